Background: an optimization exercise with open tools, aiming at small area, a short achievable clock period and few clock cycles per item. Do not read the settings as production practice. RTL that was checked went through simulation tests only; none was proved equivalent to the original. Runs are listed by start time; runs that overlapped did not see each other's results, and the first one shown may already differ from the original design. The series may have gaps, and a smaller design here may also do less where the tests do not look. No functional check of the RTL was part of runs 2 and 3. Power figures rest on the tool's default switching activity, not on a simulated workload.

==> design.v <==
module lwis_alu (
    input  wire        clk,
    input  wire        rst,         
    input  wire        in_valid,
    output wire        in_ready,
    input  wire [3:0]  op,
    input  wire [1:0]  last_src,    
    input  wire [31:0] src0,
    input  wire [31:0] src1,
    input  wire [31:0] src2,
    input  wire [31:0] src3,
    output reg         out_valid,
    output reg  [31:0] result,
    output reg  [31:0] remainder,
    output reg         fault
);
    localparam [3:0] OP_DIV = 4'd0,
                     OP_MUL = 4'd1,
                     OP_ADD = 4'd2,
                     OP_SUB = 4'd3,
                     OP_AND = 4'd4,
                     OP_OR  = 4'd5,
                     OP_XOR = 4'd6,
                     OP_SHR = 4'd7,
                     OP_SHL = 4'd8,
                     OP_LT  = 4'd9,
                     OP_GT  = 4'd10,
                     OP_EQ  = 4'd11,
                     OP_GE  = 4'd12,
                     OP_LE  = 4'd13;
    localparam [1:0] S_IDLE   = 2'd0,
                     S_STEP   = 2'd1,
                     S_DIVIDE = 2'd2;
    reg  [1:0]  state;
    reg  [3:0]  op_r;
    reg  [1:0]  last_r;
    reg  [1:0]  idx;
    reg  [31:0] acc;
    reg  [31:0] s1, s2, s3;
    reg  [31:0] div_q;      
    reg  [31:0] div_r;      
    reg  [4:0]  div_cnt;
    assign in_ready = (state == S_IDLE);
    wire accept = in_valid && in_ready;
    reg [31:0] b;
    always @(*) begin
        case (idx)
            2'd1:    b = s1;
            2'd2:    b = s2;
            default: b = s3;
        endcase
    end
    wire two_operand = (op >= OP_SHR);
    wire div_zero = (src1 == 32'd0) ||
                    (!two_operand && last_src >= 2'd2 && src2 == 32'd0) ||
                    (!two_operand && last_src == 2'd3 && src3 == 32'd0);
    reg [31:0] step_val;
    always @(*) begin
        case (op_r)
            OP_MUL:  step_val = acc * b;
            OP_ADD:  step_val = acc + b;
            OP_SUB:  step_val = acc - b;
            OP_AND:  step_val = acc & b;
            OP_OR:   step_val = acc | b;
            OP_XOR:  step_val = acc ^ b;
            OP_SHR:  step_val = (b >= 32'd32) ? 32'd0 : (acc >> b[4:0]);
            OP_SHL:  step_val = (b >= 32'd32) ? 32'd0 : (acc << b[4:0]);
            OP_LT:   step_val = {31'd0, acc <  b};
            OP_GT:   step_val = {31'd0, acc >  b};
            OP_EQ:   step_val = {31'd0, acc == b};
            OP_GE:   step_val = {31'd0, acc >= b};
            OP_LE:   step_val = {31'd0, acc <= b};
            default: step_val = 32'd0;
        endcase
    end
    wire [32:0] div_shift = {div_r, div_q[31]};
    wire [32:0] div_trial = div_shift - {1'b0, b};
    wire        div_fits  = !div_trial[32];
    wire [31:0] div_r_nx  = div_fits ? div_trial[31:0] : div_shift[31:0];
    wire [31:0] div_q_nx  = {div_q[30:0], div_fits};
    always @(posedge clk) begin
        if (rst) begin
            state     <= S_IDLE;
            out_valid <= 1'b0;
        end else begin
            out_valid <= 1'b0;
            case (state)
                S_IDLE: begin
                    if (accept) begin
                        op_r    <= op;
                        last_r  <= two_operand ? 2'd1 : last_src;
                        acc     <= src0;
                        s1      <= src1;
                        s2      <= src2;
                        s3      <= src3;
                        idx     <= 2'd1;
                        div_q   <= src0;
                        div_r   <= 32'd0;
                        div_cnt <= 5'd0;
                        if (op == OP_DIV) begin
                            if (div_zero) begin
                                out_valid <= 1'b1;
                                fault     <= 1'b1;
                            end else begin
                                state <= S_DIVIDE;
                            end
                        end else begin
                            state <= S_STEP;
                        end
                    end
                end
                S_STEP: begin
                    acc <= step_val;
                    if (idx == last_r) begin
                        state     <= S_IDLE;
                        out_valid <= 1'b1;
                        fault     <= 1'b0;
                        result    <= step_val;
                    end else begin
                        idx <= idx + 2'd1;
                    end
                end
                S_DIVIDE: begin
                    div_q   <= div_q_nx;
                    div_r   <= div_r_nx;
                    div_cnt <= div_cnt + 5'd1;
                    if (div_cnt == 5'd31) begin
                        if (idx == last_r) begin
                            state     <= S_IDLE;
                            out_valid <= 1'b1;
                            fault     <= 1'b0;
                            result    <= div_q_nx;
                            remainder <= div_r_nx;
                        end else begin
                            idx   <= idx + 2'd1;
                            div_q <= div_q_nx;
                            div_r <= 32'd0;
                        end
                    end
                end
                default: state <= S_IDLE;
            endcase
        end
    end
endmodule
==> run.sh <==
#!/bin/bash
# synth_recipe.tcl (not shown) runs the flow's synth.tcl, then flattens the netlist and writes it again
# the make line also repeats each setting of config.mk as NAME=value (left out here)
make -C /OpenROAD-flow-scripts/flow DESIGN_CONFIG=/design/flow/config.mk WORK_HOME=/design/flow/orfs CLKGATE_MAP_FILE= SYNTH_SCRIPT=/design/flow/synth_recipe.tcl finish
==> config.mk <==
export PLATFORM = sky130hd
export DESIGN_NAME = lwis_alu
export DESIGN_NICKNAME = lwis_alu
export VERILOG_FILES = /design/flow/design.v
export SDC_FILE = /design/flow/constraint.sdc
export NUM_CORES = 4
export LEC_CHECK = 0
export CAP_MARGIN = 20
export CORE_MARGIN = 2
export CORE_UTILIZATION = 40
export SLEW_MARGIN = 20
==> constraint.sdc <==
create_clock -name core_clock -period 11.0 [get_ports {clk}]
set_input_delay 2.2000 -clock core_clock [delete_from_list [all_inputs] [get_ports {clk}]]
set_output_delay 2.2000 -clock core_clock [all_outputs]
set_load 0.01 [all_outputs]
==> tab_implementation.tex, run 1 <==
\begin{tabular}{lr}
\hline
Metric & Value \\
\hline
\multicolumn{2}{l}{\textbf{Die}} \\
Height of the chip & 306.9 um \\
Initial standard-cell utilization of the core & 40.21\% \\
Floorplan row count & 111 \\
Area of the die & 94,170 um2 \\
Horizontal extent of the die & 306.9 um \\
Core region area & 91,250 um2 \\
Number of I/O pins & $\sim$200 \\
\multicolumn{2}{l}{\textbf{Routing}} \\
DRC & 0 \\
Detail-routed via count per cell & 5.993 \\
Post-DR wirelength/cell & 28.36 um \\
Total via count after detailed routing & 32,310 \\
Detailed-routing iteration count for the pre-antenna-repair pass & 6 \\
Count of nets left with antenna violations after detail routing & 0 \\
Total Wirelength & 152,900 um \\
Number of design-rule violations left by the first detailed-router iteration & 3,507 \\
\multicolumn{2}{l}{\textbf{Synth}} \\
Netlist Area Pre-Place & 36,690 um2 \\
Basic-gate share of the synthesized area counting and, or, nand and nor cells & 15.40\% \\
Syn. warnings & 1 \\
Cell count after synthesis & a little over 4,000 \\
Register bit total from synthesis & between 200 and 300 \\
Net count after synthesis & 4,874 \\
Compound-cell area share of the yosys netlist & 15.71\% \\
Portion of netlist area occupied by mux cells & between 4 and 5\% \\
Portion of the post-synthesis area used by sequential elements & 22.26\% \\
Average cell area after synthesis & 9.024 um2 \\
Adder-cell area share of the yosys netlist & 31.29\% \\
Largest family of logic cells by synthesized area & adder cells \\
Xor-xnor portion of the synthesized cell area & 2.813\% \\
Top FF cell, synth & edfxtp\_1 \\
Distinct cell type count of the synthesized netlist & 109 \\
Number of synthesized flops with an enable pin & 270 \\
Async SR Flop Fraction & 0\% \\
\multicolumn{2}{l}{\textbf{Timing}} \\
Endpoints failing setup & 0 \\
Slew @ Worst Pin & about 1.1 ns \\
Max-slew violation total from the final report & 0 \\
Final hold viol count & 0 \\
Final total negative setup slack & 0 ns \\
Fmax & between 90 and 100 MHz \\
Portion of the clock cycle consumed by the worst path in the final layout & 93.69\% \\
Slew headroom & 26.34\% \\
Clk\_skew & 0.04957 ns \\
Tmin final & $\sim$10 ns \\
Unrepaired setup endpoints after global routing & no \\
\multicolumn{2}{l}{\textbf{Worst setup path}} \\
Required @ worst endpoint & 11.46 ns \\
Worst-path maximum fanout & 19 \\
Launching element type of the critical path & flop \\
Cell with the largest stage delay on the worst path & clkinv\_1 \\
Crit. End Element & flop \\
Cell seen most often among critical-path stages & fa\_1 \\
Worst endpoint data arrival time & 10.77 ns \\
Slowest cell delay on critical path & 0.91 ns \\
Type of the setup path with the least slack & reg2reg \\
\multicolumn{2}{l}{\textbf{Placement}} \\
Port-buffer cells & a little over 200 \\
Total half-perimeter wirelength after legalization and detailed placement & 117,600 um \\
Global placement routability congestion & slightly above 1 \\
\multicolumn{2}{l}{\textbf{Worst hold path}} \\
Class of the tightest hold or removal check & reg2reg \\
\multicolumn{2}{l}{\textbf{Global routing}} \\
Largest net degree at the start of global routing & 83 \\
Via count of the first global-routing pass & 32,260 \\
Global-route wire length before repair & 222,200 um \\
Final global-route overflow total & 0 \\
Number of antenna violations at the first check in global routing & 4 \\
GR Util All Layers & 32.33\% \\
\multicolumn{2}{l}{\textbf{Finish}} \\
Top library cells by usage in the layout, fill and taps aside & nor2\_1 (510), inv\_1 (494), fa\_1 (411), nand2\_1 (366), edfxtp\_1 (270) \\
Area used by multi-input combinational logic & 25,620 um2 \\
Share of layout cells above drive strength 1 & under 10\% \\
Synthesis-to-layout area growth & 11.99\% \\
Flip-flop and latch area & 8168 um2 \\
Commonest non-fill, non-tap cell in the layout & nor2\_1 \\
\# nets final & approximately 5,000 \\
Fillers & slightly below 9,000 \\
\multicolumn{2}{l}{\textbf{CTS}} \\
Post-CTS setup-driven buffer insertion count & 0 \\
Longest Clk Path Bufs & 3 \\
CTS tree & done \\
Clock latency on the worst-skew pair & approximately 0.66 ns \\
H-Tree Level Count & 1 \\
Post-cts repair resize count & 0 \\
Number of sinks driven by the clock tree & 273 \\
Clk Tree Root Cell & clkbuf\_16 \\
Num CTS Buffers & 31 \\
Hold\_buf cts & 0 \\
Clock-pin slew of the registers on the worst-case setup and hold paths & approximately 0.060 ns \\
\multicolumn{2}{l}{\textbf{Run}} \\
Count of maximum capacitance violations & 0 \\
\multicolumn{2}{l}{\textbf{Outcome}} \\
Result of the run & no timing/DRC/antenna violations \\
\hline
\end{tabular}
==> routing by layer <==
metal | GRT usage [%] | routed length (um) | part of all wire, % | vias up
li1 | - | - | - | 14130
met1 | 42.46 | 60700 | 40 | 16000
met2 | 48.70 | 66040 | 43 | 1764
met3 | 8.008 | 15910 | 10 | 411
met4 | 18.26 | 10200 | 6.7 | 4
met5 | 0 | 22 | 0.014 | -
==> area by class of cell <==
cell class / instances / share of cell area (%)
antenna: 4 / 0.02436
clock buffer: 36 / 1.934
clock inverter: 21 / 0.4415
inverter: 513 / 4.689
multi-input combinational: 3040 / 62.35
sequential: 273 / 19.88
tap: 1186 / 3.611
timing repair buffer: 318 / 7.076
==> logic make-up (layout without fill, tap and decap cells) <==
kind of cell / Yosys count / count (layout)
DFF: 273 / 273
buffers and inverters: 753 / 888
AOI/OAI and AO/OA: 855 / 855
other: 0 / 4
adders and majority gates: 671 / 671
muxes: 129 / 129
and+or+nand+nor: 1275 / 1275
xor gates and xnor gates: 110 / 110
==> state kept, by name, indices dropped and copies added (netlist names) <==
| signal | cells |
|---|---|
| acc | 32 |
| div_cnt | 5 |
| div_q | 32 |
| div_r | 32 |
| fault | 1 |
| idx | 2 |
| last_r | 2 |
| op_r | 4 |
| out_valid | 1 |
| remainder | 32 |
| result | 32 |
| s1 | 32 |
| s2 | 32 |
| s3 | 32 |
| state | 2 |
==> worst max-delay path: cells and delay by family (launching register included) <==
kind | cells | cell delay, ns
compound gates | 3 | 1.19
xor+xnor | 8 | 1.89
fa+ha+maj | 9 | 4.51
buf+inv | 6 | 1.59
flops | 1 | 0.45
simple gates | 2 | 0.49
==> synthesized netlist by cell type (all sizes together), types with 36 or more instances <==
library cell	n	area, um2
a211oi	79	598.1
a21o	48	361.6
a21oi	246	1295
a22oi	36	275.3
a31oi	44	275.3
and2	39	244.0
buf	90	520.5
clkbuf	150	563.0
edfxtp	270	8108
fa	411	8228
ha	260	3253
inv	502	1884
mux2	92	1036
nand2	366	1374
nand3	39	200.2
nor2	515	1941
nor3	135	690.7
nor4	37	231.5
o21ai	153	807.0
xnor2	76	665.6
==> worst paths after layout <==
kind                                            from             endpoint  slack, ns  depth (start not counted)
worst max-delay path            idx[1]$_SDFFCE_PP0P_    acc[31]$_DFFE_PP_       0.69                         28
worst min-delay path             fault$_SDFFCE_PP1P_  fault$_SDFFCE_PP1P_       0.56                          2
worst max register to register  idx[1]$_SDFFCE_PP0P_    acc[31]$_DFFE_PP_       0.69                         28
worst min register to register   fault$_SDFFCE_PP1P_  fault$_SDFFCE_PP1P_       0.56                          2
==> stage by stage <==
stage	cell area, um2	util (%)	cells	hold slack [ns]	setup WS (ns)
2_1_floorplan	36690	-	4066	0.5085	1.996
3_3_place_gp	40110	43.95	5330	0.5454	0.8117
3_5_place_dp	40110	43.95	5330	0.5576	0.8220
4_1_cts	41080	45.02	5387	0.5712	0.7394
5_1_grt	41080	45.02	5387	0.5946	0.3218
6_report	41090	45.03	5391	0.5613	0.6939
Testbench counts, summed over its fixed seeds: cycles 105,326, items 12,000.
Power of run 1 is not shown: default switching activity piles up to over one toggle a cycle in this logic, so the estimate is an artifact.
==> inputs of run 2 (changes only) <==
==> design.v (replaced) <==
module lwis_alu (
    input  wire        clk,
    input  wire        rst,         
    input  wire        in_valid,
    output wire        in_ready,
    input  wire [3:0]  op,
    input  wire [1:0]  last_src,    
    input  wire [31:0] src0,
    input  wire [31:0] src1,
    input  wire [31:0] src2,
    input  wire [31:0] src3,
    output reg         out_valid,
    output reg  [31:0] result,
    output reg  [31:0] remainder,
    output reg         fault
);
    localparam [3:0] OP_DIV = 4'd0,
                     OP_MUL = 4'd1,
                     OP_ADD = 4'd2,
                     OP_SUB = 4'd3,
                     OP_AND = 4'd4,
                     OP_OR  = 4'd5,
                     OP_XOR = 4'd6,
                     OP_SHR = 4'd7,
                     OP_SHL = 4'd8,
                     OP_LT  = 4'd9,
                     OP_GT  = 4'd10,
                     OP_EQ  = 4'd11,
                     OP_GE  = 4'd12,
                     OP_LE  = 4'd13;
    function [31:0] rev32(input [31:0] x);
        integer i;
        for (i = 0; i < 32; i = i + 1) rev32[i] = x[31-i];
    endfunction
    function [4:0] topidx(input [31:0] x);
        integer i;
        begin
            topidx = 5'd0;
            for (i = 1; i < 32; i = i + 1)
                if (x[i]) topidx = i[4:0];
        end
    endfunction
    function pow2(input [31:0] x);
        reg [31:0] above;
        integer i;
        begin
            above[31] = 1'b0;
            for (i = 30; i >= 0; i = i - 1)
                above[i] = above[i+1] | x[i+1];
            pow2 = ((x & above) == 32'd0);
        end
    endfunction
    function [11:0] benc(input [8:0] w);
        integer i;
        begin
            for (i = 0; i < 4; i = i + 1) begin
                benc[i]   = w[2*i+1] ^ w[2*i];
                benc[4+i] = (w[2*i+2] & ~w[2*i+1] & ~w[2*i]) |
                            (~w[2*i+2] & w[2*i+1] & w[2*i]);
                benc[8+i] = w[2*i+2];
            end
        end
    endfunction
    reg         rdy;        
    reg         busy;       
    reg         k_div, k_mul, k_add, k_sub, k_shr, k_shl;
    reg  [3:0]  opr;
    reg  [1:0]  more;       
    reg         fz;         
    reg         iter;       
    reg         first;      
    reg         mcpa;       
    reg  [4:0]  cnt;        
    reg  [4:0]  ka, kb;     
    reg         za;         
    reg         pb;         
    reg         qz;         
    reg         ms;         
    reg         dfix;       
    reg  [31:0] A, B, C, D;
    reg         a_xam, a_xbr, a_inv;     
    reg  [3:0]  bs_one, bs_two, bs_neg;  
    wire [32:0] xa   = a_xam ? {ms, remainder} : {1'b0, A};
    wire [32:0] xb   = a_xbr ? {1'b0, result} : {a_inv, (a_inv ? ~B : B)};
    wire [33:0] ysum = {xa, 1'b1} + {xb, a_inv};
    wire [31:0] y    = ysum[32:1];
    wire        yneg = ysum[33];       
    wire        cy   = !yneg;
    reg  [31:0] row [0:3];
    always @(*) begin : booth
        integer i;
        reg [31:0] m;
        for (i = 0; i < 4; i = i + 1) begin
            m      = (bs_one[i] ? A : 32'd0) | (bs_two[i] ? {A[30:0], 1'b0} : 32'd0);
            row[i] = (m << (2*i)) ^ {32{bs_neg[i]}};
        end
    end
    wire [31:0] ps = iter ? result    : 32'd0;
    wire [31:0] pc = iter ? remainder : 32'd0;
    wire [31:0] l1s_a = ps ^ pc ^ row[0];
    wire [31:0] l1c_a = {((ps & pc) | (ps & row[0]) | (pc & row[0])), bs_neg[0]};
    wire [31:0] l1s_b = row[1] ^ row[2] ^ row[3];
    wire [31:0] l1c_b = {((row[1] & row[2]) | (row[1] & row[3]) | (row[2] & row[3])), bs_neg[1]};
    wire [31:0] l2s   = l1s_a ^ l1c_a ^ l1s_b;
    wire [31:0] l2c   = {((l1s_a & l1c_a) | (l1s_a & l1s_b) | (l1c_a & l1s_b)), bs_neg[2]};
    wire [31:0] csa_s = l2s ^ l2c ^ l1c_b;
    wire [31:0] csa_c = {((l2s & l2c) | (l2s & l1c_b) | (l2c & l1c_b)), bs_neg[3]};
    wire        mul_done = ((B[31:8] == 24'd0) && !B[7]) || (A[23:0] == 24'd0);
    wire [4:0]  salign  = ka - kb;
    wire        qzero   = qz;
    wire        d_align = k_div && !pb;
    wire [31:0] sh_in   = k_shl ? rev32(A) : d_align ? rev32(B) : A;
    wire [4:0]  sh_amt  = k_div ? (pb ? kb : salign) : B[4:0];
    wire [31:0] sh_out  = sh_in >> sh_amt;
    wire [31:0] sh_rev  = rev32(sh_out);
    wire        big_sh  = (B[31:5] != 27'd0);
    wire n2 = (more != 2'd0);
    wire n3 = (more == 2'd2);
    wire eq = (A == B);
    reg [31:0] misc;
    always @(*) begin
        case (opr)
            OP_AND:  misc = A & B & (n2 ? C : 32'hFFFFFFFF) & (n3 ? D : 32'hFFFFFFFF);
            OP_OR:   misc = A | B | (n2 ? C : 32'd0) | (n3 ? D : 32'd0);
            OP_XOR:  misc = A ^ B ^ (n2 ? C : 32'd0) ^ (n3 ? D : 32'd0);
            OP_LT:   misc = {31'd0, !cy};
            OP_GT:   misc = {31'd0, cy && !eq};
            OP_EQ:   misc = {31'd0, eq};
            OP_GE:   misc = {31'd0, cy};
            default: misc = {31'd0, !cy || eq};    
        endcase
    end
    reg [31:0] mask;    
    always @(*) begin : mk
        integer i;
        for (i = 0; i < 32; i = i + 1) mask[i] = (i < kb);
    end
    wire        div_done = iter ? (cnt == 5'd0) : (qzero || pb);
    wire [31:0] dq = iter ? {result[30:0], cy} : (qzero ? 32'd0 : sh_out);
    wire [31:0] dr = iter ? y : (qzero ? A : (A & mask));
    reg  [4:0] ka_nx;
    reg        za_nx;
    always @(*) begin
        if (!iter) begin
            ka_nx = ka - kb;           
            za_nx = qzero;
        end else if (first) begin
            ka_nx = 5'd0;
            za_nx = !cy;
        end else begin
            ka_nx = ka;
            za_nx = za;
        end
    end
    wire [31:0] wb_in = in_ready ? src1 : C;
    wire [4:0]  kb_nx = topidx(wb_in);
    wire        pb_nx = pow2(wb_in);
    wire [4:0]  ka_in = topidx(src0);
    wire        za_in = (src0 == 32'd0);
    wire        qz_in = za_in || (ka_in < kb_nx);
    wire        qz_nx = (iter && first) ? (!cy || (kb_nx != 5'd0)) :
                        (za_nx || (ka_nx < kb_nx));
    wire dsd = busy && k_div && !iter && !fz && (more == 2'd0) && (qz || pb);
    assign in_ready = rdy || dsd;
    wire fin = busy && (k_div ? (fz || dfix || (!iter && div_done && more == 2'd0)) :
                        k_mul ? (mcpa && more == 2'd0) :
                        (k_add | k_sub) ? (more == 2'd0) : 1'b1);
    reg will_fin;
    always @(*) begin
        will_fin = 1'b0;
        if (k_div)
            will_fin = iter && div_done && (more == 2'd0);
        else if (k_mul)
            will_fin = !mcpa && mul_done && (more == 2'd0);
        else
            will_fin = (more == 2'd1);
    end
    wire chained = (op <= OP_XOR);
    wire [1:0] in_more = chained ? last_src - 2'd1 : 2'd0;
    wire in_zero = (src1 == 32'd0) ||
                   (last_src >= 2'd2 && src2 == 32'd0) ||
                   (last_src == 2'd3 && src3 == 32'd0);
    reg in_fin;
    always @(*) begin
        case (op)
            OP_DIV:  in_fin = in_zero;
            OP_MUL:  in_fin = 1'b0;
            OP_ADD,
            OP_SUB:  in_fin = (last_src == 2'd1);
            default: in_fin = 1'b1;
        endcase
    end
    wire [2:0] g0 = {src0[31:23] != 9'd0, src0[31:15] != 17'd0, src0[31:7] != 25'd0};
    wire [2:0] g1 = {src1[31:23] != 9'd0, src1[31:15] != 17'd0, src1[31:7] != 25'd0};
    wire swap = (op == OP_MUL) && ((g1 & ~g0) != 3'd0);
    wire [11:0] be_src0 = benc({src0[7:0], 1'b0});
    wire [11:0] be_src1 = benc({src1[7:0], 1'b0});
    wire [11:0] be_c    = benc({C[7:0], 1'b0});
    wire [11:0] be_b    = benc(B[15:7]);
    wire [11:0] be_nx   = in_ready ? (swap ? be_src0 : be_src1) :
                          mcpa ? be_c : be_b;
    wire accept = in_ready && in_valid;
    wire free   = fin || !busy;    
    always @(posedge clk) begin
        if (rst) begin
            busy      <= 1'b0;
            rdy       <= 1'b1;
            out_valid <= 1'b0;
        end else begin
            out_valid <= fin;
            if (free) begin
                busy <= accept;
                rdy  <= accept ? in_fin : 1'b1;
            end else begin
                rdy  <= will_fin;
            end
        end
    end
    reg [31:0] a_nx, b_nx, r_nx, m_nx;
    always @(*) begin
        a_nx = y;
        b_nx = C;
        r_nx = misc;
        m_nx = csa_c;
        if (k_mul) begin
            r_nx = mcpa ? y : csa_s;
            if (!mcpa) begin
                a_nx = {A[23:0], 8'd0};
                b_nx = {8'd0, B[31:8]};
            end
        end else if (k_div) begin
            a_nx = dq;
            r_nx = dq;
            m_nx = dr;
            if (dfix) begin
                r_nx = result;
                m_nx = ms ? y : remainder;
            end else if (!div_done) begin
                if (!iter) begin
                    r_nx = 32'd0;
                    m_nx = A;
                    b_nx = sh_rev;
                end else begin
                    b_nx = {1'b0, B[31:1]};
                end
            end else if (iter && more == 2'd0) begin
                b_nx = B;              
            end
        end else if (k_add || k_sub) begin
            r_nx = y;
        end else if (k_shr) begin
            r_nx = big_sh ? 32'd0 : sh_out;
        end else if (k_shl) begin
            r_nx = big_sh ? 32'd0 : sh_rev;
        end
        if (in_ready) begin
            a_nx = swap ? src1 : src0;
            b_nx = swap ? src0 : src1;
        end
    end
    always @(posedge clk) begin
        {bs_neg, bs_two, bs_one} <= be_nx;
        A         <= a_nx;
        B         <= b_nx;
        result    <= r_nx;
        remainder <= m_nx;
        if (fin)
            fault <= k_div && fz;
        if (busy) begin
            if (k_mul) begin
                if (!mcpa) begin
                    if (mul_done)
                        mcpa <= 1'b1;
                    else
                        iter <= 1'b1;
                end else begin
                    C      <= D;
                    more   <= more - 2'd1;
                    mcpa   <= 1'b0;
                    iter   <= 1'b0;
                end
            end else if (k_div) begin
                if (iter) begin
                    ms    <= yneg;
                    a_inv <= cy;
                end
                if (div_done && iter && more == 2'd0) begin
                    dfix      <= 1'b1;
                end else if (div_done) begin
                    C         <= D;
                    more      <= more - 2'd1;
                    iter      <= 1'b0;
                    ka        <= ka_nx;
                    za        <= za_nx;
                    kb        <= kb_nx;
                    pb        <= pb_nx;
                    qz        <= qz_nx;
                    ms        <= 1'b0;
                    a_inv     <= 1'b1;
                end else if (!iter) begin
                    cnt       <= salign;
                    iter      <= 1'b1;
                    first     <= 1'b1;
                    ms        <= 1'b0;
                end else begin
                    cnt       <= cnt - 5'd1;
                    first     <= 1'b0;
                    if (first) begin
                        ka    <= cy ? cnt : cnt - 5'd1;
                        za    <= 1'b0;
                    end
                end
            end else if (k_add || k_sub) begin
                C      <= D;
                more   <= more - 2'd1;
            end
        end
        if (in_ready) begin
            opr   <= op;
            k_div <= (op == OP_DIV);
            k_mul <= (op == OP_MUL);
            k_add <= (op == OP_ADD);
            k_sub <= (op == OP_SUB);
            k_shr <= (op == OP_SHR);
            k_shl <= (op == OP_SHL);
            a_xam <= (op == OP_DIV) || (op == OP_MUL);
            a_xbr <= (op == OP_MUL);
            a_inv <= (op == OP_DIV) || (op == OP_SUB) || (op >= OP_LT);
            more  <= in_more;
            fz    <= in_zero;
            iter  <= 1'b0;
            mcpa  <= 1'b0;
            dfix  <= 1'b0;
            ms    <= 1'b0;
            qz    <= qz_in;
            ka    <= ka_in;
            za    <= za_in;
            kb    <= kb_nx;
            pb    <= pb_nx;
            C     <= src2;
            D     <= src3;
        end
    end
endmodule
==> flow/run.sh (new file) <==
#!/bin/bash
set -euo pipefail
bash standard.sh SETUP_SLACK_MARGIN=6.5 finish > standard.log 2>&1
==> standard.sh (new file) <==
#!/bin/bash
# synth_recipe.tcl (not shown) runs the flow's synth.tcl, then flattens the netlist and writes it again
# the make line also repeats each setting of config.mk as NAME=value (left out here)
make -C /OpenROAD-flow-scripts/flow DESIGN_CONFIG=/design/flow/config.mk WORK_HOME=/design/flow/orfs CLKGATE_MAP_FILE= SYNTH_SCRIPT=/design/flow/synth_recipe.tcl "${@:-finish}"
--- a/config.mk
+++ b/config.mk
@@ -5,7 +5,8 @@
 export SDC_FILE = /design/flow/constraint.sdc
 export NUM_CORES = 4
 export LEC_CHECK = 0
-export CAP_MARGIN = 20
+export ABC_AREA = 1
+export CAP_MARGIN = 30
 export CORE_MARGIN = 2
 export CORE_UTILIZATION = 40
-export SLEW_MARGIN = 20
+export SLEW_MARGIN = 30
removed: run.sh
==> run 2 against run 1 <==
Effect of this change: synthesized cell count rose by 7.9%; global-route usage rose by 15 points; worst hold slack got worse by 0.016 ns; still clean on timing, DRC and antenna; flip-flop and latch count fell by 27; die area fell by 18%; sequential share of layout area fell by 1.1 points; first-iteration DRC count rose by 57%; maximum frequency rose by 130%; routed wire length rose by 26%; cell count rose by 3.4%; critical path type unchanged.
==> tab_implementation.tex, run 2 <==
\begin{tabular}{lr}
\hline
Metric & Value \\
\hline
\multicolumn{2}{l}{\textbf{Worst setup path}} \\
Cell with the largest stage delay on the worst path & o21ai\_0 (was clkinv\_1) \\
Number of cells on the worst reg-to-reg path & 18 (was 28) \\
Worst-path maximum fanout & 70 (was 19) \\
Launching element type of the critical path & flop (unchanged) \\
Crit. End Element & flop (unchanged) \\
Type of the setup path with the least slack & reg2reg (unchanged) \\
Worst r2r src & k\_shl\$\_DFFE\_PN\_ (was idx[1]\$\_SDFFCE\_PP0P\_) \\
Required @ worst endpoint & 11.29 ns (was 11.46 ns) \\
Worst R2R End & B[12]\$\_DFFE\_PP\_ (was acc[31]\$\_DFFE\_PP\_) \\
Worst endpoint data arrival time & 4.85 ns (was 10.77 ns) \\
Slowest cell delay on critical path & 0.77 ns (was 0.91 ns) \\
CP Cell Sequence & buf\_6 > inv\_4 > buf\_12 > o21ai\_0 > or2\_1 > o21ai\_0 > nand2\_1 > o21ai\_0 > nand2\_1 > o21ai\_0 > nand2\_1 > nand2\_1 > inv\_2 > nor2\_2 > nand2\_4 > a221oi\_1 > a221oi\_1 > a21oi\_1 \\
Register-to-Register Setup Slack & 6.44 ns (was 0.69 ns) \\
\multicolumn{2}{l}{\textbf{Routing}} \\
Detailed-routing iteration count for the pre-antenna-repair pass & 7 (was 6) \\
DRC & 0 (unchanged) \\
Number of design-rule violations left by the first detailed-router iteration & 5,513 (was 3,507) \\
Total via count after detailed routing & 36,080 (was 32,310) \\
Count of nets left with antenna violations after detail routing & 0 (unchanged) \\
Detail-routed via count per cell & 6.476 (was 5.993) \\
Total Wirelength & 192,100 um (was 152,900 um) \\
Post-DR wirelength/cell & 34.48 um (was 28.36 um) \\
\multicolumn{2}{l}{\textbf{CTS}} \\
Clk Tree Root Cell & clkbuf\_16 (unchanged) \\
Clock latency on the worst-skew pair & 0.59 ns (was 0.66 ns) \\
Longest Clk Path Bufs & 3 (unchanged) \\
Number of sinks driven by the clock tree & 246 (was 273) \\
Clock-pin slew of the registers on the worst-case setup and hold paths & 0.06 ns (about the same) \\
CTS tree & done (unchanged) \\
Num CTS Buffers & 35 (was 31) \\
H-Tree Level Count & 2 (was 1) \\
Hold\_buf cts & 0 (unchanged) \\
\multicolumn{2}{l}{\textbf{Placement}} \\
Setup slack at placement & 5.318 ns (was 0.8220 ns) \\
Total half-perimeter wirelength after legalization and detailed placement & 143,000 um (was 117,600 um) \\
Port-buffer cells & 203 (unchanged) \\
Global placement routability congestion & 1.119 (was 1.035) \\
\multicolumn{2}{l}{\textbf{Synth}} \\
Netlist Area Pre-Place & 30,190 um2 (was 36,690 um2) \\
Net count after synthesis & 4,770 (was 4,874) \\
Portion of the post-synthesis area used by sequential elements & 22.78\% (was 22.26\%) \\
Number of synthesized flops with an enable pin & 195 (was 270) \\
Most area-consuming cells after synthesis & edfxtp\_1 (19\%), nand2\_1 (11\%), fa\_1 (8.3\%), inv\_1 (7.3\%), o21ai\_0 (7.0\%) (was fa\_1 (22\%), edfxtp\_1 (22\%), ha\_1 (8.9\%), nor2\_1 (5.2\%), inv\_1 (5.1\%)) \\
Top cells by instance count after synthesis & nand2\_1 (895), inv\_1 (584), o21ai\_0 (422) (was nor2\_1 (512), inv\_1 (495), fa\_1 (411)) \\
Top FF cell, synth & edfxtp\_1 (unchanged) \\
Register bit total from synthesis & 246 (was 273) \\
Distinct cell type count of the synthesized netlist & 70 (was 109) \\
Syn. warnings & 2 (was 1) \\
Largest area contributor in the synthesized netlist & edfxtp\_1 (was fa\_1) \\
Cell count after synthesis & 4,388 (was 4,066) \\
Proportion of netlist area held by the largest area contributor & 19.40\% (was 22.42\%) \\
Async SR Flop Fraction & 0\% (unchanged) \\
Average cell area after synthesis & 6.879 um2 (was 9.024 um2) \\
Dominant cell by count in the synthesized netlist & nand2\_1 (was nor2\_1) \\
\multicolumn{2}{l}{\textbf{Outcome}} \\
Result of the run & no timing/DRC/antenna violations (unchanged) \\
\multicolumn{2}{l}{\textbf{Finish}} \\
Synthesis-to-layout area growth & 21.64\% (was 11.99\%) \\
Final Util & 49.24\% (was 45.03\%) \\
Fillers & 7,552 (was 8,774) \\
Top library cells by usage in the layout, fill and taps aside & nand2\_1 (865), inv\_1 (546), o21ai\_0 (386), nor2\_1 (288), a21oi\_1 (268) (was nor2\_1 (510), inv\_1 (494), fa\_1 (411), nand2\_1 (366), edfxtp\_1 (270)) \\
Flip-flop and latch area & 6883 um2 (was 8168 um2) \\
Commonest non-fill, non-tap cell in the layout & nand2\_1 (was nor2\_1) \\
Share of layout cells above drive strength 1 & 13.06\% (was 8.141\%) \\
\# nets final & 4,948 (was 4,985) \\
Area used by multi-input combinational logic & 20,960 um2 (was 25,620 um2) \\
\multicolumn{2}{l}{\textbf{Power}} \\
VDD IR max & 0.1078 mV \\
Leakage power summed over all cells & 16.04 nW \\
P per Cell Area & 217.1 nW/um2 \\
\multicolumn{2}{l}{\textbf{Die}} \\
Number of I/O pins & 204 (unchanged) \\
Initial standard-cell utilization of the core & 40.48\% (was 40.21\%) \\
Floorplan row count & 100 (was 111) \\
Area of the die & 77,680 um2 (was 94,170 um2) \\
Core region area & 74,570 um2 (was 91,250 um2) \\
Horizontal extent of the die & 278.7 um (was 306.9 um) \\
Height of the chip & 278.7 um (was 306.9 um) \\
\multicolumn{2}{l}{\textbf{Timing}} \\
Portion of the clock cycle consumed by the worst path in the final layout & 41.44\% (was 93.69\%) \\
Final total negative setup slack & 0 ns (unchanged) \\
Final hold viol count & 0 (unchanged) \\
Slew @ Worst Pin & 1.046 ns (was 1.105 ns) \\
Clk\_skew & 0.04592 ns (was 0.04957 ns) \\
Tmin final & 4.558 ns (was 10.31 ns) \\
Setup WS post-layout & 6.442 ns (was 0.6939 ns) \\
Fmax & 219.4 MHz (was 97.03 MHz) \\
Slew headroom & 29.95\% (was 26.34\%) \\
Unrepaired setup endpoints after global routing & yes (was no) \\
Endpoints failing setup & 0 (unchanged) \\
Max-slew violation total from the final report & 0 (unchanged) \\
\multicolumn{2}{l}{\textbf{Global routing}} \\
Number of antenna violations at the first check in global routing & 20 (was 4) \\
Via count of the first global-routing pass & 32,950 (was 32,260) \\
Global-route wire length before repair & 260,200 um (was 222,200 um) \\
Largest net degree at the start of global routing & 88 (was 83) \\
Final global-route overflow total & 0 (unchanged) \\
GR Util All Layers & 47.79\% (was 32.33\%) \\
\multicolumn{2}{l}{\textbf{Worst hold path}} \\
Worst min-delay path startpoint & ms\$\_SDFFE\_PN0P\_ (was fault\$\_SDFFCE\_PP1P\_) \\
End point of the most critical hold path & ms\$\_SDFFE\_PN0P\_ (was fault\$\_SDFFCE\_PP1P\_) \\
Class of the tightest hold or removal check & reg2reg (unchanged) \\
Worst hold path depth & 2 (unchanged) \\
\multicolumn{2}{l}{\textbf{Run}} \\
Count of maximum capacitance violations & 0 (unchanged) \\
\hline
\end{tabular}
==> run 2: cell count changes in the layout (fill, tap and decap cells not counted), moves of 52 or more <==
| cell | previous run | this run |
|---|---|---|
| inv_1 | 494 | 546 |
| xor2_1 | 29 | 142 |
| o21ai_0 | 124 | 386 |
| nor3_1 | 128 | 32 |
| ha_1 | 257 | 115 |
| nand3_1 | 37 | 98 |
| edfxtp_1 | 270 | 195 |
| mux2_2 | 71 | 0 |
| a211oi_1 | 78 | 11 |
| o22ai_1 | 21 | 131 |
| nand2_1 | 366 | 865 |
| fa_1 | 411 | 124 |
| buf_4 | 114 | 189 |
| nor2_1 | 510 | 288 |
==> run 2: cell type report <==
type                       instances  share of cell area, %
multi-input combinational       3237                  57.09
sequential                       246                  18.75
timing repair buffer             423                  10.88
inverter                         619                  6.567
tap                              969                  3.302
clock buffer                      46                  2.607
clock inverter                    18                 0.6509
timing repair inverter             4                0.08519
antenna                           10                0.06815
==> run 2: per-stage QoR <==
| stage | cell area [um2] | power [W] | hold WS (ns) | std cells |
|---|---|---|---|---|
| 6_report | 36720 | 0.007971 | 0.5457 | 5572 |
| 5_1_grt | 36690 | 0.008263 | 0.5861 | 5562 |
| 4_1_cts | 35390 | 0.007452 | 0.5332 | 5489 |
| 3_5_place_dp | 33190 | 0.006072 | 0.5218 | 5379 |
| 3_3_place_gp | 33170 | 0.006058 | 0.5177 | 5378 |
| 2_1_floorplan | 30200 | 0.004038 | 0.4726 | 4388 |
==> run 2: per-layer routing <==
metal  up-vias  wire, um  global-route usage [%]  part of all wire (%)
li1      15280         -                       -                     -
met1     17130     70930                   60.98                    37
met2      2938     77220                   67.55                    40
met3       722     25900                   14.86                    13
met4        12     18000                   35.43                   9.4
met5         -        76                       0                 0.040
==> run 2: kinds of logic after synthesis <==
group                      count (synthesis)  synth area share, %
buffers and inverters                    908                11.54
DFF                                      246                22.78
and+or+nand+nor                         1509                20.85
AOI/OAI and AO/OA                       1248                24.80
muxes                                      8               0.2653
xor gates and xnor gates                 224                6.499
adders and majority gates                245                13.26
==> run 2: power breakdown <==
part           switching (W)  leakage, nW  internal [W]  total [W]
Combinational        0.00339         13.0       0.00171    0.00510
Clock               0.000515        0.568      0.000715    0.00123
Sequential          0.000370         2.51       0.00127    0.00164
==> run 2: how the worst max path moves through the flow <==
stage                       from                    to  slack, ns
6_report         k_shl$_DFFE_PN_       B[12]$_DFFE_PP_       6.44
5_1_grt                 src1[20]          qz$_DFFE_PP_       6.40
4_1_cts          kb[0]$_DFFE_PP_  result[12]$_DFFE_PP_       6.43
3_5_place_dp     k_mul$_DFFE_PN_         A[27]$_DFF_P_       5.32
3_3_place_gp             src1[3]          qz$_DFFE_PP_       5.41
2_1_floorplan  more[0]$_DFFE_PP_              in_ready       5.84
==> run 2: worst max-delay path, delay by kind of cell (launching register included) <==
family / cells / cell delay [ns]
buffers and inverters: 4 / 0.90
flip-flops: 1 / 0.34
AND/OR/NAND/NOR: 7 / 0.77
AO/OA/AOI/OAI: 7 / 2.15
==> run 2: what timing repair did <==
| item | in CTS | in global routing |
|---|---|---|
| cloned | 9 | 5 |
| pin swaps | 16 | 60 |
| setup buffers | 37 | 67 |
| gates resized for setup | 183 | 219 |
| endpoints found under the setup margin | 128 | 101 |
==> inputs of run 3 (changes only) <==
==> run.sh (new file) <==
#!/bin/bash
# synth_recipe.tcl (not shown) runs the flow's synth.tcl, then flattens the netlist and writes it again
# the make line also repeats each setting of config.mk as NAME=value (left out here)
make -C /OpenROAD-flow-scripts/flow DESIGN_CONFIG=/design/flow/config.mk WORK_HOME=/design/flow/orfs CLKGATE_MAP_FILE= SYNTH_SCRIPT=/design/flow/synth_recipe.tcl finish
--- a/config.mk
+++ b/config.mk
@@ -9,4 +9,5 @@
 export CAP_MARGIN = 30
 export CORE_MARGIN = 2
 export CORE_UTILIZATION = 40
+export SETUP_SLACK_MARGIN = 5
 export SLEW_MARGIN = 30
removed: flow/run.sh
removed: standard.sh
==> run 3 against run 2 <==
Effect of this change: via count decreased by 2.5%; area after synthesis unchanged; final area decreased by 6.3%; synthesized cell count unchanged; critical endpoint is now in_ready.
==> tab_implementation.tex, run 3 <==
\begin{tabular}{lr}
\hline
Metric & Value \\
\hline
\multicolumn{2}{l}{\textbf{Outcome}} \\
Result of the run & no timing/DRC/antenna violations (unchanged) \\
\multicolumn{2}{l}{\textbf{Finish}} \\
Non-filler cells, final & 5,468 (was 5,572) \\
Synthesis-to-layout area growth & 13.94\% (was 21.64\%) \\
Fillers & 7,918 (was 7,552) \\
Top library cells by usage in the layout, fill and taps aside & nand2\_1 (895), inv\_1 (581), o21ai\_0 (420), nor2\_1 (306), a21oi\_1 (292) (was nand2\_1 (865), inv\_1 (546), o21ai\_0 (386), nor2\_1 (288), a21oi\_1 (268)) \\
Commonest non-fill, non-tap cell in the layout & nand2\_1 (unchanged) \\
\# nets final & 4,839 (was 4,948) \\
Share of layout cells above drive strength 1 & 5.957\% (was 13.06\%) \\
Final instance area & 34,390 um2 (was 36,720 um2) \\
\multicolumn{2}{l}{\textbf{Die}} \\
Core region area & 74,570 um2 (unchanged) \\
Floorplan row count & 100 (unchanged) \\
Number of I/O pins & 204 (unchanged) \\
Initial standard-cell utilization of the core & 40.48\% (unchanged) \\
Area of the die & 77,680 um2 (unchanged) \\
Height of the chip & 278.7 um (unchanged) \\
Horizontal extent of the die & 278.7 um (unchanged) \\
\multicolumn{2}{l}{\textbf{Worst setup path}} \\
Worst-path maximum fanout & 82 (was 70) \\
Crit. End Element & output port (was flop) \\
Launching element type of the critical path & flop (unchanged) \\
Cell with the largest stage delay on the worst path & clkdlybuf4s50\_1 (was o21ai\_0) \\
CP Cell Sequence & inv\_1 > ha\_1 > nand2\_1 > nor2\_2 > nand2\_4 > nand2\_8 > buf\_6 > clkdlybuf4s50\_1 (was buf\_6 > inv\_4 > buf\_12 > o21ai\_0 > or2\_1 > o21ai\_0 > nand2\_1 > o21ai\_0 > nand2\_1 > o21ai\_0 > nand2\_1 > nand2\_1 > inv\_2 > nor2\_2 > nand2\_4 > a221oi\_1 > a221oi\_1 > a21oi\_1) \\
Worst endpoint data arrival time & 3.51 ns (was 4.85 ns) \\
Required @ worst endpoint & 8.80 ns (was 11.29 ns) \\
Type of the setup path with the least slack & reg2out (was reg2reg) \\
Cell type group with the largest total delay on the critical path & buffers and inverters (was compound AO/OA/AOI/OAI gates) \\
Combined buffer and inverter count along the critical path & 3 (was 4) \\
Slowest cell delay on critical path & 0.65 ns (was 0.77 ns) \\
\multicolumn{2}{l}{\textbf{CTS}} \\
Post-cts repair resize count & 0 (was 183) \\
H-Tree Level Count & 1 (was 2) \\
Longest Clk Path Bufs & 3 (unchanged) \\
CTS tree & done (unchanged) \\
Num CTS Buffers & 31 (was 35) \\
Clock-pin slew of the registers on the worst-case setup and hold paths & 0.07 ns (was 0.06 ns) \\
Clk Tree Root Cell & clkbuf\_16 (unchanged) \\
Clock latency on the worst-skew pair & 0.65 ns (was 0.59 ns) \\
Hold\_buf cts & 0 (unchanged) \\
Post-CTS setup-driven buffer insertion count & 0 (was 37) \\
Number of sinks driven by the clock tree & 246 (unchanged) \\
\multicolumn{2}{l}{\textbf{Synth}} \\
Portion of the post-synthesis area used by sequential elements & 22.78\% (unchanged) \\
Number of synthesized flops with an enable pin & 195 (unchanged) \\
Net count after synthesis & 4,770 (unchanged) \\
Top FF cell, synth & edfxtp\_1 (unchanged) \\
Async SR Flop Fraction & 0\% (unchanged) \\
Average cell area after synthesis & 6.879 um2 (unchanged) \\
Cell count after synthesis & 4,388 (unchanged) \\
Register bit total from synthesis & 246 (unchanged) \\
Top cells by instance count after synthesis & nand2\_1 (895), inv\_1 (584), o21ai\_0 (422) (unchanged) \\
Distinct cell type count of the synthesized netlist & 70 (unchanged) \\
Proportion of netlist area held by the largest area contributor & 19.40\% (unchanged) \\
Netlist Area Pre-Place & 30,190 um2 (unchanged) \\
Syn. warnings & 2 (unchanged) \\
Largest area contributor in the synthesized netlist & edfxtp\_1 (unchanged) \\
Dominant cell by count in the synthesized netlist & nand2\_1 (unchanged) \\
Most area-consuming cells after synthesis & edfxtp\_1 (19\%), nand2\_1 (11\%), fa\_1 (8.3\%), inv\_1 (7.3\%), o21ai\_0 (7.0\%) (unchanged) \\
\multicolumn{2}{l}{\textbf{Timing}} \\
Unrepaired setup endpoints after global routing & yes (unchanged) \\
Endpoints failing setup & 0 (unchanged) \\
Clk\_skew & 0.05437 ns (was 0.04592 ns) \\
Portion of the clock cycle consumed by the worst path in the final layout & 51.91\% (was 41.44\%) \\
Slew headroom & 20.42\% (was 29.95\%) \\
Final hold viol count & 0 (unchanged) \\
Final total negative setup slack & 0 ns (unchanged) \\
Fmax & 175.1 MHz (was 219.4 MHz) \\
Slew @ Worst Pin & 1.181 ns (was 1.046 ns) \\
Max-slew violation total from the final report & 0 (unchanged) \\
Tmin final & 5.710 ns (was 4.558 ns) \\
\multicolumn{2}{l}{\textbf{Routing}} \\
Post-DR wirelength/cell & 34.01 um (was 34.48 um) \\
Detail-routed via count per cell & 6.433 (was 6.476) \\
Count of nets left with antenna violations after detail routing & 0 (unchanged) \\
Detailed-routing iteration count for the pre-antenna-repair pass & 8 (was 7) \\
Total via count after detailed routing & 35,180 (was 36,080) \\
Total Wirelength & 186,000 um (was 192,100 um) \\
Number of design-rule violations left by the first detailed-router iteration & 5,435 (was 5,513) \\
DRC & 0 (unchanged) \\
\multicolumn{2}{l}{\textbf{Global routing}} \\
Via count of the first global-routing pass & 32,650 (was 32,950) \\
Largest net degree at the start of global routing & 91 (was 88) \\
Number of antenna violations at the first check in global routing & 19 (was 20) \\
Global-route wire length before repair & 255,300 um (was 260,200 um) \\
Final global-route overflow total & 0 (unchanged) \\
GR Util All Layers & 46.77\% (was 47.79\%) \\
\multicolumn{2}{l}{\textbf{Placement}} \\
Global placement routability congestion & 1.147 (was 1.119) \\
Count of placed standard cells including taps & 5,393 (was 5,379) \\
Port-buffer cells & 203 (unchanged) \\
Total half-perimeter wirelength after legalization and detailed placement & 143,400 um (was 143,000 um) \\
Placed Area & 33,300 um2 (was 33,190 um2) \\
\multicolumn{2}{l}{\textbf{Power}} \\
Clk network pwr share & 14.7\% (was 15.4\%) \\
Switching power & 0.004054 W (was 0.004274 W) \\
Total internal power & 0.003411 W (was 0.003697 W) \\
P per Cell Area & 217.1 nW/um2 (about the same) \\
Sw Ratio & 54.30\% (was 53.61\%) \\
VDD IR max & 0.1674 mV (was 0.1078 mV) \\
Combinational power share & 63.2\% (was 64.0\%) \\
Proportion of power drawn by flip-flops and latches & 22.0\% (was 20.6\%) \\
Leakage power summed over all cells & 15.07 nW (was 16.04 nW) \\
\multicolumn{2}{l}{\textbf{Run}} \\
Count of maximum capacitance violations & 0 (unchanged) \\
\multicolumn{2}{l}{\textbf{Worst hold path}} \\
Class of the tightest hold or removal check & reg2reg (unchanged) \\
\hline
\end{tabular}
-- run 3: metrics by stage --
stage	hold slack [ns]	setup slack, ns	power, W	util [%]
2_1_floorplan	0.4726	5.221	0.004039	-
3_3_place_gp	0.5158	5.365	0.006076	44.64
3_5_place_dp	0.5203	5.356	0.006090	44.65
4_1_cts	0.5295	5.120	0.007204	46.04
5_1_grt	0.5457	4.985	0.007755	46.07
6_report	0.5367	5.290	0.007465	46.12
-- run 3: power groups by stage --
stage	Clock, W	Combinational [W]	Sequential (W)
2_1_floorplan	0	0.00258	0.00146
3_3_place_gp	0	0.00444	0.00164
3_5_place_dp	0	0.00446	0.00163
4_1_cts	0.00109	0.00450	0.00161
5_1_grt	0.00112	0.00500	0.00163
6_report	0.00110	0.00472	0.00164
-- run 3: per-layer routing --
metal  wire length (um)  global-route usage [%]
met5                 58                       0
met2              74740                   65.92
met3              24030                   13.04
met4              16590                   35.43
met1              70550                   60.48
-- run 3: kinds of logic (layout without fill, tap and decap cells) --
| group | count (synthesis) | in the layout | synth area share (%) |
|---|---|---|---|
| adders and majority gates | 245 | 245 | 13.26 |
| buffers and inverters | 908 | 1002 | 11.54 |
| AOI/OAI and AO/OA | 1248 | 1248 | 24.80 |
| and+or+nand+nor | 1509 | 1509 | 20.85 |
| muxes | 8 | 8 | 0.2653 |
| xor gates and xnor gates | 224 | 224 | 6.499 |
| other | 0 | 17 | 0 |
| DFF | 246 | 246 | 22.78 |
-- run 3: final timing paths --
path	from	cells after the start	slack, ns	endpoint
worst min-delay path	ms$_SDFFE_PN0P_	2	0.54	ms$_SDFFE_PN0P_
worst min register to register	ms$_SDFFE_PN0P_	2	0.54	ms$_SDFFE_PN0P_
worst max register to register	k_mul$_DFFE_PN_	28	5.48	result[29]$_DFFE_PP_
worst max-delay path	more[0]$_DFFE_PP_	8	5.29	in_ready
-- run 3: layout make-up --
cell class                      count  area [um2]  area share (%)
Antenna cell                       17       42.54          0.1237
Clock buffer                       39       868.3           2.525
Clock inverter                     19       165.2          0.4802
Inverter                          619        2323           6.756
Multi-Input combinational cell   3234       19940           57.99
Sequential cell                   246        6882           20.01
Tap cell                          969        1212           3.525
Timing Repair Buffer              325        2955           8.593
-- run 3: worst reg2reg max path: cells and delay by family (launching register included) --
kind,cells,cell delay (ns)
AOI/OAI and AO/OA,8,1.60
buffers and inverters,6,1.42
and+or+nand+nor,12,1.07
xor gates and xnor gates,1,0.51
adders and majority gates,1,0.43
DFF,1,0.35
==> inputs of run 4 (changes only) <==
--- a/design.v
+++ b/design.v
@@ -33,21 +33,43 @@
         for (i = 0; i < 32; i = i + 1) rev32[i] = x[31-i];
     endfunction
     function [4:0] topidx(input [31:0] x);
+        reg [7:0] g;
+        reg [3:0] nib;
+        reg [2:0] gi;
         integer i;
         begin
-            topidx = 5'd0;
-            for (i = 1; i < 32; i = i + 1)
-                if (x[i]) topidx = i[4:0];
+            for (i = 0; i < 8; i = i + 1) g[i] = (x[4*i +: 4] != 4'd0);
+            gi[2] = (g[7:4] != 4'd0);
+            gi[1] = gi[2] ? (g[7:6] != 2'd0) : (g[3:2] != 2'd0);
+            gi[0] = gi[2] ? (gi[1] ? g[7] : g[5]) : (gi[1] ? g[3] : g[1]);
+            nib = x[4*gi +: 4];
+            topidx = {gi, nib[3] | nib[2], nib[3] | (!nib[2] & nib[1])};
         end
     endfunction
     function pow2(input [31:0] x);
-        reg [31:0] above;
+        reg [15:0] a1, m1;
+        reg [7:0]  a2, m2;
+        reg [3:0]  a3, m3;
+        reg [1:0]  a4, m4;
         integer i;
         begin
-            above[31] = 1'b0;
-            for (i = 30; i >= 0; i = i - 1)
-                above[i] = above[i+1] | x[i+1];
-            pow2 = ((x & above) == 32'd0);
+            for (i = 0; i < 16; i = i + 1) begin
+                a1[i] = x[2*i] | x[2*i+1];
+                m1[i] = x[2*i] & x[2*i+1];
+            end
+            for (i = 0; i < 8; i = i + 1) begin
+                a2[i] = a1[2*i] | a1[2*i+1];
+                m2[i] = m1[2*i] | m1[2*i+1] | (a1[2*i] & a1[2*i+1]);
+            end
+            for (i = 0; i < 4; i = i + 1) begin
+                a3[i] = a2[2*i] | a2[2*i+1];
+                m3[i] = m2[2*i] | m2[2*i+1] | (a2[2*i] & a2[2*i+1]);
+            end
+            for (i = 0; i < 2; i = i + 1) begin
+                a4[i] = a3[2*i] | a3[2*i+1];
+                m4[i] = m3[2*i] | m3[2*i+1] | (a3[2*i] & a3[2*i+1]);
+            end
+            pow2 = !(m4[0] | m4[1] | (a4[0] & a4[1]));
         end
     endfunction
     function [11:0] benc(input [8:0] w);
@@ -78,10 +100,10 @@
     reg         ms;         
     reg         dfix;       
     reg  [31:0] A, B, C, D;
-    reg         a_xam, a_xbr, a_inv;     
+    reg         a_inv;                   
     reg  [3:0]  bs_one, bs_two, bs_neg;  
-    wire [32:0] xa   = a_xam ? {ms, remainder} : {1'b0, A};
-    wire [32:0] xb   = a_xbr ? {1'b0, result} : {a_inv, (a_inv ? ~B : B)};
+    wire [32:0] xa   = {ms, A};
+    wire [32:0] xb   = {a_inv, (a_inv ? ~B : B)};
     wire [33:0] ysum = {xa, 1'b1} + {xb, a_inv};
     wire [31:0] y    = ysum[32:1];
     wire        yneg = ysum[33];       
@@ -137,7 +159,7 @@
     end
     wire        div_done = iter ? (cnt == 5'd0) : (qzero || pb);
     wire [31:0] dq = iter ? {result[30:0], cy} : (qzero ? 32'd0 : sh_out);
-    wire [31:0] dr = iter ? y : (qzero ? A : (A & mask));
+    wire [31:0] dr = iter ? y : (qzero ? A : (A & mask));    
     reg  [4:0] ka_nx;
     reg        za_nx;
     always @(*) begin
@@ -225,8 +247,13 @@
         if (k_mul) begin
             r_nx = mcpa ? y : csa_s;
             if (!mcpa) begin
-                a_nx = {A[23:0], 8'd0};
-                b_nx = {8'd0, B[31:8]};
+                if (mul_done) begin
+                    a_nx = csa_s;
+                    b_nx = csa_c;
+                end else begin
+                    a_nx = {A[23:0], 8'd0};
+                    b_nx = {8'd0, B[31:8]};
+                end
             end
         end else if (k_div) begin
             a_nx = dq;
@@ -237,13 +264,15 @@
                 m_nx = ms ? y : remainder;
             end else if (!div_done) begin
                 if (!iter) begin
+                    a_nx = A;          
                     r_nx = 32'd0;
-                    m_nx = A;
                     b_nx = sh_rev;
                 end else begin
+                    a_nx = y;
                     b_nx = {1'b0, B[31:1]};
                 end
             end else if (iter && more == 2'd0) begin
+                a_nx = y;
                 b_nx = B;              
             end
         end else if (k_add || k_sub) begin
@@ -323,8 +352,6 @@
             k_sub <= (op == OP_SUB);
             k_shr <= (op == OP_SHR);
             k_shl <= (op == OP_SHL);
-            a_xam <= (op == OP_DIV) || (op == OP_MUL);
-            a_xbr <= (op == OP_MUL);
             a_inv <= (op == OP_DIV) || (op == OP_SUB) || (op >= OP_LT);
             more  <= in_more;
             fz    <= in_zero;
==> run 4 against run 3 <==
Effect of this change: sequential power barely moved; routed wire length increased by 16%; via count grew 8.7%; largest cell class unchanged.
==> tab_implementation.tex, run 4 <==
\begin{tabular}{lr}
\hline
Metric & Value \\
\hline
\multicolumn{2}{l}{\textbf{Synth}} \\
Proportion of netlist area held by the largest area contributor & 21.86\% (was 19.40\%) \\
Top cells by instance count after synthesis & nand2\_1 (1,035), inv\_1 (549), o21ai\_0 (436) (was nand2\_1 (895), inv\_1 (584), o21ai\_0 (422)) \\
Average cell area after synthesis & 6.831 um2 (was 6.879 um2) \\
Dominant cell by count in the synthesized netlist & nand2\_1 (unchanged) \\
Net count after synthesis & 4,923 (was 4,770) \\
Netlist Area Pre-Place & 31,040 um2 (was 30,190 um2) \\
Most area-consuming cells after synthesis & edfxtp\_1 (22\%), nand2\_1 (13\%), fa\_1 (8.0\%), o21ai\_0 (7.0\%), inv\_1 (6.6\%) (was edfxtp\_1 (19\%), nand2\_1 (11\%), fa\_1 (8.3\%), inv\_1 (7.3\%), o21ai\_0 (7.0\%)) \\
Largest area contributor in the synthesized netlist & edfxtp\_1 (unchanged) \\
Register bit total from synthesis & 245 (was 246) \\
Portion of the post-synthesis area used by sequential elements & 23.09\% (was 22.78\%) \\
Top FF cell, synth & edfxtp\_1 (unchanged) \\
Cell count after synthesis & 4,544 (was 4,388) \\
Syn. warnings & 2 (unchanged) \\
Async SR Flop Fraction & 0\% (unchanged) \\
Number of synthesized flops with an enable pin & 226 (was 195) \\
Distinct cell type count of the synthesized netlist & 64 (was 70) \\
\multicolumn{2}{l}{\textbf{Timing}} \\
Unrepaired setup endpoints after global routing & no (was yes) \\
Max-slew violation total from the final report & 0 (unchanged) \\
Tmin final & 5.990 ns (was 5.710 ns) \\
Fmax & 166.9 MHz (was 175.1 MHz) \\
Clk\_skew & 0.05788 ns (was 0.05437 ns) \\
Slew headroom & 16.84\% (was 20.42\%) \\
Final hold viol count & 0 (unchanged) \\
Portion of the clock cycle consumed by the worst path in the final layout & 54.46\% (was 51.91\%) \\
Slew @ Worst Pin & 1.247 ns (was 1.181 ns) \\
Endpoints failing setup & 0 (unchanged) \\
Final total negative setup slack & 0 ns (unchanged) \\
Setup WS post-layout & 5.010 ns (was 5.290 ns) \\
\multicolumn{2}{l}{\textbf{Worst setup path}} \\
Launching element type of the critical path & flop (unchanged) \\
Crit. End Element & flop (was output port) \\
Worst-path maximum fanout & 39 (was 82) \\
Required @ worst endpoint & 11.43 ns (was 8.80 ns) \\
Type of the setup path with the least slack & reg2reg (was reg2out) \\
Worst R2R End & A[21]\$\_DFFE\_PP\_ (was result[29]\$\_DFFE\_PP\_) \\
Worst endpoint data arrival time & 6.42 ns (was 3.51 ns) \\
Register-to-Register Setup Slack & 5.01 ns (was 5.48 ns) \\
Worst r2r src & kb[0]\$\_DFFE\_PP\_ (was k\_mul\$\_DFFE\_PN\_) \\
Number of cells on the worst reg-to-reg path & 19 (was 28) \\
\multicolumn{2}{l}{\textbf{CTS}} \\
H-Tree Level Count & 2 (was 1) \\
CTS tree & done (unchanged) \\
Clk Tree Root Cell & clkbuf\_16 (unchanged) \\
Number of sinks driven by the clock tree & 245 (was 246) \\
Num CTS Buffers & 35 (was 31) \\
Clock-pin slew of the registers on the worst-case setup and hold paths & 0.07 ns (about the same) \\
Longest Clk Path Bufs & 3 (unchanged) \\
Clock latency on the worst-skew pair & 0.62 ns (was 0.65 ns) \\
Hold\_buf cts & 0 (unchanged) \\
\multicolumn{2}{l}{\textbf{Finish}} \\
Synthesis-to-layout area growth & 14.57\% (was 13.94\%) \\
Fillers & 8,166 (was 7,918) \\
Top library cells by usage in the layout, fill and taps aside & nand2\_1 (1,030), inv\_1 (546), o21ai\_0 (434), nor2\_1 (298), a21oi\_1 (246) (was nand2\_1 (895), inv\_1 (581), o21ai\_0 (420), nor2\_1 (306), a21oi\_1 (292)) \\
Commonest non-fill, non-tap cell in the layout & nand2\_1 (unchanged) \\
\# nets final & 5,018 (was 4,839) \\
Share of layout cells above drive strength 1 & 6.602\% (was 5.957\%) \\
\multicolumn{2}{l}{\textbf{Die}} \\
Initial standard-cell utilization of the core & 40.27\% (was 40.48\%) \\
Number of I/O pins & 204 (unchanged) \\
Core region area & 77,080 um2 (was 74,570 um2) \\
Area of the die & 79,840 um2 (was 77,680 um2) \\
Height of the chip & 282.6 um (was 278.7 um) \\
Floorplan row count & 102 (was 100) \\
Horizontal extent of the die & 282.6 um (was 278.7 um) \\
\multicolumn{2}{l}{\textbf{Placement}} \\
Total half-perimeter wirelength after legalization and detailed placement & 165,900 um (was 143,400 um) \\
Setup slack at placement & 4.672 ns (was 5.356 ns) \\
Port-buffer cells & 203 (unchanged) \\
Global placement routability congestion & 1.142 (was 1.147) \\
\multicolumn{2}{l}{\textbf{Power}} \\
VDD IR max & 0.1412 mV (was 0.1674 mV) \\
P per Cell Area & 230.5 nW/um2 (was 217.1 nW/um2) \\
Sw Ratio & 57.12\% (was 54.30\%) \\
Leakage power summed over all cells & 15.66 nW (was 15.07 nW) \\
Combinational power share & 65.3\% (was 63.2\%) \\
Total internal power & 0.003514 W (was 0.003411 W) \\
Clk network pwr share & 15.0\% (was 14.7\%) \\
Switching power & 0.004681 W (was 0.004054 W) \\
Final total power & 0.008196 W (was 0.007465 W) \\
Proportion of power drawn by flip-flops and latches & 19.7\% (was 22.0\%) \\
\multicolumn{2}{l}{\textbf{Global routing}} \\
Global-route wire length before repair & 287,900 um (was 255,300 um) \\
Number of antenna violations at the first check in global routing & 24 (was 19) \\
Largest net degree at the start of global routing & 111 (was 91) \\
GR Util All Layers & 52.94\% (was 46.77\%) \\
Final global-route overflow total & 0 (unchanged) \\
Via count of the first global-routing pass & 34,570 (was 32,650) \\
\multicolumn{2}{l}{\textbf{Routing}} \\
Detail-routed via count per cell & 6.688 (was 6.433) \\
Count of nets left with antenna violations after detail routing & 0 (unchanged) \\
Total Wirelength & 215,400 um (was 186,000 um) \\
DRC & 0 (unchanged) \\
Post-DR wirelength/cell & 37.67 um (was 34.01 um) \\
Detailed-routing iteration count for the pre-antenna-repair pass & 9 (was 8) \\
Number of design-rule violations left by the first detailed-router iteration & 7,034 (was 5,435) \\
Total via count after detailed routing & 38,250 (was 35,180) \\
\multicolumn{2}{l}{\textbf{Worst hold path}} \\
Class of the tightest hold or removal check & reg2reg (unchanged) \\
End point of the most critical hold path & fault\$\_DFFE\_PP\_ (was ms\$\_SDFFE\_PN0P\_) \\
Worst hold path depth & 2 (unchanged) \\
Worst min-delay path startpoint & fz\$\_DFFE\_PN\_ (was ms\$\_SDFFE\_PN0P\_) \\
\multicolumn{2}{l}{\textbf{Outcome}} \\
Result of the run & no timing/DRC/antenna violations (unchanged) \\
\multicolumn{2}{l}{\textbf{Run}} \\
Count of maximum capacitance violations & 0 (unchanged) \\
\hline
\end{tabular}
==> run 4: cell types whose count changed in the layout (fill, tap and decap cells not counted), sizes merged, moves of 31 or more <==
cell,delta
nand2,+154
nand3,+106
a21oi,-44
xnor2,-44
xor2,+42
dfxtp,-32
edfxtp,+31
inv,-31
==> run 4: cell type report <==
| cell class | count | area (um2) | share of cell area [%] |
|---|---|---|---|
| antenna | 14 | 35.03 | 0.09852 |
| clock buffer | 38 | 918.4 | 2.583 |
| clock inverter | 25 | 245.2 | 0.6896 |
| inverter | 594 | 2231 | 6.274 |
| multi-input combinational | 3448 | 20750 | 58.34 |
| sequential | 245 | 7172 | 20.17 |
| tap | 1040 | 1301 | 3.659 |
| timing repair buffer | 315 | 2912 | 8.188 |
==> run 4: layer usage <==
metal / routed length (um) / track usage (%)
met5: 230 / 1.893
met4: 23650 / 45.72
met3: 32800 / 23.27
met2: 83240 / 72.84
met1: 75500 / 62.22
==> run 4: worst max-delay path: stages, from the launching register on <==
cell      delay (ns)
edfxtp_1        0.84
ha_1            0.28
inv_1           0.06
fa_1            0.41
xor2_1          0.22
or2_2           0.31
a22oi_2         0.14
buf_4           0.41
inv_1           0.46
nand2_1         0.16
o21ai_0         0.11
nand2_1         0.10
nand2_1         0.08
nor2_1          0.38
nand2_1         0.43
o21ai_0         0.45
o21ai_0         0.24
a21oi_1         0.44
o21ai_0         0.18
nand2_1         0.10
==> run 4: cells by family (layout without fill, tap and decap cells) <==
group,after synthesis,count (layout),synth area share [%]
and+or+nand+nor,1766,1766,23.99
AOI/OAI and AO/OA,1216,1216,23.28
buffers and inverters,851,972,10.56
DFF,245,245,23.09
adders and majority gates,242,242,12.75
xor gates and xnor gates,222,222,6.264
muxes,2,2,0.06450
other,0,14,0
==> run 4: how the worst max path moves through the flow <==
stage | from | end | slack [ns]
4_1_cts | src0[28] | qz$_DFFE_PP_ | 5.23
3_3_place_gp | src0[29] | qz$_DFFE_PP_ | 4.61
5_1_grt | more[0]$_DFFE_PP_ | qz$_DFFE_PP_ | 5.04
3_5_place_dp | src0[28] | qz$_DFFE_PP_ | 4.67
6_report | kb[0]$_DFFE_PP_ | A[21]$_DFFE_PP_ | 5.01
2_1_floorplan | more[0]$_DFFE_PP_ | in_ready | 5.52
==> run 4: metrics by stage <==
| stage | hold WS (ns) | util [%] | instances | cell area (um2) |
|---|---|---|---|---|
| after floorplan | 0.4826 | - | 4544 | 31040 |
| after global placement | 0.5368 | 44.40 | 5635 | 34220 |
| after detailed placement | 0.5357 | 44.46 | 5638 | 34270 |
| after CTS | 0.5587 | 45.97 | 5701 | 35430 |
| after global routing | 0.5907 | 46.10 | 5710 | 35540 |
| final | 0.5540 | 46.13 | 5719 | 35560 |
==> run 4: what timing repair did <==
action                                  in CTS  in global routing
endpoints found under the hold margin        0                  0
gates resized for setup                      0                  4
endpoints found under the setup margin       0                  1
setup buffers                                0                  0
==> run 4: power groups by stage <==
stage | clock network (W) | logic (W) | registers [W]
2_1_floorplan | 0 | 0.00259 | 0.00147
3_5_place_dp | 0 | 0.00493 | 0.00159
3_3_place_gp | 0 | 0.00491 | 0.00159
4_1_cts | 0.00122 | 0.00497 | 0.00158
6_report | 0.00123 | 0.00535 | 0.00162
5_1_grt | 0.00125 | 0.00549 | 0.00160
Testbench counts for the RTL of run 4, summed over its fixed seeds: cycles 27,347, items 12,000.
==> inputs of run 5 (changes only) <==
--- a/design.v
+++ b/design.v
@@ -100,10 +100,10 @@
     reg         ms;         
     reg         dfix;       
     reg  [31:0] A, B, C, D;
-    reg         a_inv;                   
+    reg         a_xam, a_xbr, a_inv;     
     reg  [3:0]  bs_one, bs_two, bs_neg;  
-    wire [32:0] xa   = {ms, A};
-    wire [32:0] xb   = {a_inv, (a_inv ? ~B : B)};
+    wire [32:0] xa   = a_xam ? {ms, remainder} : {1'b0, A};
+    wire [32:0] xb   = a_xbr ? {1'b0, result} : {a_inv, (a_inv ? ~B : B)};
     wire [33:0] ysum = {xa, 1'b1} + {xb, a_inv};
     wire [31:0] y    = ysum[32:1];
     wire        yneg = ysum[33];       
@@ -159,7 +159,7 @@
     end
     wire        div_done = iter ? (cnt == 5'd0) : (qzero || pb);
     wire [31:0] dq = iter ? {result[30:0], cy} : (qzero ? 32'd0 : sh_out);
-    wire [31:0] dr = iter ? y : (qzero ? A : (A & mask));    
+    wire [31:0] dr = iter ? y : (qzero ? A : (A & mask));
     reg  [4:0] ka_nx;
     reg        za_nx;
     always @(*) begin
@@ -247,13 +247,8 @@
         if (k_mul) begin
             r_nx = mcpa ? y : csa_s;
             if (!mcpa) begin
-                if (mul_done) begin
-                    a_nx = csa_s;
-                    b_nx = csa_c;
-                end else begin
-                    a_nx = {A[23:0], 8'd0};
-                    b_nx = {8'd0, B[31:8]};
-                end
+                a_nx = {A[23:0], 8'd0};
+                b_nx = {8'd0, B[31:8]};
             end
         end else if (k_div) begin
             a_nx = dq;
@@ -264,15 +259,13 @@
                 m_nx = ms ? y : remainder;
             end else if (!div_done) begin
                 if (!iter) begin
-                    a_nx = A;          
                     r_nx = 32'd0;
+                    m_nx = A;
                     b_nx = sh_rev;
                 end else begin
-                    a_nx = y;
                     b_nx = {1'b0, B[31:1]};
                 end
             end else if (iter && more == 2'd0) begin
-                a_nx = y;
                 b_nx = B;              
             end
         end else if (k_add || k_sub) begin
@@ -352,6 +345,8 @@
             k_sub <= (op == OP_SUB);
             k_shr <= (op == OP_SHR);
             k_shl <= (op == OP_SHL);
+            a_xam <= (op == OP_DIV) || (op == OP_MUL);
+            a_xbr <= (op == OP_MUL);
             a_inv <= (op == OP_DIV) || (op == OP_SUB) || (op >= OP_LT);
             more  <= in_more;
             fz    <= in_zero;
==> flow/run.sh (new file) <==
#!/bin/bash
set -euo pipefail
bash standard.sh SETUP_SLACK_MARGIN=7.0 \
    "BUFFER_PORTS_ARGS=-buffer_cell sky130_fd_sc_hd__buf_4" \
    finish > standard.log 2>&1
==> standard.sh (new file) <==
#!/bin/bash
# synth_recipe.tcl (not shown) runs the flow's synth.tcl, then flattens the netlist and writes it again
# the make line also repeats each setting of config.mk as NAME=value (left out here)
make -C /OpenROAD-flow-scripts/flow DESIGN_CONFIG=/design/flow/config.mk WORK_HOME=/design/flow/orfs CLKGATE_MAP_FILE= SYNTH_SCRIPT=/design/flow/synth_recipe.tcl "${@:-finish}"
--- a/config.mk
+++ b/config.mk
@@ -9,5 +9,4 @@
 export CAP_MARGIN = 30
 export CORE_MARGIN = 2
 export CORE_UTILIZATION = 40
-export SETUP_SLACK_MARGIN = 5
 export SLEW_MARGIN = 30
removed: run.sh
==> run 5 against run 4 <==
Effect of this change: die area down 1.9%; largest cell class unchanged; area after synthesis down 1.9%; clock skew down 0.019 ns.
==> tab_implementation.tex, run 5 <==
\begin{tabular}{lr}
\hline
Metric & Value \\
\hline
\multicolumn{2}{l}{\textbf{Synth}} \\
Netlist Area Pre-Place & 30,440 um2 (was 31,040 um2) \\
Most area-consuming cells after synthesis & edfxtp\_1 (19\%), nand2\_1 (13\%), fa\_1 (8.2\%), inv\_1 (7.0\%), o21ai\_0 (7.0\%) (was edfxtp\_1 (22\%), nand2\_1 (13\%), fa\_1 (8.0\%), o21ai\_0 (7.0\%), inv\_1 (6.6\%)) \\
Syn. warnings & 2 (unchanged) \\
Number of synthesized flops with an enable pin & 195 (was 226) \\
Average cell area after synthesis & 6.747 um2 (was 6.831 um2) \\
Portion of the post-synthesis area used by sequential elements & 22.59\% (was 23.09\%) \\
Distinct cell type count of the synthesized netlist & 64 (unchanged) \\
Register bit total from synthesis & 246 (was 245) \\
Top FF cell, synth & edfxtp\_1 (unchanged) \\
Proportion of netlist area held by the largest area contributor & 19.24\% (was 21.86\%) \\
Largest area contributor in the synthesized netlist & edfxtp\_1 (unchanged) \\
Async SR Flop Fraction & 0\% (unchanged) \\
Top cells by instance count after synthesis & nand2\_1 (1,061), inv\_1 (571), o21ai\_0 (425) (was nand2\_1 (1,035), inv\_1 (549), o21ai\_0 (436)) \\
Cell count after synthesis & 4,511 (was 4,544) \\
Dominant cell by count in the synthesized netlist & nand2\_1 (unchanged) \\
Net count after synthesis & 4,888 (was 4,923) \\
\multicolumn{2}{l}{\textbf{Power}} \\
Total internal power & 0.003852 W (was 0.003514 W) \\
Clk network pwr share & 15.1\% (was 15.0\%) \\
Proportion of power drawn by flip-flops and latches & 19.9\% (was 19.7\%) \\
Leakage power summed over all cells & 17.57 nW (was 15.66 nW) \\
VDD IR max & 0.1245 mV (was 0.1412 mV) \\
Sw Ratio & 53.99\% (was 57.12\%) \\
Final total power & 0.008372 W (was 0.008196 W) \\
Combinational power share & 65.0\% (was 65.3\%) \\
Switching power & 0.004520 W (was 0.004681 W) \\
P per Cell Area & 215.1 nW/um2 (was 230.5 nW/um2) \\
\multicolumn{2}{l}{\textbf{Worst hold path}} \\
Class of the tightest hold or removal check & reg2reg (unchanged) \\
Worst min-delay path startpoint & fz\$\_DFFE\_PN\_ (unchanged) \\
Worst hold path depth & 2 (unchanged) \\
End point of the most critical hold path & fault\$\_DFFE\_PP\_ (unchanged) \\
\multicolumn{2}{l}{\textbf{Worst setup path}} \\
Worst endpoint data arrival time & 4.49 ns (was 6.42 ns) \\
Crit. End Element & flop (unchanged) \\
Launching element type of the critical path & input port (was flop) \\
Number of cells on the worst reg-to-reg path & 19 (unchanged) \\
Worst R2R End & result[27]\$\_DFFE\_PP\_ (was A[21]\$\_DFFE\_PP\_) \\
Worst-path maximum fanout & 6 (was 39) \\
Worst r2r src & kb[0]\$\_DFFE\_PP\_ (unchanged) \\
Type of the setup path with the least slack & in2reg (was reg2reg) \\
Required @ worst endpoint & 11.33 ns (was 11.43 ns) \\
Register-to-Register Setup Slack & 6.85 ns (was 5.01 ns) \\
\multicolumn{2}{l}{\textbf{Global routing}} \\
Largest net degree at the start of global routing & 68 (was 111) \\
Final global-route overflow total & 0 (unchanged) \\
GR Util All Layers & 50.66\% (was 52.94\%) \\
Global-route wire length before repair & 276,400 um (was 287,900 um) \\
Number of antenna violations at the first check in global routing & 18 (was 24) \\
Via count of the first global-routing pass & 34,660 (was 34,570) \\
\multicolumn{2}{l}{\textbf{Routing}} \\
Detail-routed via count per cell & 6.554 (was 6.688) \\
DRC & 0 (unchanged) \\
Number of design-rule violations left by the first detailed-router iteration & 6,260 (was 7,034) \\
Total via count after detailed routing & 38,120 (was 38,250) \\
Total Wirelength & 206,200 um (was 215,400 um) \\
Post-DR wirelength/cell & 35.44 um (was 37.67 um) \\
Detailed-routing iteration count for the pre-antenna-repair pass & 8 (was 9) \\
Count of nets left with antenna violations after detail routing & 0 (unchanged) \\
\multicolumn{2}{l}{\textbf{CTS}} \\
H-Tree Level Count & 2 (unchanged) \\
Longest Clk Path Bufs & 3 (unchanged) \\
Hold\_buf cts & 0 (unchanged) \\
Number of sinks driven by the clock tree & 246 (was 245) \\
Clock-pin slew of the registers on the worst-case setup and hold paths & 0.07 ns (about the same) \\
Clk Tree Root Cell & clkbuf\_16 (unchanged) \\
Clock latency on the worst-skew pair & 0.61 ns (was 0.62 ns) \\
CTS tree & done (unchanged) \\
Num CTS Buffers & 35 (unchanged) \\
\multicolumn{2}{l}{\textbf{Finish}} \\
Share of layout cells above drive strength 1 & 22.40\% (was 6.602\%) \\
\# nets final & 5,184 (was 5,018) \\
Top library cells by usage in the layout, fill and taps aside & nand2\_1 (958), inv\_1 (526), buf\_4 (455), o21ai\_0 (321), nor2\_1 (247) (was nand2\_1 (1,030), inv\_1 (546), o21ai\_0 (434), nor2\_1 (298), a21oi\_1 (246)) \\
Synthesis-to-layout area growth & 27.89\% (was 14.57\%) \\
Commonest non-fill, non-tap cell in the layout & nand2\_1 (unchanged) \\
Fillers & 7,661 (was 8,166) \\
\multicolumn{2}{l}{\textbf{Timing}} \\
Tmin final & 4.161 ns (was 5.990 ns) \\
Final hold viol count & 0 (unchanged) \\
Final total negative setup slack & 0 ns (unchanged) \\
Endpoints failing setup & 0 (unchanged) \\
Max-slew violation total from the final report & 0 (unchanged) \\
Slew @ Worst Pin & 1.054 ns (was 1.247 ns) \\
Unrepaired setup endpoints after global routing & yes (was no) \\
Slew headroom & 29.49\% (was 16.84\%) \\
Clk\_skew & 0.03913 ns (was 0.05788 ns) \\
Portion of the clock cycle consumed by the worst path in the final layout & 37.82\% (was 54.46\%) \\
Fmax & 240.3 MHz (was 166.9 MHz) \\
\multicolumn{2}{l}{\textbf{Die}} \\
Floorplan row count & 101 (was 102) \\
Height of the chip & 279.9 um (was 282.6 um) \\
Horizontal extent of the die & 279.9 um (was 282.6 um) \\
Number of I/O pins & 204 (unchanged) \\
Core region area & 75,700 um2 (was 77,080 um2) \\
Initial standard-cell utilization of the core & 40.21\% (was 40.27\%) \\
Area of the die & 78,320 um2 (was 79,840 um2) \\
\multicolumn{2}{l}{\textbf{Placement}} \\
Port-buffer cells & 203 (unchanged) \\
Global placement routability congestion & 1.119 (was 1.142) \\
Total half-perimeter wirelength after legalization and detailed placement & 151,400 um (was 165,900 um) \\
\multicolumn{2}{l}{\textbf{Outcome}} \\
Result of the run & no timing/DRC/antenna violations (unchanged) \\
\multicolumn{2}{l}{\textbf{Run}} \\
Count of maximum capacitance violations & 0 (unchanged) \\
\hline
\end{tabular}
-- run 5: worst max path at each step --
stage	slack, ns	cells past startpoint	startpoint	to
5_1_grt	6.69	26	src1[16]	qz$_DFFE_PP_
3_5_place_dp	5.07	21	k_mul$_DFFE_PN_	A[27]$_DFF_P_
2_1_floorplan	6.57	24	src1[13]	qz$_DFFE_PP_
3_3_place_gp	5.04	21	k_mul$_DFFE_PN_	A[27]$_DFF_P_
4_1_cts	6.84	12	src1[24]	A[21]$_DFF_P_
6_report	6.84	22	src1[7]	qz$_DFFE_PP_
-- run 5: what timing repair did --
item | 4_1_cts | 5_1_grt
gates resized for setup | 320 | 393
gates cloned | 20 | 8
setup buffers | 113 | 94
pin swaps | 53 | 130
setup endpoints to repair | 175 | 165
-- run 5: cell families after synthesis --
family,synth area share (%)
adders and majority gates,12.95
muxes,0.06577
xor gates and xnor gates,6.417
and+or+nand+nor,24.46
buffers and inverters,10.91
DFF,22.59
AOI/OAI and AO/OA,22.60
-- run 5: final cells by class --
type	count	area, um2	area share, %
Timing Repair Buffer	517	4582	11.77
Clock buffer	50	1067	2.742
Clock inverter	14	136.4	0.3504
Timing Repair inverter	7	46.29	0.1189
Tap cell	978	1224	3.144
Sequential cell	246	6920	17.78
Multi-Input combinational cell	3404	22560	57.95
Antenna cell	5	12.51	0.03214
Inverter	596	2379	6.110
-- run 5: per-stage QoR --
step	utilization [%]	instances	hold WS (ns)	setup slack [ns]	instance area (um2)
floorplan	-	4511	0.4653	6.573	30540
global placement	43.54	5513	0.5438	5.044	32960
detailed placement	43.55	5513	0.5389	5.071	32970
CTS	48.21	5710	0.5532	6.844	36500
global route	51.41	5814	0.5961	6.689	38920
finish	51.42	5817	0.5549	6.839	38930
-- run 5: critical path: stages --
cell and delay [ns]:
buf_4 0.10, nand2_1 0.09, o21ai_1 0.32, nor2_1 0.13, nand2_1 0.18, nand3_4 0.14
nand2_8 0.13, nand2_4 0.09, buf_4 0.15, buf_4 0.12, nand2_1 0.05, nand3_1 0.06
nand3_1 0.08, nand2_1 0.06, nand2_1 0.10, nand2_2 0.09, nand2_1 0.09, nand2_1 0.06
nand2_1 0.07, nand2_1 0.05, nand2_1 0.08, nand3_1 0.07
-- run 5: power groups by stage --
| stage | combinational [W] | sequential (W) | clock [W] |
|---|---|---|---|
| 6_report | 0.00545 | 0.00166 | 0.00126 |
| 5_1_grt | 0.00572 | 0.00165 | 0.00128 |
| 4_1_cts | 0.00477 | 0.00163 | 0.00125 |
| 3_5_place_dp | 0.00439 | 0.00165 | 0 |
| 3_3_place_gp | 0.00439 | 0.00165 | 0 |
| 2_1_floorplan | 0.00257 | 0.00147 | 0 |
-- run 5: layer usage --
metal  share of wire, %  GRT usage, %  routed length (um)
met1                 36         63.06               74200
met2                 40         71.37               81560
met3                 14         17.37               29020
met4                 10         39.33               21300
met5              0.043             0                  88
Testbench counts for the RTL of run 5, summed over its fixed seeds: cycles 27,347, items 12,000.
==> inputs of run 6 (changes only) <==
--- a/design.v
+++ b/design.v
@@ -92,6 +92,10 @@
     reg         iter;       
     reg         first;      
     reg         mcpa;       
+    reg         k_ms;       
+    reg         ms_b;       
+    reg         ms_k;       
+    reg         ms_z;       
     reg  [4:0]  cnt;        
     reg  [4:0]  ka, kb;     
     reg         za;         
@@ -131,11 +135,14 @@
     wire [4:0]  salign  = ka - kb;
     wire        qzero   = qz;
     wire        d_align = k_div && !pb;
-    wire [31:0] sh_in   = k_shl ? rev32(A) : d_align ? rev32(B) : A;
-    wire [4:0]  sh_amt  = k_div ? (pb ? kb : salign) : B[4:0];
+    wire [31:0] sh_in   = (k_shl || (k_ms && !ms_b)) ? rev32(A) :
+                          (d_align || (k_ms && ms_b)) ? rev32(B) : A;
+    wire [4:0]  sh_amt  = k_ms ? (ms_k ? kb : ka) :
+                          k_div ? (pb ? kb : salign) : B[4:0];
     wire [31:0] sh_out  = sh_in >> sh_amt;
     wire [31:0] sh_rev  = rev32(sh_out);
     wire        big_sh  = (B[31:5] != 27'd0);
+    wire [31:0] ms_val  = ms_z ? 32'd0 : sh_rev;      
     wire n2 = (more != 2'd0);
     wire n3 = (more == 2'd2);
     wire eq = (A == B);
@@ -159,7 +166,7 @@
     end
     wire        div_done = iter ? (cnt == 5'd0) : (qzero || pb);
     wire [31:0] dq = iter ? {result[30:0], cy} : (qzero ? 32'd0 : sh_out);
-    wire [31:0] dr = iter ? y : (qzero ? A : (A & mask));
+    wire [31:0] dr = iter ? y : (qzero ? (A & {32{more == 2'd0}}) : (A & mask));
     reg  [4:0] ka_nx;
     reg        za_nx;
     always @(*) begin
@@ -178,14 +185,16 @@
     wire [4:0]  kb_nx = topidx(wb_in);
     wire        pb_nx = pow2(wb_in);
     wire [4:0]  ka_in = topidx(src0);
+    wire        pa_in = pow2(src0);
+    wire        zb_nx = (wb_in == 32'd0);
     wire        za_in = (src0 == 32'd0);
     wire        qz_in = za_in || (ka_in < kb_nx);
     wire        qz_nx = (iter && first) ? (!cy || (kb_nx != 5'd0)) :
                         (za_nx || (ka_nx < kb_nx));
-    wire dsd = busy && k_div && !iter && !fz && (more == 2'd0) && (qz || pb);
+    wire dsd = busy && k_div && !iter && !fz && (qz || (pb && more == 2'd0));
     assign in_ready = rdy || dsd;
-    wire fin = busy && (k_div ? (fz || dfix || (!iter && div_done && more == 2'd0)) :
-                        k_mul ? (mcpa && more == 2'd0) :
+    wire fin = busy && (k_div ? (fz || dfix || (!iter && (qzero || (pb && more == 2'd0)))) :
+                        k_mul ? (((mcpa || k_ms) && more == 2'd0) || (k_ms && ms_z)) :
                         (k_add | k_sub) ? (more == 2'd0) : 1'b1);
     reg will_fin;
     always @(*) begin
@@ -193,7 +202,9 @@
         if (k_div)
             will_fin = iter && div_done && (more == 2'd0);
         else if (k_mul)
-            will_fin = !mcpa && mul_done && (more == 2'd0);
+            will_fin = (!mcpa && !k_ms && mul_done && (more == 2'd0)) ||
+                       ((mcpa || k_ms) && (more != 2'd0) &&
+                        (((more == 2'd1) && pb_nx) || zb_nx));
         else
             will_fin = (more == 2'd1);
     end
@@ -206,7 +217,8 @@
     always @(*) begin
         case (op)
             OP_DIV:  in_fin = in_zero;
-            OP_MUL:  in_fin = 1'b0;
+            OP_MUL:  in_fin = ((last_src == 2'd1) && (pa_in || pb_nx)) ||
+                              za_in || zb_nx;
             OP_ADD,
             OP_SUB:  in_fin = (last_src == 2'd1);
             default: in_fin = 1'b1;
@@ -220,7 +232,7 @@
     wire [11:0] be_c    = benc({C[7:0], 1'b0});
     wire [11:0] be_b    = benc(B[15:7]);
     wire [11:0] be_nx   = in_ready ? (swap ? be_src0 : be_src1) :
-                          mcpa ? be_c : be_b;
+                          (mcpa || k_ms) ? be_c : be_b;
     wire accept = in_ready && in_valid;
     wire free   = fin || !busy;    
     always @(posedge clk) begin
@@ -246,7 +258,10 @@
         m_nx = csa_c;
         if (k_mul) begin
             r_nx = mcpa ? y : csa_s;
-            if (!mcpa) begin
+            if (k_ms) begin
+                r_nx = ms_val;
+                a_nx = ms_val;
+            end else if (!mcpa) begin
                 a_nx = {A[23:0], 8'd0};
                 b_nx = {8'd0, B[31:8]};
             end
@@ -290,7 +305,7 @@
             fault <= k_div && fz;
         if (busy) begin
             if (k_mul) begin
-                if (!mcpa) begin
+                if (!mcpa && !k_ms) begin
                     if (mul_done)
                         mcpa <= 1'b1;
                     else
@@ -300,6 +315,11 @@
                     more   <= more - 2'd1;
                     mcpa   <= 1'b0;
                     iter   <= 1'b0;
+                    k_ms   <= pb_nx;
+                    ms_b   <= 1'b0;
+                    ms_k   <= 1'b1;
+                    ms_z   <= zb_nx;
+                    kb     <= kb_nx;
                 end
             end else if (k_div) begin
                 if (iter) begin
@@ -352,6 +372,10 @@
             fz    <= in_zero;
             iter  <= 1'b0;
             mcpa  <= 1'b0;
+            k_ms  <= (op == OP_MUL) && (pa_in || pb_nx);
+            ms_b  <= pb_nx ? swap : !swap;
+            ms_k  <= pb_nx;
+            ms_z  <= za_in || zb_nx;
             dfix  <= 1'b0;
             ms    <= 1'b0;
             qz    <= qz_in;
==> flow/run.sh (replaced) <==
#!/bin/bash
set -euo pipefail
bash standard.sh SETUP_SLACK_MARGIN=7.0 \
    "BUFFER_PORTS_ARGS=-buffer_cell sky130_fd_sc_hd__buf_2" \
    finish > standard.log 2>&1
==> run 6 against run 5 <==
Effect of this change: still clean on timing, DRC and antenna; via count increased by 4.6%; critical path type is now reg2out; worst setup slack got worse by 0.23 ns; critical endpoint is now in_ready; global-route usage decreased by 1.3 points; maximum frequency decreased by 5.1%; area after synthesis increased by 4.5%.
==> tab_implementation.tex, run 6 <==
\begin{tabular}{lr}
\hline
Metric & Value \\
\hline
\multicolumn{2}{l}{\textbf{Outcome}} \\
Result of the run & no timing/DRC/antenna violations (unchanged) \\
\multicolumn{2}{l}{\textbf{Worst setup path}} \\
Worst R2R End & kb[4]\$\_DFFE\_PP\_ (was result[27]\$\_DFFE\_PP\_) \\
Crit. End Element & output port (was flop) \\
Cell seen most often among critical-path stages & buf\_6 (was nand2\_1) \\
Worst setup path endpoint & in\_ready (was qz\$\_DFFE\_PP\_) \\
Worst-path maximum fanout & 30 (was 6) \\
Type of the setup path with the least slack & reg2out (was in2reg) \\
Launching element type of the critical path & flop (was input port) \\
CP Launch Point & qz\$\_DFFE\_PP\_ (was src1[7]) \\
Cell with the largest stage delay on the worst path & edfxtp\_1 (was o21ai\_1) \\
Slowest cell delay on critical path & 0.37 ns (was 0.32 ns) \\
Worst endpoint data arrival time & 2.19 ns (was 4.49 ns) \\
Required @ worst endpoint & 8.80 ns (was 11.33 ns) \\
Number of cells on the worst reg-to-reg path & 11 (was 19) \\
CP Cell Sequence & buf\_8 > inv\_16 > nand2\_4 > nand3\_4 > nand2\_8 > buf\_6 > buf\_12 > buf\_6 (was buf\_4 > nand2\_1 > o21ai\_1 > nor2\_1 > nand2\_1 > nand3\_4 > nand2\_8 > nand2\_4 > buf\_4 > buf\_4 > nand2\_1 > nand3\_1 > nand3\_1 > nand2\_1 > nand2\_1 > nand2\_2 > nand2\_1 > nand2\_1 > nand2\_1 > nand2\_1 > nand2\_1 > nand3\_1) \\
Worst r2r src & qz\$\_DFFE\_PP\_ (was kb[0]\$\_DFFE\_PP\_) \\
Register-to-Register Setup Slack & 6.77 ns (was 6.85 ns) \\
\multicolumn{2}{l}{\textbf{Synth}} \\
Netlist Area Pre-Place & 31,790 um2 (was 30,440 um2) \\
Portion of the post-synthesis area used by sequential elements & 22.01\% (was 22.59\%) \\
Net count after synthesis & 5,131 (was 4,888) \\
Adder-cell area share of the yosys netlist & 12.44\% (was 12.95\%) \\
Average cell area after synthesis & 6.689 um2 (was 6.747 um2) \\
Basic-gate share of the synthesized area counting and, or, nand and nor cells & 26.05\% (was 24.46\%) \\
Portion of netlist area occupied by mux cells & 0.1574\% (was 0.06577\%) \\
Top FF cell, synth & edfxtp\_1 (unchanged) \\
Syn. warnings & 2 (unchanged) \\
Proportion of netlist area held by the largest area contributor & 18.80\% (was 19.24\%) \\
Register bit total from synthesis & 250 (was 246) \\
Number of synthesized flops with an enable pin & 199 (was 195) \\
Top cells by instance count after synthesis & nand2\_1 (1,176), inv\_1 (561), o21ai\_0 (405) (was nand2\_1 (1,061), inv\_1 (571), o21ai\_0 (425)) \\
Xor-xnor portion of the synthesized cell area & 6.088\% (was 6.417\%) \\
Distinct cell type count of the synthesized netlist & 69 (was 64) \\
Compound-cell area share of the yosys netlist & 22.75\% (was 22.60\%) \\
Largest family of logic cells by synthesized area & simple AND/OR/NAND/NOR gates (unchanged) \\
Async SR Flop Fraction & 0\% (unchanged) \\
Cell count after synthesis & 4,753 (was 4,511) \\
Largest area contributor in the synthesized netlist & edfxtp\_1 (unchanged) \\
Most area-consuming cells after synthesis & edfxtp\_1 (19\%), nand2\_1 (14\%), fa\_1 (7.9\%), inv\_1 (6.6\%), o21ai\_0 (6.4\%) (was edfxtp\_1 (19\%), nand2\_1 (13\%), fa\_1 (8.2\%), inv\_1 (7.0\%), o21ai\_0 (7.0\%)) \\
Dominant cell by count in the synthesized netlist & nand2\_1 (unchanged) \\
\multicolumn{2}{l}{\textbf{Global routing}} \\
Global-route wire length before repair & 283,900 um (was 276,400 um) \\
Final global-route overflow total & 0 (unchanged) \\
GR Util All Layers & 49.38\% (was 50.66\%) \\
Number of antenna violations at the first check in global routing & 16 (was 18) \\
Largest net degree at the start of global routing & 74 (was 68) \\
Via count of the first global-routing pass & 36,490 (was 34,660) \\
\multicolumn{2}{l}{\textbf{Finish}} \\
Top library cells by usage in the layout, fill and taps aside & nand2\_1 (1,099), inv\_1 (505), o21ai\_0 (318), nor2\_1 (291), buf\_4 (268) (was nand2\_1 (958), inv\_1 (526), buf\_4 (455), o21ai\_0 (321), nor2\_1 (247)) \\
Flip-flop and latch area & 7028 um2 (was 6920 um2) \\
Final instance area & 39,080 um2 (was 38,930 um2) \\
Share of layout cells above drive strength 1 & 20.33\% (was 22.40\%) \\
Synthesis-to-layout area growth & 22.90\% (was 27.89\%) \\
\# nets final & 5,397 (was 5,184) \\
Area used by multi-input combinational logic & 23,370 um2 (was 22,560 um2) \\
Fillers & 8,204 (was 7,661) \\
Commonest non-fill, non-tap cell in the layout & nand2\_1 (unchanged) \\
\multicolumn{2}{l}{\textbf{CTS}} \\
Number of sinks driven by the clock tree & 250 (was 246) \\
Longest Clk Path Bufs & 3 (unchanged) \\
H-Tree Level Count & 2 (unchanged) \\
Clk Tree Root Cell & clkbuf\_16 (unchanged) \\
CTS tree & done (unchanged) \\
Clock latency on the worst-skew pair & 0.60 ns (was 0.61 ns) \\
Clock-pin slew of the registers on the worst-case setup and hold paths & 0.06 ns (was 0.07 ns) \\
Num CTS Buffers & 37 (was 35) \\
\multicolumn{2}{l}{\textbf{Timing}} \\
Final hold viol count & 0 (unchanged) \\
Tmin final & 4.386 ns (was 4.161 ns) \\
Unrepaired setup endpoints after global routing & yes (unchanged) \\
Slew headroom & 25.11\% (was 29.49\%) \\
Clk\_skew & 0.02852 ns (was 0.03913 ns) \\
Max-slew violation total from the final report & 0 (unchanged) \\
Final total negative setup slack & 0 ns (unchanged) \\
Slew @ Worst Pin & 1.119 ns (was 1.054 ns) \\
Portion of the clock cycle consumed by the worst path in the final layout & 39.88\% (was 37.82\%) \\
Fmax & 228.0 MHz (was 240.3 MHz) \\
Endpoints failing setup & 0 (unchanged) \\
Hold slack & 0.5882 ns (was 0.5549 ns) \\
\multicolumn{2}{l}{\textbf{Placement}} \\
Placed Area & 34,040 um2 (was 32,970 um2) \\
Global placement routability congestion & 1.137 (was 1.119) \\
Total half-perimeter wirelength after legalization and detailed placement & 158,500 um (was 151,400 um) \\
Port-buffer cells & 203 (unchanged) \\
\multicolumn{2}{l}{\textbf{Die}} \\
Area of the die & 81,760 um2 (was 78,320 um2) \\
Core region area & 78,870 um2 (was 75,700 um2) \\
Number of I/O pins & 204 (unchanged) \\
Floorplan row count & 103 (was 101) \\
Height of the chip & 285.9 um (was 279.9 um) \\
Initial standard-cell utilization of the core & 40.31\% (was 40.21\%) \\
Horizontal extent of the die & 285.9 um (was 279.9 um) \\
\multicolumn{2}{l}{\textbf{Routing}} \\
Number of design-rule violations left by the first detailed-router iteration & 6,457 (was 6,260) \\
Total Wirelength & 209,400 um (was 206,200 um) \\
DRC & 0 (unchanged) \\
Count of nets left with antenna violations after detail routing & 0 (unchanged) \\
Total via count after detailed routing & 39,870 (was 38,120) \\
Detailed-routing iteration count for the pre-antenna-repair pass & 7 (was 8) \\
Detail-routed via count per cell & 6.532 (was 6.554) \\
Post-DR wirelength/cell & 34.31 um (was 35.44 um) \\
\multicolumn{2}{l}{\textbf{Worst hold path}} \\
Class of the tightest hold or removal check & reg2reg (unchanged) \\
Worst min-delay path startpoint & mcpa\$\_SDFFE\_PN0P\_ (was fz\$\_DFFE\_PN\_) \\
\multicolumn{2}{l}{\textbf{Power}} \\
P per Cell Area & 209.8 nW/um2 (was 215.1 nW/um2) \\
VDD IR max & 0.1209 mV (was 0.1245 mV) \\
Leakage power summed over all cells & 17.51 nW (was 17.57 nW) \\
\multicolumn{2}{l}{\textbf{Run}} \\
Count of maximum capacitance violations & 0 (unchanged) \\
\hline
\end{tabular}
-- run 6: report_power, final --
group	switching [W]	total [W]	internal (W)
Clock	0.000557	0.00129	0.000731
Combinational	0.00357	0.00525	0.00167
Sequential	0.000377	0.00166	0.00128
Total	0.00451	0.00820	0.00369
-- run 6: cells by family (layout without fill, tap and decap cells) --
logic type      after synthesis  count (layout)
mux                           5               5
flops                       250             250
simple gates               1964            1972
xor+xnor                    221             221
fa+ha+maj                   241             241
compound gates             1201            1201
other cells                   0               7
buf+inv                     871            1156
-- run 6: layout make-up --
type                       count  share of cell area, %
tap                         1050                  3.362
timing repair inverter         4                0.06724
clock buffer                  47                  2.574
timing repair buffer         492                  9.500
antenna                        7                0.04483
sequential                   250                  17.99
multi-input combinational   3640                  59.81
clock inverter                19                 0.5828
inverter                     594                  6.074
-- run 6: critical path: cells and delay by family, from the launching register on --
family / cells / cell delay (ns)
simple gates: 3 / 0.37
flops: 1 / 0.37
buf+inv: 5 / 0.72
-- run 6: worst min-delay path by stage --
| stage | end | slack, ns | cells after the start |
|---|---|---|---|
| after floorplan | A[15]$_DFF_P_ | 0.46 | 2 |
| after detailed placement | mcpa$_SDFFE_PN0P_ | 0.57 | 2 |
| after global routing | mcpa$_SDFFE_PN0P_ | 0.62 | 2 |
| after global placement | C[10]$_DFFE_PP_ | 0.58 | 2 |
| final | mcpa$_SDFFE_PN0P_ | 0.59 | 2 |
| after CTS | mcpa$_SDFFE_PN0P_ | 0.58 | 2 |
-- run 6: per-stage QoR --
step | std cells | power (W) | setup WS, ns | util [%]
floorplan | 4753 | 0.004055 | 6.496 | -
global placement | 5837 | 0.006146 | 5.010 | 43.14
detailed placement | 5838 | 0.006122 | 4.974 | 43.16
CTS | 6003 | 0.007654 | 6.684 | 46.96
global route | 6096 | 0.008448 | 6.541 | 49.52
finish | 6103 | 0.008197 | 6.614 | 49.54
-- run 6: repair_timing --
item                       CTS  global route
cloned                      12             8
hold buffers                 0             0
pin swaps                   43            93
setup buffers               87            84
setup endpoints to repair  245           161
gates resized for setup    278           370
-- run 6: metal layers --
layer	wire length, um	track usage [%]	up-vias	share of wire, %
met5	102	0.3488	-	0.049
met3	30420	15.83	899	15
met4	20060	37.41	12	9.6
met2	84040	70.36	3553	40
met1	74750	61.90	18730	36
li1	-	-	16670	-
Testbench counts for the RTL of run 6, summed over its fixed seeds: cycles 25,139, items 12,000.
==> inputs of run 7 (changes only) <==
--- a/design.v
+++ b/design.v
@@ -188,11 +188,10 @@
     wire        pa_in = pow2(src0);
     wire        zb_nx = (wb_in == 32'd0);
     wire        za_in = (src0 == 32'd0);
-    wire        qz_in = za_in || (ka_in < kb_nx);
+    wire        qz_in = (src0 < src1);    
     wire        qz_nx = (iter && first) ? (!cy || (kb_nx != 5'd0)) :
                         (za_nx || (ka_nx < kb_nx));
-    wire dsd = busy && k_div && !iter && !fz && (qz || (pb && more == 2'd0));
-    assign in_ready = rdy || dsd;
+    assign in_ready = rdy;
     wire fin = busy && (k_div ? (fz || dfix || (!iter && (qzero || (pb && more == 2'd0)))) :
                         k_mul ? (((mcpa || k_ms) && more == 2'd0) || (k_ms && ms_z)) :
                         (k_add | k_sub) ? (more == 2'd0) : 1'b1);
@@ -200,7 +199,8 @@
     always @(*) begin
         will_fin = 1'b0;
         if (k_div)
-            will_fin = iter && div_done && (more == 2'd0);
+            will_fin = div_done && ((more == 2'd0) ? iter :
+                                    (qz_nx || (pb_nx && more == 2'd1)));
         else if (k_mul)
             will_fin = (!mcpa && !k_ms && mul_done && (more == 2'd0)) ||
                        ((mcpa || k_ms) && (more != 2'd0) &&
@@ -216,7 +216,7 @@
     reg in_fin;
     always @(*) begin
         case (op)
-            OP_DIV:  in_fin = in_zero;
+            OP_DIV:  in_fin = in_zero || qz_in || ((last_src == 2'd1) && pb_nx);
             OP_MUL:  in_fin = ((last_src == 2'd1) && (pa_in || pb_nx)) ||
                               za_in || zb_nx;
             OP_ADD,
==> run 7 against run 6 <==
Effect of this change: still clean; cell count is 1.8% higher; total power down 6.5%; final area increased by 0.82%; critical path type is now in2reg; critical endpoint is now rdy$_SDFF_PP1_.
==> tab_implementation.tex, run 7 <==
\begin{tabular}{lr}
\hline
Metric & Value \\
\hline
\multicolumn{2}{l}{\textbf{Worst setup path}} \\
Crit. End Element & flop (was output port) \\
Combined buffer and inverter count along the critical path & 1 (was 5) \\
Required @ worst endpoint & 11.46 ns (was 8.80 ns) \\
Stages on worst setup path & 27 (was 8) \\
Slowest cell delay on critical path & 0.25 ns (was 0.37 ns) \\
Type of the setup path with the least slack & in2reg (was reg2out) \\
Cell with the largest stage delay on the worst path & ha\_4 (was edfxtp\_1) \\
Number of cells on the worst reg-to-reg path & 29 (was 11) \\
Cell type group with the largest total delay on the critical path & simple AND/OR/NAND/NOR gates (was buffers and inverters) \\
Worst endpoint data arrival time & 4.77 ns (was 2.19 ns) \\
Launching element type of the critical path & input port (was flop) \\
Worst-path maximum fanout & 7 (was 30) \\
Cell seen most often among critical-path stages & nand2\_1 (was buf\_6) \\
\multicolumn{2}{l}{\textbf{Die}} \\
Floorplan row count & 104 (was 103) \\
Horizontal extent of the die & 287.6 um (was 285.9 um) \\
Core region area & 80,030 um2 (was 78,870 um2) \\
Number of I/O pins & 204 (unchanged) \\
Area of the die & 82,730 um2 (was 81,760 um2) \\
Height of the chip & 287.6 um (was 285.9 um) \\
Initial standard-cell utilization of the core & 40.21\% (was 40.31\%) \\
\multicolumn{2}{l}{\textbf{Placement}} \\
Global placement routability congestion & 1.092 (was 1.137) \\
Count of placed standard cells including taps & 5,932 (was 5,838) \\
Setup slack at placement & 5.556 ns (was 4.974 ns) \\
Port-buffer cells & 203 (unchanged) \\
Total half-perimeter wirelength after legalization and detailed placement & 161,300 um (was 158,500 um) \\
\multicolumn{2}{l}{\textbf{Finish}} \\
Share of layout cells above drive strength 1 & 19.34\% (was 20.33\%) \\
Non-filler cells, final & 6,214 (was 6,103) \\
Top library cells by usage in the layout, fill and taps aside & nand2\_1 (1,067), inv\_1 (539), o21ai\_0 (430), a21oi\_1 (290), nor2\_1 (286) (was nand2\_1 (1,099), inv\_1 (505), o21ai\_0 (318), nor2\_1 (291), buf\_4 (268)) \\
Fillers & 8,316 (was 8,204) \\
Final Util & 49.23\% (was 49.54\%) \\
\# nets final & 5,520 (was 5,397) \\
Commonest non-fill, non-tap cell in the layout & nand2\_1 (unchanged) \\
Synthesis-to-layout area growth & 22.43\% (was 22.90\%) \\
\multicolumn{2}{l}{\textbf{Timing}} \\
Slew headroom & 26.84\% (was 25.11\%) \\
Slew @ Worst Pin & 1.084 ns (was 1.119 ns) \\
Tmin final & 4.318 ns (was 4.386 ns) \\
Unrepaired setup endpoints after global routing & yes (unchanged) \\
Max-slew violation total from the final report & 0 (unchanged) \\
Final hold viol count & 0 (unchanged) \\
Final total negative setup slack & 0 ns (unchanged) \\
Setup WS post-layout & 6.682 ns (was 6.614 ns) \\
Fmax & 231.6 MHz (was 228.0 MHz) \\
Clk\_skew & 0.03822 ns (was 0.02852 ns) \\
Endpoints failing setup & 0 (unchanged) \\
Portion of the clock cycle consumed by the worst path in the final layout & 39.25\% (was 39.88\%) \\
\multicolumn{2}{l}{\textbf{CTS}} \\
Hold\_buf cts & 0 (unchanged) \\
Clk Tree Root Cell & clkbuf\_16 (unchanged) \\
Clock-pin slew of the registers on the worst-case setup and hold paths & 0.06 ns (about the same) \\
Num CTS Buffers & 34 (was 37) \\
CTS tree & done (unchanged) \\
Clock latency on the worst-skew pair & 0.60 ns (about the same) \\
Longest Clk Path Bufs & 3 (unchanged) \\
Number of sinks driven by the clock tree & 250 (unchanged) \\
H-Tree Level Count & 2 (unchanged) \\
\multicolumn{2}{l}{\textbf{Synth}} \\
Portion of the post-synthesis area used by sequential elements & 21.74\% (was 22.01\%) \\
Async SR Flop Fraction & 0\% (unchanged) \\
Dominant cell by count in the synthesized netlist & nand2\_1 (unchanged) \\
Largest area contributor in the synthesized netlist & edfxtp\_1 (unchanged) \\
Syn. warnings & 2 (unchanged) \\
Average cell area after synthesis & 6.647 um2 (was 6.689 um2) \\
Compound-cell area share of the yosys netlist & 23.57\% (was 22.75\%) \\
Basic-gate share of the synthesized area counting and, or, nand and nor cells & 24.75\% (was 26.05\%) \\
Top FF cell, synth & edfxtp\_1 (unchanged) \\
Number of synthesized flops with an enable pin & 199 (unchanged) \\
Xor-xnor portion of the synthesized cell area & 5.824\% (was 6.088\%) \\
Distinct cell type count of the synthesized netlist & 61 (was 69) \\
Proportion of netlist area held by the largest area contributor & 18.57\% (was 18.80\%) \\
Net count after synthesis & 5,247 (was 5,131) \\
Portion of netlist area occupied by mux cells & 0.03111\% (was 0.1574\%) \\
Netlist Area Pre-Place & 32,180 um2 (was 31,790 um2) \\
Most area-consuming cells after synthesis & edfxtp\_1 (19\%), nand2\_1 (14\%), o21ai\_0 (8.0\%), fa\_1 (7.8\%), inv\_1 (6.8\%) (was edfxtp\_1 (19\%), nand2\_1 (14\%), fa\_1 (7.9\%), inv\_1 (6.6\%), o21ai\_0 (6.4\%)) \\
Largest family of logic cells by synthesized area & simple AND/OR/NAND/NOR gates (unchanged) \\
Adder-cell area share of the yosys netlist & 13.38\% (was 12.44\%) \\
Top cells by instance count after synthesis & nand2\_1 (1,166), inv\_1 (579), o21ai\_0 (512) (was nand2\_1 (1,176), inv\_1 (561), o21ai\_0 (405)) \\
Cell count after synthesis & 4,841 (was 4,753) \\
Register bit total from synthesis & 250 (unchanged) \\
\multicolumn{2}{l}{\textbf{Worst hold path}} \\
Class of the tightest hold or removal check & reg2reg (unchanged) \\
Worst hold path depth & 2 (unchanged) \\
\multicolumn{2}{l}{\textbf{Routing}} \\
Total Wirelength & 216,100 um (was 209,400 um) \\
DRC & 0 (unchanged) \\
Number of design-rule violations left by the first detailed-router iteration & 6,261 (was 6,457) \\
Count of nets left with antenna violations after detail routing & 0 (unchanged) \\
Detail-routed via count per cell & 6.533 (was 6.532) \\
Post-DR wirelength/cell & 34.78 um (was 34.31 um) \\
Detailed-routing iteration count for the pre-antenna-repair pass & 7 (unchanged) \\
Total via count after detailed routing & 40,600 (was 39,870) \\
\multicolumn{2}{l}{\textbf{Power}} \\
P per Cell Area & 194.5 nW/um2 (was 209.8 nW/um2) \\
Final total power & 0.007663 W (was 0.008197 W) \\
VDD IR max & 0.1125 mV (was 0.1209 mV) \\
Leakage power summed over all cells & 17.90 nW (was 17.51 nW) \\
\multicolumn{2}{l}{\textbf{Global routing}} \\
Largest net degree at the start of global routing & 71 (was 74) \\
Via count of the first global-routing pass & 36,960 (was 36,490) \\
GR Util All Layers & 49.90\% (was 49.38\%) \\
Number of antenna violations at the first check in global routing & 17 (was 16) \\
Final global-route overflow total & 0 (unchanged) \\
Global-route wire length before repair & 288,900 um (was 283,900 um) \\
\multicolumn{2}{l}{\textbf{Run}} \\
Count of maximum capacitance violations & 0 (unchanged) \\
\multicolumn{2}{l}{\textbf{Outcome}} \\
Result of the run & no timing/DRC/antenna violations (unchanged) \\
\hline
\end{tabular}
## run 7: worst reg2reg max path: cells and delay by family (launching register included)
family / cells / cell delay [ns]
and+or+nand+nor: 24 / 2.31
adders and majority gates: 1 / 0.25
buffers and inverters: 4 / 1.26
DFF: 1 / 0.35
## run 7: cell families after synthesis
logic type,after synthesis
AND/OR/NAND/NOR,1911
AO/OA/AOI/OAI,1309
buffers and inverters,887
adder cells (fa/ha/maj),269
flip-flops,250
XOR/XNOR,214
multiplexers,1
## run 7: final cells by class
class                   count  area, um2  share of cell area (%)
multi-input cells        3709      23460                   59.55
clock inverters            17      168.9                  0.4287
repair inverters            4      27.53                 0.06987
flip-flops and latches    250       7018                   17.81
diodes                     14      35.03                 0.08893
inverters                 608       2396                   6.082
clock buffers              45      964.7                   2.449
well taps                1060       1326                   3.366
repair buffers            507       3999                   10.15
## run 7: path summary, 6_finish.rpt
| kind | start | end | slack [ns] |
|---|---|---|---|
| setup / recovery | src1[28] | rdy$_SDFF_PP1_ | 6.68 |
| hold reg to reg | mcpa$_SDFFE_PP0P_ | mcpa$_SDFFE_PP0P_ | 0.52 |
| setup reg to reg | rdy$_SDFF_PP1_ | rdy$_SDFF_PP1_ | 6.71 |
| hold / removal | mcpa$_SDFFE_PP0P_ | mcpa$_SDFFE_PP0P_ | 0.52 |
## run 7: timing repair
action	4_1_cts	5_1_grt
setup buffers	90	94
gates resized for setup	280	289
setup endpoints to repair	145	112
cloned	13	9
pin swaps	57	82
endpoints found under the hold margin	0	0
## run 7: report_power, final
part           switching [W]  total, W  internal, W
logic                0.00326   0.00484      0.00158
clock network       0.000528   0.00118     0.000655
registers           0.000365   0.00164      0.00128
## run 7: stage by stage
step           hold WS (ns)  cell area, um2
2_1_floorplan        0.4576           32310
3_3_place_gp         0.4798           34360
3_5_place_dp         0.4858           34370
4_1_cts              0.4949           37320
5_1_grt              0.5427           39370
6_report             0.5154           39400
## run 7: metal layers
layer	vias up	share of wire [%]	global-route usage, %
li1	16980	-	-
met1	19290	36	60.12
met2	3351	41	72.92
met3	965	14	17.09
met4	18	9.6	38.18
met5	-	0.056	0
Testbench counts for the RTL of run 7, summed over its fixed seeds: cycles 25,099, items 12,000.
==> inputs of run 8 (changes only) <==
==> flow/run.sh (replaced) <==
#!/bin/bash
set -euo pipefail
bash standard.sh SETUP_SLACK_MARGIN=7.0 \
    "BUFFER_PORTS_ARGS=-buffer_cell sky130_fd_sc_hd__buf_1" \
    finish > standard.log 2>&1
--- a/config.mk
+++ b/config.mk
@@ -8,5 +8,5 @@
 export ABC_AREA = 1
 export CAP_MARGIN = 30
 export CORE_MARGIN = 2
-export CORE_UTILIZATION = 40
+export CORE_UTILIZATION = 45
 export SLEW_MARGIN = 30
==> run 8 against run 7 <==
Effect of this change: still clean; utilization increased by 5.2 points; register-to-register slack got worse by 0.11 ns; maximum frequency is 2.1% lower; worst hold slack lost 0.017 ns; clock power about the same; via count grew 0.31%; flip-flop and latch count unchanged; first-iteration DRC count is 17% higher; combinational power down 2%; total power shrank 1.2%; highest routed layer unchanged.
==> tab_implementation.tex, run 8 <==
\begin{tabular}{lr}
\hline
Metric & Value \\
\hline
\multicolumn{2}{l}{\textbf{Routing}} \\
Detail-routed via count per cell & 6.693 (was 6.533) \\
Detailed-routing iteration count for the pre-antenna-repair pass & 9 (was 7) \\
Count of nets left with antenna violations after detail routing & 0 (unchanged) \\
Total via count after detailed routing & 40,730 (was 40,600) \\
DRC & 0 (unchanged) \\
Number of design-rule violations left by the first detailed-router iteration & 7,351 (was 6,261) \\
Total Wirelength & 203,700 um (was 216,100 um) \\
Post-DR wirelength/cell & 33.48 um (was 34.78 um) \\
\multicolumn{2}{l}{\textbf{Synth}} \\
Async SR Flop Fraction & 0\% (unchanged) \\
Number of synthesized flops with an enable pin & 199 (unchanged) \\
Top FF cell, synth & edfxtp\_1 (unchanged) \\
Top cells by instance count after synthesis & nand2\_1 (1,166), inv\_1 (579), o21ai\_0 (512) (unchanged) \\
Proportion of netlist area held by the largest area contributor & 18.57\% (unchanged) \\
Cell count after synthesis & 4,841 (unchanged) \\
Most area-consuming cells after synthesis & edfxtp\_1 (19\%), nand2\_1 (14\%), o21ai\_0 (8.0\%), fa\_1 (7.8\%), inv\_1 (6.8\%) (unchanged) \\
Largest area contributor in the synthesized netlist & edfxtp\_1 (unchanged) \\
Portion of the post-synthesis area used by sequential elements & 21.74\% (unchanged) \\
Netlist Area Pre-Place & 32,180 um2 (unchanged) \\
Syn. warnings & 2 (unchanged) \\
Register bit total from synthesis & 250 (unchanged) \\
Average cell area after synthesis & 6.647 um2 (unchanged) \\
Net count after synthesis & 5,247 (unchanged) \\
Distinct cell type count of the synthesized netlist & 61 (unchanged) \\
Dominant cell by count in the synthesized netlist & nand2\_1 (unchanged) \\
\multicolumn{2}{l}{\textbf{Finish}} \\
Commonest non-fill, non-tap cell in the layout & nand2\_1 (unchanged) \\
Final Util & 54.40\% (was 49.23\%) \\
\# nets final & 5,500 (was 5,520) \\
Fillers & 7,261 (was 8,316) \\
Top library cells by usage in the layout, fill and taps aside & nand2\_1 (1,072), inv\_1 (540), o21ai\_0 (427), a21oi\_1 (294), nor2\_1 (287) (was nand2\_1 (1,067), inv\_1 (539), o21ai\_0 (430), a21oi\_1 (290), nor2\_1 (286)) \\
Synthesis-to-layout area growth & 20.22\% (was 22.43\%) \\
Share of layout cells above drive strength 1 & 15.18\% (was 19.34\%) \\
Non-filler cells, final & 6,085 (was 6,214) \\
\multicolumn{2}{l}{\textbf{Worst setup path}} \\
Worst-path maximum fanout & 6 (was 7) \\
Worst endpoint data arrival time & 4.87 ns (was 4.77 ns) \\
Crit. End Element & flop (unchanged) \\
Required @ worst endpoint & 11.46 ns (about the same) \\
Cell seen most often among critical-path stages & nand2\_1 (unchanged) \\
Cell with the largest stage delay on the worst path & ha\_4 (unchanged) \\
Slowest cell delay on critical path & 0.25 ns (about the same) \\
Launching element type of the critical path & input port (unchanged) \\
Type of the setup path with the least slack & in2reg (unchanged) \\
\multicolumn{2}{l}{\textbf{Global routing}} \\
Global-route wire length before repair & 274,600 um (was 288,900 um) \\
Number of antenna violations at the first check in global routing & 17 (unchanged) \\
Final global-route overflow total & 0 (unchanged) \\
GR Util All Layers & 52.05\% (was 49.90\%) \\
Largest net degree at the start of global routing & 87 (was 71) \\
Via count of the first global-routing pass & 37,140 (was 36,960) \\
\multicolumn{2}{l}{\textbf{Placement}} \\
Global placement routability congestion & 1.150 (was 1.092) \\
Port-buffer cells & 203 (unchanged) \\
Setup slack at placement & 5.577 ns (was 5.556 ns) \\
Total half-perimeter wirelength after legalization and detailed placement & 150,900 um (was 161,300 um) \\
Count of placed standard cells including taps & 5,827 (was 5,932) \\
\multicolumn{2}{l}{\textbf{Power}} \\
P per Cell Area & 195.8 nW/um2 (was 194.5 nW/um2) \\
Leakage power summed over all cells & 17.17 nW (was 17.90 nW) \\
VDD IR max & 0.1381 mV (was 0.1125 mV) \\
\multicolumn{2}{l}{\textbf{Timing}} \\
Slew headroom & 26.07\% (was 26.84\%) \\
Hold slack & 0.4985 ns (was 0.5154 ns) \\
Slew @ Worst Pin & 1.081 ns (was 1.084 ns) \\
Final total negative setup slack & 0 ns (unchanged) \\
Portion of the clock cycle consumed by the worst path in the final layout & 40.09\% (was 39.25\%) \\
Tmin final & 4.410 ns (was 4.318 ns) \\
Max-slew violation total from the final report & 0 (unchanged) \\
Endpoints failing setup & 0 (unchanged) \\
Fmax & 226.8 MHz (was 231.6 MHz) \\
Clk\_skew & 0.04487 ns (was 0.03822 ns) \\
Final hold viol count & 0 (unchanged) \\
Setup WS post-layout & 6.590 ns (was 6.682 ns) \\
Unrepaired setup endpoints after global routing & yes (unchanged) \\
\multicolumn{2}{l}{\textbf{Die}} \\
Floorplan row count & 98 (was 104) \\
Area of the die & 73,670 um2 (was 82,730 um2) \\
Core region area & 71,120 um2 (was 80,030 um2) \\
Horizontal extent of the die & 271.4 um (was 287.6 um) \\
Number of I/O pins & 204 (unchanged) \\
Height of the chip & 271.4 um (was 287.6 um) \\
Initial standard-cell utilization of the core & 45.25\% (was 40.21\%) \\
\multicolumn{2}{l}{\textbf{CTS}} \\
H-Tree Level Count & 2 (unchanged) \\
Number of sinks driven by the clock tree & 250 (unchanged) \\
Hold\_buf cts & 0 (unchanged) \\
Clk Tree Root Cell & clkbuf\_16 (unchanged) \\
Clock latency on the worst-skew pair & 0.59 ns (was 0.60 ns) \\
Num CTS Buffers & 35 (was 34) \\
CTS tree & done (unchanged) \\
Longest Clk Path Bufs & 3 (unchanged) \\
Clock-pin slew of the registers on the worst-case setup and hold paths & 0.07 ns (was 0.06 ns) \\
\multicolumn{2}{l}{\textbf{Outcome}} \\
Result of the run & no timing/DRC/antenna violations (unchanged) \\
\multicolumn{2}{l}{\textbf{Worst hold path}} \\
Class of the tightest hold or removal check & reg2reg (unchanged) \\
\multicolumn{2}{l}{\textbf{Run}} \\
Count of maximum capacitance violations & 0 (unchanged) \\
\hline
\end{tabular}
[run 8: metrics by stage]
| stage | power (W) | instance area (um2) |
|---|---|---|
| 6_report | 0.007573 | 38690 |
| 5_1_grt | 0.007791 | 38650 |
| 4_1_cts | 0.006904 | 36640 |
| 3_5_place_dp | 0.005571 | 34010 |
| 3_3_place_gp | 0.005579 | 33990 |
| 2_1_floorplan | 0.003845 | 32310 |
[run 8: path summary, 6_finish.rpt]
check	startpoint	endpoint	slack [ns]	cells after the start
max	src1[18]	rdy$_SDFF_PP1_	6.59	28
min	mcpa$_SDFFE_PP0P_	mcpa$_SDFFE_PP0P_	0.50	2
min reg2reg	mcpa$_SDFFE_PP0P_	mcpa$_SDFFE_PP0P_	0.50	2
max reg2reg	rdy$_SDFF_PP1_	rdy$_SDFF_PP1_	6.60	29
[run 8: layout make-up]
type	instances	area, um2	share of cell area, %
timing repair inverter	1	7.507	0.01941
tap	950	1189	3.073
multi-input combinational	3708	23380	60.44
antenna	15	37.54	0.09703
clock buffer	39	910.9	2.355
timing repair buffer	490	3558	9.198
sequential	250	7012	18.12
clock inverter	24	231.5	0.5983
inverter	608	2357	6.093
[run 8: worst max-delay path: cells and delay by family]
kind | cells | cell delay, ns
AND/OR/NAND/NOR | 24 | 2.12
AO/OA/AOI/OAI | 1 | 0.08
adder cells (fa/ha/maj) | 1 | 0.25
buffers and inverters | 2 | 0.21
[run 8: repair_timing]
action / CTS / global route
setup buffers: 85 / 74
gates cloned: 4 / 16
setup endpoints to repair: 146 / 136
pin swaps: 62 / 76
resized for setup: 249 / 307
[run 8: logic make-up (layout without fill, tap and decap cells)]
| logic type | count (synthesis) | in the layout | share of synthesized area [%] |
|---|---|---|---|
| AO/OA/AOI/OAI | 1309 | 1309 | 23.57 |
| multiplexers | 1 | 1 | 0.03111 |
| XOR/XNOR | 214 | 214 | 5.824 |
| flip-flops | 250 | 250 | 21.74 |
| adder cells (fa/ha/maj) | 269 | 269 | 13.38 |
| other | 0 | 15 | 0 |
| AND/OR/NAND/NOR | 1911 | 1915 | 24.75 |
| buffers and inverters | 887 | 1162 | 10.70 |
[run 8: power breakdown]
| part | switching [W] | total [W] | internal, W |
|---|---|---|---|
| logic | 0.00321 | 0.00474 | 0.00152 |
| clock network | 0.000521 | 0.00119 | 0.000672 |
| registers | 0.000368 | 0.00164 | 0.00128 |
[run 8: metal layers]
metal  routed length [um]  vias up  global-route usage [%]  share of wire [%]
met5                  201        -                       0              0.099
met4                21410       14                   40.05                 11
met3                31140     1065                   18.04                 15
met2                79820     3780                   73.56                 39
met1                71140    18960                   64.74                 35
li1                     -    16910                       -                  -
==> inputs of run 9 (changes only) <==
--- a/design.v
+++ b/design.v
@@ -181,16 +181,18 @@
             za_nx = za;
         end
     end
-    wire [31:0] wb_in = in_ready ? src1 : C;
-    wire [4:0]  kb_nx = topidx(wb_in);
-    wire        pb_nx = pow2(wb_in);
+    wire [4:0]  kb_s1 = topidx(src1);
+    wire        pb_s1 = pow2(src1);
+    wire        zb_s1 = (src1 == 32'd0);
+    wire [4:0]  kb_c  = topidx(C);
+    wire        pb_c  = pow2(C);
+    wire        zb_c  = (C == 32'd0);
     wire [4:0]  ka_in = topidx(src0);
     wire        pa_in = pow2(src0);
-    wire        zb_nx = (wb_in == 32'd0);
     wire        za_in = (src0 == 32'd0);
     wire        qz_in = (src0 < src1);    
-    wire        qz_nx = (iter && first) ? (!cy || (kb_nx != 5'd0)) :
-                        (za_nx || (ka_nx < kb_nx));
+    wire        qz_nx = (iter && first) ? (!cy || (kb_c != 5'd0)) :
+                        (za_nx || (ka_nx < kb_c));
     assign in_ready = rdy;
     wire fin = busy && (k_div ? (fz || dfix || (!iter && (qzero || (pb && more == 2'd0)))) :
                         k_mul ? (((mcpa || k_ms) && more == 2'd0) || (k_ms && ms_z)) :
@@ -200,11 +202,11 @@
         will_fin = 1'b0;
         if (k_div)
             will_fin = div_done && ((more == 2'd0) ? iter :
-                                    (qz_nx || (pb_nx && more == 2'd1)));
+                                    (qz_nx || (pb_c && more == 2'd1)));
         else if (k_mul)
             will_fin = (!mcpa && !k_ms && mul_done && (more == 2'd0)) ||
                        ((mcpa || k_ms) && (more != 2'd0) &&
-                        (((more == 2'd1) && pb_nx) || zb_nx));
+                        (((more == 2'd1) && pb_c) || zb_c));
         else
             will_fin = (more == 2'd1);
     end
@@ -216,9 +218,9 @@
     reg in_fin;
     always @(*) begin
         case (op)
-            OP_DIV:  in_fin = in_zero || qz_in || ((last_src == 2'd1) && pb_nx);
-            OP_MUL:  in_fin = ((last_src == 2'd1) && (pa_in || pb_nx)) ||
-                              za_in || zb_nx;
+            OP_DIV:  in_fin = in_zero || qz_in || ((last_src == 2'd1) && pb_s1);
+            OP_MUL:  in_fin = ((last_src == 2'd1) && (pa_in || pb_s1)) ||
+                              za_in || zb_s1;
             OP_ADD,
             OP_SUB:  in_fin = (last_src == 2'd1);
             default: in_fin = 1'b1;
@@ -315,11 +317,11 @@
                     more   <= more - 2'd1;
                     mcpa   <= 1'b0;
                     iter   <= 1'b0;
-                    k_ms   <= pb_nx;
+                    k_ms   <= pb_c;
                     ms_b   <= 1'b0;
                     ms_k   <= 1'b1;
-                    ms_z   <= zb_nx;
-                    kb     <= kb_nx;
+                    ms_z   <= zb_c;
+                    kb     <= kb_c;
                 end
             end else if (k_div) begin
                 if (iter) begin
@@ -334,8 +336,8 @@
                     iter      <= 1'b0;
                     ka        <= ka_nx;
                     za        <= za_nx;
-                    kb        <= kb_nx;
-                    pb        <= pb_nx;
+                    kb        <= kb_c;
+                    pb        <= pb_c;
                     qz        <= qz_nx;
                     ms        <= 1'b0;
                     a_inv     <= 1'b1;
@@ -372,17 +374,17 @@
             fz    <= in_zero;
             iter  <= 1'b0;
             mcpa  <= 1'b0;
-            k_ms  <= (op == OP_MUL) && (pa_in || pb_nx);
-            ms_b  <= pb_nx ? swap : !swap;
-            ms_k  <= pb_nx;
-            ms_z  <= za_in || zb_nx;
+            k_ms  <= (op == OP_MUL) && (pa_in || pb_s1);
+            ms_b  <= pb_s1 ? swap : !swap;
+            ms_k  <= pb_s1;
+            ms_z  <= za_in || zb_s1;
             dfix  <= 1'b0;
             ms    <= 1'b0;
             qz    <= qz_in;
             ka    <= ka_in;
             za    <= za_in;
-            kb    <= kb_nx;
-            pb    <= pb_nx;
+            kb    <= kb_s1;
+            pb    <= pb_s1;
             C     <= src2;
             D     <= src3;
         end
==> flow/run.sh (replaced) <==
#!/bin/bash
set -euo pipefail
bash standard.sh SETUP_SLACK_MARGIN=7.0 \
    "BUFFER_PORTS_ARGS=-buffer_cell sky130_fd_sc_hd__buf_2" \
    finish > standard.log 2>&1
--- a/config.mk
+++ b/config.mk
@@ -8,5 +8,5 @@
 export ABC_AREA = 1
 export CAP_MARGIN = 30
 export CORE_MARGIN = 2
-export CORE_UTILIZATION = 45
+export CORE_UTILIZATION = 40
 export SLEW_MARGIN = 30
==> run 9 against run 8 <==
Effect of this change: still clean; count of clock-buffer cells in the layout rose by 7; first-iteration DRC count fell by 12%; worst setup slack better by 0.28 ns; register-to-register slack better by 0.30 ns; utilization shrank 6.5 points; maximum frequency up 6.8%; largest cell class unchanged; highest routed layer unchanged.
==> tab_implementation.tex, run 9 <==
\begin{tabular}{lr}
\hline
Metric & Value \\
\hline
\multicolumn{2}{l}{\textbf{Routing}} \\
Count of nets left with antenna violations after detail routing & 0 (unchanged) \\
DRC & 0 (unchanged) \\
Total Wirelength & 227,900 um (was 203,700 um) \\
Number of design-rule violations left by the first detailed-router iteration & 6,498 (was 7,351) \\
Total via count after detailed routing & 41,790 (was 40,730) \\
Detail-routed via count per cell & 6.673 (was 6.693) \\
Detailed-routing iteration count for the pre-antenna-repair pass & 7 (was 9) \\
Post-DR wirelength/cell & 36.40 um (was 33.48 um) \\
\multicolumn{2}{l}{\textbf{Timing}} \\
Final total negative setup slack & 0 ns (unchanged) \\
Portion of the clock cycle consumed by the worst path in the final layout & 37.54\% (was 40.09\%) \\
Setup WS post-layout & 6.870 ns (was 6.590 ns) \\
Fmax & 242.1 MHz (was 226.8 MHz) \\
Hold slack & 0.5043 ns (was 0.4985 ns) \\
Unrepaired setup endpoints after global routing & yes (unchanged) \\
Clk\_skew & 0.04327 ns (was 0.04487 ns) \\
Slew @ Worst Pin & 1.032 ns (was 1.081 ns) \\
Max-slew violation total from the final report & 0 (unchanged) \\
Tmin final & 4.130 ns (was 4.410 ns) \\
Slew headroom & 30.50\% (was 26.07\%) \\
Endpoints failing setup & 0 (unchanged) \\
Final hold viol count & 0 (unchanged) \\
\multicolumn{2}{l}{\textbf{Synth}} \\
Proportion of netlist area held by the largest area contributor & 18.22\% (was 18.57\%) \\
Compound-cell area share of the yosys netlist & 24.05\% (was 23.57\%) \\
Top cells by instance count after synthesis & nand2\_1 (1,162), inv\_1 (602), o21ai\_0 (372) (was nand2\_1 (1,166), inv\_1 (579), o21ai\_0 (512)) \\
Dominant cell by count in the synthesized netlist & nand2\_1 (unchanged) \\
Register bit total from synthesis & 250 (unchanged) \\
Top FF cell, synth & edfxtp\_1 (unchanged) \\
Netlist Area Pre-Place & 32,800 um2 (was 32,180 um2) \\
Xor-xnor portion of the synthesized cell area & 5.794\% (was 5.824\%) \\
Basic-gate share of the synthesized area counting and, or, nand and nor cells & 24.66\% (was 24.75\%) \\
Portion of netlist area occupied by mux cells & 0.03052\% (was 0.03111\%) \\
Syn. warnings & 2 (unchanged) \\
Distinct cell type count of the synthesized netlist & 74 (was 61) \\
Largest family of logic cells by synthesized area & simple AND/OR/NAND/NOR gates (unchanged) \\
Largest area contributor in the synthesized netlist & edfxtp\_1 (unchanged) \\
Async SR Flop Fraction & 0\% (unchanged) \\
Average cell area after synthesis & 6.665 um2 (was 6.647 um2) \\
Adder-cell area share of the yosys netlist & 13.16\% (was 13.38\%) \\
Most area-consuming cells after synthesis & edfxtp\_1 (18\%), nand2\_1 (13\%), fa\_1 (7.6\%), inv\_1 (6.9\%), o21ai\_0 (5.7\%) (was edfxtp\_1 (19\%), nand2\_1 (14\%), o21ai\_0 (8.0\%), fa\_1 (7.8\%), inv\_1 (6.8\%)) \\
Portion of the post-synthesis area used by sequential elements & 21.33\% (was 21.74\%) \\
Number of synthesized flops with an enable pin & 199 (unchanged) \\
Cell count after synthesis & 4,921 (was 4,841) \\
Net count after synthesis & 5,328 (was 5,247) \\
\multicolumn{2}{l}{\textbf{Placement}} \\
Total half-perimeter wirelength after legalization and detailed placement & 169,200 um (was 150,900 um) \\
Placed Area & 34,940 um2 (was 34,010 um2) \\
Global placement routability congestion & 1.122 (was 1.150) \\
Port-buffer cells & 203 (unchanged) \\
Setup slack at placement & 5.693 ns (was 5.577 ns) \\
\multicolumn{2}{l}{\textbf{Worst setup path}} \\
Launching element type of the critical path & input port (unchanged) \\
Crit. End Element & flop (unchanged) \\
Cell type group with the largest total delay on the critical path & buffers and inverters (was simple AND/OR/NAND/NOR gates) \\
Worst endpoint data arrival time & 4.68 ns (was 4.87 ns) \\
Cell with the largest stage delay on the worst path & o21ai\_0 (was ha\_4) \\
Type of the setup path with the least slack & in2reg (unchanged) \\
Worst r2r src & B[23]\$\_DFFE\_PP\_ (was rdy\$\_SDFF\_PP1\_) \\
Required @ worst endpoint & 11.55 ns (was 11.46 ns) \\
Slowest cell delay on critical path & 0.80 ns (was 0.25 ns) \\
Worst-path maximum fanout & 6 (unchanged) \\
CP Launch Point & op[3] (was src1[18]) \\
CP Cell Sequence & buf\_8 > nor2\_4 > inv\_2 > nor3\_4 > buf\_6 > inv\_4 > nor4\_2 > nand2\_1 > buf\_8 > buf\_12 > buf\_6 > o21ai\_0 > nand2\_1 > inv\_1 \\
Combined buffer and inverter count along the critical path & 8 (was 2) \\
\multicolumn{2}{l}{\textbf{Global routing}} \\
Final global-route overflow total & 0 (unchanged) \\
Via count of the first global-routing pass & 38,280 (was 37,140) \\
GR Util All Layers & 51.37\% (was 52.05\%) \\
Largest net degree at the start of global routing & 78 (was 87) \\
Global-route wire length before repair & 304,800 um (was 274,600 um) \\
Number of antenna violations at the first check in global routing & 17 (unchanged) \\
\multicolumn{2}{l}{\textbf{Power}} \\
Clk network pwr share & 13.7\% (was 15.8\%) \\
Sw Ratio & 56.89\% (was 54.17\%) \\
VDD IR max & 0.1224 mV (was 0.1381 mV) \\
Leakage power summed over all cells & 17.73 nW (was 17.17 nW) \\
Switching power & 0.004688 W (was 0.004102 W) \\
Total internal power & 0.003553 W (was 0.003471 W) \\
Combinational power share & 66.2\% (was 62.5\%) \\
P per Cell Area & 211.0 nW/um2 (was 195.8 nW/um2) \\
Proportion of power drawn by flip-flops and latches & 20.0\% (was 21.7\%) \\
\multicolumn{2}{l}{\textbf{Die}} \\
Floorplan row count & 105 (was 98) \\
Number of I/O pins & 204 (unchanged) \\
Area of the die & 84,310 um2 (was 73,670 um2) \\
Initial standard-cell utilization of the core & 40.20\% (was 45.25\%) \\
Core region area & 81,580 um2 (was 71,120 um2) \\
Horizontal extent of the die & 290.4 um (was 271.4 um) \\
Height of the chip & 290.4 um (was 271.4 um) \\
\multicolumn{2}{l}{\textbf{Finish}} \\
Synthesis-to-layout area growth & 19.05\% (was 20.22\%) \\
Top library cells by usage in the layout, fill and taps aside & nand2\_1 (1,129), inv\_1 (542), a21oi\_1 (333), o21ai\_0 (331), nor2\_1 (281) (was nand2\_1 (1,072), inv\_1 (540), o21ai\_0 (427), a21oi\_1 (294), nor2\_1 (287)) \\
Fillers & 8,680 (was 7,261) \\
Commonest non-fill, non-tap cell in the layout & nand2\_1 (unchanged) \\
\# nets final & 5,559 (was 5,500) \\
Final instance area & 39,050 um2 (was 38,690 um2) \\
Share of layout cells above drive strength 1 & 17.52\% (was 15.18\%) \\
Final Util & 47.86\% (was 54.40\%) \\
\multicolumn{2}{l}{\textbf{Run}} \\
Count of maximum capacitance violations & 0 (unchanged) \\
\multicolumn{2}{l}{\textbf{CTS}} \\
Longest Clk Path Bufs & 3 (unchanged) \\
CTS tree & done (unchanged) \\
Num CTS Buffers & 34 (was 35) \\
Number of sinks driven by the clock tree & 250 (unchanged) \\
Clock latency on the worst-skew pair & 0.61 ns (was 0.59 ns) \\
Clk Tree Root Cell & clkbuf\_16 (unchanged) \\
H-Tree Level Count & 2 (unchanged) \\
Clock-pin slew of the registers on the worst-case setup and hold paths & 0.07 ns (about the same) \\
Hold\_buf cts & 0 (unchanged) \\
\multicolumn{2}{l}{\textbf{Worst hold path}} \\
Class of the tightest hold or removal check & reg2reg (unchanged) \\
Worst min-delay path startpoint & ms\$\_SDFFE\_PP0P\_ (was mcpa\$\_SDFFE\_PP0P\_) \\
\multicolumn{2}{l}{\textbf{Outcome}} \\
Result of the run & no timing/DRC/antenna violations (unchanged) \\
\hline
\end{tabular}
==> run 9: cell families after synthesis <==
family | after synthesis
flops | 250
xor+xnor | 217
compound gates | 1334
mux | 1
simple gates | 1925
fa+ha+maj | 270
buf+inv | 924
==> run 9: worst reg2reg max path, stage by stage (launching register included) <==
cell and delay (ns):
edfxtp_1 0.59, buf_4 0.30, nor4_1 0.67, inv_1 0.10, nor2_1 0.43, nand4_1 0.14, buf_4 0.27, inv_2 0.45
nand3_1 0.17, o211ai_1 0.62, nand2_1 0.13, nand2_1 0.09
==> run 9: repair_timing <==
item                                    4_1_cts  5_1_grt
gates cloned                                  9       13
endpoints found under the hold margin         0        0
endpoints found under the setup margin      180      159
gates resized for setup                     182      255
setup buffers                                55       80
pin swaps                                    17       55
==> run 9: cell type report <==
| class | instances | area (um2) | share of cell area (%) |
|---|---|---|---|
| antenna | 16 | 40.04 | 0.1025 |
| clock buffer | 46 | 915.9 | 2.345 |
| clock inverter | 15 | 151.4 | 0.3877 |
| inverter | 639 | 2554 | 6.540 |
| multi-input combinational | 3752 | 23320 | 59.72 |
| sequential | 250 | 7032 | 18.01 |
| tap | 1070 | 1339 | 3.428 |
| timing repair buffer | 472 | 3676 | 9.414 |
| timing repair inverter | 3 | 20.02 | 0.05127 |
==> run 9: power by group through the flow <==
stage | clock network [W] | logic [W] | registers, W
final | 0.00113 | 0.00546 | 0.00165
after CTS | 0.00112 | 0.00491 | 0.00163
after global placement | 0 | 0.00476 | 0.00167
after detailed placement | 0 | 0.00475 | 0.00167
after floorplan | 0 | 0.00274 | 0.00149
after global routing | 0.00116 | 0.00565 | 0.00163
==> run 9: per-stage QoR <==
| step | std cells | power, W |
|---|---|---|
| 2_1_floorplan | 4921 | 0.004231 |
| 3_3_place_gp | 6025 | 0.006429 |
| 3_5_place_dp | 6027 | 0.006414 |
| 4_1_cts | 6152 | 0.007664 |
| 5_1_grt | 6247 | 0.008438 |
| 6_report | 6263 | 0.008241 |
==> run 9: final timing paths <==
check                                            to  slack (ns)  cells past startpoint
worst max-delay path                   A[9]$_DFF_P_        6.87                     14
worst min register to register      ms$_SDFFE_PP0P_        0.50                      2
worst min-delay path                ms$_SDFFE_PP0P_        0.50                      2
worst max register to register  result[7]$_DFFE_PP_        6.90                     11
==> run 9: routing by layer <==
metal,vias up,track usage (%),routed length (um)
li1,17180,-,-
met1,19720,62.98,80920
met2,3819,74.32,91640
met3,1064,16.06,31280
met4,6,41.02,24080
met5,-,0.2269,35
Testbench counts for the RTL of run 9, summed over its fixed seeds: cycles 25,099, items 12,000.
==> inputs of run 10 (changes only) <==
--- a/design.v
+++ b/design.v
@@ -226,14 +226,10 @@
             default: in_fin = 1'b1;
         endcase
     end
-    wire [2:0] g0 = {src0[31:23] != 9'd0, src0[31:15] != 17'd0, src0[31:7] != 25'd0};
-    wire [2:0] g1 = {src1[31:23] != 9'd0, src1[31:15] != 17'd0, src1[31:7] != 25'd0};
-    wire swap = (op == OP_MUL) && ((g1 & ~g0) != 3'd0);
-    wire [11:0] be_src0 = benc({src0[7:0], 1'b0});
     wire [11:0] be_src1 = benc({src1[7:0], 1'b0});
     wire [11:0] be_c    = benc({C[7:0], 1'b0});
     wire [11:0] be_b    = benc(B[15:7]);
-    wire [11:0] be_nx   = in_ready ? (swap ? be_src0 : be_src1) :
+    wire [11:0] be_nx   = in_ready ? be_src1 :
                           (mcpa || k_ms) ? be_c : be_b;
     wire accept = in_ready && in_valid;
     wire free   = fin || !busy;    
@@ -293,8 +289,8 @@
             r_nx = big_sh ? 32'd0 : sh_rev;
         end
         if (in_ready) begin
-            a_nx = swap ? src1 : src0;
-            b_nx = swap ? src0 : src1;
+            a_nx = src0;
+            b_nx = src1;
         end
     end
     always @(posedge clk) begin
@@ -375,7 +371,7 @@
             iter  <= 1'b0;
             mcpa  <= 1'b0;
             k_ms  <= (op == OP_MUL) && (pa_in || pb_s1);
-            ms_b  <= pb_s1 ? swap : !swap;
+            ms_b  <= !pb_s1;
             ms_k  <= pb_s1;
             ms_z  <= za_in || zb_s1;
             dfix  <= 1'b0;
==> run 10 against run 9 <==
Effect of this change: clock skew is 0.0083 ns lower; register-to-register slack got worse by 0.05 ns; worst hold slack improved by 0.0086 ns; synthesized cell count down 2.3%; area after synthesis is 2.1% lower; highest routed layer unchanged.
==> tab_implementation.tex, run 10 <==
\begin{tabular}{lr}
\hline
Metric & Value \\
\hline
\multicolumn{2}{l}{\textbf{Power}} \\
Proportion of power drawn by flip-flops and latches & 20.3\% (was 20.0\%) \\
Final total power & 0.008146 W (was 0.008241 W) \\
Clk network pwr share & 15.9\% (was 13.7\%) \\
Combinational power share & 63.8\% (was 66.2\%) \\
Sw Ratio & 55.04\% (was 56.89\%) \\
Total internal power & 0.003663 W (was 0.003553 W) \\
VDD IR max & 0.1198 mV (was 0.1224 mV) \\
Switching power & 0.004484 W (was 0.004688 W) \\
P per Cell Area & 216.0 nW/um2 (was 211.0 nW/um2) \\
Leakage power summed over all cells & 17.26 nW (was 17.73 nW) \\
\multicolumn{2}{l}{\textbf{Outcome}} \\
Result of the run & no timing/DRC/antenna violations (unchanged) \\
\multicolumn{2}{l}{\textbf{Worst setup path}} \\
Slowest cell delay on critical path & 0.58 ns (was 0.80 ns) \\
Cell seen most often among critical-path stages & nand2\_1 \\
Required @ worst endpoint & 11.42 ns (was 11.55 ns) \\
Launching element type of the critical path & flop (was input port) \\
Combined buffer and inverter count along the critical path & 3 (was 8) \\
Crit. End Element & flop (unchanged) \\
Number of cells on the worst reg-to-reg path & 19 (was 11) \\
CP Cell Sequence & buf\_4 > clkbuf\_16 > buf\_12 > xnor2\_4 > a21oi\_1 > ha\_1 > nand2\_2 > nor2\_4 > nand2\_1 > nand2\_1 > nand2\_1 > nand3\_4 > a21oi\_4 > nor2\_1 > nor2\_1 > xnor2\_2 > and2\_1 > nor3\_1 > a22oi\_1 (was buf\_8 > nor2\_4 > inv\_2 > nor3\_4 > buf\_6 > inv\_4 > nor4\_2 > nand2\_1 > buf\_8 > buf\_12 > buf\_6 > o21ai\_0 > nand2\_1 > inv\_1) \\
Worst r2r src & a\_inv\$\_DFFE\_PP\_ (was B[23]\$\_DFFE\_PP\_) \\
Worst endpoint data arrival time & 4.57 ns (was 4.68 ns) \\
Stages on worst setup path & 19 (was 14) \\
Worst-path maximum fanout & 5 (was 6) \\
Type of the setup path with the least slack & reg2reg (was in2reg) \\
Cell with the largest stage delay on the worst path & nor3\_1 (was o21ai\_0) \\
Cell type group with the largest total delay on the critical path & simple AND/OR/NAND/NOR gates (was buffers and inverters) \\
CP Launch Point & a\_inv\$\_DFFE\_PP\_ (was op[3]) \\
\multicolumn{2}{l}{\textbf{CTS}} \\
CTS tree & done (unchanged) \\
Clk Tree Root Cell & clkbuf\_16 (unchanged) \\
Clock latency on the worst-skew pair & 0.61 ns (about the same) \\
Clock-pin slew of the registers on the worst-case setup and hold paths & 0.06 ns (was 0.07 ns) \\
H-Tree Level Count & 2 (unchanged) \\
Num CTS Buffers & 36 (was 34) \\
Longest Clk Path Bufs & 3 (unchanged) \\
Number of sinks driven by the clock tree & 250 (unchanged) \\
Hold\_buf cts & 0 (unchanged) \\
\multicolumn{2}{l}{\textbf{Routing}} \\
Detail-routed via count per cell & 6.461 (was 6.673) \\
DRC & 0 (unchanged) \\
Detailed-routing iteration count for the pre-antenna-repair pass & 9 (was 7) \\
Count of nets left with antenna violations after detail routing & 0 (unchanged) \\
Total via count after detailed routing & 39,310 (was 41,790) \\
Total Wirelength & 209,200 um (was 227,900 um) \\
Post-DR wirelength/cell & 34.37 um (was 36.40 um) \\
Number of design-rule violations left by the first detailed-router iteration & 6,801 (was 6,498) \\
\multicolumn{2}{l}{\textbf{Global routing}} \\
GR Util All Layers & 48.96\% (was 51.37\%) \\
Largest net degree at the start of global routing & 87 (was 78) \\
Number of antenna violations at the first check in global routing & 17 (unchanged) \\
Global-route wire length before repair & 282,700 um (was 304,800 um) \\
Via count of the first global-routing pass & 35,970 (was 38,280) \\
Final global-route overflow total & 0 (unchanged) \\
\multicolumn{2}{l}{\textbf{Run}} \\
Count of maximum capacitance violations & 0 (unchanged) \\
\multicolumn{2}{l}{\textbf{Synth}} \\
Cell count after synthesis & 4,808 (was 4,921) \\
Netlist Area Pre-Place & 32,100 um2 (was 32,800 um2) \\
Number of synthesized flops with an enable pin & 199 (unchanged) \\
Portion of netlist area occupied by mux cells & 0.03119\% (was 0.03052\%) \\
Top cells by instance count after synthesis & nand2\_1 (1,183), inv\_1 (580), a21oi\_1 (350) (was nand2\_1 (1,162), inv\_1 (602), o21ai\_0 (372)) \\
Top FF cell, synth & edfxtp\_1 (unchanged) \\
Largest family of logic cells by synthesized area & simple AND/OR/NAND/NOR gates (unchanged) \\
Distinct cell type count of the synthesized netlist & 70 (was 74) \\
Xor-xnor portion of the synthesized cell area & 5.922\% (was 5.794\%) \\
Register bit total from synthesis & 250 (unchanged) \\
Net count after synthesis & 5,215 (was 5,328) \\
Syn. warnings & 2 (unchanged) \\
Async SR Flop Fraction & 0\% (unchanged) \\
Largest area contributor in the synthesized netlist & edfxtp\_1 (unchanged) \\
Compound-cell area share of the yosys netlist & 23.02\% (was 24.05\%) \\
Proportion of netlist area held by the largest area contributor & 18.62\% (was 18.22\%) \\
Most area-consuming cells after synthesis & edfxtp\_1 (19\%), nand2\_1 (14\%), fa\_1 (7.8\%), inv\_1 (6.8\%), ha\_1 (5.7\%) (was edfxtp\_1 (18\%), nand2\_1 (13\%), fa\_1 (7.6\%), inv\_1 (6.9\%), o21ai\_0 (5.7\%)) \\
Basic-gate share of the synthesized area counting and, or, nand and nor cells & 25.10\% (was 24.66\%) \\
Portion of the post-synthesis area used by sequential elements & 21.80\% (was 21.33\%) \\
Dominant cell by count in the synthesized netlist & nand2\_1 (unchanged) \\
Adder-cell area share of the yosys netlist & 13.45\% (was 13.16\%) \\
Average cell area after synthesis & 6.675 um2 (was 6.665 um2) \\
\multicolumn{2}{l}{\textbf{Die}} \\
Horizontal extent of the die & 287.3 um (was 290.4 um) \\
Floorplan row count & 103 (was 105) \\
Initial standard-cell utilization of the core & 40.50\% (was 40.20\%) \\
Number of I/O pins & 204 (unchanged) \\
Core region area & 79,260 um2 (was 81,580 um2) \\
Height of the chip & 287.3 um (was 290.4 um) \\
Area of the die & 82,520 um2 (was 84,310 um2) \\
\multicolumn{2}{l}{\textbf{Timing}} \\
Portion of the clock cycle consumed by the worst path in the final layout & 37.76\% (was 37.54\%) \\
Final hold viol count & 0 (unchanged) \\
Slew headroom & 27.33\% (was 30.50\%) \\
Setup WS post-layout & 6.846 ns (was 6.870 ns) \\
Clk\_skew & 0.03500 ns (was 0.04327 ns) \\
Endpoints failing setup & 0 (unchanged) \\
Fmax & 240.7 MHz (was 242.1 MHz) \\
Final total negative setup slack & 0 ns (unchanged) \\
Hold slack & 0.5129 ns (was 0.5043 ns) \\
Slew @ Worst Pin & 1.086 ns (was 1.032 ns) \\
Unrepaired setup endpoints after global routing & yes (unchanged) \\
Max-slew violation total from the final report & 0 (unchanged) \\
Tmin final & 4.154 ns (was 4.130 ns) \\
\multicolumn{2}{l}{\textbf{Placement}} \\
Global placement routability congestion & 1.186 (was 1.122) \\
Setup slack at placement & 5.872 ns (was 5.693 ns) \\
Port-buffer cells & 203 (unchanged) \\
Total half-perimeter wirelength after legalization and detailed placement & 155,900 um (was 169,200 um) \\
\multicolumn{2}{l}{\textbf{Finish}} \\
Flip-flop and latch area & 7033 um2 (was 7032 um2) \\
Area used by multi-input combinational logic & 22,700 um2 (was 23,320 um2) \\
Share of layout cells above drive strength 1 & 15.72\% (was 17.52\%) \\
Commonest non-fill, non-tap cell in the layout & nand2\_1 (unchanged) \\
\# nets final & 5,404 (was 5,559) \\
Top library cells by usage in the layout, fill and taps aside & nand2\_1 (1,142), inv\_1 (533), a21oi\_1 (338), o21ai\_0 (326), nor2\_1 (309) (was nand2\_1 (1,129), inv\_1 (542), a21oi\_1 (333), o21ai\_0 (331), nor2\_1 (281)) \\
Fillers & 8,482 (was 8,680) \\
Synthesis-to-layout area growth & 17.48\% (was 19.05\%) \\
Final Util & 47.58\% (was 47.86\%) \\
\multicolumn{2}{l}{\textbf{Worst hold path}} \\
Class of the tightest hold or removal check & reg2reg (unchanged) \\
Worst hold path depth & 2 (unchanged) \\
Worst min-delay path startpoint & mcpa\$\_SDFFE\_PP0P\_ (was ms\$\_SDFFE\_PP0P\_) \\
\hline
\end{tabular}
-- run 10: cell count changes after synthesis, moves of 12 or more --
cell,delta
o211ai_1,-12
nand2_1,+21
a22oi_1,+18
o21ai_1,-19
nand4_1,-12
a221oi_1,-14
o21ai_0,-26
nor2_1,+17
inv_2,-13
inv_1,-22
-- run 10: kinds of logic (layout without fill, tap and decap cells) --
logic type / after synthesis / count (layout)
buffers and inverters: 880 / 1093
muxes: 1 / 1
DFF: 250 / 250
and+or+nand+nor: 1935 / 1936
AOI/OAI and AO/OA: 1255 / 1258
other: 0 / 10
xor gates and xnor gates: 217 / 217
adders and majority gates: 270 / 270
-- run 10: stage by stage --
stage,instances,area [um2]
6_report,6085,37710
5_1_grt,6075,37680
4_1_cts,6004,36260
3_5_place_dp,5887,34150
3_3_place_gp,5887,34140
2_1_floorplan,4808,32160
-- run 10: worst min-delay path: stages, from the launching register on --
cell and delay [ns]:
dfxtp_1 0.32, inv_1 0.07, a21oi_1 0.07
-- run 10: what timing repair did --
item                       in CTS  in global routing
setup endpoints to repair     200                178
pin swaps                       9                 36
setup buffers                  45                 62
gates resized for setup       110                196
gates cloned                    6                  8
-- run 10: final cells by class --
class / instances / share of cell area (%)
well taps: 1050 / 3.484
inverters: 605 / 6.394
repair buffers: 420 / 7.891
multi-input cells: 3682 / 60.20
flip-flops and latches: 250 / 18.65
clock buffers: 49 / 2.684
repair inverters: 2 / 0.03318
clock inverters: 17 / 0.5940
diodes: 10 / 0.06636
-- run 10: per-layer routing --
layer  vias up  global-route usage, %  routed length [um]  part of all wire, %
met2      3190                  68.90               83010                   40
met5         -                 0.8721                 150                0.072
li1      16620                      -                   -                    -
met3       852                  18.49               29070                   14
met1     18640                  59.24               75430                   36
met4        12                  39.66               21490                   10
-- run 10: power groups by stage --
| stage | sequential, W | clock (W) | combinational (W) |
|---|---|---|---|
| final | 0.00165 | 0.00129 | 0.00520 |
| after global placement | 0.00164 | 0 | 0.00452 |
| after detailed placement | 0.00164 | 0 | 0.00452 |
| after floorplan | 0.00149 | 0 | 0.00272 |
| after global routing | 0.00164 | 0.00132 | 0.00547 |
| after CTS | 0.00162 | 0.00129 | 0.00469 |
-- run 10: worst paths after layout --
| kind | to | slack [ns] |
|---|---|---|
| setup reg to reg | A[28]$_DFF_P_ | 6.85 |
| setup / recovery | A[28]$_DFF_P_ | 6.85 |
| hold / removal | mcpa$_SDFFE_PP0P_ | 0.51 |
| hold reg to reg | mcpa$_SDFFE_PP0P_ | 0.51 |
Testbench counts for the RTL of run 10, summed over its fixed seeds: cycles 25,538, items 12,000.

==> re-timing with driven ports <==
In the flow no input, the clock included, has a driving cell. The finished layouts below were timed again as built, in two steps.
Step 1: set_driving_cell puts a clkbuf_16 on clk and a buf_2 on each other input, an assumption about the parent block.
Step 2 moves the port delays by t, midway between the first and last clock arrival at a register: inputs arrive t later, outputs are due t later. That takes back most of the time a late clock gives input paths.
Slacks: ideal / step 1 / step 2; pairs: ideal / step 1.
| run | shift t [ns] | slack for setup (ns) | latest minus earliest clock arrival (ns) | pins driven straight from the clock port |
|---|---|---|---|---|
| run 1 | 0.698 | 0.694 / 0.694 / 0.694 | 0.049 / 0.050 | 1 |
| run 2 | 0.642 | 6.442 / 6.442 / 5.860 | 0.046 / 0.046 | 1 |
| run 3 | 0.697 | 5.290 / 5.220 / 5.283 | 0.055 / 0.055 | 1 |
| run 4 | 0.662 | 5.010 / 5.010 / 4.777 | 0.058 / 0.058 | 1 |
| run 5 | 0.671 | 6.839 / 6.826 / 6.215 | 0.040 / 0.040 | 1 |
| run 6 | 0.659 | 6.614 / 6.537 / 6.095 | 0.030 / 0.030 | 1 |
| run 7 | 0.653 | 6.682 / 6.712 / 6.071 | 0.038 / 0.039 | 1 |
| run 8 | 0.639 | 6.590 / 6.596 / 5.982 | 0.045 / 0.045 | 1 |
| run 9 | 0.657 | 6.870 / 6.901 / 6.245 | 0.043 / 0.043 | 1 |
| run 10 | 0.663 | 6.846 / 6.846 / 6.508 | 0.035 / 0.035 | 1 |
After both steps every run listed still meets setup and hold. The setup slack of run 9, which loses most, moves by +0.031 ns with the drivers and by -0.625 ns with both steps.
